This is an optimization exercise on Yosys and OpenROAD, whose aim is small area, a short achievable clock period and few clock cycles per item, not a production implementation. At most, simulation tests tie the RTL to the original design; equivalence was not proved. Runs are listed by start time; runs that overlapped did not see each other's results, and the first one shown may already differ from the original design. Some runs may be left out. An edit can pass the tests and still lose a function that they never use. No functional check of the RTL was part of runs 4, 6, 10, 11, 15 and 19. Power is estimated from default activity; no workload was simulated.

--- design/flow/run.sh ---
#!/bin/bash
# synth_recipe.tcl (not shown) runs the flow's synth.tcl, then flattens the netlist and writes it again
# the make line also repeats each setting of config.mk as NAME=value (left out here)
make -C /OpenROAD-flow-scripts/flow DESIGN_CONFIG=/design/flow/config.mk WORK_HOME=/design/flow/orfs CLKGATE_MAP_FILE= SYNTH_SCRIPT=/design/flow/synth_recipe.tcl finish
--- design/flow/config.mk ---
export PLATFORM = sky130hd
export DESIGN_NAME = ccp_link
export DESIGN_NICKNAME = ccp_link
export VERILOG_FILES = /design/flow/design.v
export SDC_FILE = /design/flow/constraint.sdc
export NUM_CORES = 4
export LEC_CHECK = 0
export CAP_MARGIN = 20
export CORE_MARGIN = 2
export CORE_UTILIZATION = 40
export SLEW_MARGIN = 20
--- design/flow/constraint.sdc ---
create_clock -name core_clock -period 4.0 [get_ports {clk}]
set_input_delay 0.8000 -clock core_clock [delete_from_list [all_inputs] [get_ports {clk}]]
set_output_delay 0.8000 -clock core_clock [all_outputs]
set_load 0.01 [all_outputs]
--- design/flow/design.v ---
module ccp_link (
    input  wire        clk,
    input  wire        rst,         
    input  wire        op_valid,
    output wire        op_ready,
    input  wire [7:0]  op_sel,
    input  wire [7:0]  op_a,
    input  wire [7:0]  op_b,
    input  wire [63:0] op_d,
    input  wire [3:0]  op_len,
    input  wire        op_ext,
    output reg         rsp_valid,
    output reg  [2:0]  rsp_err,
    output reg  [63:0] rsp_data,
    output reg         rsp_reply,
    output reg         rsp_known,
    output reg  [3:0]  rsp_member
);
    localparam [7:0] OP_CRC_SEED   = 8'h00;
    localparam [7:0] OP_CRC_LOAD   = 8'h01;
    localparam [7:0] OP_CRC_UPDATE = 8'h02;
    localparam [7:0] OP_CRC_READ   = 8'h03;
    localparam [7:0] OP_ENC_CMD    = 8'h10;
    localparam [7:0] OP_ENC_REPLY  = 8'h11;
    localparam [7:0] OP_DECODE     = 8'h12;
    localparam [2:0] E_OK      = 3'd0;
    localparam [2:0] E_REFUSED = 3'd1;
    localparam [2:0] E_PAYLOAD = 3'd2;
    localparam [2:0] E_MSGLEN  = 3'd3;
    localparam [2:0] E_IDTYPE  = 3'd4;
    localparam [15:0] CRC_POLY = 16'hA001;
    localparam [15:0] CRC_INIT = 16'hFFFF;
    function [15:0] crc_step;
        input [15:0] c;
        input [7:0]  b;
        integer i;
        reg [15:0] x;
        begin
            x = c ^ {8'h00, b};
            for (i = 0; i < 8; i = i + 1) begin
                if (x[0])
                    x = (x >> 1) ^ CRC_POLY;
                else
                    x = x >> 1;
            end
            crc_step = x;
        end
    endfunction
    function [7:0] code_of;
        input [3:0] m;
        begin
            case (m)
                4'd0: code_of = 8'h01;    
                4'd1: code_of = 8'h02;    
                4'd2: code_of = 8'h03;    
                4'd3: code_of = 8'h04;    
                4'd4: code_of = 8'h07;    
                4'd5: code_of = 8'h0E;    
                4'd6: code_of = 8'h10;    
                4'd7: code_of = 8'h13;    
                4'd8: code_of = 8'h21;    
                4'd9: code_of = 8'h23;    
                default: code_of = 8'h00;
            endcase
        end
    endfunction
    function [4:0] lookup_code;
        input [7:0] x;
        begin
            case (x)
                8'h01: lookup_code = {1'b1, 4'd0};
                8'h02: lookup_code = {1'b1, 4'd1};
                8'h03: lookup_code = {1'b1, 4'd2};
                8'h04: lookup_code = {1'b1, 4'd3};
                8'h07: lookup_code = {1'b1, 4'd4};
                8'h0E: lookup_code = {1'b1, 4'd5};
                8'h10: lookup_code = {1'b1, 4'd6};
                8'h13: lookup_code = {1'b1, 4'd7};
                8'h21: lookup_code = {1'b1, 4'd8};
                8'h23: lookup_code = {1'b1, 4'd9};
                default: lookup_code = {1'b0, 4'd0};
            endcase
        end
    endfunction
    function [4:0] lookup_status;
        input [7:0] x;
        begin
            case (x)
                8'h00: lookup_status = {1'b1, 4'd0};    
                8'h10: lookup_status = {1'b1, 4'd1};    
                8'h30: lookup_status = {1'b1, 4'd2};    
                8'h31: lookup_status = {1'b1, 4'd3};    
                8'h32: lookup_status = {1'b1, 4'd4};    
                8'h33: lookup_status = {1'b1, 4'd5};    
                8'h35: lookup_status = {1'b1, 4'd6};    
                8'h36: lookup_status = {1'b1, 4'd7};    
                8'h37: lookup_status = {1'b1, 4'd8};    
                default: lookup_status = {1'b0, 4'd0};
            endcase
        end
    endfunction
    function [47:0] keep_bytes;
        input [47:0] p;
        input [3:0]  n;
        integer j;
        begin
            for (j = 0; j < 6; j = j + 1)
                keep_bytes[47 - 8*j -: 8] = (j < n) ? p[47 - 8*j -: 8] : 8'h00;
        end
    endfunction
    reg [15:0] crc0, crc1;
    assign op_ready = 1'b1;
    wire fire = op_valid && op_ready;
    reg  [2:0]  n_err;
    reg  [63:0] n_data;
    reg         n_reply, n_known;
    reg  [3:0]  n_member;
    reg  [15:0] n_crc0, n_crc1;
    reg  [4:0]  look;
    reg  [47:0] win;
    always @* begin
        n_err    = E_OK;
        n_data   = 64'd0;
        n_reply  = 1'b0;
        n_known  = 1'b0;
        n_member = 4'd0;
        n_crc0   = crc0;
        n_crc1   = crc1;
        look     = 5'd0;
        win      = 48'd0;
        case (op_sel)
            OP_CRC_SEED: begin
                if (op_a[0]) n_crc0 = CRC_INIT;
                if (op_a[1]) n_crc1 = CRC_INIT;
            end
            OP_CRC_LOAD: begin
                if (op_a == 8'd0)
                    n_crc0 = op_d[15:0];
                else if (op_a == 8'd1)
                    n_crc1 = op_d[15:0];
                else
                    n_err = E_REFUSED;
            end
            OP_CRC_UPDATE: begin
                if (op_a[0]) n_crc0 = crc_step(crc0, op_b);
                if (op_a[1]) n_crc1 = crc_step(crc1, op_b);
            end
            OP_CRC_READ: begin
                if (op_a == 8'd0)
                    n_data = {48'd0, crc0};
                else if (op_a == 8'd1)
                    n_data = {48'd0, crc1};
                else
                    n_err = E_REFUSED;
            end
            OP_ENC_CMD: begin
                if (op_a > 8'd9)
                    n_err = E_REFUSED;
                else if (op_len > 4'd6)
                    n_err = E_PAYLOAD;
                else begin
                    win    = keep_bytes(op_d[63:16], op_len);
                    n_data = {code_of(op_a[3:0]), op_b, win};
                end
            end
            OP_ENC_REPLY: begin
                if (op_len > 4'd5)
                    n_err = E_PAYLOAD;
                else begin
                    win    = keep_bytes({op_d[63:24], 8'h00}, op_len);
                    n_data = {8'hFF, op_a, op_b, win[47:8]};
                end
            end
            OP_DECODE: begin
                if (op_len != 4'd8)
                    n_err = E_MSGLEN;
                else if (!op_ext)
                    n_err = E_IDTYPE;
                else begin
                    n_data = op_d;
                    if (op_d[63:56] == 8'hFF) begin
                        n_reply = 1'b1;
                        look    = lookup_status(op_d[55:48]);
                    end else begin
                        look    = lookup_code(op_d[63:56]);
                    end
                    n_known  = look[4];
                    n_member = look[3:0];
                end
            end
            default: n_err = E_REFUSED;
        endcase
    end
    always @(posedge clk) begin
        if (rst) begin
            crc0       <= CRC_INIT;
            crc1       <= CRC_INIT;
            rsp_valid  <= 1'b0;
            rsp_err    <= E_OK;
            rsp_data   <= 64'd0;
            rsp_reply  <= 1'b0;
            rsp_known  <= 1'b0;
            rsp_member <= 4'd0;
        end else begin
            rsp_valid <= fire;
            if (fire) begin
                crc0       <= n_crc0;
                crc1       <= n_crc1;
                rsp_err    <= n_err;
                rsp_data   <= n_data;
                rsp_reply  <= n_reply;
                rsp_known  <= n_known;
                rsp_member <= n_member;
            end
        end
    end
endmodule
==> out/qor.txt, run 1 <==
Max-slew headroom: 55.0%
WS Path Type: input port to flop
Max_cap viols: 0
Largest net degree at the start of global routing: 69
Routed WL: 26400 um
Hold depth: 2
Cell area after layout: 8540 um^2
DR WL met2: 11700 um
Final ANT Viol Nets: 0
Top Layer Used: met4
Post-synth cell types: 64
Dominant cells by area after synthesis: dfxtp_1 33%, nand2_1 6.1%, xnor2_1 5.6%, a21oi_1 5.6%, a22o_1 3.8%
Hold Slack: 0.447 ns
Worst EP required: 4.30 ns
Power density over the cells: 275 nW/um^2
H-tree levels: 3
GRT Residual Overflow: 0
Port Buffers: 169
Final nets: 1044
Hold Crit Start: rsp_data[31]
Skew-Pair Late Insertion Delay: 0.37 ns
Top cells by count, synth: 106 x dfxtp_1, 104 x nand2_1, 71 x a21oi_1
WL met1: 11600 um
TritonCTS buffer count: 9
Worst-path clk slew: 0.08 ns
Post-DP HPWL: 19900 um
Share of cells above drive strength 1: 6.53%
Final worst slack: 0.787 ns
Vias per cell: 6.02
DR WL/cell: 22.6 um
Max stage delay on crit path: 0.60 ns
Placed instance area: 8250 um^2
Mapped cell area: 6390 um^2
Endpoints failing setup: 0
Yosys reg bits: 106
RSZ-0062 raised after global routing: false
Ys async rst share: 0%
Most frequent cell after synthesis: dfxtp_1
Row cnt: 46
First-pass GRT wire length: 38500 um
Area delta synth->final: 33.7%
Area share of the largest cell type after synthesis: 33.2%
Crit path launch type: input port
Num ports: 171
Pre-CTS setup slack: 0.476 ns
Critical-path maximum fanout: 12
Cell Count, Final, Fillers Out: 1166
Reg2reg path depth: 6
Period Utilization, post-route: 80.3%
Worst path slowest cell: or4_4
Router iterations before antenna repair: 6
Crit path cell chain: clkdlybuf4s50_1 > or4_4 > a211oi_2 > nand3_2 > nor2_1 > a222oi_1 > o21ai_1
Hold Vio Cnt, Final: 0
CTS tree: built
Fin Setup TNS: 0 ns
Measured slew at the worst slew-check pin: 0.674 ns
Buffer depth of the longest clock path: 2
Reg2Reg Launch Point: crc1[5]
Die ar.: 17000 um^2
Inst Count DP: 1149
Final GP Congestion: 0.978
Die width: 130 um
Met3 Wirelength: 1960 um
Status: complete, no violations
Mapped Cells: 809
Area leader, netlist: dfxtp_1
Post-layout min period: 3.21 ns
CP Launch Point: op_sel[0]
Worst VDD drop: 214 uV
DRC: 0
Cts hold-fix bufs: 0
Synth Warn #: 1
Leak Pwr: 2.82 nW
DR vias: 7023
Vert. Die Dim: 130 um
CP arrival: 3.51 ns
Reg2reg setup slack: 1.86 ns
Vias in the first global route: 6387
Post-Route Utilization: 54.1%
Sink Count: 106
Starting DRT DRC Count: 688
Worst Hold Class: flop to flop
Post-synth EDFFs: 0
Fmax: 311 MHz
Total GRT Usage: 30.4%
Initial core utilization: 40.5%
Max Slew Vio Count: 0
Top_reg_cell synth: dfxtp_1
Clock skew: 0.00494 ns
Crit path capture type: flop
Total Power Consumption: 2.35 mW
Syn_area_per_cell: 7.90 um^2
CTS root buf: clkbuf_16
Number of setup buffers added after CTS: 0
Post-synthesis sequential area ratio: 33.2%
Post-CTS Resized: 0
Core Region: 15800 um^2
Initial antenna violation count: 1
[layout by cell type, fill, tap and decap left out, types with 3 or more instances in the layout]
master / n
a211o_1: 24
a211oi_1: 4
a21boi_0: 4
a21oi_1: 71
a221oi_1: 10
a222oi_1: 20
a22o_1: 28
a22oi_1: 13
a31oi_1: 5
buf_4: 24
clkbuf_16: 9
clkdlybuf4s50_1: 168
dfxtp_1: 106
ha_1: 4
inv_1: 8
mux2i_1: 6
nand2_1: 104
nand2b_1: 5
nand3_1: 6
nand3b_1: 3
nand4_1: 10
nor2_1: 63
nor2b_1: 6
nor3_1: 7
nor4_1: 3
nor4b_1: 5
o21a_1: 3
o21ai_0: 47
o21ai_1: 39
o22ai_1: 19
o31ai_1: 3
or3_1: 9
or4_1: 4
or4b_1: 4
xnor2_1: 41
xor2_1: 19
[final timing paths]
kind,end
setup / recovery,rsp_data[35]
hold / removal,rsp_data[31]
setup reg to reg,crc1[0]
hold reg to reg,rsp_data[31]
[per-layer routing]
layer / vias to the layer above / global-route usage [%]
met5: - / 0
met4: 0 / 14.4
met3: 61 / 4.51
met2: 355 / 46.7
met1: 3351 / 42.1
li1: 3256 / -
[registers in the layout (all words and copies together) (netlist names)]
name	count
crc0	16
crc1	16
rsp_data	64
rsp_err	3
rsp_known	1
rsp_member	4
rsp_reply	1
rsp_valid	1
[critical path, delay by kind of cell]
family	cells	cell delay (ns)
and+or+nand+nor	3	1.43
AOI/OAI and AO/OA	3	0.69
buffers and inverters	1	0.58
[where the power goes]
group / internal (mW) / switching (mW)
Combinational: 0.167 / 0.225
Sequential: 1.06 / 0.00216
Clock: 0.439 / 0.459
[cell families after synthesis]
| logic type | synth area share [%] |
|---|---|
| muxes | 1.29 |
| xor gates and xnor gates | 8.58 |
| AOI/OAI and AO/OA | 30.9 |
| DFF | 33.2 |
| other | 0.0587 |
| buffers and inverters | 5.25 |
| and+or+nand+nor | 19.9 |
| adders and majority gates | 0.784 |
[layout make-up]
| type | count | area [um^2] |
|---|---|---|
| Multi-Input combinational cell | 625 | 3940 |
| Antenna cell | 1 | 2.50 |
| Clock buffer | 10 | 229 |
| Sequential cell | 106 | 2120 |
| Inverter | 8 | 30.0 |
| Clock inverter | 6 | 60.1 |
| Fill cell | 1554 | 7230 |
| Tap cell | 216 | 270 |
| Timing Repair Buffer | 194 | 1890 |
Testbench counts, summed over its fixed seeds: cycles 4,248, items 4,232.
==> run 2, diff against run 1 <==
==> design/flow/design.v (replaced) <==
module ccp_link (
    input  wire        clk,
    input  wire        rst,         
    input  wire        op_valid,
    output wire        op_ready,
    input  wire [7:0]  op_sel,
    input  wire [7:0]  op_a,
    input  wire [7:0]  op_b,
    input  wire [63:0] op_d,
    input  wire [3:0]  op_len,
    input  wire        op_ext,
    output wire        rsp_valid,
    output wire [2:0]  rsp_err,
    output wire [63:0] rsp_data,
    output wire        rsp_reply,
    output wire        rsp_known,
    output wire [3:0]  rsp_member
);
    localparam [15:0] CRC_POLY = 16'hA001;
    localparam [15:0] CRC_INIT = 16'hFFFF;
    function [15:0] crc_step;
        input [15:0] c;
        input [7:0]  b;
        integer i;
        reg [15:0] x;
        begin
            x = c ^ {8'h00, b};
            for (i = 0; i < 8; i = i + 1)
                x = x[0] ? ((x >> 1) ^ CRC_POLY) : (x >> 1);
            crc_step = x;
        end
    endfunction
    function [7:0] code_of;
        input [3:0] m;
        begin
            case (m)
                4'd0: code_of = 8'h01;
                4'd1: code_of = 8'h02;
                4'd2: code_of = 8'h03;
                4'd3: code_of = 8'h04;
                4'd4: code_of = 8'h07;
                4'd5: code_of = 8'h0E;
                4'd6: code_of = 8'h10;
                4'd7: code_of = 8'h13;
                4'd8: code_of = 8'h21;
                4'd9: code_of = 8'h23;
                default: code_of = 8'h00;
            endcase
        end
    endfunction
    function [4:0] lookup_code;
        input [7:0] x;
        begin
            case (x)
                8'h01: lookup_code = {1'b1, 4'd0};
                8'h02: lookup_code = {1'b1, 4'd1};
                8'h03: lookup_code = {1'b1, 4'd2};
                8'h04: lookup_code = {1'b1, 4'd3};
                8'h07: lookup_code = {1'b1, 4'd4};
                8'h0E: lookup_code = {1'b1, 4'd5};
                8'h10: lookup_code = {1'b1, 4'd6};
                8'h13: lookup_code = {1'b1, 4'd7};
                8'h21: lookup_code = {1'b1, 4'd8};
                8'h23: lookup_code = {1'b1, 4'd9};
                default: lookup_code = {1'b0, 4'd0};
            endcase
        end
    endfunction
    function [4:0] lookup_status;
        input [7:0] x;
        begin
            case (x)
                8'h00: lookup_status = {1'b1, 4'd0};
                8'h10: lookup_status = {1'b1, 4'd1};
                8'h30: lookup_status = {1'b1, 4'd2};
                8'h31: lookup_status = {1'b1, 4'd3};
                8'h32: lookup_status = {1'b1, 4'd4};
                8'h33: lookup_status = {1'b1, 4'd5};
                8'h35: lookup_status = {1'b1, 4'd6};
                8'h36: lookup_status = {1'b1, 4'd7};
                8'h37: lookup_status = {1'b1, 4'd8};
                default: lookup_status = {1'b0, 4'd0};
            endcase
        end
    endfunction
    reg [15:0] crc0, crc1;
    assign op_ready  = 1'b1;
    assign rsp_valid = op_valid & ~rst;
    wire hi0    = (op_sel[7:2] == 6'b000000);
    wire hi1    = (op_sel[7:2] == 6'b000100);
    wire s_seed = hi0 & (op_sel[1:0] == 2'd0);
    wire s_load = hi0 & (op_sel[1:0] == 2'd1);
    wire s_upd  = hi0 & (op_sel[1:0] == 2'd2);
    wire s_rd   = hi0 & (op_sel[1:0] == 2'd3);
    wire s_enc  = hi1 & (op_sel[1:0] == 2'd0);
    wire s_rep  = hi1 & (op_sel[1:0] == 2'd1);
    wire s_dec  = hi1 & (op_sel[1:0] == 2'd2);
    wire a_lane = (op_a[7:1] == 7'd0);           
    wire a_cmd  = (op_a[7:4] == 4'd0) & (~op_a[3] | ~(op_a[2] | op_a[1]));    
    wire len_e  = ~op_len[3] & ~(op_len[2] & op_len[1] & op_len[0]);           
    wire len_r  = ~op_len[3] & ~(op_len[2] & op_len[1]);                      
    wire len_8  = (op_len == 4'd8);
    wire rd_ok  = s_rd  & a_lane;
    wire enc_ok = s_enc & a_cmd & len_e;
    wire rep_ok = s_rep & len_r;
    wire dec_ok = s_dec & len_8 & op_ext;
    wire refused = ~(hi0 | (hi1 & (op_sel[1:0] != 2'd3)))
                 | ((s_load | s_rd) & ~a_lane)
                 | (s_enc & ~a_cmd);
    wire e_pay   = (s_enc & a_cmd & ~len_e) | (s_rep & ~len_r);
    wire e_msg   = s_dec & ~len_8;
    wire e_id    = s_dec & len_8 & ~op_ext;
    assign rsp_err = {e_id, e_pay | e_msg, refused | e_msg};
    wire [7:0] d [0:7];
    genvar g;
    generate
        for (g = 0; g < 8; g = g + 1) begin : gd
            assign d[g] = op_d[63 - 8*g -: 8];
        end
    endgenerate
    wire [7:0] gt;       
    assign gt[0] = |op_len;
    assign gt[1] = |op_len[3:1];
    assign gt[2] = op_len[3] | op_len[2] | (op_len[1] & op_len[0]);
    assign gt[3] = op_len[3] | op_len[2];
    assign gt[4] = op_len[3] | (op_len[2] & (op_len[1] | op_len[0]));
    assign gt[5] = op_len[3] | (op_len[2] & op_len[1]);
    assign gt[6] = 1'b0;
    assign gt[7] = 1'b0;
    wire [15:0] crc_sel = op_a[0] ? crc1 : crc0;
    wire [7:0] b0 = ({8{enc_ok}} & code_of(op_a[3:0])) | {8{rep_ok}} | ({8{dec_ok}} & d[0]);
    wire [7:0] b1 = ({8{enc_ok}} & op_b) | ({8{rep_ok}} & op_a) | ({8{dec_ok}} & d[1]);
    wire [7:0] b2 = ({8{enc_ok & gt[0]}} & d[0]) | ({8{rep_ok}} & op_b) | ({8{dec_ok}} & d[2]);
    wire [7:0] b3 = ({8{enc_ok & gt[1]}} & d[1]) | ({8{rep_ok & gt[0]}} & d[0]) | ({8{dec_ok}} & d[3]);
    wire [7:0] b4 = ({8{enc_ok & gt[2]}} & d[2]) | ({8{rep_ok & gt[1]}} & d[1]) | ({8{dec_ok}} & d[4]);
    wire [7:0] b5 = ({8{enc_ok & gt[3]}} & d[3]) | ({8{rep_ok & gt[2]}} & d[2]) | ({8{dec_ok}} & d[5]);
    wire [7:0] b6 = ({8{enc_ok & gt[4]}} & d[4]) | ({8{rep_ok & gt[3]}} & d[3]) | ({8{dec_ok}} & d[6])
                  | ({8{rd_ok}} & crc_sel[15:8]);
    wire [7:0] b7 = ({8{enc_ok & gt[5]}} & d[5]) | ({8{rep_ok & gt[4]}} & d[4]) | ({8{dec_ok}} & d[7])
                  | ({8{rd_ok}} & crc_sel[7:0]);
    assign rsp_data = {b0, b1, b2, b3, b4, b5, b6, b7};
    wire       is_rep = (d[0] == 8'hFF);
    wire [4:0] look   = is_rep ? lookup_status(d[1]) : lookup_code(d[0]);
    assign rsp_reply  = dec_ok & is_rep;
    assign rsp_known  = dec_ok & look[4];
    assign rsp_member = {4{dec_ok}} & look[3:0];
    wire fire = op_valid;
    always @(posedge clk) begin
        if (rst) begin
            crc0 <= CRC_INIT;
            crc1 <= CRC_INIT;
        end else if (fire) begin
            if (s_seed & op_a[0])                  crc0 <= CRC_INIT;
            else if (s_load & a_lane & ~op_a[0])   crc0 <= op_d[15:0];
            else if (s_upd & op_a[0])              crc0 <= crc_step(crc0, op_b);
            if (s_seed & op_a[1])                  crc1 <= CRC_INIT;
            else if (s_load & a_lane & op_a[0])    crc1 <= op_d[15:0];
            else if (s_upd & op_a[1])              crc1 <= crc_step(crc1, op_b);
        end
    end
endmodule
==> out/qor.txt, run 2 <==
Post-layout min period: 4.02 ns
Num ports: 171
DRC: 0
Die width: 106 um
CTS tree: built
Synth Warn #: 1
Worst EP required: 3.20 ns
CP arrival: 3.22 ns
Post-Route Utilization: 67.0%
Post-synthesis sequential area ratio: 15.5%
Most frequent cells in the layout: 110 x clkdlybuf4s50_1, 84 x buf_4, 51 x dlymetal6s2s_1, 48 x inv_1
DR vias: 5600
Filler cell count: 880
Endpoints failing setup: 5
Post-synth EDFFs: 0
Area delta synth->final: 65.5%
Final GP Congestion: 1.01
Largest net degree at the start of global routing: 30
DR WL/cell: 22.0 um
Crit path launch type: input port
Mapped Cells: 557
Total Power Consumption: 1.02 mW
Failing Checks: setup timing
Crit path cell chain: clkdlybuf4s50_1 > nor4_4 > nand3b_1 > nor2_2 > and2_4 > buf_12 > buf_12 > a222oi_1 > inv_1 > clkdlybuf4s50_1
Share of cells above drive strength 1: 16.4%
Fmax: 249 MHz
Dominant cells by area after synthesis: dfxtp_1 16%, a222oi_1 9.7%, xnor2_1 7.6%, mux2i_1 7.0%, a221o_1 4.9%
Final worst slack: -0.0219 ns
Final ANT Viol Nets: 0
Core Region: 10200 um^2
Row cnt: 37
Leak Pwr: 3.87 nW
Commonest non-fill, non-tap cell in the layout: clkdlybuf4s50_1
Ys async rst share: 0%
Period Utilization, post-route: 101%
Placed instance area: 6480 um^2
GRT Residual Overflow: 0
Biggest regs: crc0: 16 flops, crc1: 16 flops
Starting DRT DRC Count: 743
Cell area after layout: 6830 um^2
Vias per cell: 6.14
Post-synth cell types: 65
Post-DP HPWL: 16000 um
Worst path slowest cell: clkdlybuf4s50_1
Most frequent cell after synthesis: inv_1
First-pass GRT wire length: 29900 um
Pre-CTS setup slack: -0.320 ns
Worst Hold Class: flop to flop
Router iterations before antenna repair: 8
Total GRT Usage: 34.4%
Skew-Pair Late Insertion Delay: 0.30 ns
Clock skew: 0.00282 ns
Measured slew at the worst slew-check pin: 0.789 ns
Die ar.: 11100 um^2
Final nets: 874
Top_reg_cell synth: dfxtp_1
Max_cap viols: 0
CTS root buf: clkbuf_8
Max-slew headroom: 47.2%
TritonCTS buffer count: 5
Vias in the first global route: 5314
Crit path capture type: output port
Mapped cell area: 4120 um^2
Vert. Die Dim: 106 um
ANT cells: 0
Syn_area_per_cell: 7.40 um^2
Hold Slack: 0.519 ns
Buffer depth of the longest clock path: 2
H-tree levels: 2
Power density over the cells: 150 nW/um^2
Critical-path maximum fanout: 20
Max Slew Vio Count: 0
Yosys reg bits: 32
Hold Vio Cnt, Final: 0
Initial antenna violation count: 0
Port Buffers: 169
Max stage delay on crit path: 0.52 ns
WS Path Type: input port to output port
Area leader, netlist: dfxtp_1
RSZ-0062 raised after global routing: true
Inst Count DP: 899
Top cells by count, synth: 48 x inv_1, 40 x a222oi_1, 40 x nand2_1
Area share of the largest cell type after synthesis: 15.5%
Sink Count: 32
Initial core utilization: 40.5%
Worst VDD drop: 260 uV
Cell Count, Final, Fillers Out: 912
Status: failed layout checks
Routed WL: 20100 um
Worst-path clk slew: 0.07 ns
Fin Setup TNS: -0.0526 ns
## run 2: cell types whose count changed after synthesis, moves of 28 or more
cell | previous run | this run
nand2_1 | 104 | 40
a21oi_1 | 71 | 34
o21ai_0 | 47 | 16
inv_1 | 8 | 48
a22o_1 | 28 | 0
dfxtp_1 | 106 | 32
o21ai_1 | 39 | 1
## run 2: power breakdown
part	internal, mW	total, mW	switching [mW]
combinational	0.190	0.380	0.189
sequential	0.319	0.319	0.000490
clock	0.184	0.322	0.137
total	0.693	1.02	0.327
## run 2: worst max-delay path, delay by kind of cell
family	cells	cell delay, ns
simple gates	4	0.93
buf+inv	5	1.37
compound gates	1	0.11
## run 2: worst paths after layout
kind              cells after the start  startpoint           end  slack [ns]
hold / removal                        2     crc0[6]       crc0[6]        0.52
hold reg to reg                       2     crc0[6]       crc0[6]        0.52
setup reg to reg                      6     crc1[3]       crc1[0]        1.85
setup / recovery                     10   op_sel[3]  rsp_data[19]       -0.02
## run 2: what timing repair did
| action | CTS | global route |
|---|---|---|
| endpoints found under the setup margin | 64 | 62 |
| setup buffers | 1 | 4 |
| cloned | 0 | 0 |
| hold buffers | 0 | 0 |
| pin swaps | 4 | 5 |
| resized for setup | 16 | 63 |
## run 2: final cells by class
type,instances,area (um^2),area share [%]
well taps,136,170,2.49
multi-input cells,427,3160,46.3
inverters,49,184,2.69
repair buffers,260,2560,37.5
flip-flops and latches,32,641,9.39
clock inverters,3,42.5,0.623
clock buffers,5,68.8,1.01
## run 2: routing by layer
metal	global-route usage [%]	share of wire, %
met1	44.4	39
met2	57.5	47
met3	6.00	11
met4	12.3	3.6
met5	0	0
## run 2: cells by family (layout without fill, tap and decap cells)
logic type	after synthesis	in the layout	share of synthesized area [%]
and+or+nand+nor	170	170	21.4
other	1	1	0.0909
buffers and inverters	98	317	9.68
DFF	32	32	15.5
AOI/OAI and AO/OA	173	173	32.9
adders and majority gates	3	3	0.910
muxes	29	29	7.04
xor gates and xnor gates	51	51	12.5
Testbench counts for the RTL of run 2, summed over its fixed seeds: cycles 4,240, items 4,232.
==> run 3, diff against run 2 <==
==> design/flow/flow/run.sh (new file) <==
#!/bin/bash
# The standard layout, with the port buffers made from the smallest plain
# buffer (sky130_fd_sc_hd__buf_1) instead of the one buffer_ports picks itself.
# Each ORFS step writes its own log under orfs/logs/; make's output goes to standard.log.
export BUFFER_PORTS_ARGS="-buffer_cell sky130_fd_sc_hd__buf_1"
bash standard.sh > standard.log 2>&1
==> design/flow/standard.sh (new file) <==
#!/bin/bash
# synth_recipe.tcl (not shown) runs the flow's synth.tcl, then flattens the netlist and writes it again
# the make line also repeats each setting of config.mk as NAME=value (left out here)
make -C /OpenROAD-flow-scripts/flow DESIGN_CONFIG=/design/flow/config.mk WORK_HOME=/design/flow/orfs CLKGATE_MAP_FILE= SYNTH_SCRIPT=/design/flow/synth_recipe.tcl "${@:-finish}"
removed: design/flow/run.sh
==> out/qor.txt, run 3 <==
Post-layout min period: 3.66 ns
DR WL/cell: 21.6 um
CTS root buf: clkbuf_8
DR vias: 5338
CP arrival: 2.86 ns
Max-slew headroom: 46.5%
Final GP Congestion: 1.01
Top cells by count, synth: 48 x inv_1, 40 x a222oi_1, 40 x nand2_1
Routed WL: 18300 um
Starting DRT DRC Count: 753
Worst Hold Class: flop to flop
Post-DP HPWL: 14300 um
Skew-Pair Late Insertion Delay: 0.29 ns
Dominant cells by area after synthesis: dfxtp_1 16%, a222oi_1 9.7%, xnor2_1 7.6%, mux2i_1 7.0%, a221o_1 4.9%
RSZ-0062 raised after global routing: false
Post-CTS Resized: 0
Period Utilization, post-route: 91.5%
Largest family of logic cells by synthesized area: compound AO/OA/AOI/OAI gates
Most frequent cells in the layout: 168 x buf_1, 48 x inv_1, 40 x nand2_1, 40 x a222oi_1, 38 x nor2_1
Storage element area: 641 um^2
Mapped cell area: 4120 um^2
Max stage delay on crit path: 0.44 ns
Buffer depth of the longest clock path: 2
Clock skew: 0.00362 ns
Vias in the first global route: 4966
Simple-gate share of the synthesized area: 21.4%
Cell area after layout: 5030 um^2
Final ANT Viol Nets: 0
WP buf/inv: 3
CTS tree: built
Port Buffers: 169
Delay-heaviest family, CP: simple AND/OR/NAND/NOR gates
Area delta synth->final: 22.0%
Endpoints failing setup: 0
Area of the multi-input gates: 3090 um^2
Largest net degree at the start of global routing: 69
Critical-path maximum fanout: 8
Final nets: 809
First-pass GRT wire length: 27600 um
Most frequent cell after synthesis: inv_1
Biggest regs: crc0: 16 flops, crc1: 16 flops
Compound-cell area share of the yosys netlist: 32.9%
Leak Pwr: 2.13 nW
Crit path capture type: output port
Mapped Cells: 557
Commonest non-fill, non-tap cell in the layout: buf_1
TritonCTS buffer count: 5
Sink Count: 32
Hold Vio Cnt, Final: 0
Ys async rst share: 0%
Post-synthesis adder-cell area fraction: 0.910%
Worst-path clk slew: 0.07 ns
Core Region: 10200 um^2
Post-synth cell types: 65
Router iterations before antenna repair: 9
Crit path launch type: input port
Mux share of post-synthesis cell area: 7.04%
DRC: 0
Area leader, netlist: dfxtp_1
Measured slew at the worst slew-check pin: 0.800 ns
Post-synthesis sequential area ratio: 15.5%
Yosys reg bits: 32
Power density over the cells: 182 nW/um^2
Vert. Die Dim: 106 um
Max_cap viols: 0
Max Slew Vio Count: 0
GRT Residual Overflow: 0
Initial core utilization: 40.5%
Syn_area_per_cell: 7.40 um^2
Die ar.: 11100 um^2
Status: complete, no violations
Total GRT Usage: 31.4%
Row cnt: 37
Placed instance area: 4920 um^2
Worst VDD drop: 168 uV
Synth Warn #: 1
Worst EP required: 3.20 ns
Number of setup buffers added after CTS: 0
Die width: 106 um
WS Path Type: input port to output port
Worst path slowest cell: o31a_1
Crit path cell chain: buf_1 > nor4_1 > buf_4 > and3_1 > and4_1 > o31a_1 > a221o_1 > buf_1
Most numerous cell on the critical path: buf_1
Num ports: 171
Cts hold-fix bufs: 0
Filler cell count: 1094
Top_reg_cell synth: dfxtp_1
Area share of the largest cell type after synthesis: 15.5%
Fmax: 273 MHz
Post-synth EDFFs: 0
H-tree levels: 2
Vias per cell: 6.30
Post-synthesis xor/xnor area fraction: 12.5%
ANT cells: 0
Fin Setup TNS: 0 ns
Share of cells above drive strength 1: 6.75%
Initial antenna violation count: 0
[run 3: changes by cell type in the layout (fill, tap and decap cells not counted), moves of 2 or more]
cell / before / now
buf_1: 0 / 168
clkdlybuf4s50_1: 110 / 0
buf_4: 84 / 25
dlymetal6s2s_1: 51 / 0
dlygate4sd2_1: 8 / 0
buf_12: 5 / 1
nor2_1: 34 / 38
nor2_2: 4 / 0
buf_6: 2 / 0
nand3_1: 14 / 16
nand3_2: 4 / 2
nor4_4: 2 / 0
[run 3: cell type report]
cell class              count  area share [%]
clock buffers               6            1.44
clock inverters             2           0.696
inverters                  49            3.66
multi-input cells         427            61.3
flip-flops and latches     32            12.7
well taps                 136            3.38
repair buffers            195            16.8
[run 3: routing by layer]
metal	up-vias	track usage [%]	routed length [um]
met2	390	50.9	8480
met4	0	12.4	451
met3	33	5.19	2010
li1	2406	-	-
met1	2509	41.4	7380
met5	-	0	0
[run 3: worst paths after layout]
check	cells past startpoint	start	slack [ns]	endpoint
worst max register to register	6	crc1[4]	1.85	crc1[0]
worst min-delay path	2	crc0[6]	0.53	crc0[6]
worst min register to register	2	crc0[6]	0.53	crc0[6]
worst max-delay path	8	op_a[4]	0.34	rsp_data[14]
[run 3: cells by family (layout without fill, tap and decap cells)]
group           after synthesis  after routing
compound gates              173            173
simple gates                170            170
buf+inv                      98            252
xor+xnor                     51             51
flops                        32             32
mux                          29             29
fa+ha+maj                     3              3
other cells                   1              1
[run 3: power by group]
group	internal [mW]	switching (mW)
sequential	0.319	0.000505
combinational	0.104	0.174
clock	0.185	0.132
total	0.608	0.307
[run 3: stage by stage]
step / total power [mW] / instances / setup slack, ns / util (%) / hold slack [ns]
after floorplan: 0.486 / 557 / 0.666 / - / 0.461
after global routing: 0.946 / 847 / 0.133 / 49.4 / 0.549
final: 0.915 / 847 / 0.340 / 49.4 / 0.529
after CTS: 0.906 / 847 / 0.395 / 49.4 / 0.520
after global placement: 0.595 / 839 / 0.366 / 48.3 / 0.500
after detailed placement: 0.596 / 839 / 0.411 / 48.3 / 0.511
[run 3: worst min-delay path: cells and delay by family (launching register included)]
kind             cells  cell delay, ns
flip-flops           1            0.35
AND/OR/NAND/NOR      2            0.13
==> run 4, diff against run 3 <==
--- a/design/flow/design.v
+++ b/design/flow/design.v
@@ -9,12 +9,12 @@
     input  wire [63:0] op_d,
     input  wire [3:0]  op_len,
     input  wire        op_ext,
-    output wire        rsp_valid,
-    output wire [2:0]  rsp_err,
-    output wire [63:0] rsp_data,
-    output wire        rsp_reply,
-    output wire        rsp_known,
-    output wire [3:0]  rsp_member
+    output reg         rsp_valid,
+    output reg  [2:0]  rsp_err,
+    output reg  [63:0] rsp_data,
+    output reg         rsp_reply,
+    output reg         rsp_known,
+    output reg  [3:0]  rsp_member
 );
     localparam [15:0] CRC_POLY = 16'hA001;
     localparam [15:0] CRC_INIT = 16'hFFFF;
@@ -85,7 +85,6 @@
     endfunction
     reg [15:0] crc0, crc1;
     assign op_ready  = 1'b1;
-    assign rsp_valid = op_valid & ~rst;
     wire hi0    = (op_sel[7:2] == 6'b000000);
     wire hi1    = (op_sel[7:2] == 6'b000100);
     wire s_seed = hi0 & (op_sel[1:0] == 2'd0);
@@ -110,7 +109,7 @@
     wire e_pay   = (s_enc & a_cmd & ~len_e) | (s_rep & ~len_r);
     wire e_msg   = s_dec & ~len_8;
     wire e_id    = s_dec & len_8 & ~op_ext;
-    assign rsp_err = {e_id, e_pay | e_msg, refused | e_msg};
+    wire [2:0] n_err = {e_id, e_pay | e_msg, refused | e_msg};
     wire [7:0] d [0:7];
     genvar g;
     generate
@@ -138,12 +137,20 @@
                   | ({8{rd_ok}} & crc_sel[15:8]);
     wire [7:0] b7 = ({8{enc_ok & gt[5]}} & d[5]) | ({8{rep_ok & gt[4]}} & d[4]) | ({8{dec_ok}} & d[7])
                   | ({8{rd_ok}} & crc_sel[7:0]);
-    assign rsp_data = {b0, b1, b2, b3, b4, b5, b6, b7};
+    wire [63:0] n_data = {b0, b1, b2, b3, b4, b5, b6, b7};
     wire       is_rep = (d[0] == 8'hFF);
     wire [4:0] look   = is_rep ? lookup_status(d[1]) : lookup_code(d[0]);
-    assign rsp_reply  = dec_ok & is_rep;
-    assign rsp_known  = dec_ok & look[4];
-    assign rsp_member = {4{dec_ok}} & look[3:0];
+    wire       n_reply  = dec_ok & is_rep;
+    wire       n_known  = dec_ok & look[4];
+    wire [3:0] n_member = {4{dec_ok}} & look[3:0];
+    always @(posedge clk) begin
+        rsp_valid  <= op_valid & ~rst;
+        rsp_err    <= n_err;
+        rsp_data   <= n_data;
+        rsp_reply  <= n_reply;
+        rsp_known  <= n_known;
+        rsp_member <= n_member;
+    end
     wire fire = op_valid;
     always @(posedge clk) begin
         if (rst) begin
==> out/qor.txt, run 4 <==
Filler cell count: 1393
Most frequent cell after synthesis: dfxtp_1
First-pass GRT wire length: 29400 um
Final ANT Viol Nets: 0
Worst VDD drop: 183 uV
Simple-gate share of the synthesized area: 14.9%
Mapped cell area: 5600 um^2
Max Slew Vio Count: 0
Num ports: 171
Starting DRT DRC Count: 857
Post-synth EDFFs: 0
Final GP Congestion: 0.926
Vert. Die Dim: 122 um
Post-layout min period: 2.90 ns
Measured slew at the worst slew-check pin: 1.06 ns
CTS root buf: clkbuf_16
Top_reg_cell synth: dfxtp_1
CP arrival: 3.14 ns
Max-slew headroom: 28.4%
Share of cells above drive strength 1: 4.96%
Cell Count, Final, Fillers Out: 967
Storage element area: 2120 um^2
Fmax: 344 MHz
H-tree levels: 3
Biggest regs: rsp_data: 64 flops, crc0: 16 flops, crc1: 16 flops
Syn_area_per_cell: 8.82 um^2
Top cells by count, synth: 106 x dfxtp_1, 54 x inv_1, 44 x a21oi_1
Die width: 122 um
Hold depth: 2
Worst Hold Class: flop to flop
Total GRT Usage: 25.8%
Sink Count: 106
ANT cells: 0
Skew-Pair Late Insertion Delay: 0.37 ns
Area of the multi-input gates: 3070 um^2
Cell area after layout: 6710 um^2
Reg2reg path depth: 6
Vias per cell: 5.91
Post-synthesis adder-cell area fraction: 0.670%
Post-synthesis sequential area ratio: 37.9%
Max FFs per register: 64
Max_cap viols: 0
Leak Pwr: 2.72 nW
Inst Count DP: 951
Post-synthesis xor/xnor area fraction: 9.94%
Worst-path clk slew: 0.07 ns
Crit path launch type: input port
DR vias: 5718
Reg2Reg Launch Point: crc1[2]
Commonest non-fill, non-tap cell in the layout: buf_1
Die ar.: 15000 um^2
Dominant cells by area after synthesis: dfxtp_1 38%, xnor2_1 6.6%, a222oi_1 5.7%, mux2i_1 5.2%, a21oi_1 3.9%
Most flops, register: rsp_data
Cts hold-fix bufs: 0
Most frequent cells in the layout: 169 x buf_1, 106 x dfxtp_1, 54 x inv_1, 44 x a21oi_1
Area delta synth->final: 19.8%
TritonCTS buffer count: 9
Row cnt: 43
Area leader, netlist: dfxtp_1
Final nets: 881
DRC: 0
Buffer depth of the longest clock path: 2
Endpoints failing setup: 0
Status: complete, no violations
Ys async rst share: 0%
CTS tree: built
Crit path capture type: flop
Post-synth cell types: 54
Yosys reg bits: 106
Hold Vio Cnt, Final: 0
Router iterations before antenna repair: 7
RSZ-0062 raised after global routing: false
Largest net degree at the start of global routing: 41
DR WL/cell: 20.2 um
GRT Residual Overflow: 0
Post-DP HPWL: 15100 um
Vias in the first global route: 5259
Synth Warn #: 1
Initial core utilization: 40.7%
Period Utilization, post-route: 72.6%
Number of setup buffers added after CTS: 0
Post-CTS Resized: 0
Largest family of logic cells by synthesized area: compound AO/OA/AOI/OAI gates
Reg2reg setup slack: 1.43 ns
Fin Setup TNS: 0 ns
Initial antenna violation count: 0
Placed instance area: 6400 um^2
Power density over the cells: 337 nW/um^2
WS Path Type: input port to flop
Core Region: 13800 um^2
Final worst slack: 1.10 ns
Clock skew: 0.0114 ns
Compound-cell area share of the yosys netlist: 23.7%
Pre-CTS setup slack: 0.738 ns
Worst EP required: 4.23 ns
Critical-path maximum fanout: 6
Hold Crit Start: crc0[11]
Mux share of post-synthesis cell area: 5.58%
Routed WL: 19600 um
Area share of the largest cell type after synthesis: 37.9%
Total Power Consumption: 2.26 mW
Port Buffers: 169
Worst Hold Path EP: crc0[11]
Mapped Cells: 635
Worst R2R End: crc1[0]
==> run 4: kinds of logic after synthesis <==
kind of cell	after synthesis
XOR/XNOR	54
AO/OA/AOI/OAI	174
AND/OR/NAND/NOR	161
adder cells (fa/ha/maj)	3
buffers and inverters	105
multiplexers	31
other	1
flip-flops	106
==> run 4: how the worst max path moves through the flow <==
stage               startpoint        to  slack (ns)  depth (start not counted)
finish                 op_b[5]   crc1[0]        1.10                          7
global route         op_sel[3]  crc1[14]        0.87                          8
CTS                  op_sel[3]   crc1[5]        1.12                          8
detailed placement   op_sel[3]   crc1[5]        0.74                          8
global placement     op_sel[3]  crc1[11]        0.81                          8
floorplan              op_b[3]   crc1[0]        1.11                          7
==> run 4: worst max-delay path, cell delays in order <==
cell	delay, ns
buf_1	0.35
xnor3_1	0.45
xnor3_1	0.43
xnor3_1	0.39
xnor2_1	0.17
a211oi_1	0.09
or4_1	0.45
==> run 4: stage by stage <==
step	utilization (%)	hold slack, ns
global route	48.7	0.562
floorplan	-	0.464
finish	48.7	0.551
global placement	46.5	0.501
detailed placement	46.5	0.527
CTS	48.7	0.544
==> run 4: per-layer routing <==
metal | vias to the layer above | wire (um) | track usage [%]
met1 | 2710 | 8130 | 34.3
met3 | 35 | 2010 | 5.39
met5 | - | 0 | 0
met2 | 347 | 8970 | 41.7
met4 | 0 | 451 | 8.69
li1 | 2626 | - | -
==> run 4: cell type report <==
class | count | area share (%)
clock inverters | 6 | 1.12
multi-input cells | 424 | 45.8
clock buffers | 10 | 3.41
inverters | 54 | 3.02
repair buffers | 187 | 11.7
flip-flops and latches | 106 | 31.6
well taps | 180 | 3.36
==> run 4: power by group <==
part           internal, mW  switching (mW)
Combinational         0.110           0.172
Clock                 0.494           0.426
Sequential             1.06        0.000971
==> run 5, diff against run 4 <==
--- a/design/flow/design.v
+++ b/design/flow/design.v
@@ -9,12 +9,12 @@
     input  wire [63:0] op_d,
     input  wire [3:0]  op_len,
     input  wire        op_ext,
-    output reg         rsp_valid,
-    output reg  [2:0]  rsp_err,
-    output reg  [63:0] rsp_data,
-    output reg         rsp_reply,
-    output reg         rsp_known,
-    output reg  [3:0]  rsp_member
+    output wire        rsp_valid,
+    output wire [2:0]  rsp_err,
+    output wire [63:0] rsp_data,
+    output wire        rsp_reply,
+    output wire        rsp_known,
+    output wire [3:0]  rsp_member
 );
     localparam [15:0] CRC_POLY = 16'hA001;
     localparam [15:0] CRC_INIT = 16'hFFFF;
@@ -85,6 +85,7 @@
     endfunction
     reg [15:0] crc0, crc1;
     assign op_ready  = 1'b1;
+    assign rsp_valid = op_valid & ~rst;
     wire hi0    = (op_sel[7:2] == 6'b000000);
     wire hi1    = (op_sel[7:2] == 6'b000100);
     wire s_seed = hi0 & (op_sel[1:0] == 2'd0);
@@ -109,7 +110,7 @@
     wire e_pay   = (s_enc & a_cmd & ~len_e) | (s_rep & ~len_r);
     wire e_msg   = s_dec & ~len_8;
     wire e_id    = s_dec & len_8 & ~op_ext;
-    wire [2:0] n_err = {e_id, e_pay | e_msg, refused | e_msg};
+    assign rsp_err = {e_id, e_pay | e_msg, refused | e_msg};
     wire [7:0] d [0:7];
     genvar g;
     generate
@@ -137,20 +138,12 @@
                   | ({8{rd_ok}} & crc_sel[15:8]);
     wire [7:0] b7 = ({8{enc_ok & gt[5]}} & d[5]) | ({8{rep_ok & gt[4]}} & d[4]) | ({8{dec_ok}} & d[7])
                   | ({8{rd_ok}} & crc_sel[7:0]);
-    wire [63:0] n_data = {b0, b1, b2, b3, b4, b5, b6, b7};
+    assign rsp_data = {b0, b1, b2, b3, b4, b5, b6, b7};
     wire       is_rep = (d[0] == 8'hFF);
     wire [4:0] look   = is_rep ? lookup_status(d[1]) : lookup_code(d[0]);
-    wire       n_reply  = dec_ok & is_rep;
-    wire       n_known  = dec_ok & look[4];
-    wire [3:0] n_member = {4{dec_ok}} & look[3:0];
-    always @(posedge clk) begin
-        rsp_valid  <= op_valid & ~rst;
-        rsp_err    <= n_err;
-        rsp_data   <= n_data;
-        rsp_reply  <= n_reply;
-        rsp_known  <= n_known;
-        rsp_member <= n_member;
-    end
+    assign rsp_reply  = dec_ok & is_rep;
+    assign rsp_known  = dec_ok & look[4];
+    assign rsp_member = {4{dec_ok}} & look[3:0];
     wire fire = op_valid;
     always @(posedge clk) begin
         if (rst) begin
--- a/design/flow/config.mk
+++ b/design/flow/config.mk
@@ -8,4 +8,5 @@
 export CAP_MARGIN = 20
 export CORE_MARGIN = 2
 export CORE_UTILIZATION = 40
+export SETUP_SLACK_MARGIN = 1.4
 export SLEW_MARGIN = 20
==> out/qor.txt, run 5 <==
Core Region: 10200 um^2
Endpoints failing setup: 0
Port Buffers: 169
Hold Vio Cnt, Final: 0
Clock skew: 0.00702 ns
Synth Warn #: 1
GRT Residual Overflow: 0
CP arrival: 2.55 ns
Power density over the cells: 144 nW/um^2
Worst EP required: 3.20 ns
Final nets: 886
Status: complete, no violations
ANT cells: 0
Final GP Congestion: 0.985
Crit path capture type: output port
Commonest non-fill, non-tap cell in the layout: buf_2
Vias per cell: 6.50
Fin Setup TNS: 0 ns
Area of the multi-input gates: 3700 um^2
Ys async rst share: 0%
Storage element area: 641 um^2
DR WL/cell: 23.5 um
Largest net degree at the start of global routing: 27
Vias in the first global route: 5517
Cts hold-fix bufs: 0
Initial core utilization: 40.5%
Mapped cell area: 4120 um^2
Max Slew Vio Count: 0
Max_cap viols: 0
DRC: 0
Yosys reg bits: 32
Initial antenna violation count: 0
TritonCTS buffer count: 5
Die ar.: 11100 um^2
Final ANT Viol Nets: 0
Post-DP HPWL: 14100 um
Area leader, netlist: dfxtp_1
Post-synthesis sequential area ratio: 15.5%
Period Utilization, post-route: 83.7%
Post-synth cell types: 65
Filler cell count: 801
WS Path Type: input port to output port
Buffer depth of the longest clock path: 2
Starting DRT DRC Count: 1164
Area delta synth->final: 67.7%
CTS tree: built
Total Power Consumption: 996 uW
Top cells by count, synth: 48 x inv_1, 40 x a222oi_1, 40 x nand2_1
Leak Pwr: 3.24 nW
Critical-path maximum fanout: 8
Measured slew at the worst slew-check pin: 0.671 ns
Skew-Pair Late Insertion Delay: 0.30 ns
Share of cells above drive strength 1: 37.6%
Total GRT Usage: 35.6%
Crit path launch type: input port
Sink Count: 32
Post-layout min period: 3.35 ns
Worst-path clk slew: 0.07 ns
First-pass GRT wire length: 31000 um
Max-slew headroom: 54.9%
Worst VDD drop: 183 uV
Vert. Die Dim: 106 um
Num ports: 171
Die width: 106 um
Worst Hold Class: flop to flop
H-tree levels: 2
Top_reg_cell synth: dfxtp_1
Row cnt: 37
Area share of the largest cell type after synthesis: 15.5%
Mapped Cells: 557
Dominant cells by area after synthesis: dfxtp_1 16%, a222oi_1 9.7%, xnor2_1 7.6%, mux2i_1 7.0%, a221o_1 4.9%
RSZ-0062 raised after global routing: true
Fmax: 299 MHz
CTS root buf: clkbuf_8
DR vias: 6004
Most frequent cells in the layout: 72 x buf_2, 70 x buf_1, 54 x buf_4, 47 x inv_1, 42 x buf_6
Most frequent cell after synthesis: inv_1
Post-synth EDFFs: 0
Biggest regs: crc0: 16 flops, crc1: 16 flops
Routed WL: 21700 um
Router iterations before antenna repair: 13
Syn_area_per_cell: 7.40 um^2
## run 5: final timing paths
path	endpoint	depth (start not counted)	slack (ns)	from
worst min-delay path	crc0[6]	2	0.51	crc0[6]
worst min register to register	crc0[6]	2	0.51	crc0[6]
worst max register to register	crc1[0]	6	1.82	crc1[3]
worst max-delay path	rsp_data[8]	8	0.65	op_a[5]
## run 5: cell type report
class	instances	area share, %
clock buffer	5	0.995
clock inverter	3	0.669
inverter	49	2.66
multi-input combinational	428	53.5
sequential	32	9.26
tap	136	2.46
timing repair buffer	271	30.4
## run 5: worst max-delay path, stage by stage
cell     delay, ns
buf_8         0.10
or4_4         0.59
nor2_4        0.12
nand4_1       0.23
buf_6         0.25
o21ai_2       0.14
a221o_1       0.16
buf_2         0.15
## run 5: per-layer routing
layer  share of wire, %  GRT usage, %  vias to the layer above
li1                   -             -                     2577
met1                 35          43.2                     2792
met2                 47          59.1                      513
met3                 12          7.67                      122
met4                5.9          18.0                        0
met5                  0             0                        -
## run 5: through the flow
stage	hold WS (ns)	util, %	instances	instance area (um^2)	worst slack (ns)
after floorplan	0.461	-	557	4310	0.970
after global placement	0.488	49.0	833	4990	0.347
after detailed placement	0.501	49.0	833	4990	0.307
after CTS	0.512	63.0	896	6420	0.745
after global routing	0.556	67.9	924	6920	0.607
final	0.513	67.9	924	6920	0.650
## run 5: logic make-up (layout without fill, tap and decap cells)
kind of cell	after synthesis	in the layout	synth area share, %
AOI/OAI and AO/OA	173	173	32.9
xor gates and xnor gates	51	51	12.5
adders and majority gates	3	3	0.910
buffers and inverters	98	328	9.68
DFF	32	32	15.5
muxes	29	29	7.04
other	1	1	0.0909
and+or+nand+nor	170	171	21.4
## run 5: where the power goes
| part | internal (mW) | switching [mW] |
|---|---|---|
| Sequential | 0.319 | 0.000509 |
| Combinational | 0.135 | 0.209 |
| Clock | 0.188 | 0.145 |
## run 5: repair_timing
item | 4_1_cts | 5_1_grt
setup buffers | 44 | 27
gates cloned | 11 | 1
pin swaps | 59 | 34
setup endpoints to repair | 92 | 100
gates resized for setup | 207 | 66
Testbench counts for the RTL of run 5, summed over its fixed seeds: cycles 4,240, items 4,232.
==> run 6, diff against run 5 <==
--- a/design/flow/design.v
+++ b/design/flow/design.v
@@ -9,12 +9,12 @@
     input  wire [63:0] op_d,
     input  wire [3:0]  op_len,
     input  wire        op_ext,
-    output wire        rsp_valid,
-    output wire [2:0]  rsp_err,
-    output wire [63:0] rsp_data,
-    output wire        rsp_reply,
-    output wire        rsp_known,
-    output wire [3:0]  rsp_member
+    output reg         rsp_valid,
+    output reg  [2:0]  rsp_err,
+    output reg  [63:0] rsp_data,
+    output reg         rsp_reply,
+    output reg         rsp_known,
+    output reg  [3:0]  rsp_member
 );
     localparam [15:0] CRC_POLY = 16'hA001;
     localparam [15:0] CRC_INIT = 16'hFFFF;
@@ -85,7 +85,6 @@
     endfunction
     reg [15:0] crc0, crc1;
     assign op_ready  = 1'b1;
-    assign rsp_valid = op_valid & ~rst;
     wire hi0    = (op_sel[7:2] == 6'b000000);
     wire hi1    = (op_sel[7:2] == 6'b000100);
     wire s_seed = hi0 & (op_sel[1:0] == 2'd0);
@@ -110,7 +109,7 @@
     wire e_pay   = (s_enc & a_cmd & ~len_e) | (s_rep & ~len_r);
     wire e_msg   = s_dec & ~len_8;
     wire e_id    = s_dec & len_8 & ~op_ext;
-    assign rsp_err = {e_id, e_pay | e_msg, refused | e_msg};
+    wire [2:0] n_err = {e_id, e_pay | e_msg, refused | e_msg};
     wire [7:0] d [0:7];
     genvar g;
     generate
@@ -138,12 +137,20 @@
                   | ({8{rd_ok}} & crc_sel[15:8]);
     wire [7:0] b7 = ({8{enc_ok & gt[5]}} & d[5]) | ({8{rep_ok & gt[4]}} & d[4]) | ({8{dec_ok}} & d[7])
                   | ({8{rd_ok}} & crc_sel[7:0]);
-    assign rsp_data = {b0, b1, b2, b3, b4, b5, b6, b7};
+    wire [63:0] n_data = {b0, b1, b2, b3, b4, b5, b6, b7};
     wire       is_rep = (d[0] == 8'hFF);
     wire [4:0] look   = is_rep ? lookup_status(d[1]) : lookup_code(d[0]);
-    assign rsp_reply  = dec_ok & is_rep;
-    assign rsp_known  = dec_ok & look[4];
-    assign rsp_member = {4{dec_ok}} & look[3:0];
+    wire       n_reply  = dec_ok & is_rep;
+    wire       n_known  = dec_ok & look[4];
+    wire [3:0] n_member = {4{dec_ok}} & look[3:0];
+    always @(posedge clk) begin
+        rsp_valid  <= op_valid & ~rst;
+        rsp_err    <= n_err;
+        rsp_data   <= n_data;
+        rsp_reply  <= n_reply;
+        rsp_known  <= n_known;
+        rsp_member <= n_member;
+    end
     wire fire = op_valid;
     always @(posedge clk) begin
         if (rst) begin
--- a/design/flow/config.mk
+++ b/design/flow/config.mk
@@ -8,5 +8,5 @@
 export CAP_MARGIN = 20
 export CORE_MARGIN = 2
 export CORE_UTILIZATION = 40
-export SETUP_SLACK_MARGIN = 1.4
+export SETUP_SLACK_MARGIN = 2.2
 export SLEW_MARGIN = 20
==> out/qor.txt, run 6 <==
Reg2reg path depth: 6
Mapped Cells: 635
Leak Pwr: 3.51 nW
Area delta synth->final: 54.5%
GRT Residual Overflow: 0
Worst R2R End: crc1[0]
Worst setup endpoint: crc1[0]
Max_cap viols: 0
Worst EP required: 4.24 ns
Post-synthesis xor/xnor area fraction: 9.94%
Biggest regs: rsp_data: 64 flops, crc0: 16 flops, crc1: 16 flops
CP arrival: 2.67 ns
Skew-Pair Late Insertion Delay: 0.36 ns
Post-synth cell types: 54
Final GP Congestion: 0.933
Row cnt: 43
DR WL/cell: 22.9 um
Pint: 1.66 mW
Commonest non-fill, non-tap cell in the layout: buf_1
CTS root buf: clkbuf_16
Initial core utilization: 40.7%
Port Buffers: 169
Hold Vio Cnt, Final: 0
Most frequent cell after synthesis: dfxtp_1
Psw: 672 uW
Largest net degree at the start of global routing: 25
Post-synth EDFFs: 0
First-pass GRT wire length: 33700 um
Max-slew headroom: 41.5%
Cell area after layout: 8650 um^2
Post-synthesis adder-cell area fraction: 0.670%
Mapped cell area: 5600 um^2
Initial antenna violation count: 0
Status: complete, no violations
Placed instance area: 6590 um^2
Buffer depth of the longest clock path: 2
Starting DRT DRC Count: 1074
Share of cells above drive strength 1: 28.3%
Reg2Reg Launch Point: crc1[3]
Most frequent cells in the layout: 141 x buf_1, 106 x dfxtp_1, 52 x inv_1, 38 x buf_4
CTS tree: built
Worst-path clk slew: 0.08 ns
Power density over the cells: 270 nW/um^2
Die ar.: 15000 um^2
Crit path capture type: flop
Post-DP HPWL: 15500 um
RSZ-0062 raised after global routing: true
Max FFs per register: 64
Sw Ratio: 28.8%
Measured slew at the worst slew-check pin: 0.878 ns
H-tree levels: 3
Area leader, netlist: dfxtp_1
DRC: 0
ANT cells: 0
Clock skew: 0.00430 ns
Vias per cell: 6.12
Post-layout min period: 2.43 ns
Ys async rst share: 0%
Mux share of post-synthesis cell area: 5.58%
Yosys reg bits: 106
Critical-path maximum fanout: 5
Final ANT Viol Nets: 0
Largest family of logic cells by synthesized area: compound AO/OA/AOI/OAI gates
Vert. Die Dim: 122 um
Reg2reg setup slack: 1.58 ns
Syn_area_per_cell: 8.82 um^2
Sink Count: 106
Area share of the largest cell type after synthesis: 37.9%
WS Path Type: input port to flop
Clock network fraction of total power: 38.6%
Top_reg_cell synth: dfxtp_1
Routed WL: 23900 um
Simple-gate share of the synthesized area: 14.9%
Most flops, register: rsp_data
Post-synthesis sequential area ratio: 37.9%
Num ports: 171
DR vias: 6379
TritonCTS buffer count: 9
Sequential power share: 45.3%
Die width: 122 um
Top cells by count, synth: 106 x dfxtp_1, 54 x inv_1, 44 x a21oi_1
Fmax: 411 MHz
Max Slew Vio Count: 0
Synth Warn #: 1
Worst Hold Class: flop to flop
Compound-cell area share of the yosys netlist: 23.7%
Period Utilization, post-route: 60.8%
Router iterations before antenna repair: 8
Endpoints failing setup: 0
Fin Setup TNS: 0 ns
Vias in the first global route: 6077
Total GRT Usage: 29.8%
CP Launch Point: op_b[3]
Worst VDD drop: 201 uV
Comb power frac: 16.1%
Crit path launch type: input port
Dominant cells by area after synthesis: dfxtp_1 38%, xnor2_1 6.6%, a222oi_1 5.7%, mux2i_1 5.2%, a21oi_1 3.9%
Final nets: 956
Core Region: 13800 um^2
[run 6: cell count changes in the layout (fill, tap and decap cells not counted), moves of 9 or more]
| cell | previous run | this run |
|---|---|---|
| buf_1 | 70 | 141 |
| buf_2 | 72 | 12 |
| buf_4 | 54 | 38 |
| clkbuf_16 | 0 | 12 |
| dfxtp_1 | 32 | 106 |
| nand2_1 | 33 | 19 |
| nor3_1 | 8 | 17 |
| o221ai_2 | 0 | 9 |
| o22ai_1 | 12 | 0 |
[run 6: layout make-up]
cell class	count	area (um^2)
fill	1152	5120
timing repair buffer	260	1890
clock inverter	6	58.8
multi-input combinational	426	3920
sequential	106	2120
inverter	54	205
clock buffer	10	239
tap	180	225
[run 6: how the worst min path moves through the flow]
stage | start | end | slack (ns) | cells past startpoint
5_1_grt | crc0[9] | crc0[9] | 0.57 | 2
4_1_cts | crc0[11] | crc0[11] | 0.54 | 2
6_report | crc0[9] | crc0[9] | 0.55 | 2
2_1_floorplan | crc0[11] | crc0[11] | 0.46 | 2
3_3_place_gp | crc0[9] | crc0[9] | 0.52 | 2
3_5_place_dp | crc0[9] | crc0[9] | 0.52 | 2
[run 6: critical path, cell delays in order]
cell      delay [ns]
buf_2           0.18
xnor3_1         0.28
xnor3_2         0.28
xnor3_1         0.40
xnor2_1         0.18
a211oi_1        0.10
or4_1           0.46
[run 6: timing repair]
action / 4_1_cts / 5_1_grt
setup buffers: 45 / 23
cloned: 9 / 5
pin swaps: 32 / 52
endpoints found under the setup margin: 101 / 101
resized for setup: 134 / 73
hold buffers: 0 / 0
[run 6: power by group through the flow]
| stage | registers, mW | logic (mW) | clock network [mW] |
|---|---|---|---|
| 2_1_floorplan | 1.08 | 0.178 | 0 |
| 3_3_place_gp | 1.08 | 0.282 | 0 |
| 3_5_place_dp | 1.08 | 0.287 | 0 |
| 4_1_cts | 1.06 | 0.328 | 0.900 |
| 5_1_grt | 1.06 | 0.393 | 0.950 |
| 6_report | 1.06 | 0.375 | 0.901 |
[run 6: per-layer routing]
metal / vias to the layer above / wire, um / GRT usage, %
li1: 2788 / - / -
met1: 3073 / 8840 / 36.3
met2: 427 / 11600 / 50.5
met3: 91 / 2300 / 6.23
met5: - / 0 / 0
met4: 0 / 1150 / 13.5
[run 6: cell families (layout without fill, tap and decap cells)]
group,after synthesis,in the layout
compound gates,174,176
other cells,1,1
simple gates,161,161
flops,106,106
buf+inv,105,330
xor+xnor,54,54
fa+ha+maj,3,3
mux,31,31
[run 6: metrics by stage]
stage | power, mW | std cells | worst slack [ns] | util [%] | hold slack (ns)
final | 2.33 | 1042 | 1.57 | 62.8 | 0.546
after global routing | 2.40 | 1042 | 1.50 | 62.8 | 0.572
after CTS | 2.29 | 1014 | 1.57 | 58.1 | 0.544
after detailed placement | 1.37 | 944 | 0.733 | 47.8 | 0.520
after global placement | 1.36 | 944 | 0.772 | 47.8 | 0.519
after floorplan | 1.26 | 635 | 1.42 | - | 0.464
==> run 7, diff against run 6 <==
--- a/design/flow/design.v
+++ b/design/flow/design.v
@@ -1,3 +1,53 @@
+module ccp_sel3 (
+    input  wire       s0, s1, s2,
+    input  wire [7:0] a0, a1, a2,
+    output wire [7:0] y
+);
+    assign y = ({8{s0}} & a0) | ({8{s1}} & a1) | ({8{s2}} & a2);
+endmodule
+module ccp_sel5 (
+    input  wire       s0, s1, s2, s3, s4,
+    input  wire [7:0] a0, a1, a2, a3, a4,
+    output wire [7:0] y
+);
+    assign y = ({8{s0}} & a0) | ({8{s1}} & a1) | ({8{s2}} & a2)
+             | ({8{s3}} & a3) | ({8{s4}} & a4);
+endmodule
+module ccp_crc_c (
+    input  wire [15:0] c,
+    output wire [15:0] y
+);
+    wire p6 = ^c[6:0];
+    wire p7 = p6 ^ c[7];
+    assign y[0]   = p7 ^ c[8];
+    assign y[5:1] = c[13:9];
+    assign y[6]   = c[0] ^ c[14];
+    assign y[7]   = c[0] ^ c[1] ^ c[15];
+    assign y[13:8] = c[6:1] ^ c[7:2];
+    assign y[14]  = p6;
+    assign y[15]  = p7;
+endmodule
+module ccp_crc_b (
+    input  wire [7:0]  b,
+    output wire [15:0] y
+);
+    wire p6 = ^b[6:0];
+    wire p7 = p6 ^ b[7];
+    assign y[0]   = p7;
+    assign y[5:1] = 5'd0;
+    assign y[6]   = b[0];
+    assign y[7]   = b[0] ^ b[1];
+    assign y[13:8] = b[6:1] ^ b[7:2];
+    assign y[14]  = p6;
+    assign y[15]  = p7;
+endmodule
+module ccp_lane_next (
+    input  wire        seed, load, upd, hold,
+    input  wire [15:0] q, d, g, h,
+    output wire [15:0] n
+);
+    assign n = {16{seed}} | ({16{load}} & d) | ({16{upd}} & (g ^ h)) | ({16{hold}} & q);
+endmodule
 module ccp_link (
     input  wire        clk,
     input  wire        rst,         
@@ -16,20 +66,6 @@
     output reg         rsp_known,
     output reg  [3:0]  rsp_member
 );
-    localparam [15:0] CRC_POLY = 16'hA001;
-    localparam [15:0] CRC_INIT = 16'hFFFF;
-    function [15:0] crc_step;
-        input [15:0] c;
-        input [7:0]  b;
-        integer i;
-        reg [15:0] x;
-        begin
-            x = c ^ {8'h00, b};
-            for (i = 0; i < 8; i = i + 1)
-                x = x[0] ? ((x >> 1) ^ CRC_POLY) : (x >> 1);
-            crc_step = x;
-        end
-    endfunction
     function [7:0] code_of;
         input [3:0] m;
         begin
@@ -94,10 +130,10 @@
     wire s_enc  = hi1 & (op_sel[1:0] == 2'd0);
     wire s_rep  = hi1 & (op_sel[1:0] == 2'd1);
     wire s_dec  = hi1 & (op_sel[1:0] == 2'd2);
-    wire a_lane = (op_a[7:1] == 7'd0);           
-    wire a_cmd  = (op_a[7:4] == 4'd0) & (~op_a[3] | ~(op_a[2] | op_a[1]));    
+    wire a_lane = (op_a[7:1] == 7'd0);                                         
+    wire a_cmd  = (op_a[7:4] == 4'd0) & (~op_a[3] | ~(op_a[2] | op_a[1]));     
     wire len_e  = ~op_len[3] & ~(op_len[2] & op_len[1] & op_len[0]);           
-    wire len_r  = ~op_len[3] & ~(op_len[2] & op_len[1]);                      
+    wire len_r  = ~op_len[3] & ~(op_len[2] & op_len[1]);                       
     wire len_8  = (op_len == 4'd8);
     wire rd_ok  = s_rd  & a_lane;
     wire enc_ok = s_enc & a_cmd & len_e;
@@ -110,36 +146,29 @@
     wire e_msg   = s_dec & ~len_8;
     wire e_id    = s_dec & len_8 & ~op_ext;
     wire [2:0] n_err = {e_id, e_pay | e_msg, refused | e_msg};
-    wire [7:0] d [0:7];
-    genvar g;
-    generate
-        for (g = 0; g < 8; g = g + 1) begin : gd
-            assign d[g] = op_d[63 - 8*g -: 8];
-        end
-    endgenerate
-    wire [7:0] gt;       
+    wire [7:0] d0 = op_d[63:56], d1 = op_d[55:48], d2 = op_d[47:40], d3 = op_d[39:32];
+    wire [7:0] d4 = op_d[31:24], d5 = op_d[23:16], d6 = op_d[15:8],  d7 = op_d[7:0];
+    wire [5:0] gt;       
     assign gt[0] = |op_len;
     assign gt[1] = |op_len[3:1];
     assign gt[2] = op_len[3] | op_len[2] | (op_len[1] & op_len[0]);
     assign gt[3] = op_len[3] | op_len[2];
     assign gt[4] = op_len[3] | (op_len[2] & (op_len[1] | op_len[0]));
     assign gt[5] = op_len[3] | (op_len[2] & op_len[1]);
-    assign gt[6] = 1'b0;
-    assign gt[7] = 1'b0;
-    wire [15:0] crc_sel = op_a[0] ? crc1 : crc0;
-    wire [7:0] b0 = ({8{enc_ok}} & code_of(op_a[3:0])) | {8{rep_ok}} | ({8{dec_ok}} & d[0]);
-    wire [7:0] b1 = ({8{enc_ok}} & op_b) | ({8{rep_ok}} & op_a) | ({8{dec_ok}} & d[1]);
-    wire [7:0] b2 = ({8{enc_ok & gt[0]}} & d[0]) | ({8{rep_ok}} & op_b) | ({8{dec_ok}} & d[2]);
-    wire [7:0] b3 = ({8{enc_ok & gt[1]}} & d[1]) | ({8{rep_ok & gt[0]}} & d[0]) | ({8{dec_ok}} & d[3]);
-    wire [7:0] b4 = ({8{enc_ok & gt[2]}} & d[2]) | ({8{rep_ok & gt[1]}} & d[1]) | ({8{dec_ok}} & d[4]);
-    wire [7:0] b5 = ({8{enc_ok & gt[3]}} & d[3]) | ({8{rep_ok & gt[2]}} & d[2]) | ({8{dec_ok}} & d[5]);
-    wire [7:0] b6 = ({8{enc_ok & gt[4]}} & d[4]) | ({8{rep_ok & gt[3]}} & d[3]) | ({8{dec_ok}} & d[6])
-                  | ({8{rd_ok}} & crc_sel[15:8]);
-    wire [7:0] b7 = ({8{enc_ok & gt[5]}} & d[5]) | ({8{rep_ok & gt[4]}} & d[4]) | ({8{dec_ok}} & d[7])
-                  | ({8{rd_ok}} & crc_sel[7:0]);
+    wire [7:0] b0, b1, b2, b3, b4, b5, b6, b7;
+    ccp_sel3 u_b0 (.s0(enc_ok), .a0(code_of(op_a[3:0])), .s1(rep_ok), .a1(8'hFF), .s2(dec_ok), .a2(d0), .y(b0));
+    ccp_sel3 u_b1 (.s0(enc_ok), .a0(op_b), .s1(rep_ok), .a1(op_a), .s2(dec_ok), .a2(d1), .y(b1));
+    ccp_sel3 u_b2 (.s0(enc_ok & gt[0]), .a0(d0), .s1(rep_ok), .a1(op_b), .s2(dec_ok), .a2(d2), .y(b2));
+    ccp_sel3 u_b3 (.s0(enc_ok & gt[1]), .a0(d1), .s1(rep_ok & gt[0]), .a1(d0), .s2(dec_ok), .a2(d3), .y(b3));
+    ccp_sel3 u_b4 (.s0(enc_ok & gt[2]), .a0(d2), .s1(rep_ok & gt[1]), .a1(d1), .s2(dec_ok), .a2(d4), .y(b4));
+    ccp_sel3 u_b5 (.s0(enc_ok & gt[3]), .a0(d3), .s1(rep_ok & gt[2]), .a1(d2), .s2(dec_ok), .a2(d5), .y(b5));
+    ccp_sel5 u_b6 (.s0(enc_ok & gt[4]), .a0(d4), .s1(rep_ok & gt[3]), .a1(d3), .s2(dec_ok), .a2(d6),
+                   .s3(rd_ok & ~op_a[0]), .a3(crc0[15:8]), .s4(rd_ok & op_a[0]), .a4(crc1[15:8]), .y(b6));
+    ccp_sel5 u_b7 (.s0(enc_ok & gt[5]), .a0(d5), .s1(rep_ok & gt[4]), .a1(d4), .s2(dec_ok), .a2(d7),
+                   .s3(rd_ok & ~op_a[0]), .a3(crc0[7:0]),  .s4(rd_ok & op_a[0]), .a4(crc1[7:0]),  .y(b7));
     wire [63:0] n_data = {b0, b1, b2, b3, b4, b5, b6, b7};
-    wire       is_rep = (d[0] == 8'hFF);
-    wire [4:0] look   = is_rep ? lookup_status(d[1]) : lookup_code(d[0]);
+    wire       is_rep = (d0 == 8'hFF);
+    wire [4:0] look   = is_rep ? lookup_status(d1) : lookup_code(d0);
     wire       n_reply  = dec_ok & is_rep;
     wire       n_known  = dec_ok & look[4];
     wire [3:0] n_member = {4{dec_ok}} & look[3:0];
@@ -151,18 +180,23 @@
         rsp_known  <= n_known;
         rsp_member <= n_member;
     end
-    wire fire = op_valid;
+    wire        act  = op_valid & hi0 & ~rst;
+    wire        ld0  = act & s_load & a_lane & ~op_a[0];
+    wire        ld1  = act & s_load & a_lane &  op_a[0];
+    wire        sd0  = rst | (act & s_seed & op_a[0]);
+    wire        sd1  = rst | (act & s_seed & op_a[1]);
+    wire        up0  = act & s_upd & op_a[0];
+    wire        up1  = act & s_upd & op_a[1];
+    wire [15:0] g0, g1, h, n0, n1;
+    ccp_crc_c u_g0 (.c(crc0), .y(g0));
+    ccp_crc_c u_g1 (.c(crc1), .y(g1));
+    ccp_crc_b u_h  (.b(op_b), .y(h));
+    ccp_lane_next u_n0 (.seed(sd0), .load(ld0), .upd(up0), .hold(~(sd0 | ld0 | up0)),
+                        .q(crc0), .d(op_d[15:0]), .g(g0), .h(h), .n(n0));
+    ccp_lane_next u_n1 (.seed(sd1), .load(ld1), .upd(up1), .hold(~(sd1 | ld1 | up1)),
+                        .q(crc1), .d(op_d[15:0]), .g(g1), .h(h), .n(n1));
     always @(posedge clk) begin
-        if (rst) begin
-            crc0 <= CRC_INIT;
-            crc1 <= CRC_INIT;
-        end else if (fire) begin
-            if (s_seed & op_a[0])                  crc0 <= CRC_INIT;
-            else if (s_load & a_lane & ~op_a[0])   crc0 <= op_d[15:0];
-            else if (s_upd & op_a[0])              crc0 <= crc_step(crc0, op_b);
-            if (s_seed & op_a[1])                  crc1 <= CRC_INIT;
-            else if (s_load & a_lane & op_a[0])    crc1 <= op_d[15:0];
-            else if (s_upd & op_a[1])              crc1 <= crc_step(crc1, op_b);
-        end
+        crc0 <= n0;
+        crc1 <= n1;
     end
 endmodule
--- a/design/flow/config.mk
+++ b/design/flow/config.mk
@@ -8,5 +8,4 @@
 export CAP_MARGIN = 20
 export CORE_MARGIN = 2
 export CORE_UTILIZATION = 40
-export SETUP_SLACK_MARGIN = 2.2
 export SLEW_MARGIN = 20
==> out/qor.txt, run 7 <==
Status: complete, no violations
Die width: 123 um
Measured slew at the worst slew-check pin: 1.08 ns
Largest net degree at the start of global routing: 66
Vias per cell: 6.02
Endpoints failing setup: 0
Vias in the first global route: 5055
Share of cells above drive strength 1: 5.06%
Post-layout min period: 3.18 ns
GRT Residual Overflow: 0
Worst EP required: 4.30 ns
Num ports: 171
TritonCTS buffer count: 9
Row cnt: 43
Ys async rst share: 0%
Sw Ratio: 26.3%
RSZ-0062 raised after global routing: false
Post-synth EDFFs: 0
DR WL/cell: 22.2 um
Top_reg_cell synth: dfxtp_1
Syn_area_per_cell: 9.22 um^2
Leak Pwr: 2.67 nW
Final GP Congestion: 0.881
Worst VDD drop: 197 uV
Crit path capture type: flop
Max-slew headroom: 28.0%
Routed WL: 20700 um
H-tree levels: 3
Crit path launch type: input port
Power density over the cells: 334 nW/um^2
Final nets: 846
Yosys reg bits: 106
Total Power Consumption: 2.23 mW
Hold Vio Cnt, Final: 0
Vert. Die Dim: 123 um
Sink Count: 106
Critical-path maximum fanout: 16
Storage element area: 2120 um^2
Initial antenna violation count: 0
Mapped Cells: 612
Starting DRT DRC Count: 650
Sequential power share: 47.4%
Worst Hold Class: flop to flop
Cts hold-fix bufs: 0
Pre-CTS setup slack: 0.591 ns
Max FFs per register: 64
Die ar.: 15100 um^2
Top cells by count, synth: 106 x dfxtp_1, 51 x a221o_1, 50 x nand2_1
Post-synth cell types: 59
Most frequent cell after synthesis: dfxtp_1
Final ANT Viol Nets: 0
Max Slew Vio Count: 0
ANT cells: 0
Cell Count, Final, Fillers Out: 931
Commonest non-fill, non-tap cell in the layout: buf_1
Fin Setup TNS: 0 ns
Inst Count DP: 916
Most flops, register: rsp_data
Clock network fraction of total power: 40.1%
CTS tree: built
Area of the multi-input gates: 3220 um^2
Post-synthesis sequential area ratio: 37.6%
Psw: 586 uW
Area leader, netlist: dfxtp_1
Worst-path clk slew: 0.07 ns
Synth Warn #: 1
Skew-Pair Late Insertion Delay: 0.36 ns
Period Utilization, post-route: 79.6%
Max_cap viols: 0
Pint: 1.64 mW
Post-CTS Resized: 0
DRC: 0
Most frequent cells in the layout: 169 x buf_1, 106 x dfxtp_1, 51 x a221o_1, 50 x nand2_1, 34 x xnor2_1
Port Buffers: 169
Mapped cell area: 5640 um^2
Area share of the largest cell type after synthesis: 37.6%
Buffer depth of the longest clock path: 2
Initial core utilization: 40.8%
Area delta synth->final: 18.2%
Dominant cells by area after synthesis: dfxtp_1 38%, a221o_1 9.0%, xnor2_1 5.3%, mux2i_1 3.4%, nand2_1 3.3%
WS Path Type: input port to flop
Biggest regs: rsp_data: 64 flops, crc0: 16 flops, crc1: 16 flops
Router iterations before antenna repair: 7
Final worst slack: 0.817 ns
Filler cell count: 1374
Comb power frac: 12.5%
Core Region: 13800 um^2
CTS root buf: clkbuf_16
Total GRT Usage: 26.8%
Post-DP HPWL: 15800 um
DR vias: 5608
First-pass GRT wire length: 30000 um
Clock skew: 0.00514 ns
Number of setup buffers added after CTS: 0
CP arrival: 3.48 ns
Fmax: 314 MHz
[run 7: cell count changes after synthesis, moves of 13 or more]
cell	delta
inv_1	-37
a221o_1	+30
nand2_1	+29
a21oi_1	-28
a222oi_1	-24
nor2_1	-22
a21o_1	+17
a22oi_1	+16
or2_1	-14
nor3_1	-13
[run 7: power groups by stage]
stage / Sequential, mW / Clock [mW] / Combinational (mW)
final: 1.06 / 0.893 / 0.277
after global routing: 1.06 / 0.943 / 0.297
after global placement: 1.08 / 0 / 0.270
after CTS: 1.06 / 0.904 / 0.272
after floorplan: 1.08 / 0 / 0.156
after detailed placement: 1.08 / 0 / 0.270
[run 7: cells by family after synthesis]
family	after synthesis	share of synthesized area, %
flip-flops	106	37.6
buffers and inverters	76	5.50
other	1	0.0664
AO/OA/AOI/OAI	180	25.9
XOR/XNOR	58	11.0
adder cells (fa/ha/maj)	3	0.665
AND/OR/NAND/NOR	168	15.7
multiplexers	20	3.57
[run 7: worst paths after layout]
check / startpoint / cells past startpoint / endpoint / slack, ns
worst max-delay path: op_sel[3] / 6 / rsp_data[6] / 0.82
worst min-delay path: crc1[11] / 1 / crc1[11] / 0.49
worst max register to register: crc0[5] / 5 / crc0[0] / 2.00
worst min register to register: crc1[11] / 1 / crc1[11] / 0.49
[run 7: critical path: stages]
cell and delay, ns:
buf_1 0.08, or4_4 0.56, nor3_1 0.46, nand4_1 0.82
o2bb2ai_1 0.57, a221o_1 0.17
[run 7: area by class of cell]
| type | count | area share, % |
|---|---|---|
| multi-input combinational | 430 | 48.3 |
| sequential | 106 | 31.8 |
| timing repair buffer | 183 | 11.3 |
| clock buffer | 10 | 3.43 |
| tap | 180 | 3.38 |
| inverter | 17 | 0.957 |
| clock inverter | 5 | 0.844 |
[run 7: metal layers]
| metal | vias up | share of wire (%) | GRT usage [%] | wire length [um] |
|---|---|---|---|---|
| li1 | 2565 | - | - | - |
| met1 | 2681 | 44 | 37.7 | 9050 |
| met2 | 327 | 44 | 39.6 | 9040 |
| met3 | 35 | 10 | 6.97 | 2110 |
| met4 | 0 | 2.2 | 9.27 | 452 |
| met5 | - | 0 | 0 | 0 |
[run 7: through the flow]
| stage | hold slack (ns) | util, % | cell area [um^2] |
|---|---|---|---|
| 2_1_floorplan | 0.443 | - | 5640 |
| 3_3_place_gp | 0.471 | 46.2 | 6380 |
| 3_5_place_dp | 0.472 | 46.2 | 6380 |
| 4_1_cts | 0.492 | 48.2 | 6670 |
| 5_1_grt | 0.508 | 48.2 | 6670 |
| 6_report | 0.488 | 48.2 | 6670 |
Testbench counts for the RTL of run 7, summed over its fixed seeds: cycles 4,248, items 4,232.
==> run 8, diff against run 7 <==
--- a/design/flow/config.mk
+++ b/design/flow/config.mk
@@ -8,4 +8,8 @@
 export CAP_MARGIN = 20
 export CORE_MARGIN = 2
 export CORE_UTILIZATION = 40
+export SETUP_SLACK_MARGIN = 2.2
 export SLEW_MARGIN = 20
+export SYNTH_HIERARCHICAL = 1
+export SYNTH_MINIMUM_KEEP_SIZE = 0
+export TNS_END_PERCENT = 0
==> out/qor.txt, run 8 <==
Endpoints failing setup: 0
Vert. Die Dim: 125 um
Total GRT Usage: 25.0%
Core Region: 14400 um^2
TritonCTS buffer count: 9
Yosys reg bits: 106
WS Path Type: input port to flop
Leak Pwr: 2.91 nW
Initial core utilization: 40.5%
Status: complete, no violations
Critical-path maximum fanout: 8
Period Utilization, post-route: 60.7%
Buffer depth of the longest clock path: 2
H-tree levels: 3
Met3 Wirelength: 1700 um
First-pass GRT wire length: 30700 um
Power density over the cells: 362 nW/um^2
Largest family of logic cells by synthesized area: compound AO/OA/AOI/OAI gates
Worst VDD drop: 243 uV
Num ports: 171
Top Layer Used: met4
Die width: 125 um
Post-synthesis xor/xnor area fraction: 14.1%
Area delta synth->final: 21.9%
Reg2reg setup slack: 2.24 ns
Clock skew: 0.00859 ns
Top cells by count, synth: 106 x dfxtp_1, 64 x a222oi_1, 60 x inv_1
Fmax: 412 MHz
DR WL/cell: 21.4 um
Post-DP HPWL: 14900 um
Routed WL: 20300 um
Worst Hold Class: flop to flop
Hold Crit Start: crc0[8]
Worst-path clk slew: 0.08 ns
GRT Residual Overflow: 0
Area share of the largest cell type after synthesis: 36.3%
Reg2Reg Launch Point: crc0[5]
Cts hold-fix bufs: 0
Reg2reg path depth: 5
Skew-Pair Late Insertion Delay: 0.36 ns
Vias in the first global route: 5268
Fin Setup TNS: 0 ns
DRC: 0
Max_cap viols: 0
Most frequent cell after synthesis: dfxtp_1
Mux share of post-synthesis cell area: 0.535%
Post-synthesis sequential area ratio: 36.3%
Router iterations before antenna repair: 9
CTS tree: built
Hold Vio Cnt, Final: 0
Simple-gate share of the synthesized area: 9.72%
DR WL met2: 9680 um
WL met1: 8180 um
Max Slew Vio Count: 0
Post-Route Utilization: 49.4%
Area leader, netlist: dfxtp_1
Row cnt: 44
Worst EP required: 4.28 ns
Largest net degree at the start of global routing: 45
Most frequent cells in the layout: 160 x buf_1, 106 x dfxtp_1, 64 x a222oi_1, 55 x inv_1, 49 x xnor2_1
Hold Slack: 0.551 ns
Biggest regs: rsp_data: 64 flops, crc0: 16 flops, crc1: 16 flops
Commonest non-fill, non-tap cell in the layout: buf_1
CTS root buf: clkbuf_16
Syn_area_per_cell: 9.55 um^2
CP arrival: 2.71 ns
Crit path capture type: flop
Share of cells above drive strength 1: 14.5%
Final ANT Viol Nets: 0
Vias per cell: 5.95
Post-layout min period: 2.43 ns
Worst R2R End: crc0[0]
Final nets: 859
Worst Hold Path EP: crc0[8]
RSZ-0062 raised after global routing: true
Post-synth cell types: 57
Initial antenna violation count: 0
Dominant cells by area after synthesis: dfxtp_1 36%, a222oi_1 11%, xnor2_1 7.5%, a221oi_2 5.7%, xor2_1 4.2%
Mapped Cells: 612
Post-synthesis adder-cell area fraction: 0.643%
ANT cells: 0
DR vias: 5646
Crit path launch type: input port
Port Buffers: 169
Max FFs per register: 64
Final GP Congestion: 0.958
Starting DRT DRC Count: 1075
Die ar.: 15600 um^2
Max-slew headroom: 53.8%
Compound-cell area share of the yosys netlist: 26.9%
Synth Warn #: 7
Most flops, register: rsp_data
Hold depth: 2
Sink Count: 106
Measured slew at the worst slew-check pin: 0.692 ns
Post-synth EDFFs: 0
Mapped cell area: 5840 um^2
Top_reg_cell synth: dfxtp_1
Ys async rst share: 0%
## run 8: power by group
group	internal [mW]	leakage [nW]	switching (mW)
Combinational	0.205	1.89	0.270
Clock	0.555	0.158	0.430
Sequential	1.08	0.865	0.0401
Total	1.84	2.91	0.740
## run 8: timing repair
action,in CTS,in global routing
setup buffers,6,3
resized for setup,42,25
cloned,3,2
setup endpoints to repair,102,104
pin swaps,6,8
## run 8: metrics by stage
step | worst slack [ns] | instance area (um^2) | total power [mW] | cells
after floorplan | 1.53 | 5910 | 1.50 | 625
after global placement | 1.04 | 6400 | 1.58 | 919
after detailed placement | 0.993 | 6400 | 1.58 | 919
after CTS | 1.64 | 6990 | 2.57 | 944
after global routing | 1.51 | 7120 | 2.67 | 949
final | 1.57 | 7120 | 2.58 | 949
## run 8: cell families after synthesis
kind of cell,Yosys count
AOI/OAI and AO/OA,179
xor gates and xnor gates,86
adders and majority gates,3
buffers and inverters,128
DFF,106
muxes,3
other,3
and+or+nand+nor,104
## run 8: layer usage
| metal | vias up | track usage [%] |
|---|---|---|
| met4 | 0 | 11.0 |
| met3 | 45 | 4.90 |
| met2 | 348 | 39.7 |
| met1 | 2710 | 33.1 |
| met5 | - | 0 |
| li1 | 2543 | - |
## run 8: worst max-delay path by stage
stage                    from           end  slack (ns)  depth (start not counted)
floorplan           op_sel[3]      crc0[10]        1.53                          7
global placement    op_sel[3]  rsp_data[17]        1.04                          7
detailed placement  op_sel[3]  rsp_data[17]        0.99                          7
CTS                 op_sel[3]      crc1[15]        1.64                          9
global route        op_sel[5]       crc1[6]        1.51                          9
finish              op_sel[5]       crc1[1]        1.57                          9
## run 8: layout make-up
class                           instances  area [um^2]
Multi-Input combinational cell        393         3340
Inverter                               60          229
Tap cell                              184          230
Clock buffer                            9          225
Fill cell                            1377         7300
Clock inverter                          7          101
Timing Repair Buffer                  190          873
Sequential cell                       106         2120
## run 8: per-module statistics from Yosys, one instance, submodules excluded
module / area, um^2 / flip-flops and latches / cells inside
ccp_crc_c: 225 / 0 / 24
ccp_sel3: 120 / 0 / 18
ccp_link: 3100 / 106 / 266
ccp_crc_b: 204 / 0 / 24
ccp_lane_next: 489 / 0 / 55
ccp_sel5: 193 / 0 / 28
## run 8: worst max-delay path, cell delays in order
cell and delay (ns):
buf_1 0.07, or4_4 0.58, nor4b_4 0.22, buf_4 0.18
nand4_1 0.22, nor2_4 0.25, buf_6 0.18, a221oi_1 0.09
o21ai_0 0.11
==> run 9, diff against run 8 <==
--- a/design/flow/config.mk
+++ b/design/flow/config.mk
@@ -10,6 +10,4 @@
 export CORE_UTILIZATION = 40
 export SETUP_SLACK_MARGIN = 2.2
 export SLEW_MARGIN = 20
-export SYNTH_HIERARCHICAL = 1
-export SYNTH_MINIMUM_KEEP_SIZE = 0
 export TNS_END_PERCENT = 0
==> out/qor.txt, run 9 <==
Fmax: 420 MHz
Worst Hold Class: flop to flop
Area delta synth->final: 23.1%
Total GRT Usage: 27.2%
Die ar.: 15100 um^2
Vias in the first global route: 5230
Router iterations before antenna repair: 7
Max stage delay on crit path: 0.55 ns
Pint: 1.67 mW
Buffer depth of the longest clock path: 2
Delay-heaviest family, CP: simple AND/OR/NAND/NOR gates
Period Utilization, post-route: 59.5%
Skew-Pair Late Insertion Delay: 0.35 ns
CTS tree: built
Max-slew headroom: 47.2%
Worst EP required: 4.25 ns
Dominant cells by area after synthesis: dfxtp_1 38%, a221o_1 9.0%, xnor2_1 5.3%, mux2i_1 3.4%, nand2_1 3.3%
RSZ-0062 raised after global routing: true
Top cells by count, synth: 106 x dfxtp_1, 51 x a221o_1, 50 x nand2_1
Final nets: 858
Cell Count, Final, Fillers Out: 944
Max Slew Vio Count: 0
Clock skew: 0.00457 ns
Initial core utilization: 40.8%
Reg2reg setup slack: 1.94 ns
Post-synth cell types: 59
Fin Setup TNS: 0 ns
WS Path Type: input port to flop
CTS root buf: clkbuf_16
Worst path slowest cell: or4_4
CP arrival: 2.63 ns
Cts hold-fix bufs: 0
Critical-path maximum fanout: 6
Most flops, register: rsp_data
Hold Vio Cnt, Final: 0
Commonest non-fill, non-tap cell in the layout: buf_1
Yosys reg bits: 106
Inst Count DP: 916
Routed WL: 20800 um
Most frequent cell after synthesis: dfxtp_1
Cell area after layout: 6950 um^2
GRT Residual Overflow: 0
Sw Ratio: 26.5%
Crit path launch type: input port
Num ports: 171
Max_cap viols: 0
DR vias: 5655
Area leader, netlist: dfxtp_1
Synth Warn #: 1
Clock network fraction of total power: 41.0%
Power density over the cells: 327 nW/um^2
Endpoints failing setup: 0
H-tree levels: 3
Vert. Die Dim: 123 um
Most frequent cells in the layout: 161 x buf_1, 106 x dfxtp_1, 51 x a221o_1, 50 x nand2_1, 32 x xnor2_1
Post-synthesis sequential area ratio: 37.6%
Final ANT Viol Nets: 0
Core Region: 13800 um^2
Syn_area_per_cell: 9.22 um^2
Area share of the largest cell type after synthesis: 37.6%
Max FFs per register: 64
Worst VDD drop: 214 uV
Comb power frac: 12.6%
Sink Count: 106
Post-DP HPWL: 15800 um
Measured slew at the worst slew-check pin: 0.786 ns
Ys async rst share: 0%
Starting DRT DRC Count: 667
First-pass GRT wire length: 30500 um
Crit. path cell count: 8
CP Launch Point: op_sel[6]
Leak Pwr: 2.82 nW
Top_reg_cell synth: dfxtp_1
Crit path cell chain: buf_1 > or4_4 > nor4b_4 > buf_4 > nand3_2 > buf_6 > and2_4 > a221o_1
Worst R2R End: crc0[0]
WP buf/inv: 3
Sequential power share: 46.4%
Largest net degree at the start of global routing: 34
Final GP Congestion: 0.925
DR WL/cell: 22.1 um
DRC: 0
Biggest regs: rsp_data: 64 flops, crc0: 16 flops, crc1: 16 flops
Mapped cell area: 5640 um^2
Post-Route Utilization: 50.2%
Placed instance area: 6380 um^2
Psw: 603 uW
Share of cells above drive strength 1: 10.2%
Worst-path clk slew: 0.07 ns
Port Buffers: 169
ANT cells: 0
Die width: 123 um
Hold Slack: 0.491 ns
Mapped Cells: 612
Initial antenna violation count: 0
Post-synth EDFFs: 0
Vias per cell: 5.99
Crit path capture type: flop
Worst setup endpoint: crc0[3]
Status: complete, no violations
TritonCTS buffer count: 9
Row cnt: 43
Reg2Reg Launch Point: crc0[4]
Reg2reg path depth: 5
Post-layout min period: 2.38 ns
[run 9: cell count changes in the layout (fill, tap and decap cells not counted), sizes merged, moves of 17 or more]
cell / change
mux2i: +17
a222oi: -56
nand2: +22
a21o: +20
a221o: +51
nand3: +19
a221oi: -25
o21ai: -19
xnor2: -18
inv: -41
[run 9: cells by family after synthesis]
kind of cell	synth area share, %
AO/OA/AOI/OAI	25.9
XOR/XNOR	11.0
adder cells (fa/ha/maj)	0.665
buffers and inverters	5.50
flip-flops	37.6
multiplexers	3.57
other	0.0664
AND/OR/NAND/NOR	15.7
[run 9: repair_timing]
action,4_1_cts,5_1_grt
cloned,1,0
endpoints found under the setup margin,105,104
setup buffers,10,1
pin swaps,3,2
gates resized for setup,27,15
[run 9: metal layers]
metal	part of all wire (%)	global-route usage (%)	vias to the layer above
met5	0	0	-
met2	44	41.1	327
li1	-	-	2590
met3	9.4	5.67	41
met1	43	37.3	2697
met4	3.4	12.1	0
[run 9: worst min-delay path by stage]
stage,slack [ns],to,cells past startpoint,from
after global routing,0.52,crc1[12],1,crc1[12]
final,0.49,crc1[9],1,crc1[9]
after floorplan,0.44,crc0[10],2,crc0[10]
after global placement,0.47,crc1[9],1,crc1[9]
after detailed placement,0.47,crc1[12],1,crc1[12]
after CTS,0.49,crc1[12],1,crc1[12]
[run 9: through the flow]
stage	worst slack [ns]	power [mW]
CTS	1.58	2.27
floorplan	1.26	1.24
global placement	0.860	1.35
finish	1.62	2.27
detailed placement	0.773	1.35
global route	1.57	2.34
[run 9: area by class of cell]
| type | instances | area (um^2) |
|---|---|---|
| clock buffer | 11 | 243 |
| clock inverter | 5 | 62.6 |
| fill | 1365 | 6880 |
| inverter | 17 | 63.8 |
| multi-input combinational | 430 | 3350 |
| sequential | 106 | 2120 |
| tap | 180 | 225 |
| timing repair buffer | 195 | 885 |
[run 9: power groups by stage]
| stage | registers [mW] | logic (mW) | clock network, mW |
|---|---|---|---|
| global placement | 1.08 | 0.265 | 0 |
| CTS | 1.06 | 0.277 | 0.937 |
| floorplan | 1.08 | 0.156 | 0 |
| detailed placement | 1.08 | 0.269 | 0 |
| global route | 1.06 | 0.305 | 0.976 |
| finish | 1.06 | 0.286 | 0.932 |
==> run 10, diff against run 9 <==
--- a/design/flow/design.v
+++ b/design/flow/design.v
@@ -47,6 +47,64 @@
     output wire [15:0] n
 );
     assign n = {16{seed}} | ({16{load}} & d) | ({16{upd}} & (g ^ h)) | ({16{hold}} & q);
+endmodule
+module ccp_dec (
+    input  wire       rst, op_valid,
+    input  wire [7:0] op_sel, op_a,
+    input  wire [3:0] op_len,
+    input  wire       op_ext,
+    output wire       rsp_valid,
+    output wire [2:0] err,
+    output wire       enc_ok, rep_ok, dec_ok, rd0, rd1,
+    output wire [5:0] es,
+    output wire [4:0] rs,
+    output wire       sd0, sd1, ld0, ld1, up0, up1, hd0, hd1
+);
+    wire hi0    = (op_sel[7:2] == 6'b000000);
+    wire hi1    = (op_sel[7:2] == 6'b000100);
+    wire s_seed = hi0 & (op_sel[1:0] == 2'd0);
+    wire s_load = hi0 & (op_sel[1:0] == 2'd1);
+    wire s_upd  = hi0 & (op_sel[1:0] == 2'd2);
+    wire s_rd   = hi0 & (op_sel[1:0] == 2'd3);
+    wire s_enc  = hi1 & (op_sel[1:0] == 2'd0);
+    wire s_rep  = hi1 & (op_sel[1:0] == 2'd1);
+    wire s_dec  = hi1 & (op_sel[1:0] == 2'd2);
+    wire a_lane = (op_a[7:1] == 7'd0);                                         
+    wire a_cmd  = (op_a[7:4] == 4'd0) & (~op_a[3] | ~(op_a[2] | op_a[1]));     
+    wire len_e  = (op_len <= 4'd6);
+    wire len_r  = (op_len <= 4'd5);
+    wire len_8  = (op_len == 4'd8);
+    assign rsp_valid = op_valid & ~rst;
+    assign rd0    = s_rd & a_lane & ~op_a[0];
+    assign rd1    = s_rd & a_lane &  op_a[0];
+    assign enc_ok = s_enc & a_cmd & len_e;
+    assign rep_ok = s_rep & len_r;
+    assign dec_ok = s_dec & len_8 & op_ext;
+    genvar i;
+    generate
+        for (i = 0; i < 6; i = i + 1) begin : ges
+            assign es[i] = s_enc & a_cmd & (op_len > i) & len_e;
+        end
+        for (i = 0; i < 5; i = i + 1) begin : grs
+            assign rs[i] = s_rep & (op_len > i) & len_r;
+        end
+    endgenerate
+    wire refused = ~(hi0 | (hi1 & (op_sel[1:0] != 2'd3)))
+                 | ((s_load | s_rd) & ~a_lane)
+                 | (s_enc & ~a_cmd);
+    wire e_pay   = (s_enc & a_cmd & ~len_e) | (s_rep & ~len_r);
+    wire e_msg   = s_dec & ~len_8;
+    wire e_id    = s_dec & len_8 & ~op_ext;
+    assign err   = {e_id, e_pay | e_msg, refused | e_msg};
+    wire act = op_valid & ~rst;
+    assign sd0 = rst | (act & s_seed & op_a[0]);
+    assign sd1 = rst | (act & s_seed & op_a[1]);
+    assign ld0 = act & s_load & a_lane & ~op_a[0];
+    assign ld1 = act & s_load & a_lane &  op_a[0];
+    assign up0 = act & s_upd & op_a[0];
+    assign up1 = act & s_upd & op_a[1];
+    assign hd0 = ~(sd0 | ld0 | up0);
+    assign hd1 = ~(sd1 | ld1 | up1);
 endmodule
 module ccp_link (
     input  wire        clk,
@@ -121,51 +179,31 @@
     endfunction
     reg [15:0] crc0, crc1;
     assign op_ready  = 1'b1;
-    wire hi0    = (op_sel[7:2] == 6'b000000);
-    wire hi1    = (op_sel[7:2] == 6'b000100);
-    wire s_seed = hi0 & (op_sel[1:0] == 2'd0);
-    wire s_load = hi0 & (op_sel[1:0] == 2'd1);
-    wire s_upd  = hi0 & (op_sel[1:0] == 2'd2);
-    wire s_rd   = hi0 & (op_sel[1:0] == 2'd3);
-    wire s_enc  = hi1 & (op_sel[1:0] == 2'd0);
-    wire s_rep  = hi1 & (op_sel[1:0] == 2'd1);
-    wire s_dec  = hi1 & (op_sel[1:0] == 2'd2);
-    wire a_lane = (op_a[7:1] == 7'd0);                                         
-    wire a_cmd  = (op_a[7:4] == 4'd0) & (~op_a[3] | ~(op_a[2] | op_a[1]));     
-    wire len_e  = ~op_len[3] & ~(op_len[2] & op_len[1] & op_len[0]);           
-    wire len_r  = ~op_len[3] & ~(op_len[2] & op_len[1]);                       
-    wire len_8  = (op_len == 4'd8);
-    wire rd_ok  = s_rd  & a_lane;
-    wire enc_ok = s_enc & a_cmd & len_e;
-    wire rep_ok = s_rep & len_r;
-    wire dec_ok = s_dec & len_8 & op_ext;
-    wire refused = ~(hi0 | (hi1 & (op_sel[1:0] != 2'd3)))
-                 | ((s_load | s_rd) & ~a_lane)
-                 | (s_enc & ~a_cmd);
-    wire e_pay   = (s_enc & a_cmd & ~len_e) | (s_rep & ~len_r);
-    wire e_msg   = s_dec & ~len_8;
-    wire e_id    = s_dec & len_8 & ~op_ext;
-    wire [2:0] n_err = {e_id, e_pay | e_msg, refused | e_msg};
+    wire        rd_ok, enc_ok, rep_ok, dec_ok, rd0, rd1;
+    wire [5:0]  es;      
+    wire [4:0]  rs;      
+    wire        sd0, sd1, ld0, ld1, up0, up1, hd0, hd1;
+    wire        n_valid;
+    wire [2:0]  n_err;
+    ccp_dec u_dec (
+        .rst(rst), .op_valid(op_valid), .op_sel(op_sel), .op_a(op_a), .op_len(op_len), .op_ext(op_ext),
+        .rsp_valid(n_valid), .err(n_err), .enc_ok(enc_ok), .rep_ok(rep_ok), .dec_ok(dec_ok),
+        .rd0(rd0), .rd1(rd1), .es(es), .rs(rs),
+        .sd0(sd0), .sd1(sd1), .ld0(ld0), .ld1(ld1), .up0(up0), .up1(up1), .hd0(hd0), .hd1(hd1)
+    );
     wire [7:0] d0 = op_d[63:56], d1 = op_d[55:48], d2 = op_d[47:40], d3 = op_d[39:32];
     wire [7:0] d4 = op_d[31:24], d5 = op_d[23:16], d6 = op_d[15:8],  d7 = op_d[7:0];
-    wire [5:0] gt;       
-    assign gt[0] = |op_len;
-    assign gt[1] = |op_len[3:1];
-    assign gt[2] = op_len[3] | op_len[2] | (op_len[1] & op_len[0]);
-    assign gt[3] = op_len[3] | op_len[2];
-    assign gt[4] = op_len[3] | (op_len[2] & (op_len[1] | op_len[0]));
-    assign gt[5] = op_len[3] | (op_len[2] & op_len[1]);
     wire [7:0] b0, b1, b2, b3, b4, b5, b6, b7;
     ccp_sel3 u_b0 (.s0(enc_ok), .a0(code_of(op_a[3:0])), .s1(rep_ok), .a1(8'hFF), .s2(dec_ok), .a2(d0), .y(b0));
     ccp_sel3 u_b1 (.s0(enc_ok), .a0(op_b), .s1(rep_ok), .a1(op_a), .s2(dec_ok), .a2(d1), .y(b1));
-    ccp_sel3 u_b2 (.s0(enc_ok & gt[0]), .a0(d0), .s1(rep_ok), .a1(op_b), .s2(dec_ok), .a2(d2), .y(b2));
-    ccp_sel3 u_b3 (.s0(enc_ok & gt[1]), .a0(d1), .s1(rep_ok & gt[0]), .a1(d0), .s2(dec_ok), .a2(d3), .y(b3));
-    ccp_sel3 u_b4 (.s0(enc_ok & gt[2]), .a0(d2), .s1(rep_ok & gt[1]), .a1(d1), .s2(dec_ok), .a2(d4), .y(b4));
-    ccp_sel3 u_b5 (.s0(enc_ok & gt[3]), .a0(d3), .s1(rep_ok & gt[2]), .a1(d2), .s2(dec_ok), .a2(d5), .y(b5));
-    ccp_sel5 u_b6 (.s0(enc_ok & gt[4]), .a0(d4), .s1(rep_ok & gt[3]), .a1(d3), .s2(dec_ok), .a2(d6),
-                   .s3(rd_ok & ~op_a[0]), .a3(crc0[15:8]), .s4(rd_ok & op_a[0]), .a4(crc1[15:8]), .y(b6));
-    ccp_sel5 u_b7 (.s0(enc_ok & gt[5]), .a0(d5), .s1(rep_ok & gt[4]), .a1(d4), .s2(dec_ok), .a2(d7),
-                   .s3(rd_ok & ~op_a[0]), .a3(crc0[7:0]),  .s4(rd_ok & op_a[0]), .a4(crc1[7:0]),  .y(b7));
+    ccp_sel3 u_b2 (.s0(es[0]), .a0(d0), .s1(rep_ok), .a1(op_b), .s2(dec_ok), .a2(d2), .y(b2));
+    ccp_sel3 u_b3 (.s0(es[1]), .a0(d1), .s1(rs[0]), .a1(d0), .s2(dec_ok), .a2(d3), .y(b3));
+    ccp_sel3 u_b4 (.s0(es[2]), .a0(d2), .s1(rs[1]), .a1(d1), .s2(dec_ok), .a2(d4), .y(b4));
+    ccp_sel3 u_b5 (.s0(es[3]), .a0(d3), .s1(rs[2]), .a1(d2), .s2(dec_ok), .a2(d5), .y(b5));
+    ccp_sel5 u_b6 (.s0(es[4]), .a0(d4), .s1(rs[3]), .a1(d3), .s2(dec_ok), .a2(d6),
+                   .s3(rd0), .a3(crc0[15:8]), .s4(rd1), .a4(crc1[15:8]), .y(b6));
+    ccp_sel5 u_b7 (.s0(es[5]), .a0(d5), .s1(rs[4]), .a1(d4), .s2(dec_ok), .a2(d7),
+                   .s3(rd0), .a3(crc0[7:0]),  .s4(rd1), .a4(crc1[7:0]),  .y(b7));
     wire [63:0] n_data = {b0, b1, b2, b3, b4, b5, b6, b7};
     wire       is_rep = (d0 == 8'hFF);
     wire [4:0] look   = is_rep ? lookup_status(d1) : lookup_code(d0);
@@ -173,27 +211,20 @@
     wire       n_known  = dec_ok & look[4];
     wire [3:0] n_member = {4{dec_ok}} & look[3:0];
     always @(posedge clk) begin
-        rsp_valid  <= op_valid & ~rst;
+        rsp_valid  <= n_valid;
         rsp_err    <= n_err;
         rsp_data   <= n_data;
         rsp_reply  <= n_reply;
         rsp_known  <= n_known;
         rsp_member <= n_member;
     end
-    wire        act  = op_valid & hi0 & ~rst;
-    wire        ld0  = act & s_load & a_lane & ~op_a[0];
-    wire        ld1  = act & s_load & a_lane &  op_a[0];
-    wire        sd0  = rst | (act & s_seed & op_a[0]);
-    wire        sd1  = rst | (act & s_seed & op_a[1]);
-    wire        up0  = act & s_upd & op_a[0];
-    wire        up1  = act & s_upd & op_a[1];
     wire [15:0] g0, g1, h, n0, n1;
     ccp_crc_c u_g0 (.c(crc0), .y(g0));
     ccp_crc_c u_g1 (.c(crc1), .y(g1));
     ccp_crc_b u_h  (.b(op_b), .y(h));
-    ccp_lane_next u_n0 (.seed(sd0), .load(ld0), .upd(up0), .hold(~(sd0 | ld0 | up0)),
+    ccp_lane_next u_n0 (.seed(sd0), .load(ld0), .upd(up0), .hold(hd0),
                         .q(crc0), .d(op_d[15:0]), .g(g0), .h(h), .n(n0));
-    ccp_lane_next u_n1 (.seed(sd1), .load(ld1), .upd(up1), .hold(~(sd1 | ld1 | up1)),
+    ccp_lane_next u_n1 (.seed(sd1), .load(ld1), .upd(up1), .hold(hd1),
                         .q(crc1), .d(op_d[15:0]), .g(g1), .h(h), .n(n1));
     always @(posedge clk) begin
         crc0 <= n0;
--- a/design/flow/config.mk
+++ b/design/flow/config.mk
@@ -8,6 +8,6 @@
 export CAP_MARGIN = 20
 export CORE_MARGIN = 2
 export CORE_UTILIZATION = 40
-export SETUP_SLACK_MARGIN = 2.2
+export SETUP_SLACK_MARGIN = 2.3
 export SLEW_MARGIN = 20
 export TNS_END_PERCENT = 0
==> out/qor.txt, run 10 <==
DRC: 0
CTS tree: built
Status: complete, no violations
CP arrival: 2.71 ns
Hold depth: 2
Leak Pwr: 3.00 nW
Psw: 618 uW
Placed instance area: 6650 um^2
Mapped cell area: 5940 um^2
Commonest non-fill, non-tap cell in the layout: buf_1
Total Power Consumption: 2.22 mW
Initial antenna violation count: 0
Measured slew at the worst slew-check pin: 0.740 ns
Largest net degree at the start of global routing: 33
Max_cap viols: 0
Final GP Congestion: 0.930
Fin Setup TNS: 0 ns
Final ANT Viol Nets: 0
Sw Ratio: 27.9%
Top_reg_cell synth: dfxtp_1
Endpoints failing setup: 0
Largest family of logic cells by synthesized area: compound AO/OA/AOI/OAI gates
CTS root buf: clkbuf_16
Port Buffers: 169
Yosys reg bits: 106
Area leader, netlist: dfxtp_1
DR WL/cell: 22.1 um
Vias per cell: 6.12
Reg2reg path depth: 5
Sequential power share: 47.6%
Share of cells above drive strength 1: 14.1%
Post-layout min period: 2.47 ns
DR vias: 6172
GRT Residual Overflow: 0
Fmax: 406 MHz
Worst-path clk slew: 0.08 ns
Initial core utilization: 40.9%
Total GRT Usage: 27.3%
Syn_area_per_cell: 8.91 um^2
Clock network fraction of total power: 38.2%
Synth Warn #: 1
Post-synthesis adder-cell area fraction: 0.632%
Core Region: 14500 um^2
Starting DRT DRC Count: 897
Most frequent cell after synthesis: dfxtp_1
Worst Hold Class: flop to flop
Skew-Pair Late Insertion Delay: 0.36 ns
Mapped Cells: 667
Simple-gate share of the synthesized area: 19.6%
Area delta synth->final: 24.5%
Post-synthesis xor/xnor area fraction: 11.0%
Post-synth cell types: 66
Max-slew headroom: 50.0%
Post-synth EDFFs: 0
Biggest regs: rsp_data: 64 flops, crc0: 16 flops, crc1: 16 flops
Max Slew Vio Count: 0
Compound-cell area share of the yosys netlist: 23.6%
Crit path launch type: input port
Cell area after layout: 7400 um^2
WS Path Type: input port to flop
Post-synthesis sequential area ratio: 35.7%
Num ports: 171
Crit path capture type: flop
Max FFs per register: 64
Most frequent cells in the layout: 158 x buf_1, 106 x dfxtp_1, 62 x nand2_1, 42 x nand3_1, 34 x xnor2_1
First-pass GRT wire length: 33800 um
Sink Count: 106
Post-Route Utilization: 50.9%
Power density over the cells: 300 nW/um^2
Row cnt: 44
Routed WL: 22300 um
Period Utilization, post-route: 61.6%
Clock skew: 0.00617 ns
Vias in the first global route: 5982
Buffer depth of the longest clock path: 2
Final nets: 921
Router iterations before antenna repair: 6
Dominant cells by area after synthesis: dfxtp_1 36%, xnor2_1 5.3%, nand2_1 4.0%, a22oi_1 3.7%, nand3_1 3.5%
Post-DP HPWL: 16300 um
Hold Vio Cnt, Final: 0
Mux share of post-synthesis cell area: 3.58%
Vert. Die Dim: 126 um
Area share of the largest cell type after synthesis: 35.7%
Comb power frac: 14.2%
Die width: 126 um
Worst EP required: 4.25 ns
H-tree levels: 3
Pint: 1.60 mW
Inst Count DP: 971
Worst VDD drop: 200 uV
Critical-path maximum fanout: 10
RSZ-0062 raised after global routing: true
Ys async rst share: 0%
ANT cells: 0
Top cells by count, synth: 106 x dfxtp_1, 63 x nand2_1, 42 x clkbuf_1, 42 x nand3_1, 36 x xnor2_1
TritonCTS buffer count: 9
Cell Count, Final, Fillers Out: 1009
Cts hold-fix bufs: 0
Most flops, register: rsp_data
Die ar.: 15800 um^2
==> run 10: metrics by stage <==
step                      hold WS, ns  worst slack [ns]
final                           0.527              1.53
after detailed placement        0.499             0.895
after CTS                       0.519              1.56
after floorplan                 0.458              1.26
after global routing            0.536              1.53
after global placement          0.495             0.937
==> run 10: per-layer routing <==
layer	part of all wire, %	global-route usage (%)
met1	39	35.1
met2	48	44.8
met3	9.9	5.18
met4	3.4	11.8
met5	0	0
==> run 10: repair_timing <==
action                                  in CTS  in global routing
setup buffers                               11                  9
resized for setup                           21                 35
endpoints found under the hold margin        0                  0
pin swaps                                    6                  9
endpoints found under the setup margin     107                109
cloned                                       2                  2
==> run 10: cell families (layout without fill, tap and decap cells) <==
| kind of cell | count (synthesis) | count (layout) |
|---|---|---|
| buf+inv | 81 | 239 |
| compound gates | 187 | 187 |
| fa+ha+maj | 3 | 3 |
| flops | 106 | 106 |
| other cells | 1 | 1 |
| simple gates | 207 | 207 |
| xor+xnor | 63 | 63 |
| mux | 19 | 19 |
==> run 10: path summary, 6_finish.rpt <==
path / slack, ns / endpoint / startpoint
worst max-delay path: 1.53 / crc1[13] / op_a[5]
worst min-delay path: 0.53 / crc1[12] / crc1[12]
worst max register to register: 2.07 / crc0[0] / crc0[2]
worst min register to register: 0.53 / crc1[12] / crc1[12]
==> run 10: power groups by stage <==
stage	Sequential, mW	Clock [mW]	Combinational, mW
4_1_cts	1.06	0.859	0.293
5_1_grt	1.06	0.910	0.334
2_1_floorplan	1.08	0	0.176
6_report	1.06	0.848	0.314
3_5_place_dp	1.08	0	0.285
3_3_place_gp	1.08	0	0.282
==> run 10: worst max-delay path, cell delays in order <==
cell and delay (ns):
buf_1 0.13, or4_4 0.63, nor3_4 0.25, and4_2 0.30, a41oi_1 0.07, buf_4 0.21, a221o_1 0.32
==> run 10: area by class of cell <==
| class | instances | area [um^2] |
|---|---|---|
| clock inverters | 5 | 41.3 |
| multi-input cells | 480 | 3650 |
| fillers | 1420 | 7130 |
| inverters | 20 | 75.1 |
| clock buffers | 9 | 225 |
| well taps | 184 | 230 |
| flip-flops and latches | 106 | 2120 |
| repair buffers | 205 | 1060 |
==> run 11, diff against run 10 <==
==> design/flow/flow/run.sh (replaced) <==
#!/bin/bash
# The standard layout (standard.sh, the same ORFS make call) with two changes:
#  - the port buffers are the smallest plain buffer, sky130_fd_sc_hd__buf_1,
#    instead of the one buffer_ports picks itself;
#  - the slow 4-high stacks (or4/nor4 and their b/bb forms, a2111/o2111) and the
#    3-input xor cells are kept out of synthesis and repair (DONT_USE_CELLS is
#    extended, the platform's own list is still appended by the platform config).
# Each ORFS step writes its own log under orfs/logs/; make's output goes to standard.log.
set -e
slow=""
for c in or4 or4b or4bb nor4 nor4b nor4bb xor3 xnor3 a2111o a2111oi o2111a o2111ai; do
  for s in 0 1 2 4; do slow="$slow sky130_fd_sc_hd__${c}_$s"; done
done
cp config.mk flow_config.mk
echo "export DONT_USE_CELLS = $slow" >> flow_config.mk
sed "s#DESIGN_CONFIG=[^ ]*#DESIGN_CONFIG=$PWD/flow_config.mk#" standard.sh > flow_standard.sh
export BUFFER_PORTS_ARGS="-buffer_cell sky130_fd_sc_hd__buf_1"
bash flow_standard.sh > standard.log 2>&1
==> out/qor.txt, run 11 <==
Status: complete, no violations
RSZ-0062 raised after global routing: true
Sink Count: 106
Worst setup endpoint: rsp_data[6]
Row cnt: 43
CTS tree: built
CP Launch Point: op_sel[3]
DR WL/cell: 21.8 um
Fin Setup TNS: 0 ns
Top_reg_cell synth: dfxtp_1
H-tree levels: 3
Mapped cell area: 5730 um^2
Ys async rst share: 0%
Area delta synth->final: 32.2%
Largest net degree at the start of global routing: 25
Die ar.: 15300 um^2
Pre-CTS setup slack: 0.749 ns
Worst R2R End: crc1[0]
Worst Hold Class: flop to flop
Initial core utilization: 41.1%
Area leader, netlist: dfxtp_1
Final worst slack: 2.02 ns
Most frequent cells in the layout: 147 x buf_1, 106 x dfxtp_1, 92 x nand2_1, 34 x nor2_1, 34 x nand3_1
Post-layout min period: 1.98 ns
Vias in the first global route: 5701
First-pass GRT wire length: 32400 um
Max FFs per register: 64
Core Region: 13900 um^2
Worst EP required: 4.26 ns
Routed WL: 22800 um
Num ports: 171
Synth Warn #: 1
Most frequent cell after synthesis: dfxtp_1
Crit path capture type: flop
Fmax: 504 MHz
Post-DP HPWL: 15900 um
Post-synth EDFFs: 0
Reg2reg setup slack: 2.13 ns
ANT cells: 0
GRT Residual Overflow: 0
Total GRT Usage: 28.5%
Max Slew Vio Count: 0
TritonCTS buffer count: 9
Vias per cell: 5.95
Crit path launch type: input port
Endpoints failing setup: 0
Worst VDD drop: 202 uV
CP arrival: 2.24 ns
Filler cell count: 1314
Reg2Reg Launch Point: crc1[2]
Final nets: 957
Final GP Congestion: 0.914
Measured slew at the worst slew-check pin: 0.603 ns
DRC: 0
DR vias: 6203
Critical-path maximum fanout: 6
Commonest non-fill, non-tap cell in the layout: buf_1
Mapped Cells: 690
Reg2reg path depth: 6
Yosys reg bits: 106
Leak Pwr: 3.05 nW
Vert. Die Dim: 124 um
CTS root buf: clkbuf_16
Post-synthesis sequential area ratio: 37.0%
Skew-Pair Late Insertion Delay: 0.36 ns
Biggest regs: rsp_data: 64 flops, crc0: 16 flops, crc1: 16 flops
Most flops, register: rsp_data
Max_cap viols: 0
Max-slew headroom: 59.8%
Starting DRT DRC Count: 1083
Cts hold-fix bufs: 0
Initial antenna violation count: 0
Post-synth cell types: 51
Area share of the largest cell type after synthesis: 37.0%
Worst-path clk slew: 0.07 ns
Syn_area_per_cell: 8.31 um^2
Router iterations before antenna repair: 9
Buffer depth of the longest clock path: 2
Final ANT Viol Nets: 0
Dominant cells by area after synthesis: dfxtp_1 37%, nand2_1 6.4%, xnor2_1 5.3%, a222oi_1 4.2%, xor2_1 4.1%
Period Utilization, post-route: 49.6%
Port Buffers: 169
Hold Vio Cnt, Final: 0
Clock skew: 0.00554 ns
Share of cells above drive strength 1: 16.9%
Power density over the cells: 309 nW/um^2
Die width: 124 um
WS Path Type: input port to flop
Top cells by count, synth: 106 x dfxtp_1, 97 x nand2_1, 41 x nor2_1
## run 11: cell types whose count changed after synthesis, moves of 7 or more
cell,previous run,this run
xnor3_1,7,0
a22oi_1,29,14
nor2_1,13,41
nand2_1,63,97
nor4_1,9,0
a21o_1,22,1
inv_1,20,29
a222oi_1,8,24
xor2_1,19,27
a22o_1,14,0
mux2i_1,1,18
mux2_2,18,1
## run 11: kinds of logic after synthesis
family | synth area share [%]
xor gates and xnor gates | 11.7
buffers and inverters | 6.18
and+or+nand+nor | 20.9
adders and majority gates | 0.655
other | 0.0654
DFF | 37.0
muxes | 3.34
AOI/OAI and AO/OA | 20.2
## run 11: where the power goes
group | total [mW] | internal [mW] | switching, mW
registers | 1.06 | 1.06 | 0.000648
clock network | 0.929 | 0.494 | 0.435
logic | 0.356 | 0.145 | 0.211
## run 11: timing repair
action / CTS / global route
endpoints found under the setup margin: 103 / 104
setup buffers: 28 / 0
gates resized for setup: 98 / 34
pin swaps: 18 / 7
cloned: 4 / 6
hold endpoints to repair: 0 / 0
## run 11: worst min-delay path by stage
| stage | start | to | slack (ns) | cells past startpoint |
|---|---|---|---|---|
| detailed placement | crc1[13] | crc1[13] | 0.49 | 2 |
| floorplan | crc1[10] | crc1[10] | 0.46 | 2 |
| finish | crc1[10] | crc1[10] | 0.50 | 2 |
| global route | crc1[10] | crc1[10] | 0.53 | 2 |
| CTS | crc1[13] | crc1[13] | 0.50 | 2 |
| global placement | crc1[13] | crc1[13] | 0.48 | 2 |
## run 11: cell type report
class                           count  area [um^2]  share of cell area (%)
Timing Repair Buffer              213         1200                    15.9
Multi-Input combinational cell    499         3610                    47.7
Clock buffer                       10          229                    3.02
Inverter                           29          109                    1.44
Sequential cell                   106         2120                    28.0
Tap cell                          180          225                    2.97
Clock inverter                      6         75.1                   0.991
## run 11: through the flow
step | hold WS, ns | instances | total power [mW] | utilization [%] | area, um^2
CTS | 0.502 | 1037 | 2.32 | 52.8 | 7360
global route | 0.526 | 1043 | 2.42 | 54.4 | 7580
detailed placement | 0.486 | 989 | 1.36 | 46.6 | 6490
floorplan | 0.455 | 690 | 1.26 | - | 5880
global placement | 0.481 | 989 | 1.36 | 46.6 | 6490
finish | 0.501 | 1043 | 2.34 | 54.4 | 7580
## run 11: worst max-delay path, stage by stage
cell	delay (ns)
buf_8	0.10
nor3_4	0.23
and3_4	0.24
and3_4	0.24
and2_4	0.29
buf_6	0.16
nand2_2	0.05
o211ai_1	0.13
## run 11: per-layer routing
metal / routed length (um) / part of all wire (%) / up-vias / track usage [%]
met3: 2410 / 11 / 64 / 6.32
met1: 9220 / 40 / 2904 / 36.7
met4: 785 / 3.4 / 0 / 13.8
met2: 10400 / 45 / 422 / 45.2
li1: - / - / 2813 / -
met5: 0 / 0 / - / 0
==> run 12, diff against run 11 <==
==> design/flow/design.v: back to that of run 7 <==
==> out/qor.txt, run 12 <==
Status: complete, no violations
Row cnt: 42
Leak Pwr: 3.14 nW
CTS tree: built
Mapped Cells: 642
Crit path launch type: input port
DRC: 0
Total GRT Usage: 28.5%
Mapped cell area: 5540 um^2
Die width: 122 um
CP arrival: 2.31 ns
Max-slew headroom: 60.3%
Worst EP required: 4.24 ns
RSZ-0062 raised after global routing: true
Cell area after layout: 7270 um^2
Sink Count: 106
Post-DP HPWL: 15300 um
Ys async rst share: 0%
Final nets: 912
Clock skew: 0.00862 ns
Final ANT Viol Nets: 0
Final GP Congestion: 0.976
Port Buffers: 169
Worst-path clk slew: 0.07 ns
Measured slew at the worst slew-check pin: 0.595 ns
Area share of the largest cell type after synthesis: 38.3%
First-pass GRT wire length: 32000 um
DR vias: 5920
Yosys reg bits: 106
Total Power Consumption: 2.33 mW
Most flops, register: rsp_data
Skew-Pair Late Insertion Delay: 0.36 ns
TritonCTS buffer count: 9
Max Slew Vio Count: 0
Cts hold-fix bufs: 0
Post-synthesis sequential area ratio: 38.3%
Hold Vio Cnt, Final: 0
Most frequent cell after synthesis: dfxtp_1
Worst VDD drop: 190 uV
Endpoints failing setup: 0
Fin Setup TNS: 0 ns
Starting DRT DRC Count: 980
Vias in the first global route: 5569
Synth Warn #: 1
Vias per cell: 5.96
Top cells by count, synth: 106 x dfxtp_1, 88 x nand2_1, 41 x xnor2_1
ANT cells: 0
Fmax: 483 MHz
H-tree levels: 3
Syn_area_per_cell: 8.63 um^2
Critical-path maximum fanout: 5
Placed instance area: 6250 um^2
Initial core utilization: 41.3%
Initial antenna violation count: 0
Commonest non-fill, non-tap cell in the layout: buf_1
DR WL/cell: 21.6 um
Biggest regs: rsp_data: 64 flops, crc0: 16 flops, crc1: 16 flops
WS Path Type: input port to flop
Crit path capture type: flop
GRT Residual Overflow: 0
Power density over the cells: 321 nW/um^2
Hold Crit Start: crc1[9]
Routed WL: 21500 um
Area delta synth->final: 31.2%
Post-synth EDFFs: 0
Area leader, netlist: dfxtp_1
Worst Hold Class: flop to flop
Top_reg_cell synth: dfxtp_1
Buffer depth of the longest clock path: 2
Max_cap viols: 0
Largest net degree at the start of global routing: 30
Num ports: 171
Router iterations before antenna repair: 9
CTS root buf: clkbuf_16
CP Launch Point: op_a[4]
Post-synth cell types: 59
Core Region: 13400 um^2
Most frequent cells in the layout: 141 x buf_1, 106 x dfxtp_1, 87 x nand2_1, 41 x buf_4, 40 x xnor2_1
Dominant cells by area after synthesis: dfxtp_1 38%, xnor2_1 6.5%, nand2_1 6.0%, a222oi_1 5.8%, a221o_1 3.3%
Max FFs per register: 64
Reg2Reg Launch Point: crc0[4]
Die ar.: 14800 um^2
Vert. Die Dim: 122 um
Post-layout min period: 2.07 ns
Share of cells above drive strength 1: 18.5%
Period Utilization, post-route: 51.7%
==> run 12: area by class of cell <==
cell class | instances | area [um^2]
multi-input cells | 439 | 3290
clock buffers | 10 | 239
repair buffers | 217 | 1160
clock inverters | 6 | 83.8
flip-flops and latches | 106 | 2120
well taps | 176 | 220
inverters | 40 | 150
fillers | 1268 | 6130
==> run 12: path summary, 6_finish.rpt <==
check / slack (ns) / cells past startpoint / to
worst max-delay path: 1.93 / 8 / crc1[13]
worst min-delay path: 0.46 / 2 / crc1[9]
worst max register to register: 2.03 / 7 / crc0[0]
worst min register to register: 0.46 / 2 / crc1[9]
==> run 12: kinds of logic after synthesis <==
| kind of cell | share of synthesized area (%) |
|---|---|
| buffers and inverters | 7.39 |
| multiplexers | 3.66 |
| other | 0.0677 |
| AND/OR/NAND/NOR | 17.0 |
| AO/OA/AOI/OAI | 21.8 |
| XOR/XNOR | 11.2 |
| adder cells (fa/ha/maj) | 0.678 |
| flip-flops | 38.3 |
==> run 12: critical path, cell delays in order <==
cell and delay (ns):
buf_6 0.10, nor2_4 0.14, and4b_2 0.33, and4_1 0.22
o21ai_2 0.07, buf_6 0.13, a22o_1 0.21, or3_1 0.30
==> run 12: what timing repair did <==
action,in CTS,in global routing
setup buffers,25,10
setup endpoints to repair,106,109
endpoints found under the hold margin,0,0
cloned,3,1
pin swaps,20,19
gates resized for setup,76,51
==> run 12: metal layers <==
| layer | vias up | wire length, um | global-route usage [%] | share of wire, % |
|---|---|---|---|---|
| li1 | 2666 | - | - | - |
| met1 | 2782 | 8170 | 35.2 | 38 |
| met2 | 409 | 10300 | 48.2 | 48 |
| met3 | 63 | 2320 | 6.79 | 11 |
| met4 | 0 | 730 | 10.7 | 3.4 |
| met5 | - | 0 | 0 | 0 |
==> run 12: through the flow <==
stage	hold slack, ns	utilization, %	worst slack [ns]	std cells
global route	0.482	54.2	1.90	994
floorplan	0.431	-	1.62	642
CTS	0.461	52.4	1.94	983
global placement	0.444	46.7	1.08	939
detailed placement	0.451	46.7	0.990	939
finish	0.462	54.2	1.93	994
==> run 12: report_power, final <==
part	total, mW	internal, mW	switching [mW]
combinational	0.313	0.121	0.192
sequential	1.06	1.06	0.000608
clock	0.961	0.519	0.443
total	2.33	1.70	0.635
Testbench counts for the RTL of run 12, summed over its fixed seeds: cycles 4,248, items 4,232.
==> run 13, diff against run 12 <==
==> design/flow/design.v (replaced) <==
module ccp_ao3 (
    input  wire s0, a0, s1, a1, s2, a2,
    output wire y
);
    assign y = (s0 & a0) | (s1 & a1) | (s2 & a2);
endmodule
module ccp_ao5 (
    input  wire s0, a0, s1, a1, s2, a2, s3, a3, s4, a4,
    output wire y
);
    assign y = (s0 & a0) | (s1 & a1) | (s2 & a2) | (s3 & a3) | (s4 & a4);
endmodule
module ccp_nor3 (
    input  wire a, b, c,
    output wire y
);
    assign y = ~(a | b | c);
endmodule
module ccp_and2 (
    input  wire a, b,
    output wire y
);
    assign y = a & b;
endmodule
module ccp_lbit (
    input  wire sd_n, ld, up, hd,
    input  wire q, d, g, h,
    output wire n
);
    assign n = ~sd_n | (ld & d) | (up & (g ^ h)) | (hd & q);
endmodule
module ccp_crc_c (
    input  wire [15:0] c,
    output wire [15:0] y
);
    wire p6 = ^c[6:0];
    wire p7 = p6 ^ c[7];
    assign y[0]    = p7 ^ c[8];
    assign y[5:1]  = c[13:9];
    assign y[6]    = c[0] ^ c[14];
    assign y[7]    = c[0] ^ c[1] ^ c[15];
    assign y[13:8] = c[6:1] ^ c[7:2];
    assign y[14]   = p6;
    assign y[15]   = p7;
endmodule
module ccp_crc_b (
    input  wire [7:0]  b,
    output wire [15:0] y
);
    wire p6 = ^b[6:0];
    wire p7 = p6 ^ b[7];
    assign y[0]    = p7;
    assign y[5:1]  = 5'd0;
    assign y[6]    = b[0];
    assign y[7]    = b[0] ^ b[1];
    assign y[13:8] = b[6:1] ^ b[7:2];
    assign y[14]   = p6;
    assign y[15]   = p7;
endmodule
module ccp_dsel (
    input  wire [7:0] op_sel, op_a,
    input  wire [3:0] op_len,
    input  wire       op_ext,
    output wire [5:0] es,
    output wire [4:0] rs,
    output wire       enc_ok, rep_ok, dec_a_n, dec_b_n, rd0, rd1
);
    wire hi0   = (op_sel[7:2] == 6'b000000);
    wire hi1   = (op_sel[7:2] == 6'b000100);
    wire s_enc = hi1 & (op_sel[1:0] == 2'd0);
    wire s_rep = hi1 & (op_sel[1:0] == 2'd1);
    wire s_rd  = hi0 & (op_sel[1:0] == 2'd3);
    wire a_cmd = (op_a[7:4] == 4'd0) & (~op_a[3] | ~(op_a[2] | op_a[1]));     
    wire a_hi  = (op_a[7:1] == 7'd0);
    genvar i;
    generate
        for (i = 0; i < 6; i = i + 1) begin : ges
            assign es[i] = s_enc & a_cmd & (op_len > i) & (op_len <= 4'd6);
        end
        for (i = 0; i < 5; i = i + 1) begin : grs
            assign rs[i] = s_rep & (op_len > i) & (op_len <= 4'd5);
        end
    endgenerate
    assign enc_ok  = s_enc & a_cmd & (op_len <= 4'd6);
    assign rep_ok  = s_rep & (op_len <= 4'd5);
    assign dec_a_n = ~(hi1 & op_sel[1]);
    assign dec_b_n = ~((op_len == 4'd8) & op_ext);
    assign rd0     = s_rd & a_hi & ~op_a[0];
    assign rd1     = s_rd & a_hi &  op_a[0];
endmodule
module ccp_err (
    input  wire [7:0] op_sel, op_a,
    input  wire [3:0] op_len,
    input  wire       op_ext,
    output wire [2:0] err
);
    wire hi0    = (op_sel[7:2] == 6'b000000);
    wire hi1    = (op_sel[7:2] == 6'b000100);
    wire s_load = hi0 & (op_sel[1:0] == 2'd1);
    wire s_rd   = hi0 & (op_sel[1:0] == 2'd3);
    wire s_enc  = hi1 & (op_sel[1:0] == 2'd0);
    wire s_rep  = hi1 & (op_sel[1:0] == 2'd1);
    wire s_dec  = hi1 & (op_sel[1:0] == 2'd2);
    wire a_lane = (op_a[7:1] == 7'd0);
    wire a_cmd  = (op_a[7:4] == 4'd0) & (~op_a[3] | ~(op_a[2] | op_a[1]));
    wire len_e  = (op_len <= 4'd6);
    wire len_r  = (op_len <= 4'd5);
    wire len_8  = (op_len == 4'd8);
    wire refused = ~(hi0 | (hi1 & (op_sel[1:0] != 2'd3)))
                 | ((s_load | s_rd) & ~a_lane)
                 | (s_enc & ~a_cmd);
    wire e_pay   = (s_enc & a_cmd & ~len_e) | (s_rep & ~len_r);
    wire e_msg   = s_dec & ~len_8;
    wire e_id    = s_dec & len_8 & ~op_ext;
    assign err   = {e_id, e_pay | e_msg, refused | e_msg};
endmodule
module ccp_lsel #(parameter L = 0) (
    input  wire       rst, op_valid,
    input  wire [7:0] op_sel, op_a,
    output wire       sd_n, ld, up, hd
);
    wire hi0  = (op_sel[7:2] == 6'b000000);
    wire act  = op_valid & ~rst & hi0;
    wire mine = op_a[L];
    wire seed = act & (op_sel[1:0] == 2'd0) & mine;
    assign ld = act & (op_sel[1:0] == 2'd1) & (op_a[7:1] == 7'd0) & (op_a[0] == L);
    assign up = act & (op_sel[1:0] == 2'd2) & mine;
    assign sd_n = ~(rst | seed);
    assign hd = ~(rst | seed | ld | up);
endmodule
module ccp_look (
    input  wire [7:0] b0, b1,
    output wire       reply, known,
    output wire [3:0] member
);
    reg [4:0] lc, ls;
    always @* begin
        case (b0)
            8'h01: lc = {1'b1, 4'd0};
            8'h02: lc = {1'b1, 4'd1};
            8'h03: lc = {1'b1, 4'd2};
            8'h04: lc = {1'b1, 4'd3};
            8'h07: lc = {1'b1, 4'd4};
            8'h0E: lc = {1'b1, 4'd5};
            8'h10: lc = {1'b1, 4'd6};
            8'h13: lc = {1'b1, 4'd7};
            8'h21: lc = {1'b1, 4'd8};
            8'h23: lc = {1'b1, 4'd9};
            default: lc = {1'b0, 4'd0};
        endcase
        case (b1)
            8'h00: ls = {1'b1, 4'd0};
            8'h10: ls = {1'b1, 4'd1};
            8'h30: ls = {1'b1, 4'd2};
            8'h31: ls = {1'b1, 4'd3};
            8'h32: ls = {1'b1, 4'd4};
            8'h33: ls = {1'b1, 4'd5};
            8'h35: ls = {1'b1, 4'd6};
            8'h36: ls = {1'b1, 4'd7};
            8'h37: ls = {1'b1, 4'd8};
            default: ls = {1'b0, 4'd0};
        endcase
    end
    assign reply  = (b0 == 8'hFF);
    assign known  = reply ? ls[4] : lc[4];
    assign member = reply ? ls[3:0] : lc[3:0];
endmodule
module ccp_code (
    input  wire [3:0] m,
    output reg  [7:0] code
);
    always @* begin
        case (m)
            4'd0: code = 8'h01;
            4'd1: code = 8'h02;
            4'd2: code = 8'h03;
            4'd3: code = 8'h04;
            4'd4: code = 8'h07;
            4'd5: code = 8'h0E;
            4'd6: code = 8'h10;
            4'd7: code = 8'h13;
            4'd8: code = 8'h21;
            4'd9: code = 8'h23;
            default: code = 8'h00;
        endcase
    end
endmodule
module ccp_link (
    input  wire        clk,
    input  wire        rst,         
    input  wire        op_valid,
    output wire        op_ready,
    input  wire [7:0]  op_sel,
    input  wire [7:0]  op_a,
    input  wire [7:0]  op_b,
    input  wire [63:0] op_d,
    input  wire [3:0]  op_len,
    input  wire        op_ext,
    output reg         rsp_valid,
    output reg  [2:0]  rsp_err,
    output reg  [63:0] rsp_data,
    output reg         rsp_reply,
    output reg         rsp_known,
    output reg  [3:0]  rsp_member
);
    reg [15:0] crc0, crc1;
    assign op_ready = 1'b1;
    wire [7:0] d [0:7];
    genvar i, k;
    generate
        for (i = 0; i < 8; i = i + 1) begin : gd
            assign d[i] = op_d[63 - 8*i -: 8];
        end
    endgenerate
    wire [5:0] es;
    wire [4:0] rs;
    wire       enc_ok, rep_ok, dec_a_n, dec_b_n, rd0, rd1;
    ccp_dsel u_dsel (.op_sel(op_sel), .op_a(op_a), .op_len(op_len), .op_ext(op_ext),
                     .es(es), .rs(rs), .enc_ok(enc_ok), .rep_ok(rep_ok),
                     .dec_a_n(dec_a_n), .dec_b_n(dec_b_n), .rd0(rd0), .rd1(rd1));
    wire [8:0] dec;
    generate
        for (i = 0; i < 9; i = i + 1) begin : gdec
            ccp_nor3 u_dec (.a(dec_a_n), .b(op_sel[0]), .c(dec_b_n), .y(dec[i]));
        end
    endgenerate
    wire [2:0] n_err;
    ccp_err u_err (.op_sel(op_sel), .op_a(op_a), .op_len(op_len), .op_ext(op_ext), .err(n_err));
    wire [7:0] code;
    ccp_code u_code (.m(op_a[3:0]), .code(code));
    wire [63:0] n_data;
    generate
        for (k = 0; k < 8; k = k + 1) begin : gb
            ccp_ao3 u_b0 (.s0(enc_ok), .a0(code[k]), .s1(rep_ok), .a1(1'b1),    .s2(dec[0]), .a2(d[0][k]), .y(n_data[56+k]));
            ccp_ao3 u_b1 (.s0(enc_ok), .a0(op_b[k]), .s1(rep_ok), .a1(op_a[k]), .s2(dec[1]), .a2(d[1][k]), .y(n_data[48+k]));
            ccp_ao3 u_b2 (.s0(es[0]),  .a0(d[0][k]), .s1(rep_ok), .a1(op_b[k]), .s2(dec[2]), .a2(d[2][k]), .y(n_data[40+k]));
            ccp_ao3 u_b3 (.s0(es[1]),  .a0(d[1][k]), .s1(rs[0]),  .a1(d[0][k]), .s2(dec[3]), .a2(d[3][k]), .y(n_data[32+k]));
            ccp_ao3 u_b4 (.s0(es[2]),  .a0(d[2][k]), .s1(rs[1]),  .a1(d[1][k]), .s2(dec[4]), .a2(d[4][k]), .y(n_data[24+k]));
            ccp_ao3 u_b5 (.s0(es[3]),  .a0(d[3][k]), .s1(rs[2]),  .a1(d[2][k]), .s2(dec[5]), .a2(d[5][k]), .y(n_data[16+k]));
            ccp_ao5 u_b6 (.s0(es[4]),  .a0(d[4][k]), .s1(rs[3]),  .a1(d[3][k]), .s2(dec[6]), .a2(d[6][k]),
                          .s3(rd0), .a3(crc0[8+k]), .s4(rd1), .a4(crc1[8+k]), .y(n_data[8+k]));
            ccp_ao5 u_b7 (.s0(es[5]),  .a0(d[5][k]), .s1(rs[4]),  .a1(d[4][k]), .s2(dec[7]), .a2(d[7][k]),
                          .s3(rd0), .a3(crc0[k]),   .s4(rd1), .a4(crc1[k]),   .y(n_data[k]));
        end
    endgenerate
    wire       lk_reply, lk_known;
    wire [3:0] lk_member;
    wire       n_reply, n_known;
    wire [3:0] n_member;
    ccp_look u_look (.b0(d[0]), .b1(d[1]), .reply(lk_reply), .known(lk_known), .member(lk_member));
    ccp_and2 u_rp (.a(dec[8]), .b(lk_reply), .y(n_reply));
    ccp_and2 u_kn (.a(dec[8]), .b(lk_known), .y(n_known));
    generate
        for (i = 0; i < 4; i = i + 1) begin : gmb
            ccp_and2 u_mb (.a(dec[8]), .b(lk_member[i]), .y(n_member[i]));
        end
    endgenerate
    always @(posedge clk) begin
        rsp_valid  <= op_valid & ~rst;
        rsp_err    <= n_err;
        rsp_data   <= n_data;
        rsp_reply  <= n_reply;
        rsp_known  <= n_known;
        rsp_member <= n_member;
    end
    wire        sd0_n, ld0, up0, hd0, sd1_n, ld1, up1, hd1;
    ccp_lsel #(.L(0)) u_ls0 (.rst(rst), .op_valid(op_valid), .op_sel(op_sel), .op_a(op_a),
                             .sd_n(sd0_n), .ld(ld0), .up(up0), .hd(hd0));
    ccp_lsel #(.L(1)) u_ls1 (.rst(rst), .op_valid(op_valid), .op_sel(op_sel), .op_a(op_a),
                             .sd_n(sd1_n), .ld(ld1), .up(up1), .hd(hd1));
    wire [15:0] g0, g1, h, n0, n1;
    ccp_crc_c u_g0 (.c(crc0), .y(g0));
    ccp_crc_c u_g1 (.c(crc1), .y(g1));
    ccp_crc_b u_h  (.b(op_b), .y(h));
    generate
        for (i = 0; i < 16; i = i + 1) begin : gl
            ccp_lbit u_l0 (.sd_n(sd0_n), .ld(ld0), .up(up0), .hd(hd0),
                           .q(crc0[i]), .d(op_d[i]), .g(g0[i]), .h(h[i]), .n(n0[i]));
            ccp_lbit u_l1 (.sd_n(sd1_n), .ld(ld1), .up(up1), .hd(hd1),
                           .q(crc1[i]), .d(op_d[i]), .g(g1[i]), .h(h[i]), .n(n1[i]));
        end
    endgenerate
    always @(posedge clk) begin
        crc0 <= n0;
        crc1 <= n1;
    end
endmodule
--- a/design/flow/config.mk
+++ b/design/flow/config.mk
@@ -10,4 +10,6 @@
 export CORE_UTILIZATION = 40
 export SETUP_SLACK_MARGIN = 2.3
 export SLEW_MARGIN = 20
+export SYNTH_HIERARCHICAL = 1
+export SYNTH_MINIMUM_KEEP_SIZE = 0
 export TNS_END_PERCENT = 0
==> out/qor.txt, run 13 <==
Top cells by count, synth: 106 x dfxtp_1, 99 x inv_1, 64 x a222oi_1
Most flops, register: rsp_data
TritonCTS buffer count: 9
Initial core utilization: 40.8%
Commonest non-fill, non-tap cell in the layout: buf_1
Row cnt: 46
Leak Pwr: 3.39 nW
Largest net degree at the start of global routing: 25
Measured slew at the worst slew-check pin: 0.586 ns
Area leader, netlist: dfxtp_1
Biggest regs: rsp_data: 64 flops, crc0: 16 flops, crc1: 16 flops
Mapped Cells: 661
Cell Count, Final, Fillers Out: 1083
Max_cap viols: 0
Syn_area_per_cell: 9.76 um^2
Dominant cells by area after synthesis: dfxtp_1 33%, a222oi_1 9.9%, xnor2_1 6.9%, a22oi_2 6.2%, o211ai_2 6.2%
DRC: 0
Vias per cell: 5.65
Clock skew: 0.00537 ns
Post-layout min period: 1.98 ns
CP arrival: 2.28 ns
Fin Setup TNS: 0 ns
ANT cells: 0
Final GP Congestion: 0.860
Die width: 131 um
Max-slew headroom: 61.0%
Period Utilization, post-route: 49.4%
Skew-Pair Late Insertion Delay: 0.35 ns
Filler cell count: 1486
Power density over the cells: 316 nW/um^2
H-tree levels: 3
Final ANT Viol Nets: 0
Post-synthesis sequential area ratio: 32.9%
Worst-path clk slew: 0.08 ns
Critical-path maximum fanout: 8
CTS tree: built
First-pass GRT wire length: 32900 um
Max FFs per register: 64
Vert. Die Dim: 131 um
Worst EP required: 4.30 ns
Top_reg_cell synth: dfxtp_1
Core Region: 15800 um^2
Ys async rst share: 0%
Router iterations before antenna repair: 7
Status: complete, no violations
Buffer depth of the longest clock path: 2
Crit path capture type: flop
Vias in the first global route: 5698
DR vias: 6119
Routed WL: 22300 um
Post-DP HPWL: 16200 um
Synth Warn #: 9
Area share of the largest cell type after synthesis: 32.9%
Die ar.: 17200 um^2
Worst Hold Class: flop to flop
Inst Count DP: 1045
Port Buffers: 169
Yosys reg bits: 106
Sink Count: 106
Share of cells above drive strength 1: 25.8%
WS Path Type: input port to flop
GRT Residual Overflow: 0
RSZ-0062 raised after global routing: true
Post-synth cell types: 61
Most frequent cells in the layout: 143 x buf_1, 106 x dfxtp_1, 99 x inv_1, 64 x a222oi_1, 49 x xnor2_1
Mapped cell area: 6450 um^2
Fmax: 506 MHz
Starting DRT DRC Count: 1001
Total GRT Usage: 25.9%
Worst VDD drop: 235 uV
Hold Vio Cnt, Final: 0
Area delta synth->final: 26.3%
CTS root buf: clkbuf_16
Most frequent cell after synthesis: dfxtp_1
DR WL/cell: 20.6 um
Final nets: 961
Crit path launch type: input port
Max Slew Vio Count: 0
Endpoints failing setup: 0
Initial antenna violation count: 0
Num ports: 171
Post-synth EDFFs: 0
-- run 13: cell count changes after synthesis, moves of 32 or more --
cell / delta
nand2_1: -62
a222oi_1: +32
inv_1: +60
clkbuf_1: -39
a22oi_2: +32
o211ai_2: +32
-- run 13: layout make-up --
class | count | area (um^2) | share of cell area [%]
clock inverter | 7 | 58.8 | 0.722
inverter | 99 | 372 | 4.56
tap | 216 | 270 | 3.32
clock buffer | 9 | 225 | 2.76
sequential | 106 | 2120 | 26.0
multi-input combinational | 436 | 3960 | 48.6
timing repair buffer | 210 | 1140 | 14.0
-- run 13: worst paths after layout --
| kind | start | to | slack, ns | cells after the start |
|---|---|---|---|---|
| worst min register to register | crc0[14] | crc0[14] | 0.55 | 2 |
| worst max register to register | crc0[6] | crc0[0] | 2.22 | 6 |
| worst max-delay path | op_sel[5] | rsp_data[18] | 2.02 | 9 |
| worst min-delay path | crc0[14] | crc0[14] | 0.55 | 2 |
-- run 13: per-layer routing --
metal	global-route usage, %	vias to the layer above	part of all wire, %
li1	-	2835	-
met1	34.7	2864	41
met2	39.3	364	45
met3	6.03	56	10
met4	12.0	0	3.8
met5	0	-	0
-- run 13: report_power, final --
group | internal, mW | switching, mW
Clock | 0.434 | 0.440
Sequential | 1.08 | 0.0373
Combinational | 0.249 | 0.332
Total | 1.76 | 0.809
-- run 13: Yosys stat by module (local to each module, per instance), excerpt --
module	cells inside	cell area (um^2)	times used
ccp_link	109	2150	1
ccp_look	56	422	1
ccp_dsel	49	295	1
ccp_crc_c	25	230	2
ccp_crc_b	24	204	1
ccp_code	21	168	1
ccp_err	26	158	1
ccp_lbit	4	37.5	32
ccp_ao5	3	21.3	16
ccp_ao3	2	13.8	48
ccp_nor3	1	10.0	9
ccp_and2	1	6.26	6
-- run 13: repair_timing --
action | 4_1_cts | 5_1_grt
gates resized for setup | 74 | 20
setup buffers | 15 | 4
hold buffers | 0 | 0
setup endpoints to repair | 105 | 107
gates cloned | 2 | 1
pin swaps | 21 | 10
-- run 13: per-stage QoR --
stage / hold WS [ns] / setup slack (ns) / total power, mW / instance area, um^2 / utilization, %
floorplan: 0.484 / 1.87 / 1.56 / 6560 / -
global placement: 0.525 / 0.884 / 1.67 / 7340 / 46.3
detailed placement: 0.526 / 0.859 / 1.68 / 7340 / 46.3
CTS: 0.546 / 2.08 / 2.58 / 8050 / 50.8
global route: 0.578 / 1.98 / 2.67 / 8150 / 51.5
finish: 0.549 / 2.02 / 2.57 / 8150 / 51.5
-- run 13: worst max-delay path, cell delays in order --
cell and delay (ns):
buf_12 0.10, nor3_4 0.22, buf_6 0.13, buf_4 0.12, nand4_1 0.17, a211oi_1 0.31, buf_4 0.23, a222oi_1 0.10
inv_1 0.08
-- run 13: cells by family after synthesis --
| logic type | count (synthesis) | share of synthesized area, % |
|---|---|---|
| mux | 2 | 0.388 |
| flops | 106 | 32.9 |
| buf+inv | 133 | 10.0 |
| other cells | 3 | 0.175 |
| compound gates | 183 | 28.4 |
| simple gates | 149 | 15.2 |
| xor+xnor | 82 | 12.3 |
| fa+ha+maj | 3 | 0.582 |
Testbench counts for the RTL of run 13, summed over its fixed seeds: cycles 4,248, items 4,232.
==> run 14, diff against run 13 <==
--- a/design/flow/config.mk
+++ b/design/flow/config.mk
@@ -10,6 +10,4 @@
 export CORE_UTILIZATION = 40
 export SETUP_SLACK_MARGIN = 2.3
 export SLEW_MARGIN = 20
-export SYNTH_HIERARCHICAL = 1
-export SYNTH_MINIMUM_KEEP_SIZE = 0
 export TNS_END_PERCENT = 0
==> out/qor.txt, run 14 <==
Mapped Cells: 611
Leak Pwr: 2.92 nW
Sink Count: 106
Top_reg_cell synth: dfxtp_1
Period Utilization, post-route: 53.3%
Die width: 120 um
Post-synth cell types: 55
Total GRT Usage: 26.9%
Area of the multi-input gates: 3040 um^2
GRT Residual Overflow: 0
Post-synthesis sequential area ratio: 39.3%
Fin Setup TNS: 0 ns
Cts hold-fix bufs: 0
Crit path launch type: input port
DRC: 0
Final GP Congestion: 0.932
Dominant cells by area after synthesis: dfxtp_1 39%, a222oi_1 7.4%, xnor2_1 7.0%, nand2_1 6.0%, a221oi_1 4.9%
Fmax: 469 MHz
Worst VDD drop: 181 uV
Area delta synth->final: 25.9%
Ys async rst share: 0%
Clock skew: 0.00552 ns
Synth Warn #: 3
Initial antenna violation count: 0
Storage element area: 2120 um^2
Worst Hold Class: flop to flop
Buffer depth of the longest clock path: 2
RSZ-0062 raised after global routing: true
Num ports: 171
Area leader, netlist: dfxtp_1
Crit path capture type: flop
Filler cell count: 1299
Initial core utilization: 40.9%
Max Slew Vio Count: 0
TritonCTS buffer count: 9
Commonest non-fill, non-tap cell in the layout: buf_1
CP Launch Point: op_sel[3]
Vert. Die Dim: 120 um
Area share of the largest cell type after synthesis: 39.3%
Final ANT Viol Nets: 0
Status: complete, no violations
ANT cells: 0
Core Region: 13200 um^2
Power density over the cells: 347 nW/um^2
Reg2reg setup slack: 2.08 ns
Row cnt: 42
Skew-Pair Late Insertion Delay: 0.36 ns
Biggest regs: rsp_data: 64 flops, crc0: 16 flops, crc1: 16 flops
Worst setup endpoint: crc1[8]
Worst-path clk slew: 0.07 ns
Hold depth: 2
Critical-path maximum fanout: 4
Max FFs per register: 64
Most frequent cells in the layout: 153 x buf_1, 106 x dfxtp_1, 87 x nand2_1, 48 x inv_1, 43 x xnor2_1
Starting DRT DRC Count: 700
Die ar.: 14400 um^2
Mapped cell area: 5400 um^2
CTS root buf: clkbuf_16
Routed WL: 19700 um
Top cells by count, synth: 106 x dfxtp_1, 87 x nand2_1, 48 x inv_1
DR vias: 5565
Syn_area_per_cell: 8.84 um^2
Measured slew at the worst slew-check pin: 0.642 ns
DR WL/cell: 20.8 um
WS Path Type: input port to flop
Max-slew headroom: 57.2%
Hold Crit Start: crc0[11]
Router iterations before antenna repair: 7
Vias in the first global route: 5218
Reg2Reg Launch Point: crc1[1]
Reg2reg path depth: 7
Post-synth EDFFs: 0
Worst EP required: 4.24 ns
Total Power Consumption: 2.36 mW
Largest net degree at the start of global routing: 23
Max_cap viols: 0
Post-layout min period: 2.13 ns
Hold Vio Cnt, Final: 0
H-tree levels: 3
Vias per cell: 5.86
First-pass GRT wire length: 29500 um
Most flops, register: rsp_data
Final nets: 867
Worst R2R End: crc1[0]
Most frequent cell after synthesis: dfxtp_1
Port Buffers: 169
CTS tree: built
CP arrival: 2.37 ns
Yosys reg bits: 106
Post-DP HPWL: 14500 um
Endpoints failing setup: 0
Share of cells above drive strength 1: 11.8%
run 14: kinds of logic after synthesis:
kind of cell | share of synthesized area [%]
and+or+nand+nor | 14.7
AOI/OAI and AO/OA | 23.3
DFF | 39.3
buffers and inverters | 7.21
xor gates and xnor gates | 11.8
muxes | 2.97
adders and majority gates | 0.695
other | 0.0694
run 14: final cells by class:
class                   count  area share [%]
well taps                 176            3.24
repair buffers            192            13.1
inverters                  48            2.65
clock buffers              12            3.63
multi-input cells         411            44.7
flip-flops and latches    106            31.2
clock inverters             4            1.45
run 14: critical path, cell delays in order:
cell and delay (ns):
buf_1 0.10, nor2_4 0.11, nand3b_1 0.18, nor3b_4 0.29, and4_1 0.26, buf_8 0.12
nor2_4 0.05, a22o_1 0.17, or3_1 0.30
run 14: worst min-delay path by stage:
stage                          end  slack, ns
final                     crc0[11]       0.46
after detailed placement  crc0[10]       0.45
after floorplan           crc0[10]       0.43
after global routing      crc0[11]       0.48
after CTS                 crc0[10]       0.46
after global placement    crc0[11]       0.44
run 14: power breakdown:
part / leakage, nW / internal, mW / switching (mW)
sequential: 0.855 / 1.06 / 0.000664
combinational: 1.90 / 0.101 / 0.173
clock: 0.167 / 0.631 / 0.400
total: 2.92 / 1.79 / 0.574
run 14: what timing repair did:
action,in CTS,in global routing
endpoints found under the setup margin,104,107
setup buffers,16,0
pin swaps,13,7
gates resized for setup,44,9
cloned,2,0
run 14: through the flow:
stage	instance area [um^2]	worst slack [ns]	hold WS, ns	util (%)	std cells
floorplan	5450	1.75	0.430	-	611
global placement	6130	0.980	0.441	46.5	915
detailed placement	6130	0.875	0.449	46.5	915
CTS	6760	1.90	0.459	51.2	949
global route	6800	1.80	0.479	51.5	949
finish	6800	1.87	0.459	51.5	949
run 14: routing by layer:
metal	up-vias	share of wire [%]	GRT usage [%]	wire length [um]
li1	2534	-	-	-
met1	2638	42	36.0	8290
met2	342	44	41.2	8750
met3	51	9.3	5.00	1840
met4	0	4.2	14.4	829
met5	-	0	0	0
==> run 15, diff against run 14 <==
--- a/design/flow/design.v
+++ b/design/flow/design.v
@@ -1,3 +1,14 @@
+module ccp_nor2  (input wire a, b, output wire y);       assign y = ~(a | b);            endmodule
+module ccp_nor3  (input wire a, b, c, output wire y);    assign y = ~(a | b | c);        endmodule
+module ccp_nor3b (input wire a, b, cn, output wire y);   assign y = ~(a | b | ~cn);      endmodule
+module ccp_nand2 (input wire a, b, output wire y);       assign y = ~(a & b);            endmodule
+module ccp_nand3 (input wire a, b, c, output wire y);    assign y = ~(a & b & c);        endmodule
+module ccp_nand4 (input wire a, b, c, d, output wire y); assign y = ~(a & b & c & d);    endmodule
+module ccp_nand2b (input wire an, b, output wire y);     assign y = ~(~an & b);          endmodule
+module ccp_nand3b (input wire an, b, c, output wire y);  assign y = ~(~an & b & c);      endmodule
+module ccp_nand4b (input wire an, b, c, d, output wire y); assign y = ~(~an & b & c & d); endmodule
+module ccp_o21ai (input wire a1, a2, b1, output wire y); assign y = ~((a1 | a2) & b1);   endmodule
+module ccp_and2  (input wire a, b, output wire y);       assign y = a & b;               endmodule
 module ccp_ao3 (
     input  wire s0, a0, s1, a1, s2, a2,
     output wire y
@@ -10,25 +21,13 @@
 );
     assign y = (s0 & a0) | (s1 & a1) | (s2 & a2) | (s3 & a3) | (s4 & a4);
 endmodule
-module ccp_nor3 (
-    input  wire a, b, c,
-    output wire y
-);
-    assign y = ~(a | b | c);
-endmodule
-module ccp_and2 (
-    input  wire a, b,
+module ccp_aoi3 (
+    input  wire s0, a0, s1, a1, s2, a2,
     output wire y
 );
-    assign y = a & b;
-endmodule
-module ccp_lbit (
-    input  wire sd_n, ld, up, hd,
-    input  wire q, d, g, h,
-    output wire n
-);
-    assign n = ~sd_n | (ld & d) | (up & (g ^ h)) | (hd & q);
+    assign y = ~((s0 & a0) | (s1 & a1) | (s2 & a2));
 endmodule
+module ccp_xor2 (input wire a, b, output wire y); assign y = a ^ b; endmodule
 module ccp_crc_c (
     input  wire [15:0] c,
     output wire [15:0] y
@@ -57,36 +56,33 @@
     assign y[14]   = p6;
     assign y[15]   = p7;
 endmodule
-module ccp_dsel (
-    input  wire [7:0] op_sel, op_a,
-    input  wire [3:0] op_len,
-    input  wire       op_ext,
-    output wire [5:0] es,
-    output wire [4:0] rs,
-    output wire       enc_ok, rep_ok, dec_a_n, dec_b_n, rd0, rd1
-);
-    wire hi0   = (op_sel[7:2] == 6'b000000);
-    wire hi1   = (op_sel[7:2] == 6'b000100);
-    wire s_enc = hi1 & (op_sel[1:0] == 2'd0);
-    wire s_rep = hi1 & (op_sel[1:0] == 2'd1);
-    wire s_rd  = hi0 & (op_sel[1:0] == 2'd3);
-    wire a_cmd = (op_a[7:4] == 4'd0) & (~op_a[3] | ~(op_a[2] | op_a[1]));     
-    wire a_hi  = (op_a[7:1] == 7'd0);
+module ccp_len (
+    input  wire [3:0] len,
+    output wire [6:0] le_n,
+    output wire [5:0] lr_n
+);
     genvar i;
     generate
-        for (i = 0; i < 6; i = i + 1) begin : ges
-            assign es[i] = s_enc & a_cmd & (op_len > i) & (op_len <= 4'd6);
+        for (i = 0; i < 6; i = i + 1) begin : ge
+            assign le_n[i] = ~((len > i) & (len <= 4'd6));
         end
-        for (i = 0; i < 5; i = i + 1) begin : grs
-            assign rs[i] = s_rep & (op_len > i) & (op_len <= 4'd5);
+        for (i = 0; i < 5; i = i + 1) begin : gr
+            assign lr_n[i] = ~((len > i) & (len <= 4'd5));
         end
     endgenerate
-    assign enc_ok  = s_enc & a_cmd & (op_len <= 4'd6);
-    assign rep_ok  = s_rep & (op_len <= 4'd5);
-    assign dec_a_n = ~(hi1 & op_sel[1]);
-    assign dec_b_n = ~((op_len == 4'd8) & op_ext);
-    assign rd0     = s_rd & a_hi & ~op_a[0];
-    assign rd1     = s_rd & a_hi &  op_a[0];
+    assign le_n[6] = ~(len <= 4'd6);
+    assign lr_n[5] = ~(len <= 4'd5);
+endmodule
+module ccp_hold #(parameter L = 0) (
+    input  wire       rst, op_valid,
+    input  wire [7:0] op_sel, op_a,
+    output wire       hd
+);
+    wire hi0  = (op_sel[7:2] == 6'b000000);
+    wire seed = (op_sel[1:0] == 2'd0) & op_a[L];
+    wire ld   = (op_sel[1:0] == 2'd1) & (op_a[7:1] == 7'd0) & (op_a[0] == L);
+    wire up   = (op_sel[1:0] == 2'd2) & op_a[L];
+    assign hd = ~(rst | (op_valid & hi0 & (seed | ld | up)));
 endmodule
 module ccp_err (
     input  wire [7:0] op_sel, op_a,
@@ -114,20 +110,6 @@
     wire e_id    = s_dec & len_8 & ~op_ext;
     assign err   = {e_id, e_pay | e_msg, refused | e_msg};
 endmodule
-module ccp_lsel #(parameter L = 0) (
-    input  wire       rst, op_valid,
-    input  wire [7:0] op_sel, op_a,
-    output wire       sd_n, ld, up, hd
-);
-    wire hi0  = (op_sel[7:2] == 6'b000000);
-    wire act  = op_valid & ~rst & hi0;
-    wire mine = op_a[L];
-    wire seed = act & (op_sel[1:0] == 2'd0) & mine;
-    assign ld = act & (op_sel[1:0] == 2'd1) & (op_a[7:1] == 7'd0) & (op_a[0] == L);
-    assign up = act & (op_sel[1:0] == 2'd2) & mine;
-    assign sd_n = ~(rst | seed);
-    assign hd = ~(rst | seed | ld | up);
-endmodule
 module ccp_look (
     input  wire [7:0] b0, b1,
     output wire       reply, known,
@@ -205,6 +187,8 @@
 );
     reg [15:0] crc0, crc1;
     assign op_ready = 1'b1;
+    wire [7:0] s = op_sel;
+    wire [7:0] a = op_a;
     wire [7:0] d [0:7];
     genvar i, k;
     generate
@@ -212,18 +196,63 @@
             assign d[i] = op_d[63 - 8*i -: 8];
         end
     endgenerate
+    wire u1, u2, t0, es1, va1, va2, wa, ca, p00, kls_n, kup0_n, kup1_n;
+    ccp_nor3  g_u1  (.a(s[7]), .b(s[6]), .c(s[5]), .y(u1));           
+    ccp_nor2  g_u2  (.a(s[3]), .b(s[2]), .y(u2));                     
+    ccp_nor3  g_t0  (.a(s[4]), .b(s[3]), .c(s[2]), .y(t0));           
+    ccp_nor3b g_es1 (.a(s[1]), .b(s[0]), .cn(s[4]), .y(es1));         
+    ccp_nor2  g_va1 (.a(a[7]), .b(a[6]), .y(va1));
+    ccp_nor2  g_va2 (.a(a[5]), .b(a[4]), .y(va2));
+    ccp_nor3  g_wa  (.a(a[3]), .b(a[2]), .c(a[1]), .y(wa));
+    ccp_o21ai g_ca  (.a1(a[2]), .a2(a[1]), .b1(a[3]), .y(ca));       
+    ccp_nor2  g_p00 (.a(s[1]), .b(s[0]), .y(p00));                    
+    ccp_nand2b g_kls (.an(s[1]), .b(s[0]), .y(kls_n));                
+    ccp_nand3b g_ku0 (.an(s[0]), .b(s[1]), .c(a[0]), .y(kup0_n));     
+    ccp_nand3b g_ku1 (.an(s[0]), .b(s[1]), .c(a[1]), .y(kup1_n));     
+    wire [6:0] le_n;
+    wire [5:0] lr_n;
+    ccp_len u_len (.len(op_len), .le_n(le_n), .lr_n(lr_n));
+    wire lm;
+    ccp_nor3  g_lm (.a(op_len[2]), .b(op_len[1]), .c(op_len[0]), .y(lm));
+    wire encb_n, encc_n, rep1_n, dec1_n, z_n, rd1_n, rda_n, h0_n, lda_n, ldb_n;
+    ccp_nand4  g_encb (.a(u1), .b(u2), .c(es1), .d(va1), .y(encb_n));
+    ccp_nand2  g_encc (.a(va2), .b(ca), .y(encc_n));
+    ccp_nand4  g_rep1 (.a(u1), .b(u2), .c(s[0]), .d(s[4]), .y(rep1_n));
+    ccp_nand4  g_dec1 (.a(u1), .b(u2), .c(s[4]), .d(s[1]), .y(dec1_n));
+    ccp_nand3  g_z    (.a(op_len[3]), .b(lm), .c(op_ext), .y(z_n));
+    ccp_nand4  g_rdg  (.a(u1), .b(t0), .c(s[1]), .d(s[0]), .y(rd1_n));
+    ccp_nand3  g_rda  (.a(va1), .b(va2), .c(wa), .y(rda_n));
+    ccp_nand4b g_h0   (.an(rst), .b(u1), .c(t0), .d(op_valid), .y(h0_n));    
+    ccp_nand4b g_lda  (.an(a[0]), .b(va1), .c(va2), .d(wa), .y(lda_n));      
+    ccp_nand4  g_ldb  (.a(a[0]), .b(va1), .c(va2), .d(wa), .y(ldb_n));       
     wire [5:0] es;
     wire [4:0] rs;
-    wire       enc_ok, rep_ok, dec_a_n, dec_b_n, rd0, rd1;
-    ccp_dsel u_dsel (.op_sel(op_sel), .op_a(op_a), .op_len(op_len), .op_ext(op_ext),
-                     .es(es), .rs(rs), .enc_ok(enc_ok), .rep_ok(rep_ok),
-                     .dec_a_n(dec_a_n), .dec_b_n(dec_b_n), .rd0(rd0), .rd1(rd1));
+    wire       enc_ok, rep_ok, rd0, rd1;
     wire [8:0] dec;
     generate
+        for (i = 0; i < 6; i = i + 1) begin : ges
+            ccp_nor3 g_es (.a(encb_n), .b(encc_n), .c(le_n[i]), .y(es[i]));
+        end
+        for (i = 0; i < 5; i = i + 1) begin : grs
+            ccp_nor3 g_rs (.a(rep1_n), .b(s[1]), .c(lr_n[i]), .y(rs[i]));
+        end
         for (i = 0; i < 9; i = i + 1) begin : gdec
-            ccp_nor3 u_dec (.a(dec_a_n), .b(op_sel[0]), .c(dec_b_n), .y(dec[i]));
+            ccp_nor3 g_dec (.a(dec1_n), .b(s[0]), .c(z_n), .y(dec[i]));
         end
     endgenerate
+    ccp_nor3  g_enc (.a(encb_n), .b(encc_n), .c(le_n[6]), .y(enc_ok));
+    ccp_nor3  g_rep (.a(rep1_n), .b(s[1]), .c(lr_n[5]), .y(rep_ok));
+    ccp_nor3  g_rd0 (.a(rd1_n), .b(rda_n), .c(a[0]), .y(rd0));
+    ccp_nor3b g_rd1 (.a(rd1_n), .b(rda_n), .cn(a[0]), .y(rd1));
+    wire sd0_n, sd1_n, ld0, ld1, up0, up1, hd0, hd1;
+    ccp_nand3b g_sd0 (.an(h0_n), .b(p00), .c(a[0]), .y(sd0_n));      
+    ccp_nand3b g_sd1 (.an(h0_n), .b(p00), .c(a[1]), .y(sd1_n));
+    ccp_nor3   g_ld0 (.a(h0_n), .b(lda_n), .c(kls_n), .y(ld0));
+    ccp_nor3   g_ld1 (.a(h0_n), .b(ldb_n), .c(kls_n), .y(ld1));
+    ccp_nor2   g_up0 (.a(h0_n), .b(kup0_n), .y(up0));
+    ccp_nor2   g_up1 (.a(h0_n), .b(kup1_n), .y(up1));
+    ccp_hold #(.L(0)) u_hd0 (.rst(rst), .op_valid(op_valid), .op_sel(op_sel), .op_a(op_a), .hd(hd0));
+    ccp_hold #(.L(1)) u_hd1 (.rst(rst), .op_valid(op_valid), .op_sel(op_sel), .op_a(op_a), .hd(hd1));
     wire [2:0] n_err;
     ccp_err u_err (.op_sel(op_sel), .op_a(op_a), .op_len(op_len), .op_ext(op_ext), .err(n_err));
     wire [7:0] code;
@@ -263,21 +292,18 @@
         rsp_known  <= n_known;
         rsp_member <= n_member;
     end
-    wire        sd0_n, ld0, up0, hd0, sd1_n, ld1, up1, hd1;
-    ccp_lsel #(.L(0)) u_ls0 (.rst(rst), .op_valid(op_valid), .op_sel(op_sel), .op_a(op_a),
-                             .sd_n(sd0_n), .ld(ld0), .up(up0), .hd(hd0));
-    ccp_lsel #(.L(1)) u_ls1 (.rst(rst), .op_valid(op_valid), .op_sel(op_sel), .op_a(op_a),
-                             .sd_n(sd1_n), .ld(ld1), .up(up1), .hd(hd1));
-    wire [15:0] g0, g1, h, n0, n1;
+    wire [15:0] g0, g1, h, st0, st1, y0, y1, n0, n1;
     ccp_crc_c u_g0 (.c(crc0), .y(g0));
     ccp_crc_c u_g1 (.c(crc1), .y(g1));
     ccp_crc_b u_h  (.b(op_b), .y(h));
     generate
         for (i = 0; i < 16; i = i + 1) begin : gl
-            ccp_lbit u_l0 (.sd_n(sd0_n), .ld(ld0), .up(up0), .hd(hd0),
-                           .q(crc0[i]), .d(op_d[i]), .g(g0[i]), .h(h[i]), .n(n0[i]));
-            ccp_lbit u_l1 (.sd_n(sd1_n), .ld(ld1), .up(up1), .hd(hd1),
-                           .q(crc1[i]), .d(op_d[i]), .g(g1[i]), .h(h[i]), .n(n1[i]));
+            ccp_xor2   g_x0 (.a(g0[i]), .b(h[i]), .y(st0[i]));
+            ccp_xor2   g_x1 (.a(g1[i]), .b(h[i]), .y(st1[i]));
+            ccp_aoi3   g_m0 (.s0(ld0), .a0(op_d[i]), .s1(up0), .a1(st0[i]), .s2(hd0), .a2(crc0[i]), .y(y0[i]));
+            ccp_aoi3   g_m1 (.s0(ld1), .a0(op_d[i]), .s1(up1), .a1(st1[i]), .s2(hd1), .a2(crc1[i]), .y(y1[i]));
+            ccp_nand3b g_n0 (.an(rst), .b(sd0_n), .c(y0[i]), .y(n0[i]));
+            ccp_nand3b g_n1 (.an(rst), .b(sd1_n), .c(y1[i]), .y(n1[i]));
         end
     endgenerate
     always @(posedge clk) begin
--- a/design/flow/config.mk
+++ b/design/flow/config.mk
@@ -10,4 +10,6 @@
 export CORE_UTILIZATION = 40
 export SETUP_SLACK_MARGIN = 2.3
 export SLEW_MARGIN = 20
+export SYNTH_HIERARCHICAL = 1
+export SYNTH_MINIMUM_KEEP_SIZE = 0
 export TNS_END_PERCENT = 0
==> out/qor.txt, run 15 <==
Initial antenna violation count: 0
Final ANT Viol Nets: 0
GRT met3 Usage: 6.14%
Most frequent cells in the layout: 141 x buf_1, 106 x dfxtp_1, 96 x a222oi_1, 66 x inv_1, 54 x xor2_1
Crit path capture type: flop
Measured slew at the worst slew-check pin: 0.808 ns
Core Region: 15100 um^2
Starting DRT DRC Count: 1323
Final nets: 948
ANT cells: 0
Biggest regs: rsp_data: 64 flops, crc0: 16 flops, crc1: 16 flops
Delay-heaviest family, CP: compound AO/OA/AOI/OAI gates
Vias in the first global route: 6087
Critical-path maximum fanout: 12
Fmax: 494 MHz
H-tree levels: 3
Port Buffers: 169
Worst VDD drop: 227 uV
Router iterations before antenna repair: 9
Yosys reg bits: 106
Total GRT Usage: 27.9%
Worst EP required: 4.24 ns
Max stage delay on crit path: 0.44 ns
First-pass GRT wire length: 34800 um
CP arrival: 2.26 ns
WP buf/inv: 1
Hold Slack: 0.528 ns
Power density over the cells: 311 nW/um^2
Period Utilization, post-route: 50.6%
GRT Residual Overflow: 0
Sink Count: 106
Commonest non-fill, non-tap cell in the layout: buf_1
Num ports: 171
DR WL/cell: 22.9 um
CTS root buf: clkbuf_16
Cell Count, Final, Fillers Out: 1042
Status: complete, no violations
M1 GR Usage: 36.5%
Most frequent cell after synthesis: dfxtp_1
Area delta synth->final: 31.6%
Die width: 128 um
Dominant cells by area after synthesis: dfxtp_1 34%, a222oi_1 16%, xor2_1 7.8%, nor3_2 5.2%, nand3b_1 4.9%
Reg2reg path depth: 7
Row cnt: 45
Max_cap viols: 0
CTS tree: built
Post-synth EDFFs: 0
Top cells by count, synth: 106 x dfxtp_1, 96 x a222oi_1, 66 x inv_1
Most flops, register: rsp_data
Post-layout min period: 2.03 ns
GR peak layer: met2
Worst-path clk slew: 0.07 ns
Vert. Die Dim: 128 um
Leak Pwr: 3.55 nW
Max-slew headroom: 46.2%
Post-DP HPWL: 16100 um
Worst path slowest cell: o31a_4
Area share of the largest cell type after synthesis: 34.4%
Post-synth cell types: 58
Hold Crit Start: crc1[10]
Top_reg_cell synth: dfxtp_1
Crit path launch type: input port
Buffer depth of the longest clock path: 2
Area leader, netlist: dfxtp_1
Fin Setup TNS: 0 ns
Final GP Congestion: 0.890
Reg2reg setup slack: 2.12 ns
Filler cell count: 1398
Inst Count DP: 980
Worst R2R End: crc0[0]
Share of cells above drive strength 1: 20.5%
Routed WL: 23800 um
Clock skew: 0.00597 ns
Mapped Cells: 634
Die ar.: 16400 um^2
Max FFs per register: 64
DR vias: 6521
TritonCTS buffer count: 9
Synth Warn #: 9
Initial core utilization: 40.7%
Post-Route Utilization: 53.5%
Crit path cell chain: buf_2 > nor2_2 > a41oi_4 > o31a_4 > a222oi_1 > nand3b_1
Largest net degree at the start of global routing: 37
Endpoints failing setup: 0
Met2 Use GR: 43.1%
Hold Vio Cnt, Final: 0
Reg2Reg Launch Point: crc0[6]
DRC: 0
WS Path Type: input port to flop
Post-synthesis sequential area ratio: 34.4%
Worst Hold Class: flop to flop
Vias per cell: 6.26
Skew-Pair Late Insertion Delay: 0.36 ns
Max Slew Vio Count: 0
Syn_area_per_cell: 9.72 um^2
Hold depth: 2
RSZ-0062 raised after global routing: true
Ys async rst share: 0%
Mapped cell area: 6160 um^2
Worst Hold Path EP: rsp_data[10]
==> run 15: repair_timing <==
item / in CTS / in global routing
hold buffers: 0 / 0
gates resized for setup: 83 / 30
setup buffers: 23 / 18
pin swaps: 33 / 26
setup endpoints to repair: 105 / 106
gates cloned: 5 / 0
==> run 15: kinds of logic (layout without fill, tap and decap cells) <==
logic type	after synthesis	in the layout	synth area share, %
flops	106	106	34.4
xor+xnor	84	84	13.2
fa+ha+maj	3	3	0.609
buf+inv	101	305	8.67
simple gates	186	187	20.7
other cells	3	16	0.183
mux	2	2	0.406
compound gates	149	151	21.8
==> run 15: through the flow <==
step                      power (mW)  worst slack (ns)  instance area [um^2]
after global routing            2.62              1.88                  8110
after global placement          1.59              1.03                  6890
after floorplan                 1.50              1.74                  6230
final                           2.52              1.97                  8110
after CTS                       2.51              2.00                  7800
after detailed placement        1.61             0.964                  6890
==> run 15: worst register-to-register path, cell delays in order, from the launching register on <==
cell      delay, ns
dfxtp_1        0.49
xnor2_1        0.21
xor2_1         0.25
xnor2_2        0.17
xor2_1         0.20
xor2_1         0.09
a222oi_1       0.23
nand3b_1       0.11
==> run 15: worst max path at each step <==
| stage | start | cells after the start | slack (ns) | end |
|---|---|---|---|---|
| 6_report | op_a[3] | 6 | 1.97 | crc1[15] |
| 5_1_grt | op_sel[7] | 7 | 1.88 | rsp_data[23] |
| 3_3_place_gp | op_sel[4] | 6 | 1.03 | rsp_data[13] |
| 2_1_floorplan | op_sel[6] | 5 | 1.74 | rsp_data[40] |
| 4_1_cts | op_sel[1] | 7 | 2.00 | crc1[3] |
| 3_5_place_dp | op_a[1] | 6 | 0.96 | crc1[3] |
==> run 15: area by class of cell <==
class                           count  area [um^2]  area share [%]
Timing Repair Buffer              223         1320            16.3
Tap cell                          188          235            2.90
Sequential cell                   106         2120            26.2
Inverter                           66          248            3.06
Clock inverter                      7         52.6           0.648
Clock buffer                        9          225            2.78
Multi-Input combinational cell    443         3900            48.1
==> run 15: power by group <==
part           internal (mW)  leakage [nW]  switching [mW]
clock network          0.427         0.136           0.428
registers               1.08         0.865          0.0340
logic                  0.237          2.55           0.319
total                   1.74          3.55           0.781
==> run 15: layer usage <==
metal	up-vias	wire length, um
met5	-	0
met4	0	1230
met3	84	2860
met2	489	10600
met1	3085	9100
li1	2863	-
==> run 15: per-module statistics from Yosys (local to each module, per instance), a selection <==
module      cells inside  area, um^2  copies in the design
ccp_o21ai              1        5.00                     1
ccp_and2               1        6.26                     6
ccp_nor3               1        10.0                    29
ccp_nand2b             1        6.26                     1
ccp_len               23         145                     1
ccp_nor2               1        3.75                     6
ccp_aoi3               1        10.0                    32
ccp_ao3                2        13.8                    48
ccp_look              56         422                     1
ccp_crc_c             25         230                     2
ccp_ao5                3        21.3                    16
==> run 16, diff against run 15 <==
==> design/flow/design.v: back to that of run 13 <==
--- a/design/flow/config.mk
+++ b/design/flow/config.mk
@@ -8,8 +8,6 @@
 export CAP_MARGIN = 20
 export CORE_MARGIN = 2
 export CORE_UTILIZATION = 40
-export SETUP_SLACK_MARGIN = 2.3
+export SETUP_SLACK_MARGIN = 1.9
 export SLEW_MARGIN = 20
-export SYNTH_HIERARCHICAL = 1
-export SYNTH_MINIMUM_KEEP_SIZE = 0
 export TNS_END_PERCENT = 0
==> out/qor.txt, run 16 <==
Mapped cell area: 5400 um^2
WS Path Type: input port to flop
Die ar.: 14400 um^2
Critical-path maximum fanout: 16
Worst Hold Class: flop to flop
Max stage delay on crit path: 0.31 ns
WP buf/inv: 4
Most flops, register: rsp_data
Vias in the first global route: 5208
Filler cell count: 1289
Delay-heaviest family, CP: buffers and inverters
Post-synth EDFFs: 0
Num ports: 171
Post-Route Utilization: 51.8%
CP arrival: 2.38 ns
Dominant cells by area after synthesis: dfxtp_1 39%, a222oi_1 7.4%, xnor2_1 7.0%, nand2_1 6.0%, a221oi_1 4.9%
Total Power Consumption: 2.37 mW
Max_cap viols: 0
Syn_area_per_cell: 8.84 um^2
Post-layout min period: 2.14 ns
Post-DP HPWL: 14500 um
Post-synthesis sequential area ratio: 39.3%
Starting DRT DRC Count: 726
H-tree levels: 3
Endpoints failing setup: 0
Area share of the largest cell type after synthesis: 39.3%
TritonCTS buffer count: 9
Skew-Pair Late Insertion Delay: 0.36 ns
Worst EP required: 4.25 ns
Router iterations before antenna repair: 8
Initial core utilization: 40.9%
Inst Count DP: 915
Final ANT Viol Nets: 0
Crit path cell chain: buf_1 > inv_1 > and4_1 > buf_8 > buf_4 > a22o_1 > or3_1
Sink Count: 106
Max FFs per register: 64
GRT Residual Overflow: 0
Post-synth cell types: 55
Die width: 120 um
Synth Warn #: 3
Top_reg_cell synth: dfxtp_1
Fin Setup TNS: 0 ns
Measured slew at the worst slew-check pin: 0.634 ns
Max Slew Vio Count: 0
Ys async rst share: 0%
Biggest regs: rsp_data: 64 flops, crc0: 16 flops, crc1: 16 flops
RSZ-0062 raised after global routing: true
Port Buffers: 169
DR vias: 5548
Crit path launch type: input port
Period Utilization, post-route: 53.5%
Vias per cell: 5.84
CTS root buf: clkbuf_16
Status: complete, no violations
Final nets: 868
Worst-path clk slew: 0.07 ns
Row cnt: 42
Worst path slowest cell: buf_1
Cell Count, Final, Fillers Out: 950
Leak Pwr: 2.95 nW
Routed WL: 19700 um
Core Region: 13200 um^2
Initial antenna violation count: 0
Buffer depth of the longest clock path: 2
Most frequent cells in the layout: 152 x buf_1, 106 x dfxtp_1, 85 x nand2_1, 48 x inv_1, 41 x xnor2_1
Fmax: 468 MHz
Area leader, netlist: dfxtp_1
Hold Vio Cnt, Final: 0
Mapped Cells: 611
DR WL/cell: 20.7 um
Total GRT Usage: 26.8%
First-pass GRT wire length: 29300 um
Largest net degree at the start of global routing: 23
Share of cells above drive strength 1: 12.7%
Top cells by count, synth: 106 x dfxtp_1, 87 x nand2_1, 48 x inv_1
Clock skew: 0.00495 ns
Crit path capture type: flop
Power density over the cells: 346 nW/um^2
Most frequent cell after synthesis: dfxtp_1
Worst VDD drop: 185 uV
Area delta synth->final: 26.6%
Commonest non-fill, non-tap cell in the layout: buf_1
ANT cells: 0
Vert. Die Dim: 120 um
DRC: 0
CTS tree: built
Final GP Congestion: 0.932
Max-slew headroom: 57.8%
Yosys reg bits: 106
run 16: cell families after synthesis:
kind of cell / share of synthesized area (%)
xor+xnor: 11.8
simple gates: 14.7
other cells: 0.0694
compound gates: 23.3
buf+inv: 7.21
fa+ha+maj: 0.695
flops: 39.3
mux: 2.97
run 16: through the flow:
stage	hold slack, ns	setup WS, ns	instance area [um^2]
after floorplan	0.430	1.75	5450
after global placement	0.441	0.980	6130
after detailed placement	0.449	0.875	6130
after CTS	0.459	1.81	6710
after global routing	0.479	1.82	6840
final	0.456	1.86	6840
run 16: worst min-delay path: cells and delay by family, from the launching register on:
family / cells / cell delay, ns
flops: 1 / 0.32
simple gates: 2 / 0.09
run 16: area by class of cell:
cell class,count,area [um^2],share of cell area [%]
Multi-Input combinational cell,411,3060,44.8
Sequential cell,106,2120,31.0
Timing Repair Buffer,193,908,13.3
Inverter,48,180,2.63
Clock inverter,4,98.8,1.45
Clock buffer,12,246,3.60
Tap cell,176,220,3.22
run 16: what timing repair did:
item                                    CTS  global route
setup buffers                            13             4
endpoints found under the setup margin  100            94
endpoints found under the hold margin     0             0
gates resized for setup                  32            26
pin swaps                                 9             9
hold buffers                              0             0
cloned                                    2             0
run 16: worst paths after layout:
path,slack [ns],cells past startpoint,to,start
worst max-delay path,1.86,7,crc0[8],op_a[0]
worst min-delay path,0.46,2,crc0[10],crc0[10]
worst max register to register,2.07,7,crc1[0],crc1[1]
worst min register to register,0.46,2,crc0[10],crc0[10]
run 16: report_power, final:
part | internal, mW | leakage (nW) | switching (mW)
Clock | 0.631 | 0.167 | 0.400
Combinational | 0.104 | 1.92 | 0.175
Sequential | 1.06 | 0.855 | 0.000664
run 16: metal layers:
layer	part of all wire, %	vias to the layer above	routed length (um)	GRT usage [%]
met5	0	-	0	0
met4	4.1	0	803	14.1
met3	9.9	52	1950	5.14
met2	44	365	8740	40.9
met1	42	2598	8210	35.9
li1	-	2533	-	-
Testbench counts for the RTL of run 16, summed over its fixed seeds: cycles 4,248, items 4,232.
==> run 17, diff against run 16 <==
--- a/design/flow/config.mk
+++ b/design/flow/config.mk
@@ -8,6 +8,6 @@
 export CAP_MARGIN = 20
 export CORE_MARGIN = 2
 export CORE_UTILIZATION = 40
-export SETUP_SLACK_MARGIN = 1.9
+export SETUP_SLACK_MARGIN = 2.6
 export SLEW_MARGIN = 20
 export TNS_END_PERCENT = 0
==> out/qor.txt, run 17 <==
Status: complete, no violations
Hold Vio Cnt, Final: 0
Fin Setup TNS: 0 ns
Power density over the cells: 347 nW/um^2
Share of cells above drive strength 1: 11.8%
WL met1: 8290 um
Biggest regs: rsp_data: 64 flops, crc0: 16 flops, crc1: 16 flops
CTS tree: built
Final ANT Viol Nets: 0
Final GP Congestion: 0.932
Placed instance area: 6130 um^2
Area leader, netlist: dfxtp_1
RSZ-0062 raised after global routing: true
Max FFs per register: 64
Row cnt: 42
Post-synth cell types: 55
Buffer depth of the longest clock path: 2
Total GRT Usage: 26.9%
Measured slew at the worst slew-check pin: 0.642 ns
Port Buffers: 169
Worst EP required: 4.24 ns
Top Layer Used: met4
Post-layout min period: 2.13 ns
Post-synth EDFFs: 0
Ys async rst share: 0%
Most flops, register: rsp_data
CTS root buf: clkbuf_16
Leak Pwr: 2.92 nW
Crit path launch type: input port
ANT cells: 0
Syn_area_per_cell: 8.84 um^2
Post-DP HPWL: 14500 um
CP arrival: 2.37 ns
Max Slew Vio Count: 0
Area share of the largest cell type after synthesis: 39.3%
Yosys reg bits: 106
Starting DRT DRC Count: 700
Synth Warn #: 3
Router iterations before antenna repair: 7
Cell area after layout: 6800 um^2
Worst VDD drop: 181 uV
Max-slew headroom: 57.2%
Core Region: 13200 um^2
Mapped Cells: 611
Dominant cells by area after synthesis: dfxtp_1 39%, a222oi_1 7.4%, xnor2_1 7.0%, nand2_1 6.0%, a221oi_1 4.9%
Top cells by count, synth: 106 x dfxtp_1, 87 x nand2_1, 48 x inv_1
Initial antenna violation count: 0
First-pass GRT wire length: 29500 um
Met3 Wirelength: 1840 um
GRT Residual Overflow: 0
Vert. Die Dim: 120 um
Worst-path clk slew: 0.07 ns
Fmax: 469 MHz
Vias in the first global route: 5218
Top_reg_cell synth: dfxtp_1
Vias per cell: 5.86
WS Path Type: input port to flop
Commonest non-fill, non-tap cell in the layout: buf_1
DR WL met2: 8750 um
Crit path capture type: flop
H-tree levels: 3
Critical-path maximum fanout: 4
Initial core utilization: 40.9%
Endpoints failing setup: 0
Area delta synth->final: 25.9%
Clock skew: 0.00552 ns
Worst Hold Class: flop to flop
Largest net degree at the start of global routing: 23
TritonCTS buffer count: 9
Num ports: 171
Most frequent cells in the layout: 153 x buf_1, 106 x dfxtp_1, 87 x nand2_1, 48 x inv_1, 43 x xnor2_1
Max_cap viols: 0
Mapped cell area: 5400 um^2
Routed WL: 19700 um
Most frequent cell after synthesis: dfxtp_1
Period Utilization, post-route: 53.3%
DRC: 0
Die ar.: 14400 um^2
DR vias: 5565
Die width: 120 um
Final nets: 867
DR WL/cell: 20.8 um
Skew-Pair Late Insertion Delay: 0.36 ns
Sink Count: 106
Post-synthesis sequential area ratio: 39.3%
-- run 17: cell count changes in the layout (fill, tap and decap cells not counted), moves of 2 or more --
cell      delta
buf_2        +7
clkbuf_2     -8
nand2_1      +2
nand2_2      -2
xnor2_1      +2
xnor2_2      -2
-- run 17: layout make-up --
class,instances,area [um^2]
clock buffers,12,246
clock inverters,4,98.8
fillers,1299,6390
inverters,48,180
multi-input cells,411,3040
flip-flops and latches,106,2120
well taps,176,220
repair buffers,192,891
-- run 17: cell families (layout without fill, tap and decap cells) --
group / count (synthesis) / count (layout) / synth area share [%]
XOR/XNOR: 67 / 67 / 11.8
other: 1 / 1 / 0.0694
adder cells (fa/ha/maj): 3 / 3 / 0.695
AO/OA/AOI/OAI: 154 / 154 / 23.3
AND/OR/NAND/NOR: 168 / 170 / 14.7
flip-flops: 106 / 106 / 39.3
buffers and inverters: 96 / 256 / 7.21
multiplexers: 16 / 16 / 2.97
-- run 17: repair_timing --
item	CTS	global route
cloned	2	0
hold buffers	0	0
pin swaps	13	7
setup buffers	16	0
gates resized for setup	44	9
setup endpoints to repair	179	179
-- run 17: per-stage QoR --
step,cells,utilization (%),hold slack (ns),setup slack [ns],power (mW)
2_1_floorplan,611,-,0.430,1.75,1.23
3_3_place_gp,915,46.5,0.441,0.980,1.33
3_5_place_dp,915,46.5,0.449,0.875,1.34
4_1_cts,949,51.2,0.459,1.90,2.36
5_1_grt,949,51.5,0.479,1.80,2.43
6_report,949,51.5,0.459,1.87,2.36
-- run 17: routing by layer --
layer | vias to the layer above | GRT usage [%]
met1 | 2638 | 36.0
met4 | 0 | 14.4
met2 | 342 | 41.2
met3 | 51 | 5.00
li1 | 2534 | -
met5 | - | 0
-- run 17: worst max-delay path, stage by stage --
cell and delay, ns:
buf_1 0.10, nor2_4 0.11, nand3b_1 0.18, nor3b_4 0.29
and4_1 0.26, buf_8 0.12, nor2_4 0.05, a22o_1 0.17
or3_1 0.30
-- run 17: worst paths after layout --
path,start,endpoint,slack [ns],depth (start not counted)
setup / recovery,op_sel[3],crc1[8],1.87,9
setup reg to reg,crc1[1],crc1[0],2.08,7
hold / removal,crc0[11],crc0[11],0.46,2
hold reg to reg,crc0[11],crc0[11],0.46,2
-- run 17: power by group --
part           switching, mW  internal, mW
logic                  0.173         0.101
registers           0.000664          1.06
clock network          0.400         0.631
total                  0.574          1.79
==> run 18, diff against run 17 <==
--- a/design/flow/config.mk
+++ b/design/flow/config.mk
@@ -8,6 +8,4 @@
 export CAP_MARGIN = 20
 export CORE_MARGIN = 2
 export CORE_UTILIZATION = 40
-export SETUP_SLACK_MARGIN = 2.6
 export SLEW_MARGIN = 20
-export TNS_END_PERCENT = 0
==> out/qor.txt, run 18 <==
Crit path capture type: flop
Max-slew headroom: 33.9%
Measured slew at the worst slew-check pin: 0.992 ns
Top_reg_cell synth: dfxtp_1
Hold Crit Start: crc0[13]
Area delta synth->final: 18.4%
Final nets: 846
Area leader, netlist: dfxtp_1
Comb power frac: 11.6%
Buffer depth of the longest clock path: 2
Worst VDD drop: 251 uV
Die width: 120 um
Inst Count DP: 912
Most frequent cells in the layout: 169 x buf_1, 106 x dfxtp_1, 87 x nand2_1, 48 x inv_1, 43 x xnor2_1
Reg2Reg Launch Point: crc1[1]
Clock skew: 0.00901 ns
Core Region: 13200 um^2
Cts hold-fix bufs: 0
GRT Residual Overflow: 0
Cell Count, Final, Fillers Out: 928
Power density over the cells: 352 nW/um^2
Sink Count: 106
Max FFs per register: 64
Most frequent cell after synthesis: dfxtp_1
CTS root buf: clkbuf_16
Initial core utilization: 40.9%
Skew-Pair Late Insertion Delay: 0.36 ns
Critical-path maximum fanout: 17
Post-DP HPWL: 14700 um
CTS tree: built
Most flops, register: rsp_data
Worst R2R End: crc1[0]
Area share of the largest cell type after synthesis: 39.3%
Top cells by count, synth: 106 x dfxtp_1, 87 x nand2_1, 48 x inv_1
Initial antenna violation count: 0
Worst Hold Path EP: crc0[13]
WS Path Type: input port to flop
Endpoints failing setup: 0
Starting DRT DRC Count: 690
Max_cap viols: 0
Period Utilization, post-route: 74.0%
Total GRT Usage: 26.4%
Synth Warn #: 3
Mapped cell area: 5400 um^2
Max Slew Vio Count: 0
CP Launch Point: op_a[2]
CP arrival: 3.19 ns
Sw Ratio: 26.3%
Post-synthesis sequential area ratio: 39.3%
Pint: 1.66 mW
Reg2reg path depth: 7
Post-CTS Resized: 0
Vias in the first global route: 5102
Port Buffers: 169
Syn_area_per_cell: 8.84 um^2
Vias per cell: 5.85
Post-synth EDFFs: 0
H-tree levels: 3
Final worst slack: 1.04 ns
Post-synth cell types: 55
Largest net degree at the start of global routing: 50
Psw: 591 uW
First-pass GRT wire length: 28800 um
Router iterations before antenna repair: 9
Reg2reg setup slack: 2.01 ns
Routed WL: 19200 um
Vert. Die Dim: 120 um
Final GP Congestion: 0.919
Fin Setup TNS: 0 ns
DR WL/cell: 20.7 um
Worst Hold Class: flop to flop
Biggest regs: rsp_data: 64 flops, crc0: 16 flops, crc1: 16 flops
Die ar.: 14400 um^2
Post-layout min period: 2.96 ns
Fmax: 338 MHz
Hold depth: 2
Hold Vio Cnt, Final: 0
Commonest non-fill, non-tap cell in the layout: buf_1
Worst EP required: 4.24 ns
ANT cells: 0
Num ports: 171
RSZ-0062 raised after global routing: false
Worst-path clk slew: 0.08 ns
Clock network fraction of total power: 41.4%
Sequential power share: 46.9%
Row cnt: 42
Mapped Cells: 611
Filler cell count: 1323
Yosys reg bits: 106
Crit path launch type: input port
TritonCTS buffer count: 9
DR vias: 5433
DRC: 0
Status: complete, no violations
Leak Pwr: 2.69 nW
Share of cells above drive strength 1: 4.65%
Number of setup buffers added after CTS: 0
Pre-CTS setup slack: 0.720 ns
Ys async rst share: 0%
Final ANT Viol Nets: 0
Dominant cells by area after synthesis: dfxtp_1 39%, a222oi_1 7.4%, xnor2_1 7.0%, nand2_1 6.0%, a221oi_1 4.9%
## run 18: cell counts after synthesis
No cell type changed its count.
## run 18: final cells by class
cell class	instances	area [um^2]	area share [%]
Multi-Input combinational cell	409	2890	45.3
Sequential cell	106	2120	33.2
Timing Repair Buffer	173	664	10.4
Clock buffer	10	239	3.74
Tap cell	176	220	3.45
Inverter	48	180	2.82
Clock inverter	6	72.6	1.14
## run 18: power by group through the flow
stage                     Clock [mW]  Combinational, mW  Sequential (mW)
after global routing           0.982              0.281             1.06
final                          0.932              0.262             1.06
after global placement             0              0.252             1.08
after detailed placement           0              0.256             1.08
after floorplan                    0              0.148             1.08
after CTS                      0.949              0.258             1.06
## run 18: how the worst max path moves through the flow
| stage | endpoint | depth (start not counted) |
|---|---|---|
| finish | crc1[8] | 7 |
| global placement | crc0[8] | 8 |
| CTS | crc0[8] | 7 |
| global route | crc1[8] | 8 |
| floorplan | crc1[8] | 8 |
| detailed placement | crc0[8] | 7 |
## run 18: kinds of logic after synthesis
family          synth area share, %
simple gates                   14.7
compound gates                 23.3
flops                          39.3
buf+inv                        7.21
xor+xnor                       11.8
mux                            2.97
fa+ha+maj                     0.695
other cells                  0.0694
## run 18: critical path: stages
cell and delay [ns]:
buf_1 0.16, or2_1 0.29, nor3_2 0.28, and4_1 0.68, nor2_1 0.40, a22o_1 0.26
or3_1 0.31
## run 18: per-stage QoR
stage / util (%) / hold slack [ns] / power, mW / instance area (um^2)
2_1_floorplan: - / 0.430 / 1.23 / 5400
3_3_place_gp: 46.1 / 0.447 / 1.33 / 6080
3_5_place_dp: 46.1 / 0.449 / 1.34 / 6080
4_1_cts: 48.4 / 0.459 / 2.26 / 6390
5_1_grt: 48.5 / 0.482 / 2.32 / 6390
6_report: 48.5 / 0.456 / 2.25 / 6390
## run 18: per-layer routing
layer	global-route usage [%]	wire, um	vias to the layer above
li1	-	-	2483
met1	35.4	8110	2537
met2	41.0	8400	356
met3	4.10	1850	57
met4	13.8	877	0
met5	0	0	-
==> run 19, diff against run 18 <==
==> design/flow/design.v (replaced) <==
module ccp_ao3 (
    input  wire s0, a0, s1, a1, s2, a2,
    output wire y
);
    assign y = (s0 & a0) | (s1 & a1) | (s2 & a2);
endmodule
module ccp_ao5 (
    input  wire s0, a0, s1, a1, s2, a2, s3, a3, s4, a4,
    output wire y
);
    assign y = (s0 & a0) | (s1 & a1) | (s2 & a2) | (s3 & a3) | (s4 & a4);
endmodule
module ccp_nor3 (
    input  wire a, b, c,
    output wire y
);
    assign y = ~(a | b | c);
endmodule
module ccp_and2 (
    input  wire a, b,
    output wire y
);
    assign y = a & b;
endmodule
module ccp_aoi3 (
    input  wire s0, a0, s1, a1, s2, a2,
    output wire y
);
    assign y = ~((s0 & a0) | (s1 & a1) | (s2 & a2));
endmodule
module ccp_nand3b (
    input  wire an, b, c,
    output wire y
);
    assign y = ~(~an & b & c);
endmodule
module ccp_link (
    input  wire        clk,
    input  wire        rst,         
    input  wire        op_valid,
    output wire        op_ready,
    input  wire [7:0]  op_sel,
    input  wire [7:0]  op_a,
    input  wire [7:0]  op_b,
    input  wire [63:0] op_d,
    input  wire [3:0]  op_len,
    input  wire        op_ext,
    output reg         rsp_valid,
    output reg  [2:0]  rsp_err,
    output reg  [63:0] rsp_data,
    output reg         rsp_reply,
    output reg         rsp_known,
    output reg  [3:0]  rsp_member
);
    function [7:0] code_of;
        input [3:0] m;
        begin
            case (m)
                4'd0: code_of = 8'h01;
                4'd1: code_of = 8'h02;
                4'd2: code_of = 8'h03;
                4'd3: code_of = 8'h04;
                4'd4: code_of = 8'h07;
                4'd5: code_of = 8'h0E;
                4'd6: code_of = 8'h10;
                4'd7: code_of = 8'h13;
                4'd8: code_of = 8'h21;
                4'd9: code_of = 8'h23;
                default: code_of = 8'h00;
            endcase
        end
    endfunction
    function [4:0] lookup_code;
        input [7:0] x;
        begin
            case (x)
                8'h01: lookup_code = {1'b1, 4'd0};
                8'h02: lookup_code = {1'b1, 4'd1};
                8'h03: lookup_code = {1'b1, 4'd2};
                8'h04: lookup_code = {1'b1, 4'd3};
                8'h07: lookup_code = {1'b1, 4'd4};
                8'h0E: lookup_code = {1'b1, 4'd5};
                8'h10: lookup_code = {1'b1, 4'd6};
                8'h13: lookup_code = {1'b1, 4'd7};
                8'h21: lookup_code = {1'b1, 4'd8};
                8'h23: lookup_code = {1'b1, 4'd9};
                default: lookup_code = {1'b0, 4'd0};
            endcase
        end
    endfunction
    function [4:0] lookup_status;
        input [7:0] x;
        begin
            case (x)
                8'h00: lookup_status = {1'b1, 4'd0};
                8'h10: lookup_status = {1'b1, 4'd1};
                8'h30: lookup_status = {1'b1, 4'd2};
                8'h31: lookup_status = {1'b1, 4'd3};
                8'h32: lookup_status = {1'b1, 4'd4};
                8'h33: lookup_status = {1'b1, 4'd5};
                8'h35: lookup_status = {1'b1, 4'd6};
                8'h36: lookup_status = {1'b1, 4'd7};
                8'h37: lookup_status = {1'b1, 4'd8};
                default: lookup_status = {1'b0, 4'd0};
            endcase
        end
    endfunction
    reg [15:0] crc0, crc1;
    assign op_ready = 1'b1;
    wire [7:0] d [0:7];
    genvar i, k;
    generate
        for (i = 0; i < 8; i = i + 1) begin : gd
            assign d[i] = op_d[63 - 8*i -: 8];
        end
    endgenerate
    wire hi0    = (op_sel[7:2] == 6'b000000);
    wire hi1    = (op_sel[7:2] == 6'b000100);
    wire s_seed = hi0 & (op_sel[1:0] == 2'd0);
    wire s_load = hi0 & (op_sel[1:0] == 2'd1);
    wire s_upd  = hi0 & (op_sel[1:0] == 2'd2);
    wire s_rd   = hi0 & (op_sel[1:0] == 2'd3);
    wire s_enc  = hi1 & (op_sel[1:0] == 2'd0);
    wire s_rep  = hi1 & (op_sel[1:0] == 2'd1);
    wire s_dec  = hi1 & (op_sel[1:0] == 2'd2);
    wire a_lane = (op_a[7:1] == 7'd0);                                         
    wire a_cmd  = (op_a[7:4] == 4'd0) & (~op_a[3] | ~(op_a[2] | op_a[1]));     
    wire len_e  = (op_len <= 4'd6);
    wire len_r  = (op_len <= 4'd5);
    wire len_8  = (op_len == 4'd8);
    wire [5:0] es;       
    wire [4:0] rs;       
    generate
        for (i = 0; i < 6; i = i + 1) begin : ges
            assign es[i] = s_enc & a_cmd & (op_len > i) & len_e;
        end
        for (i = 0; i < 5; i = i + 1) begin : grs
            assign rs[i] = s_rep & (op_len > i) & len_r;
        end
    endgenerate
    wire enc_ok  = s_enc & a_cmd & len_e;
    wire rep_ok  = s_rep & len_r;
    wire dec_a_n = ~(hi1 & op_sel[1]);
    wire dec_b_n = ~(len_8 & op_ext);
    wire rd0     = s_rd & a_lane & ~op_a[0];
    wire rd1     = s_rd & a_lane &  op_a[0];
    wire [8:0] dec;
    generate
        for (i = 0; i < 9; i = i + 1) begin : gdec
            ccp_nor3 u_dec (.a(dec_a_n), .b(op_sel[0]), .c(dec_b_n), .y(dec[i]));
        end
    endgenerate
    wire refused = ~(hi0 | (hi1 & (op_sel[1:0] != 2'd3)))
                 | ((s_load | s_rd) & ~a_lane)
                 | (s_enc & ~a_cmd);
    wire e_pay   = (s_enc & a_cmd & ~len_e) | (s_rep & ~len_r);
    wire e_msg   = s_dec & ~len_8;
    wire e_id    = s_dec & len_8 & ~op_ext;
    wire [2:0] n_err = {e_id, e_pay | e_msg, refused | e_msg};
    wire [7:0] code = code_of(op_a[3:0]);
    wire [63:0] n_data;
    generate
        for (k = 0; k < 8; k = k + 1) begin : gb
            ccp_ao3 u_b0 (.s0(enc_ok), .a0(code[k]), .s1(rep_ok), .a1(1'b1),    .s2(dec[0]), .a2(d[0][k]), .y(n_data[56+k]));
            ccp_ao3 u_b1 (.s0(enc_ok), .a0(op_b[k]), .s1(rep_ok), .a1(op_a[k]), .s2(dec[1]), .a2(d[1][k]), .y(n_data[48+k]));
            ccp_ao3 u_b2 (.s0(es[0]),  .a0(d[0][k]), .s1(rep_ok), .a1(op_b[k]), .s2(dec[2]), .a2(d[2][k]), .y(n_data[40+k]));
            ccp_ao3 u_b3 (.s0(es[1]),  .a0(d[1][k]), .s1(rs[0]),  .a1(d[0][k]), .s2(dec[3]), .a2(d[3][k]), .y(n_data[32+k]));
            ccp_ao3 u_b4 (.s0(es[2]),  .a0(d[2][k]), .s1(rs[1]),  .a1(d[1][k]), .s2(dec[4]), .a2(d[4][k]), .y(n_data[24+k]));
            ccp_ao3 u_b5 (.s0(es[3]),  .a0(d[3][k]), .s1(rs[2]),  .a1(d[2][k]), .s2(dec[5]), .a2(d[5][k]), .y(n_data[16+k]));
            ccp_ao5 u_b6 (.s0(es[4]),  .a0(d[4][k]), .s1(rs[3]),  .a1(d[3][k]), .s2(dec[6]), .a2(d[6][k]),
                          .s3(rd0), .a3(crc0[8+k]), .s4(rd1), .a4(crc1[8+k]), .y(n_data[8+k]));
            ccp_ao5 u_b7 (.s0(es[5]),  .a0(d[5][k]), .s1(rs[4]),  .a1(d[4][k]), .s2(dec[7]), .a2(d[7][k]),
                          .s3(rd0), .a3(crc0[k]),   .s4(rd1), .a4(crc1[k]),   .y(n_data[k]));
        end
    endgenerate
    wire       lk_reply = (d[0] == 8'hFF);
    wire [4:0] lk       = lk_reply ? lookup_status(d[1]) : lookup_code(d[0]);
    wire       lk_known = lk[4];
    wire [3:0] lk_member = lk[3:0];
    wire       n_reply, n_known;
    wire [3:0] n_member;
    ccp_and2 u_rp (.a(dec[8]), .b(lk_reply), .y(n_reply));
    ccp_and2 u_kn (.a(dec[8]), .b(lk_known), .y(n_known));
    generate
        for (i = 0; i < 4; i = i + 1) begin : gmb
            ccp_and2 u_mb (.a(dec[8]), .b(lk_member[i]), .y(n_member[i]));
        end
    endgenerate
    always @(posedge clk) begin
        rsp_valid  <= op_valid & ~rst;
        rsp_err    <= n_err;
        rsp_data   <= n_data;
        rsp_reply  <= n_reply;
        rsp_known  <= n_known;
        rsp_member <= n_member;
    end
    wire act = op_valid & ~rst & hi0;
    wire sd0_n = ~(act & s_seed & op_a[0]);
    wire sd1_n = ~(act & s_seed & op_a[1]);
    wire ld0   = act & s_load & a_lane & ~op_a[0];
    wire ld1   = act & s_load & a_lane &  op_a[0];
    wire up0   = act & s_upd & op_a[0];
    wire up1   = act & s_upd & op_a[1];
    wire hd0   = ~rst & sd0_n & ~ld0 & ~up0;
    wire hd1   = ~rst & sd1_n & ~ld1 & ~up1;
    function [15:0] crc_g;
        input [15:0] c;
        reg p6, p7;
        begin
            p6 = ^c[6:0];
            p7 = p6 ^ c[7];
            crc_g = {p7, p6, c[7:2] ^ c[6:1], c[0] ^ c[1] ^ c[15], c[0] ^ c[14], c[13:9], p7 ^ c[8]};
        end
    endfunction
    function [15:0] crc_h;
        input [7:0] b;
        reg p6, p7;
        begin
            p6 = ^b[6:0];
            p7 = p6 ^ b[7];
            crc_h = {p7, p6, b[7:2] ^ b[6:1], b[0] ^ b[1], b[0], 5'd0, p7};
        end
    endfunction
    wire [15:0] h   = crc_h(op_b);
    wire [15:0] st0 = crc_g(crc0) ^ h;
    wire [15:0] st1 = crc_g(crc1) ^ h;
    wire [15:0] y0, y1, n0, n1;
    generate
        for (i = 0; i < 16; i = i + 1) begin : gl
            ccp_aoi3   g_m0 (.s0(ld0), .a0(op_d[i]), .s1(up0), .a1(st0[i]), .s2(hd0), .a2(crc0[i]), .y(y0[i]));
            ccp_aoi3   g_m1 (.s0(ld1), .a0(op_d[i]), .s1(up1), .a1(st1[i]), .s2(hd1), .a2(crc1[i]), .y(y1[i]));
            ccp_nand3b g_n0 (.an(rst), .b(sd0_n), .c(y0[i]), .y(n0[i]));
            ccp_nand3b g_n1 (.an(rst), .b(sd1_n), .c(y1[i]), .y(n1[i]));
        end
    endgenerate
    always @(posedge clk) begin
        crc0 <= n0;
        crc1 <= n1;
    end
endmodule
--- a/design/flow/config.mk
+++ b/design/flow/config.mk
@@ -8,4 +8,8 @@
 export CAP_MARGIN = 20
 export CORE_MARGIN = 2
 export CORE_UTILIZATION = 40
+export SETUP_SLACK_MARGIN = 2.3
 export SLEW_MARGIN = 20
+export SYNTH_HIERARCHICAL = 1
+export SYNTH_MINIMUM_KEEP_SIZE = 0
+export TNS_END_PERCENT = 0
==> out/qor.txt, run 19 <==
Status: complete, no violations
Post-layout min period: 2.40 ns
Vias in the first global route: 5376
Critical-path maximum fanout: 8
Vert. Die Dim: 117 um
Initial core utilization: 40.8%
Hold Vio Cnt, Final: 0
Initial antenna violation count: 0
Max-slew headroom: 48.2%
Syn_area_per_cell: 9.55 um^2
RSZ-0062 raised after global routing: true
Area of the multi-input gates: 3230 um^2
Crit path capture type: flop
Worst VDD drop: 204 uV
Hold Slack: 0.534 ns
Die ar.: 13700 um^2
Row cnt: 41
Worst-path clk slew: 0.07 ns
Largest family of logic cells by synthesized area: compound AO/OA/AOI/OAI gates
Area share of the largest cell type after synthesis: 41.4%
Compound-cell area share of the yosys netlist: 25.7%
Vias per cell: 6.21
Ys async rst share: 0%
Biggest regs: rsp_data: 64 flops, crc0: 16 flops, crc1: 16 flops
Filler cell count: 1176
Post-DP HPWL: 14400 um
CP arrival: 2.63 ns
Crit. path cell count: 9
Cell area after layout: 7120 um^2
Most frequent cell after synthesis: dfxtp_1
Top_reg_cell synth: dfxtp_1
Power density over the cells: 355 nW/um^2
Yosys reg bits: 106
Worst path slowest cell: a222oi_1
Cts hold-fix bufs: 0
Pre-CTS setup slack: 0.976 ns
Reg2reg path depth: 8
Buffer depth of the longest clock path: 2
Area delta synth->final: 38.9%
Mapped cell area: 5130 um^2
Worst setup endpoint: crc0[9]
Final GP Congestion: 0.945
Endpoints failing setup: 0
Delay-heaviest family, CP: compound AO/OA/AOI/OAI gates
DR vias: 5775
CP Launch Point: op_a[5]
Final nets: 852
DR WL/cell: 22.3 um
Period Utilization, post-route: 60.0%
TritonCTS buffer count: 9
Final ANT Viol Nets: 0
Post-synthesis sequential area ratio: 41.4%
Commonest non-fill, non-tap cell in the layout: buf_1
Share of cells above drive strength 1: 16.8%
Max stage delay on crit path: 0.44 ns
Fmax: 417 MHz
Reg2reg setup slack: 1.81 ns
Fin Setup TNS: 0 ns
Simple-gate share of the synthesized area: 16.8%
Mapped Cells: 537
Routed WL: 20700 um
Crit path cell chain: buf_1 > nor2_2 > nand2_1 > nor2_2 > nand4_1 > o22ai_4 > a31oi_4 > a222oi_1 > nand3b_1
Reg2Reg Launch Point: crc0[5]
Core Region: 12600 um^2
GRT Residual Overflow: 0
Max Slew Vio Count: 0
WS Path Type: input port to flop
Dominant cells by area after synthesis: dfxtp_1 41%, a222oi_1 19%, xnor2_1 5.5%, nand3b_1 4.8%, inv_1 4.2%
Die width: 117 um
Router iterations before antenna repair: 9
First-pass GRT wire length: 30300 um
Most frequent cells in the layout: 157 x buf_1, 106 x dfxtp_1, 96 x a222oi_1, 56 x inv_1, 33 x nand3b_1
Worst R2R End: crc0[0]
Most numerous cell on the critical path: nor2_2
Top cells by count, synth: 106 x dfxtp_1, 96 x a222oi_1, 58 x inv_1
Most flops, register: rsp_data
Post-synthesis adder-cell area fraction: 0.732%
Num ports: 171
WP buf/inv: 1
Worst Hold Class: flop to flop
CTS tree: built
Port Buffers: 169
Synth Warn #: 7
Largest net degree at the start of global routing: 37
Post-synthesis xor/xnor area fraction: 10.1%
Area leader, netlist: dfxtp_1
Final worst slack: 1.60 ns
Placed instance area: 6210 um^2
Post-synth EDFFs: 0
DRC: 0
Storage element area: 2120 um^2
Mux share of post-synthesis cell area: 0.195%
CTS root buf: clkbuf_16
Sink Count: 106
Clock skew: 0.00741 ns
H-tree levels: 3
Total GRT Usage: 29.7%
Max_cap viols: 0
Skew-Pair Late Insertion Delay: 0.36 ns
Leak Pwr: 2.94 nW
Post-Route Utilization: 56.7%
ANT cells: 0
Worst EP required: 4.23 ns
Crit path launch type: input port
Starting DRT DRC Count: 1114
Measured slew at the worst slew-check pin: 0.772 ns
Max FFs per register: 64
Post-synth cell types: 39
==> run 19: changes by cell type after synthesis, sizes merged, moves of 17 or more <==
cell,change
nand3b,+31
a222oi,+56
buf,-17
a221oi,-30
nand2,-56
clkbuf,-22
==> run 19: layout make-up <==
cell class | count | share of cell area (%)
inverters | 58 | 3.16
flip-flops and latches | 106 | 29.8
well taps | 172 | 3.02
repair inverters | 1 | 0.105
repair buffers | 203 | 14.2
clock inverters | 6 | 1.02
multi-input cells | 374 | 45.4
clock buffers | 10 | 3.35
==> run 19: per-layer routing <==
| metal | up-vias | part of all wire [%] | global-route usage [%] |
|---|---|---|---|
| met5 | - | 0 | 0 |
| met4 | 0 | 4.7 | 16.6 |
| met3 | 80 | 12 | 6.08 |
| met2 | 456 | 44 | 44.9 |
| met1 | 2689 | 39 | 39.7 |
| li1 | 2550 | - | - |
==> run 19: per-module statistics from Yosys (local to each module, per instance) <==
module / copies in the design / cell area (um^2) / cells inside / flops+latches
ccp_ao3: 48 / 13.8 / 2 / 0
ccp_link: 1 / 3440 / 314 / 106
ccp_nor3: 9 / 10.0 / 1 / 0
ccp_ao5: 16 / 21.3 / 3 / 0
ccp_aoi3: 32 / 10.0 / 1 / 0
ccp_nand3b: 32 / 7.51 / 1 / 0
ccp_and2: 6 / 6.26 / 1 / 0
==> run 19: logic make-up after synthesis <==
group	after synthesis
adder cells (fa/ha/maj)	3
AND/OR/NAND/NOR	155
XOR/XNOR	52
multiplexers	1
buffers and inverters	67
AO/OA/AOI/OAI	151
other	2
flip-flops	106
==> run 19: timing repair <==
action                                  4_1_cts  5_1_grt
endpoints found under the setup margin      103      108
setup buffers                                30        1
pin swaps                                    25       11
cloned                                        2        0
gates resized for setup                      50        3
==> run 19: power breakdown <==
part           leakage (nW)  total (mW)  switching (mW)  internal (mW)
Combinational          1.93       0.493           0.280          0.212
Sequential            0.865        1.11          0.0273           1.08
Clock                 0.150       0.929           0.420          0.509
==> run 19: worst min path at each step <==
stage | from | end | cells past startpoint
floorplan | crc1[10] | rsp_data[10] | 2
global placement | crc1[9] | rsp_data[9] | 2
detailed placement | crc1[9] | rsp_data[9] | 2
CTS | crc1[12] | rsp_data[12] | 2
global route | crc0[11] | rsp_data[11] | 2
finish | crc1[13] | rsp_data[13] | 2
==> run 19: stage by stage <==
| stage | total power [mW] | instances |
|---|---|---|
| 2_1_floorplan | 1.38 | 546 |
| 3_3_place_gp | 1.53 | 881 |
| 3_5_place_dp | 1.53 | 881 |
| 4_1_cts | 2.52 | 929 |
| 5_1_grt | 2.61 | 930 |
| 6_report | 2.53 | 930 |
==> run 19: worst min-delay path, delay by kind of cell (launching register included) <==
family | cells | cell delay, ns
flops | 1 | 0.36
compound gates | 1 | 0.08
simple gates | 1 | 0.06
==> run 20, diff against run 19 <==
==> design/flow/design.v: back to that of run 13 <==
--- a/design/flow/config.mk
+++ b/design/flow/config.mk
@@ -7,9 +7,8 @@
 export LEC_CHECK = 0
 export CAP_MARGIN = 20
 export CORE_MARGIN = 2
-export CORE_UTILIZATION = 40
+export CORE_UTILIZATION = 60
+export GPL_TIMING_DRIVEN = 1
 export SETUP_SLACK_MARGIN = 2.3
 export SLEW_MARGIN = 20
-export SYNTH_HIERARCHICAL = 1
-export SYNTH_MINIMUM_KEEP_SIZE = 0
 export TNS_END_PERCENT = 0
==> out/qor.txt, run 20 <==
Final nets: 869
Initial core utilization: 61.9%
Clock skew: 0.0126 ns
Most flops, register: rsp_data
Max stage delay on crit path: 0.31 ns
Most frequent cells in the layout: 144 x buf_1, 106 x dfxtp_1, 86 x nand2_1, 48 x inv_1, 43 x xnor2_1
Worst EP required: 4.27 ns
DR vias: 5650
H-tree levels: 3
Crit path capture type: flop
Die width: 98.9 um
Cts hold-fix bufs: 0
Compound-cell area share of the yosys netlist: 23.3%
Status: complete, no violations
Row cnt: 34
Ys async rst share: 0%
ANT cells: 0
Yosys reg bits: 106
Top_reg_cell synth: dfxtp_1
CP arrival: 2.29 ns
Critical-path maximum fanout: 6
Post-DP HPWL: 13300 um
Commonest non-fill, non-tap cell in the layout: buf_1
Worst-path clk slew: 0.12 ns
Routed WL: 18300 um
Die ar.: 9780 um^2
Largest net degree at the start of global routing: 29
Post-synthesis xor/xnor area fraction: 11.8%
Num ports: 171
Max Slew Vio Count: 0
Initial antenna violation count: 0
Crit path cell chain: buf_2 > nor2_1 > nand2_2 > nor3_4 > and4_1 > buf_6 > nor2_4 > a22o_1 > or3_1
Worst Hold Class: flop to flop
First-pass GRT wire length: 27900 um
Total GRT Usage: 36.4%
Crit path launch type: input port
Fin Setup TNS: 0 ns
Mapped cell area: 5400 um^2
GRT Residual Overflow: 0
Simple-gate share of the synthesized area: 14.7%
Hold Vio Cnt, Final: 0
DRC: 0
Vert. Die Dim: 98.9 um
Final ANT Viol Nets: 0
Skew-Pair Late Insertion Delay: 0.39 ns
Largest family of logic cells by synthesized area: compound AO/OA/AOI/OAI gates
Max-slew headroom: 60.4%
Cell Count, Final, Fillers Out: 883
Period Utilization, post-route: 50.5%
Starting DRT DRC Count: 885
Worst VDD drop: 156 uV
Worst path slowest cell: or3_1
Max FFs per register: 64
Final GP Congestion: 0.927
CTS tree: built
Dominant cells by area after synthesis: dfxtp_1 39%, a222oi_1 7.4%, xnor2_1 7.0%, nand2_1 6.0%, a221oi_1 4.9%
Sink Count: 106
Share of cells above drive strength 1: 13.3%
Mapped Cells: 611
Biggest regs: rsp_data: 64 flops, crc0: 16 flops, crc1: 16 flops
Max_cap viols: 0
Area leader, netlist: dfxtp_1
Inst Count DP: 846
Router iterations before antenna repair: 9
Post-layout min period: 2.02 ns
Endpoints failing setup: 0
Post-synth cell types: 55
Delay-heaviest family, CP: simple AND/OR/NAND/NOR gates
Post-synthesis sequential area ratio: 39.3%
RSZ-0062 raised after global routing: true
Mux share of post-synthesis cell area: 2.97%
Core Region: 8720 um^2
Total Power Consumption: 2.00 mW
Leak Pwr: 2.88 nW
WP buf/inv: 2
TritonCTS buffer count: 9
Fmax: 495 MHz
Most frequent cell after synthesis: dfxtp_1
WS Path Type: input port to flop
Final worst slack: 1.98 ns
Synth Warn #: 3
CTS root buf: clkbuf_8
Power density over the cells: 303 nW/um^2
Port Buffers: 169
DR WL/cell: 20.8 um
Vias per cell: 6.40
Post-synthesis adder-cell area fraction: 0.695%
Top cells by count, synth: 106 x dfxtp_1, 87 x nand2_1, 48 x inv_1
Pre-CTS setup slack: 0.934 ns
Area delta synth->final: 22.4%
Measured slew at the worst slew-check pin: 0.594 ns
Area share of the largest cell type after synthesis: 39.3%
Syn_area_per_cell: 8.84 um^2
Post-synth EDFFs: 0
Vias in the first global route: 5387
Buffer depth of the longest clock path: 2
run 20: cell types whose count changed after synthesis, moves of 8 or more:
cell / previous run / this run
a221oi_1: 0 / 30
a222oi_1: 96 / 40
buf_2: 0 / 11
clkbuf_1: 8 / 27
inv_1: 58 / 48
mux2i_1: 1 / 16
nand2_1: 31 / 87
nand3_1: 13 / 5
nand3b_1: 33 / 2
o211ai_1: 1 / 16
xnor2_1: 32 / 43
run 20: cell families (layout without fill, tap and decap cells):
| family | Yosys count | after routing |
|---|---|---|
| AOI/OAI and AO/OA | 154 | 154 |
| and+or+nand+nor | 168 | 168 |
| DFF | 106 | 106 |
| buffers and inverters | 96 | 260 |
| adders and majority gates | 3 | 3 |
| muxes | 16 | 16 |
| xor gates and xnor gates | 67 | 67 |
| other | 1 | 1 |
run 20: power breakdown:
part,switching [mW],leakage (nW),internal [mW]
registers,0.000576,0.855,1.06
clock network,0.425,0.0958,0.247
logic,0.170,1.93,0.103
run 20: path summary, 6_finish.rpt:
path             from  slack (ns)  cells past startpoint  endpoint
min          crc0[12]        0.47                      2  crc0[12]
max reg2reg   crc0[4]        2.13                      7   crc0[0]
max           op_a[4]        1.98                      9   crc1[8]
min reg2reg  crc0[12]        0.47                      2  crc0[12]
run 20: routing by layer:
metal | wire [um] | GRT usage (%) | share of wire [%] | vias to the layer above
met2 | 8300 | 58.7 | 45 | 446
met3 | 2350 | 7.66 | 13 | 73
met1 | 6910 | 48.0 | 38 | 2600
li1 | - | - | - | 2531
met4 | 762 | 13.9 | 4.2 | 0
met5 | 0 | 0 | 0 | -
run 20: through the flow:
stage          instance area (um^2)  utilization [%]  hold WS (ns)
6_report                       6610             75.8         0.465
5_1_grt                        6610             75.8         0.493
4_1_cts                        6610             75.7         0.462
3_5_place_dp                   6040             69.2         0.445
3_3_place_gp                   6040             69.2         0.443
2_1_floorplan                  5450                -         0.430
run 20: timing repair:
| action | in CTS | in global routing |
|---|---|---|
| pin swaps | 20 | 0 |
| endpoints found under the setup margin | 107 | 134 |
| cloned | 1 | 0 |
| setup buffers | 20 | 0 |
| resized for setup | 65 | 2 |
run 20: final cells by class:
cell class | count | area [um^2]
Tap cell | 108 | 135
Multi-Input combinational cell | 409 | 3020
Timing Repair Buffer | 196 | 942
Inverter | 48 | 180
Clock buffer | 9 | 124
Fill cell | 656 | 2110
Sequential cell | 106 | 2120
Clock inverter | 7 | 83.8
run 20: worst register-to-register path: cells and delay by family, from the launching register on:
family,cells,cell delay [ns]
AO/OA/AOI/OAI,1,0.07
XOR/XNOR,6,1.32
flip-flops,1,0.37
Testbench counts for the RTL of run 20, summed over its fixed seeds: cycles 4,248, items 4,232.
==> run 21, diff against run 20 <==
--- a/design/flow/config.mk
+++ b/design/flow/config.mk
@@ -8,7 +8,6 @@
 export CAP_MARGIN = 20
 export CORE_MARGIN = 2
 export CORE_UTILIZATION = 60
-export GPL_TIMING_DRIVEN = 1
 export SETUP_SLACK_MARGIN = 2.3
 export SLEW_MARGIN = 20
 export TNS_END_PERCENT = 0
==> out/qor.txt, run 21 <==
Area delta synth->final: 22.4%
Largest net degree at the start of global routing: 29
Dominant cells by area after synthesis: dfxtp_1 39%, a222oi_1 7.4%, xnor2_1 7.0%, nand2_1 6.0%, a221oi_1 4.9%
Final ANT Viol Nets: 0
Worst Hold Class: flop to flop
Commonest non-fill, non-tap cell in the layout: buf_1
Psw: 596 uW
Cell area after layout: 6610 um^2
Initial antenna violation count: 0
Filler cell count: 656
CP arrival: 2.29 ns
Top_reg_cell synth: dfxtp_1
Max-slew headroom: 60.4%
Max_cap viols: 0
Final worst slack: 1.98 ns
Period Utilization, post-route: 50.5%
Initial core utilization: 61.9%
Vias in the first global route: 5387
Status: complete, no violations
Row cnt: 34
Vias per cell: 6.40
WS Path Type: input port to flop
Leak Pwr: 2.88 nW
Core Region: 8720 um^2
RSZ-0062 raised after global routing: true
Delay-heaviest family, CP: simple AND/OR/NAND/NOR gates
Most frequent cells in the layout: 144 x buf_1, 106 x dfxtp_1, 86 x nand2_1, 48 x inv_1, 43 x xnor2_1
Measured slew at the worst slew-check pin: 0.594 ns
Syn_area_per_cell: 8.84 um^2
Power density over the cells: 303 nW/um^2
Skew-Pair Late Insertion Delay: 0.39 ns
Port Buffers: 169
Crit path launch type: input port
Sw Ratio: 29.7%
Clock network fraction of total power: 33.6%
Sequential power share: 52.8%
Most flops, register: rsp_data
Die ar.: 9780 um^2
Sink Count: 106
Mapped Cells: 611
CTS root buf: clkbuf_8
ANT cells: 0
Crit path capture type: flop
Post-DP HPWL: 13300 um
H-tree levels: 3
DR WL/cell: 20.8 um
Router iterations before antenna repair: 9
Clock skew: 0.0126 ns
Worst VDD drop: 156 uV
GRT Residual Overflow: 0
Max stage delay on crit path: 0.31 ns
Post-synth cell types: 55
Pre-CTS setup slack: 0.934 ns
Area share of the largest cell type after synthesis: 39.3%
Pint: 1.41 mW
Critical-path maximum fanout: 6
Hold Vio Cnt, Final: 0
Vert. Die Dim: 98.9 um
Worst-path clk slew: 0.12 ns
Post-synth EDFFs: 0
Fin Setup TNS: 0 ns
Top cells by count, synth: 106 x dfxtp_1, 87 x nand2_1, 48 x inv_1
Max FFs per register: 64
Share of cells above drive strength 1: 13.3%
Cts hold-fix bufs: 0
Post-synthesis sequential area ratio: 39.3%
DRC: 0
Comb power frac: 13.7%
CTS tree: built
Area leader, netlist: dfxtp_1
Routed WL: 18300 um
Mapped cell area: 5400 um^2
Final GP Congestion: 0.927
Ys async rst share: 0%
Crit path cell chain: buf_2 > nor2_1 > nand2_2 > nor3_4 > and4_1 > buf_6 > nor2_4 > a22o_1 > or3_1
Cell Count, Final, Fillers Out: 883
Endpoints failing setup: 0
DR vias: 5650
Final nets: 869
Synth Warn #: 3
Inst Count DP: 846
TritonCTS buffer count: 9
Die width: 98.9 um
Post-layout min period: 2.02 ns
WP buf/inv: 2
Max Slew Vio Count: 0
Biggest regs: rsp_data: 64 flops, crc0: 16 flops, crc1: 16 flops
Starting DRT DRC Count: 885
Most frequent cell after synthesis: dfxtp_1
Worst path slowest cell: or3_1
Total Power Consumption: 2.00 mW
Buffer depth of the longest clock path: 2
Worst EP required: 4.27 ns
First-pass GRT wire length: 27900 um
Fmax: 495 MHz
Total GRT Usage: 36.4%
Num ports: 171
Yosys reg bits: 106
Placed instance area: 6040 um^2
run 21: cell counts in the layout (fill, tap and decap cells not counted):
No cell type changed its count.
run 21: routing by layer:
metal	GRT usage [%]	routed length (um)	up-vias	part of all wire, %
li1	-	-	2531	-
met2	58.7	8300	446	45
met3	7.66	2350	73	13
met5	0	0	-	0
met4	13.9	762	0	4.2
met1	48.0	6910	2600	38
run 21: cell type report:
cell class / instances / area [um^2] / share of cell area [%]
flip-flops and latches: 106 / 2120 / 32.1
clock buffers: 9 / 124 / 1.87
well taps: 108 / 135 / 2.05
multi-input cells: 409 / 3020 / 45.7
clock inverters: 7 / 83.8 / 1.27
repair buffers: 196 / 942 / 14.3
inverters: 48 / 180 / 2.73
run 21: logic make-up after synthesis:
family          count (synthesis)  synth area share [%]
flops                         106                  39.3
other cells                     1                0.0694
buf+inv                        96                  7.21
fa+ha+maj                       3                 0.695
xor+xnor                       67                  11.8
mux                            16                  2.97
compound gates                154                  23.3
simple gates                  168                  14.7
run 21: what timing repair did:
item / 4_1_cts / 5_1_grt
cloned: 1 / 0
pin swaps: 20 / 0
resized for setup: 65 / 2
setup buffers: 20 / 0
endpoints found under the setup margin: 107 / 134
run 21: worst paths after layout:
check | start | endpoint | slack (ns) | cells past startpoint
setup / recovery | op_a[4] | crc1[8] | 1.98 | 9
hold / removal | crc0[12] | crc0[12] | 0.47 | 2
setup reg to reg | crc0[4] | crc0[0] | 2.13 | 7
hold reg to reg | crc0[12] | crc0[12] | 0.47 | 2
run 21: stage by stage:
step / utilization, % / hold WS (ns)
5_1_grt: 75.8 / 0.493
2_1_floorplan: - / 0.430
3_5_place_dp: 69.2 / 0.445
3_3_place_gp: 69.2 / 0.443
6_report: 75.8 / 0.465
4_1_cts: 75.7 / 0.462
run 21: power by group through the flow:
stage	logic [mW]	registers, mW	clock network, mW
after global placement	0.247	1.08	0
final	0.274	1.06	0.672
after global routing	0.290	1.06	0.714
after floorplan	0.148	1.08	0
after detailed placement	0.249	1.08	0
after CTS	0.264	1.06	0.679
run 21: worst min-delay path, cell delays in order, from the launching register on:
cell     delay [ns]
dfxtp_1        0.34
nand2_1        0.06
nand2_1        0.04
==> run 22, diff against run 21 <==
--- a/design/flow/config.mk
+++ b/design/flow/config.mk
@@ -7,7 +7,8 @@
 export LEC_CHECK = 0
 export CAP_MARGIN = 20
 export CORE_MARGIN = 2
-export CORE_UTILIZATION = 60
+export CORE_UTILIZATION = 70
+export GPL_TIMING_DRIVEN = 1
 export SETUP_SLACK_MARGIN = 2.3
 export SLEW_MARGIN = 20
 export TNS_END_PERCENT = 0
==> out/qor.txt, run 22 <==
Status: complete, no violations
Final nets: 868
TritonCTS buffer count: 9
Post-DP HPWL: 13600 um
Ys async rst share: 0%
Initial antenna violation count: 0
Vias in the first global route: 5628
Top cells by count, synth: 106 x dfxtp_1, 87 x nand2_1, 48 x inv_1
Power density over the cells: 306 nW/um^2
Worst Hold Class: flop to flop
Hold Vio Cnt, Final: 0
CP arrival: 2.41 ns
Period Utilization, post-route: 54.0%
Worst R2R End: crc1[0]
Max FFs per register: 64
ANT cells: 0
Commonest non-fill, non-tap cell in the layout: buf_1
Mapped Cells: 611
Starting DRT DRC Count: 1105
Hold depth: 2
Post-synthesis sequential area ratio: 39.3%
Most frequent cell after synthesis: dfxtp_1
Dominant cells by area after synthesis: dfxtp_1 39%, a222oi_1 7.4%, xnor2_1 7.0%, nand2_1 6.0%, a221oi_1 4.9%
Crit path capture type: flop
Post-layout min period: 2.16 ns
DR vias: 5930
Num ports: 171
Most frequent cells in the layout: 147 x buf_1, 106 x dfxtp_1, 86 x nand2_1, 48 x inv_1, 42 x xnor2_1
Largest net degree at the start of global routing: 27
CTS tree: built
Final GP Congestion: 1.04
Top_reg_cell synth: dfxtp_1
Hold Crit Start: crc0[11]
Skew-Pair Late Insertion Delay: 0.38 ns
Mapped cell area: 5400 um^2
Vias per cell: 6.77
Area delta synth->final: 22.1%
Max_cap viols: 0
Buffer depth of the longest clock path: 2
Area share of the largest cell type after synthesis: 39.3%
CTS root buf: clkbuf_8
DR WL/cell: 22.8 um
Vert. Die Dim: 91.8 um
Worst-path clk slew: 0.11 ns
Initial core utilization: 71.0%
Reg2reg path depth: 7
Worst Hold Path EP: crc0[11]
WS Path Type: input port to flop
Crit path launch type: input port
Biggest regs: rsp_data: 64 flops, crc0: 16 flops, crc1: 16 flops
Cts hold-fix bufs: 0
Fmax: 463 MHz
Reg2reg setup slack: 2.03 ns
Syn_area_per_cell: 8.84 um^2
Core Region: 7610 um^2
Max-slew headroom: 58.5%
Worst VDD drop: 210 uV
Area leader, netlist: dfxtp_1
Row cnt: 32
Router iterations before antenna repair: 15
Total Power Consumption: 2.02 mW
Leak Pwr: 2.88 nW
Reg2Reg Launch Point: crc1[1]
Post-synth EDFFs: 0
Endpoints failing setup: 0
Worst EP required: 4.25 ns
Share of cells above drive strength 1: 13.7%
RSZ-0062 raised after global routing: true
Die ar.: 8430 um^2
Routed WL: 19900 um
Clock skew: 0.0159 ns
Die width: 91.8 um
Most flops, register: rsp_data
Final ANT Viol Nets: 0
Fin Setup TNS: 0 ns
Synth Warn #: 3
Yosys reg bits: 106
Sink Count: 106
Total GRT Usage: 45.4%
Max Slew Vio Count: 0
Critical-path maximum fanout: 8
Port Buffers: 169
Measured slew at the worst slew-check pin: 0.623 ns
H-tree levels: 3
First-pass GRT wire length: 29600 um
DRC: 0
Post-synth cell types: 55
GRT Residual Overflow: 0
==> run 22: what timing repair did <==
action	4_1_cts	5_1_grt
setup buffers	16	2
pin swaps	12	6
gates resized for setup	55	13
endpoints found under the setup margin	105	116
gates cloned	3	0
==> run 22: through the flow <==
step	std cells	hold slack, ns	setup WS [ns]	utilization [%]	cell area (um^2)
after floorplan	611	0.430	1.75	-	5450
after global placement	839	0.441	0.997	79.2	6020
after detailed placement	839	0.445	0.838	79.2	6020
after CTS	874	0.461	1.94	85.9	6540
after global routing	876	0.484	1.85	86.7	6600
final	876	0.463	1.84	86.7	6600
==> run 22: cell type report <==
type / instances / area [um^2]
multi-input combinational: 412 / 3090
sequential: 106 / 2120
fill: 442 / 1010
timing repair buffer: 192 / 872
inverter: 48 / 180
tap: 102 / 128
clock buffer: 9 / 124
clock inverter: 7 / 81.3
==> run 22: power by group <==
group / switching, mW / total, mW / internal [mW]
sequential: 0.000704 / 1.06 / 1.06
clock: 0.422 / 0.673 / 0.250
combinational: 0.184 / 0.288 / 0.104
total: 0.607 / 2.02 / 1.41
==> run 22: worst max-delay path, stage by stage <==
cell      delay (ns)
buf_1           0.17
nor2_1          0.44
nand2_1         0.16
and2_2          0.29
a222oi_1        0.43
inv_1           0.12
==> run 22: worst max path at each step <==
| stage | slack [ns] | start | end |
|---|---|---|---|
| 6_report | 1.84 | op_len[3] | rsp_data[40] |
| 5_1_grt | 1.85 | op_sel[7] | crc0[8] |
| 4_1_cts | 1.94 | op_sel[6] | crc1[8] |
| 3_5_place_dp | 0.84 | op_a[1] | rsp_data[22] |
| 3_3_place_gp | 1.0 | op_a[1] | rsp_data[19] |
| 2_1_floorplan | 1.75 | op_sel[2] | crc0[8] |
==> run 22: logic make-up after synthesis <==
group           synth area share, %
xor+xnor                       11.8
simple gates                   14.7
buf+inv                        7.21
mux                            2.97
other cells                  0.0694
flops                          39.3
fa+ha+maj                     0.695
compound gates                 23.3
==> run 22: routing by layer <==
metal	track usage (%)	vias to the layer above	routed length (um)
met3	9.70	130	2980
li1	-	2531	-
met2	72.1	573	8880
met4	27.4	0	1260
met1	56.6	2696	6830
met5	0	-	0
==> run 23, diff against run 22 <==
--- a/design/flow/config.mk
+++ b/design/flow/config.mk
@@ -7,8 +7,7 @@
 export LEC_CHECK = 0
 export CAP_MARGIN = 20
 export CORE_MARGIN = 2
-export CORE_UTILIZATION = 70
-export GPL_TIMING_DRIVEN = 1
+export CORE_UTILIZATION = 80
 export SETUP_SLACK_MARGIN = 2.3
 export SLEW_MARGIN = 20
 export TNS_END_PERCENT = 0
==> out/qor.txt, run 23 <==
Post-synth cell types: 55
Yosys reg bits: 106
Mapped cell area: 5400 um^2
Top_reg_cell synth: dfxtp_1
Initial core utilization: 84.1%
Last stage: 3_3_place_gp
Top cells by count, synth: 106 x dfxtp_1, 87 x nand2_1, 48 x inv_1
Vert. Die Dim: 86.2 um
Syn_area_per_cell: 8.84 um^2
Post-synth EDFFs: 0
Port Buffers: 169
Most frequent cell after synthesis: dfxtp_1
Synth Warn #: 3
Status: aborted with a tool error
Ys async rst share: 0%
Error: [ERROR GPL-0301] Utilization 100.965 % exceeds 100%.
Dominant cells by area after synthesis: dfxtp_1 39%, a222oi_1 7.4%, xnor2_1 7.0%, nand2_1 6.0%, a221oi_1 4.9%
Post-synthesis sequential area ratio: 39.3%
Mapped Cells: 611
Die width: 86.2 um
Area share of the largest cell type after synthesis: 39.3%
Num ports: 171
Row cnt: 29
Area leader, netlist: dfxtp_1
==> run 23: cell counts after synthesis <==
Identical to the previous run, type by type.
==> run 23: kinds of logic after synthesis <==
logic type               Yosys count  synth area share (%)
AO/OA/AOI/OAI                    154                  23.3
adder cells (fa/ha/maj)            3                 0.695
other                              1                0.0694
XOR/XNOR                          67                  11.8
AND/OR/NAND/NOR                  168                  14.7
buffers and inverters             96                  7.21
flip-flops                       106                  39.3
multiplexers                      16                  2.97
==> run 24, diff against run 23 <==
--- a/design/flow/config.mk
+++ b/design/flow/config.mk
@@ -7,7 +7,8 @@
 export LEC_CHECK = 0
 export CAP_MARGIN = 20
 export CORE_MARGIN = 2
-export CORE_UTILIZATION = 80
+export CORE_UTILIZATION = 60
+export PLACE_DENSITY = 0.8
 export SETUP_SLACK_MARGIN = 2.3
 export SLEW_MARGIN = 20
 export TNS_END_PERCENT = 0
==> out/qor.txt, run 24 <==
Area delta synth->final: 22.5%
Core Region: 8720 um^2
Worst Hold Path EP: crc0[13]
Max_cap viols: 0
Fmax: 462 MHz
Reg2reg setup slack: 2.01 ns
Hold Crit Start: crc0[13]
Initial antenna violation count: 0
Max FFs per register: 64
Area leader, netlist: dfxtp_1
Period Utilization, post-route: 54.2%
Vert. Die Dim: 98.9 um
Total GRT Usage: 37.9%
Final GP Congestion: 1.06
Sink Count: 106
Post-synth EDFFs: 0
Area share of the largest cell type after synthesis: 39.3%
Reg2reg path depth: 7
Port Buffers: 169
Crit path capture type: flop
Mapped Cells: 611
Worst R2R End: crc0[0]
Most flops, register: rsp_data
Worst VDD drop: 173 uV
Leak Pwr: 2.89 nW
CP arrival: 2.44 ns
CTS tree: built
Clock skew: 0.0149 ns
Final nets: 874
Endpoints failing setup: 0
Initial core utilization: 61.9%
Die width: 98.9 um
H-tree levels: 3
Num ports: 171
Routed WL: 19200 um
Commonest non-fill, non-tap cell in the layout: buf_1
Worst-path clk slew: 0.10 ns
ANT cells: 0
Mapped cell area: 5400 um^2
GRT Residual Overflow: 0
Max Slew Vio Count: 0
Synth Warn #: 3
Largest net degree at the start of global routing: 36
Share of cells above drive strength 1: 13.2%
Inst Count DP: 848
Reg2Reg Launch Point: crc0[1]
Hold depth: 2
Filler cell count: 659
Die ar.: 9780 um^2
Storage element area: 2120 um^2
WS Path Type: input port to flop
DR WL/cell: 21.7 um
Row cnt: 34
Biggest regs: rsp_data: 64 flops, crc0: 16 flops, crc1: 16 flops
First-pass GRT wire length: 29200 um
Top cells by count, synth: 106 x dfxtp_1, 87 x nand2_1, 48 x inv_1
Most frequent cell after synthesis: dfxtp_1
Post-layout min period: 2.17 ns
Status: complete, no violations
Fin Setup TNS: 0 ns
Router iterations before antenna repair: 8
CTS root buf: clkbuf_8
TritonCTS buffer count: 9
RSZ-0062 raised after global routing: true
Crit path launch type: input port
Yosys reg bits: 106
Vias in the first global route: 5355
Power density over the cells: 309 nW/um^2
Max stage delay on crit path: 0.33 ns
Post-synthesis sequential area ratio: 39.3%
Cell Count, Final, Fillers Out: 887
Crit path cell chain: buf_2 > nor2_1 > nand3b_1 > inv_1 > and3_1 > nand2_1 > a211o_1 > nor3_1
Post-DP HPWL: 13800 um
Top_reg_cell synth: dfxtp_1
DR vias: 5733
Syn_area_per_cell: 8.84 um^2
Hold Slack: 0.461 ns
Worst path slowest cell: a211o_1
Final ANT Viol Nets: 0
Worst EP required: 4.28 ns
DRC: 0
Starting DRT DRC Count: 707
Dominant cells by area after synthesis: dfxtp_1 39%, a222oi_1 7.4%, xnor2_1 7.0%, nand2_1 6.0%, a221oi_1 4.9%
Vias per cell: 6.46
Post-synth cell types: 55
Max-slew headroom: 59.1%
Hold Vio Cnt, Final: 0
Measured slew at the worst slew-check pin: 0.613 ns
Ys async rst share: 0%
Worst Hold Class: flop to flop
Buffer depth of the longest clock path: 2
Critical-path maximum fanout: 7
Skew-Pair Late Insertion Delay: 0.36 ns
Area of the multi-input gates: 3030 um^2
Total Power Consumption: 2.04 mW
Most frequent cells in the layout: 149 x buf_1, 106 x dfxtp_1, 87 x nand2_1, 48 x inv_1, 42 x xnor2_1
-- run 24: cell counts after synthesis --
Identical to the previous run, type by type.
-- run 24: cell families (layout without fill, tap and decap cells) --
group | Yosys count | count (layout) | synth area share [%]
and+or+nand+nor | 168 | 169 | 14.7
other | 1 | 1 | 0.0694
DFF | 106 | 106 | 39.3
buffers and inverters | 96 | 263 | 7.21
adders and majority gates | 3 | 3 | 0.695
AOI/OAI and AO/OA | 154 | 154 | 23.3
muxes | 16 | 16 | 2.97
xor gates and xnor gates | 67 | 67 | 11.8
-- run 24: worst max-delay path: cells and delay by family --
family                 cells  cell delay (ns)
and+or+nand+nor            5             1.09
AOI/OAI and AO/OA          1             0.33
buffers and inverters      2             0.20
-- run 24: per-layer routing --
| layer | wire [um] | global-route usage, % | part of all wire (%) | vias up |
|---|---|---|---|---|
| met5 | 0 | 0 | 0 | - |
| met3 | 2370 | 7.38 | 12 | 50 |
| met2 | 8870 | 58.9 | 46 | 478 |
| met4 | 602 | 15.5 | 3.1 | 0 |
| met1 | 7380 | 51.8 | 38 | 2671 |
| li1 | - | - | - | 2534 |
-- run 24: worst max-delay path by stage --
stage / slack, ns / startpoint / cells after the start / to
after CTS: 1.91 / op_a[1] / 9 / crc0[8]
after floorplan: 1.75 / op_sel[2] / 8 / crc0[8]
final: 1.83 / op_len[1] / 8 / rsp_member[0]
after global routing: 1.84 / op_len[1] / 9 / rsp_data[29]
after global placement: 1.0 / op_a[1] / 8 / rsp_data[16]
after detailed placement: 0.89 / op_a[1] / 8 / rsp_data[16]
-- run 24: cell type report --
| type | count | area share, % |
|---|---|---|
| inverter | 48 | 2.72 |
| sequential | 106 | 32.1 |
| multi-input combinational | 410 | 45.8 |
| tap | 108 | 2.04 |
| timing repair buffer | 200 | 14.2 |
| clock inverter | 5 | 1.21 |
| clock buffer | 10 | 1.93 |
-- run 24: power by group --
part	internal (mW)	switching (mW)	total [mW]
Clock	0.349	0.358	0.707
Sequential	1.06	0.000678	1.06
Combinational	0.104	0.176	0.280
-- run 24: metrics by stage --
stage	setup WS (ns)	util [%]	instance area [um^2]
finish	1.83	75.9	6620
global route	1.84	75.9	6620
CTS	1.91	74.7	6510
detailed placement	0.891	69.5	6060
global placement	0.996	69.5	6060
floorplan	1.75	-	5450
-- run 24: timing repair --
action | in CTS | in global routing
pin swaps | 11 | 12
hold buffers | 0 | 0
cloned | 1 | 0
setup buffers | 17 | 6
setup endpoints to repair | 103 | 112
resized for setup | 37 | 20
==> run 25, diff against run 24 <==
--- a/design/flow/config.mk
+++ b/design/flow/config.mk
@@ -7,8 +7,7 @@
 export LEC_CHECK = 0
 export CAP_MARGIN = 20
 export CORE_MARGIN = 2
-export CORE_UTILIZATION = 60
-export PLACE_DENSITY = 0.8
+export CORE_UTILIZATION = 65
 export SETUP_SLACK_MARGIN = 2.3
 export SLEW_MARGIN = 20
 export TNS_END_PERCENT = 0
==> out/qor.txt, run 25 <==
Status: complete, no violations
Num ports: 171
Max stage delay on crit path: 0.30 ns
Biggest regs: rsp_data: 64 flops, crc0: 16 flops, crc1: 16 flops
GR peak layer: met2
Most frequent cell after synthesis: dfxtp_1
Fin Setup TNS: 0 ns
Post-synth EDFFs: 0
Period Utilization, post-route: 53.9%
Final nets: 866
Row cnt: 33
Worst EP required: 4.26 ns
Crit path cell chain: buf_6 > nor2_4 > nand3b_1 > nor3b_4 > buf_4 > buf_4 > and3_4 > nor2_4 > a22o_1 > or3_1
Port Buffers: 169
Initial core utilization: 66.4%
Fmax: 464 MHz
Clock skew: 0.0175 ns
ANT cells: 0
DR WL/cell: 20.5 um
Die ar.: 9050 um^2
Dominant cells by area after synthesis: dfxtp_1 39%, a222oi_1 7.4%, xnor2_1 7.0%, nand2_1 6.0%, a221oi_1 4.9%
Max Slew Vio Count: 0
Core Region: 8130 um^2
WS Path Type: input port to flop
Max FFs per register: 64
Final ANT Viol Nets: 0
GRT Residual Overflow: 0
Power density over the cells: 314 nW/um^2
Die width: 95.2 um
DR vias: 5683
Cts hold-fix bufs: 0
Commonest non-fill, non-tap cell in the layout: buf_1
Worst path slowest cell: nor3b_4
Vias in the first global route: 5099
Area leader, netlist: dfxtp_1
Total Power Consumption: 2.06 mW
Crit path launch type: input port
Yosys reg bits: 106
Buffer depth of the longest clock path: 2
Critical-path maximum fanout: 5
M1 GR Usage: 49.9%
Top cells by count, synth: 106 x dfxtp_1, 87 x nand2_1, 48 x inv_1
Total GRT Usage: 39.3%
WP buf/inv: 3
Met2 Use GR: 64.4%
Most flops, register: rsp_data
Measured slew at the worst slew-check pin: 0.612 ns
Delay-heaviest family, CP: simple AND/OR/NAND/NOR gates
Hold Vio Cnt, Final: 0
Pre-CTS setup slack: 0.886 ns
H-tree levels: 3
Syn_area_per_cell: 8.84 um^2
Skew-Pair Late Insertion Delay: 0.39 ns
Starting DRT DRC Count: 756
Leak Pwr: 2.85 nW
Final worst slack: 1.85 ns
Area share of the largest cell type after synthesis: 39.3%
Ys async rst share: 0%
CP arrival: 2.42 ns
First-pass GRT wire length: 26900 um
Vert. Die Dim: 95.2 um
Post-synthesis sequential area ratio: 39.3%
Sink Count: 106
Post-DP HPWL: 13200 um
TritonCTS buffer count: 9
Endpoints failing setup: 0
DRC: 0
GRT met3 Usage: 8.54%
Max-slew headroom: 59.2%
Worst VDD drop: 239 uV
Area delta synth->final: 21.2%
Vias per cell: 6.48
Mapped Cells: 611
Router iterations before antenna repair: 10
Most frequent cells in the layout: 152 x buf_1, 106 x dfxtp_1, 86 x nand2_1, 48 x inv_1, 43 x xnor2_1
Routed WL: 18000 um
Initial antenna violation count: 0
Final GP Congestion: 0.967
Top_reg_cell synth: dfxtp_1
Post-layout min period: 2.15 ns
Worst Hold Class: flop to flop
RSZ-0062 raised after global routing: true
Max_cap viols: 0
Post-synth cell types: 55
Share of cells above drive strength 1: 11.8%
Worst-path clk slew: 0.10 ns
Mapped cell area: 5400 um^2
Crit path capture type: flop
Synth Warn #: 3
Largest net degree at the start of global routing: 37
CTS root buf: clkbuf_8
CTS tree: built
-- run 25: changes by cell type in the layout (fill, tap and decap cells not counted), moves of 2 or more --
cell	before	now
a221oi_2	0	2
buf_1	149	152
a21o_1	3	5
a21o_2	2	0
a221oi_1	30	28
clkbuf_2	5	0
buf_4	24	21
inv_8	0	2
-- run 25: cell families (layout without fill, tap and decap cells) --
family	after synthesis	in the layout	synth area share (%)
simple gates	168	168	14.7
mux	16	16	2.97
fa+ha+maj	3	3	0.695
xor+xnor	67	67	11.8
other cells	1	1	0.0694
buf+inv	96	257	7.21
compound gates	154	154	23.3
flops	106	106	39.3
-- run 25: power breakdown --
part	total (mW)	switching, mW	internal (mW)
clock	0.727	0.420	0.307
combinational	0.274	0.173	0.102
sequential	1.06	0.000689	1.06
total	2.06	0.593	1.46
-- run 25: repair_timing --
item                       4_1_cts  5_1_grt
setup endpoints to repair      105      137
hold endpoints to repair         0        0
pin swaps                       21        2
cloned                           0        0
gates resized for setup         50        3
setup buffers                   17        2
-- run 25: final timing paths --
path	from	endpoint	slack (ns)	cells after the start
setup / recovery	op_sel[7]	crc0[8]	1.85	10
hold / removal	crc1[9]	crc1[9]	0.46	2
setup reg to reg	crc1[4]	crc1[0]	2.05	7
hold reg to reg	crc1[9]	crc1[9]	0.46	2
-- run 25: worst min-delay path: cells and delay by family, from the launching register on --
kind             cells  cell delay, ns
DFF                  1            0.33
and+or+nand+nor      2            0.09
-- run 25: layout make-up --
cell class / count / area [um^2]
tap: 105 / 131
sequential: 106 / 2120
clock buffer: 9 / 124
clock inverter: 7 / 93.8
multi-input combinational: 409 / 3020
timing repair buffer: 193 / 872
inverter: 48 / 180
fill: 566 / 1590
-- run 25: metrics by stage --
step,instances,utilization (%),instance area [um^2],hold slack (ns)
3_5_place_dp,842,74.1,6030,0.444
4_1_cts,875,80.1,6520,0.458
6_report,877,80.5,6550,0.461
5_1_grt,877,80.5,6550,0.479
3_3_place_gp,842,74.1,6030,0.440
2_1_floorplan,611,-,5450,0.430
-- run 25: layer usage --
layer	wire [um]	up-vias	share of wire (%)
met5	0	-	0
met4	558	0	3.1
met3	2480	56	14
met2	8470	446	47
met1	6500	2651	36
li1	-	2530	-
==> run 26, diff against run 25 <==
==> design/flow/config.mk (replaced) <==
export PLATFORM = sky130hd
export DESIGN_NAME = ccp_link
export DESIGN_NICKNAME = ccp_link
export VERILOG_FILES = /design/flow/design.v
export SDC_FILE = /design/flow/constraint.sdc
export NUM_CORES = 4
export LEC_CHECK = 0
export CAP_MARGIN = 0
export CORE_MARGIN = 2
export CORE_UTILIZATION = 60
export SETUP_SLACK_MARGIN = 2.3
export SLEW_MARGIN = 0
export TNS_END_PERCENT = 0
==> out/qor.txt, run 26 <==
Status: complete, no violations
DR vias: 5650
Hold Vio Cnt, Final: 0
Routed WL: 18300 um
Measured slew at the worst slew-check pin: 0.594 ns
Row cnt: 34
Cell Count, Final, Fillers Out: 883
GRT Residual Overflow: 0
Most frequent cell after synthesis: dfxtp_1
Final worst slack: 1.98 ns
Endpoints failing setup: 0
Largest net degree at the start of global routing: 29
WS Path Type: input port to flop
Post-Route Utilization: 75.8%
Post-DP HPWL: 13300 um
Leak Pwr: 2.88 nW
Top_reg_cell synth: dfxtp_1
Mapped Cells: 611
Inst Count DP: 846
Hold Slack: 0.465 ns
DR WL/cell: 20.8 um
Post-synth cell types: 55
Die ar.: 9780 um^2
Max FFs per register: 64
Post-synth EDFFs: 0
Num ports: 171
Worst Hold Class: flop to flop
Final nets: 869
Area leader, netlist: dfxtp_1
Buffer depth of the longest clock path: 2
Die width: 98.9 um
Post-layout min period: 2.02 ns
Core Region: 8720 um^2
Post-synthesis sequential area ratio: 39.3%
Filler cell count: 656
Max_cap viols: 0
RSZ-0062 raised after global routing: true
Period Utilization, post-route: 50.5%
Vias in the first global route: 5387
ANT cells: 0
Vert. Die Dim: 98.9 um
Mapped cell area: 5400 um^2
First-pass GRT wire length: 27900 um
Synth Warn #: 3
Most flops, register: rsp_data
Sink Count: 106
Final ANT Viol Nets: 0
CTS tree: built
Pre-CTS setup slack: 0.934 ns
Starting DRT DRC Count: 885
Biggest regs: rsp_data: 64 flops, crc0: 16 flops, crc1: 16 flops
Top cells by count, synth: 106 x dfxtp_1, 87 x nand2_1, 48 x inv_1
Yosys reg bits: 106
H-tree levels: 3
CP arrival: 2.29 ns
Worst EP required: 4.27 ns
Router iterations before antenna repair: 9
Port Buffers: 169
Fin Setup TNS: 0 ns
Skew-Pair Late Insertion Delay: 0.39 ns
Max-slew headroom: 60.4%
TritonCTS buffer count: 9
Commonest non-fill, non-tap cell in the layout: buf_1
Fmax: 495 MHz
Power density over the cells: 303 nW/um^2
Dominant cells by area after synthesis: dfxtp_1 39%, a222oi_1 7.4%, xnor2_1 7.0%, nand2_1 6.0%, a221oi_1 4.9%
Initial antenna violation count: 0
Worst VDD drop: 156 uV
Total GRT Usage: 36.4%
DRC: 0
CTS root buf: clkbuf_8
Worst-path clk slew: 0.12 ns
Area share of the largest cell type after synthesis: 39.3%
Max Slew Vio Count: 0
Most frequent cells in the layout: 144 x buf_1, 106 x dfxtp_1, 86 x nand2_1, 48 x inv_1, 43 x xnor2_1
Ys async rst share: 0%
Critical-path maximum fanout: 6
Initial core utilization: 61.9%
Final GP Congestion: 0.927
Share of cells above drive strength 1: 13.3%
Crit path capture type: flop
Area delta synth->final: 22.4%
Clock skew: 0.0126 ns
Syn_area_per_cell: 8.84 um^2
Vias per cell: 6.40
Crit path launch type: input port
## run 26: path summary, 6_finish.rpt
check	to	cells after the start	slack (ns)	startpoint
setup / recovery	crc1[8]	9	1.98	op_a[4]
hold / removal	crc0[12]	2	0.47	crc0[12]
setup reg to reg	crc0[0]	7	2.13	crc0[4]
hold reg to reg	crc0[12]	2	0.47	crc0[12]
## run 26: cell type report
class / count / area, um^2 / share of cell area (%)
well taps: 108 / 135 / 2.05
clock inverters: 7 / 83.8 / 1.27
flip-flops and latches: 106 / 2120 / 32.1
multi-input cells: 409 / 3020 / 45.7
inverters: 48 / 180 / 2.73
clock buffers: 9 / 124 / 1.87
repair buffers: 196 / 942 / 14.3
## run 26: cells by family (layout without fill, tap and decap cells)
group / Yosys count / in the layout / share of synthesized area [%]
xor+xnor: 67 / 67 / 11.8
simple gates: 168 / 168 / 14.7
buf+inv: 96 / 260 / 7.21
fa+ha+maj: 3 / 3 / 0.695
flops: 106 / 106 / 39.3
mux: 16 / 16 / 2.97
other cells: 1 / 1 / 0.0694
compound gates: 154 / 154 / 23.3
## run 26: per-stage QoR
step                      area, um^2  power [mW]
after floorplan                 5450        1.23
after global placement          6040        1.33
after detailed placement        6040        1.33
after CTS                       6610        2.00
after global routing            6610        2.06
final                           6610        2.00
## run 26: power by group
part | switching, mW | leakage (nW) | internal [mW] | total (mW)
sequential | 0.000576 | 0.855 | 1.06 | 1.06
combinational | 0.170 | 1.93 | 0.103 | 0.274
clock | 0.425 | 0.0958 | 0.247 | 0.672
## run 26: per-layer routing
layer / part of all wire [%] / vias to the layer above / track usage (%) / wire length (um)
li1: - / 2531 / - / -
met1: 38 / 2600 / 48.0 / 6910
met2: 45 / 446 / 58.7 / 8300
met3: 13 / 73 / 7.66 / 2350
met4: 4.2 / 0 / 13.9 / 762
met5: 0 / - / 0 / 0
## run 26: what timing repair did
| item | in CTS | in global routing |
|---|---|---|
| gates cloned | 1 | 0 |
| pin swaps | 20 | 0 |
| hold buffers | 0 | 0 |
| setup endpoints to repair | 107 | 134 |
| setup buffers | 20 | 0 |
| gates resized for setup | 65 | 2 |
## run 26: worst max-delay path, stage by stage
cell,delay [ns]
buf_2,0.13
nor2_1,0.16
nand2_2,0.13
nor3_4,0.20
and4_1,0.23
buf_6,0.11
nor2_4,0.05
a22o_1,0.17
or3_1,0.31

-- port drivers added, routing unchanged --
In the flow no input, the clock included, has a driving cell. The finished layouts below were timed again as built, in two steps.
Step 1 sets driving cells, clkbuf_16 on the clock port and buf_2 on the other inputs (assumed; they add their load-dependent delay and slew).
Step 2 times the ports against the registers' clock, not the clock port: input delays grow and output delays shrink by t, the midpoint of the rising clock arrivals with the driver on.
Slacks: ideal ports / drivers / drivers and shift; pairs: ideal ports / drivers.
| run | shift t [ns] | slack for setup (ns) | clock arrival spread, ns |
|---|---|---|---|
| run 1 | 0.407 | 0.787 / 0.809 / 0.402 | 0.006 / 0.005 |
| run 2 | 0.326 | -0.022 / -0.043 / -0.043 | 0.004 / 0.004 |
| run 3 | 0.318 | 0.340 / 0.315 / 0.315 | 0.004 / 0.004 |
| run 4 | 0.401 | 1.096 / 1.108 / 0.707 | 0.016 / 0.016 |
| run 5 | 0.322 | 0.650 / 0.608 / 0.608 | 0.007 / 0.008 |
| run 6 | 0.400 | 1.568 / 1.555 / 1.156 | 0.009 / 0.009 |
| run 7 | 0.398 | 0.817 / 0.839 / 0.442 | 0.011 / 0.011 |
| run 8 | 0.396 | 1.571 / 1.594 / 1.199 | 0.009 / 0.009 |
| run 9 | 0.396 | 1.619 / 1.643 / 1.248 | 0.009 / 0.009 |
| run 10 | 0.395 | 1.534 / 1.545 / 1.151 | 0.012 / 0.013 |
| run 11 | 0.399 | 2.015 / 2.019 / 1.620 | 0.009 / 0.010 |
| run 12 | 0.396 | 1.930 / 1.928 / 1.532 | 0.009 / 0.009 |
| run 13 | 0.395 | 2.024 / 2.015 / 1.620 | 0.013 / 0.013 |
| run 14 | 0.397 | 1.867 / 1.888 / 1.491 | 0.009 / 0.008 |
| run 15 | 0.394 | 1.974 / 1.995 / 1.602 | 0.007 / 0.007 |
| run 16 | 0.397 | 1.861 / 1.879 / 1.482 | 0.008 / 0.008 |
| run 17 | 0.397 | 1.867 / 1.888 / 1.491 | 0.009 / 0.008 |
| run 18 | 0.398 | 1.041 / 1.058 / 0.660 | 0.013 / 0.013 |
| run 19 | 0.396 | 1.599 / 1.617 / 1.221 | 0.009 / 0.009 |
| run 20 | 0.412 | 1.980 / 1.978 / 1.566 | 0.016 / 0.016 |
| run 21 | 0.412 | 1.980 / 1.978 / 1.566 | 0.016 / 0.016 |
| run 22 | 0.405 | 1.839 / 1.847 / 1.442 | 0.023 / 0.024 |
| run 24 | 0.389 | 1.834 / 1.851 / 1.462 | 0.016 / 0.016 |
| run 25 | 0.412 | 1.845 / 1.845 / 1.433 | 0.018 / 0.018 |
| run 26 | 0.412 | 1.980 / 1.978 / 1.566 | 0.016 / 0.016 |
